Background: an optimization exercise with open tools, aiming at small area, a short achievable clock period and few clock cycles per item. Do not read the settings as production practice.
At most, simulation tests tie the RTL to the original design; equivalence was not proved.
The runs stand in the order in which they began. Some may have run side by side, so a run need not build on the results above it, and the first need not be the original design.
Some runs may be left out. An edit can pass the tests and still lose a function that they never use.
Only the layout flow was run in runs 2 to 5, 8 and 10; the RTL was not checked for function there.

## design/flow/design.v

```verilog
module decconv_dec (
  input  wire         clk,
  input  wire         rst_n,
  input  wire         start,
  input  wire         w128,
  input  wire [5:0]   prec,
  input  wire [5:0]   scale,
  input  wire [5:0]   tlen,
  input  wire [383:0] tbuf,
  output wire         busy,
  output reg          done,
  output reg  [3:0]   err,
  output reg  [5:0]   pos,
  output reg  [5:0]   ord,
  output reg  [5:0]   lim,
  output reg  [127:0] r
);
  localparam integer LMAX = 48;
  localparam [3:0] E_OK    = 4'd0,
                   E_EMPTY = 4'd1,
                   E_INV   = 4'd2,
                   E_IOVF  = 4'd3,
                   E_FOVF  = 4'd4,
                   E_PARAM = 4'd9;
  localparam [2:0] ST_IDLE = 3'd0,
                   ST_INT  = 3'd1,
                   ST_FRAC = 3'd2,
                   ST_FMUL = 3'd3,
                   ST_CI   = 3'd4,
                   ST_CF   = 3'd5,
                   ST_FIN  = 3'd6;
  reg [2:0]   state;
  reg [383:0] buf_r;
  reg [5:0]   n;
  reg [5:0]   p;           
  reg [5:0]   s_r;
  reg [5:0]   budget;
  reg         neg;
  reg [5:0]   icount;
  reg [5:0]   scount;
  reg [6:0]   meaningful;
  reg [6:0]   cnt;
  reg [3:0]   d_r;
  reg [127:0] integral;
  reg [127:0] frac;
  assign busy = (state != ST_IDLE);
  function [127:0] mul10(input [127:0] x);
    mul10 = {x[124:0], 3'b000} + {x[126:0], 1'b0};
  endfunction
  wire [5:0] pmax      = w128 ? 6'd38 : 6'd9;
  wire       bad_param = (scale > prec) || (prec > pmax) || (tlen > LMAX);
  wire [7:0] c        = buf_r[8*p +: 8];
  wire       is_digit = (c >= 8'h30) && (c <= 8'h39);
  wire [3:0] dig      = c[3:0];
  wire [5:0] icount_nxt = icount + 6'd1;
  wire [6:0] scount_nxt = {1'b0, scount} + meaningful;
  wire [127:0] sum = integral + frac;
  always @(posedge clk) begin
    if (!rst_n) begin
      state <= ST_IDLE;
      done  <= 1'b0;
    end else begin
      done <= 1'b0;
      case (state)
        ST_IDLE: begin
          if (start) begin
            if (bad_param) begin
              err   <= E_PARAM;
              pos   <= 6'd0;
              ord   <= 6'd0;
              lim   <= 6'd0;
              r     <= 128'd0;
              done  <= 1'b1;
              state <= ST_IDLE;
            end else if (tlen == 6'd0) begin
              err   <= E_EMPTY;
              pos   <= 6'd0;
              ord   <= 6'd0;
              lim   <= 6'd0;
              r     <= 128'd0;
              done  <= 1'b1;
              state <= ST_IDLE;
            end else begin
              buf_r      <= tbuf;
              n          <= tlen;
              s_r        <= scale;
              budget     <= prec - scale;
              neg        <= (tbuf[7:0] == 8'h2D);
              p          <= (tbuf[7:0] == 8'h2D) ? 6'd1 : 6'd0;
              icount     <= 6'd0;
              scount     <= 6'd0;
              meaningful <= 7'd1;
              integral   <= 128'd0;
              frac       <= 128'd0;
              state      <= ST_INT;
            end
          end
        end
        ST_INT: begin
          if (p == n) begin
            cnt   <= {1'b0, s_r};
            state <= ST_CI;
          end else if (c == 8'h2E) begin
            p     <= p + 6'd1;
            state <= ST_FRAC;
          end else if (!is_digit) begin
            err   <= E_INV;
            pos   <= p;
            ord   <= 6'd0;
            lim   <= 6'd0;
            r     <= 128'd0;
            done  <= 1'b1;
            state <= ST_IDLE;
          end else if (dig == 4'd0 && icount == 6'd0) begin
            p <= p + 6'd1;
          end else if (icount_nxt > budget) begin
            err   <= E_IOVF;
            pos   <= p;
            ord   <= icount_nxt;
            lim   <= budget;
            r     <= 128'd0;
            done  <= 1'b1;
            state <= ST_IDLE;
          end else begin
            icount   <= icount_nxt;
            integral <= mul10(integral) + {124'd0, dig};
            p        <= p + 6'd1;
          end
        end
        ST_FRAC: begin
          if (p == n) begin
            cnt   <= {1'b0, s_r};
            state <= ST_CI;
          end else if (!is_digit) begin
            err   <= E_INV;
            pos   <= p;
            ord   <= 6'd0;
            lim   <= 6'd0;
            r     <= 128'd0;
            done  <= 1'b1;
            state <= ST_IDLE;
          end else if (dig == 4'd0) begin
            meaningful <= meaningful + 7'd1;
            p          <= p + 6'd1;
          end else if (scount_nxt > {1'b0, s_r}) begin
            err   <= E_FOVF;
            pos   <= p;
            ord   <= scount_nxt[5:0];
            lim   <= s_r;
            r     <= 128'd0;
            done  <= 1'b1;
            state <= ST_IDLE;
          end else begin
            scount <= scount_nxt[5:0];
            if (meaningful == 7'd1) begin
              frac <= mul10(frac) + {124'd0, dig};
              p    <= p + 6'd1;
            end else begin
              frac  <= mul10(frac);
              cnt   <= meaningful - 7'd1;
              d_r   <= dig;
              state <= ST_FMUL;
            end
            meaningful <= 7'd1;
          end
        end
        ST_FMUL: begin
          cnt <= cnt - 7'd1;
          if (cnt == 7'd1) begin
            frac  <= mul10(frac) + {124'd0, d_r};
            p     <= p + 6'd1;
            state <= ST_FRAC;
          end else begin
            frac <= mul10(frac);
          end
        end
        ST_CI: begin
          if (cnt == 7'd0) begin
            cnt   <= {1'b0, s_r - scount};
            state <= ST_CF;
          end else begin
            integral <= mul10(integral);
            cnt      <= cnt - 7'd1;
          end
        end
        ST_CF: begin
          if (cnt == 7'd0) begin
            state <= ST_FIN;
          end else begin
            frac <= mul10(frac);
            cnt  <= cnt - 7'd1;
          end
        end
        ST_FIN: begin
          r     <= neg ? (~sum + 128'd1) : sum;
          err   <= E_OK;
          pos   <= 6'd0;
          ord   <= 6'd0;
          lim   <= 6'd0;
          done  <= 1'b1;
          state <= ST_IDLE;
        end
        default: state <= ST_IDLE;
      endcase
    end
  end
endmodule
```

## design/flow/run.sh

```bash
#!/bin/bash
# synth_recipe.tcl (not shown) runs the flow's synth.tcl, then flattens the netlist and writes it again
# the make line also repeats each setting of config.mk as NAME=value (left out here)
make -C /OpenROAD-flow-scripts/flow DESIGN_CONFIG=/design/flow/config.mk WORK_HOME=/design/flow/orfs CLKGATE_MAP_FILE= SYNTH_SCRIPT=/design/flow/synth_recipe.tcl finish
```

## design/flow/config.mk

```make
export PLATFORM = sky130hd
export DESIGN_NAME = decconv_dec
export DESIGN_NICKNAME = decconv_dec
export VERILOG_FILES = /design/flow/design.v
export SDC_FILE = /design/flow/constraint.sdc
export NUM_CORES = 4
export LEC_CHECK = 0
export CAP_MARGIN = 20
export CORE_MARGIN = 2
export CORE_UTILIZATION = 40
export SLEW_MARGIN = 20
```

## design/flow/constraint.sdc

```tcl
create_clock -name core_clock -period 10.0 [get_ports {clk}]
set_input_delay 2.0000 -clock core_clock [delete_from_list [all_inputs] [get_ports {clk}]]
set_output_delay 2.0000 -clock core_clock [all_outputs]
set_load 0.01 [all_outputs]
```

==> flow_summary_export.csv, run 1 <==
group,metric,value,unit
global_route,grt_max_degree,198,
sta,fin_tns_setup,0,ns
synth,yosysUniqueCellTypes,113,
clock_tree,clk_pin_slew,0.06,ns
synth,syn-num-nets,9629,
routing,wl_per_cell,32.9,µm
placement,gp_congestion,1.09,
sta,timing.final.crit_share,82.3,%
setup_path,critPathLaunchType,"flip-flop",
routing,firstDrtPassIters,9,
layout,layout-drive-gt1-share,6.13,%
global_route,grt_antenna_before_repair,49,
layout,syn_to_final_growth,15.7,%
layout,fillers,18200,
clock_tree,cts-root-buf,"clkbuf_16",
clock_tree,h-tree-depth,3,
sta,maxSlewViolCount,0,
setup_path,cp.required,10.45,ns
synth,avgSynthCellArea,8.54,µm²
synth,synth-seq-area-share,33.9,%
routing,postRouteWirelength,388,mm
setup_path,end_kind,"flip-flop",
synth,ys.flop_type,"edfxtp_1",
routing,viasPerCell,6.62,
global_route,global_route.overflow_total,0,
sta,fin_hold_ws,0.547,ns
sta,final_hold_viol_count,0,
setup_path,crit_buf_inv,1,
placement,place_ws,2.15,ns
setup_path,crit_chain,"buf_4, mux4_2, mux2_2, a21oi_1, o22ai_1, ha_1, a21o_1, a21oi_1, nor3_1, nand4_1, a21oi_1, and3_1, nand3_1, or4b_2, nor3_2, nand4_1, nor3_1, nor4bb_1, xor2_1, o22ai_1",
synth,synthCells,8787,
setup_path,crit_top_cell,"a21oi_1",
sta,fin_skew,0.0796,ns
worst_hold_path,hold_path_class,"flip-flop to flip-flop",
routing,vias,78000,
sta,setup_viol,0,
global_route,grt_pass1_vias,73500,
clock_tree,cts_resized,0,
floorplan,core.rowCount,158,
sta,grt_setup_unrepaired,"false",
clock_tree,numCtsBuffers,100,
floorplan,ioPinCount,558,
global_route,grt_pass1_wl,541,mm
clock_tree,cts.sinks,849,
synth,synth_top_area_share,33.8,%
setup_path,path_delay_family,"simple AND/OR/NAND/NOR gates",
sta,tightest_slew,1.33,ns
clock_tree,clk_path_buf_depth,3,
routing,drc,0,
setup_path,worst-path-max-fanout,53,
placement,place.port_buffers,557,
flow_run,cap_viol_max_count,0,
setup_path,worstPathArrival,8.68,ns
layout,final_core_util,46.7,%
placement,detailed_place_hpwl,325,mm
synth,yosysTopAreaCell,"edfxtp_1",
sta,finalCriticalPeriod,8.23,ns
setup_path,cp_slowest_cell,"edfxtp_1",
synth,synth-edff-count,845,
layout,fin_nets,10000,
synth,yosys_register_bits,849,
synth,ys_async_sr_fraction,0,%
floorplan,coreArea,186000,µm²
synth,yosys-top-cells-area,"edfxtp_1 (34%), ha_1 (7.1%), a21oi_1 (5.6%)",
global_route,grt_use_total,39.2,%
floorplan,start_util,40.4,%
clock_tree,cts_tree,"done",
clock_tree,clk_latency,0.81,ns
clock_tree,postCtsSetupRepairBufs,0,
floorplan,die_h,437,µm
synth,synth_area,75000,µm²
setup_path,max_stage_delay,1.02,ns
floorplan,dieArea,191000,µm²
synth,ys.warnings.count,1,
sta,maxSlewHeadroom,10.5,%
routing,drt_iter0_drc,10100,
routing,ant_nets,0,
sta,fmax,121,MHz
setup_path,critPathKind,"flip-flop to flip-flop",
floorplan,die_w,437,µm
clock_tree,ctsHoldBuffers,0,
sta,finalWorstSetupSlack,1.77,ns
outcome,status,"finished clean",
-- state kept, by name, summed over array words and instances, names as in the netlist, 3 cells and up --
register and flops:
ord 6, budget 6, icount 6, r 128, err 4, frac 128
meaningful 7, state 3, cnt 7, n 6, buf_r 384, lim 6
pos 6, s_r 6, scount 6, d_r 4, p 6, integral 128
-- cell usage after synthesis, types with 21 or more instances --
master	number
a31oi_1	79
mux4_2	94
nor2b_1	47
inv_1	177
nand2_1	979
o21a_1	66
o211ai_1	66
or3_1	86
a211oi_1	76
edfxtp_1	845
and3_1	91
or4_1	38
a211o_1	21
mux2i_1	45
a21boi_0	34
a21oi_1	847
nand3_1	265
o21ai_0	637
o21bai_1	88
buf_2	37
xor2_1	250
nand2b_1	57
o31ai_1	96
or2_2	59
a221oi_1	31
clkbuf_1	317
xnor2_1	329
a2111oi_0	21
a22oi_1	29
nor4b_1	22
nor4_1	137
o21ai_1	58
nor3_1	312
nand4_1	312
ha_1	427
and4_1	39
nor2_1	852
o22ai_1	81
a21o_1	185
and2_1	87
-- area by class of cell --
type | instances | area [µm²] | area share, %
Clock inverter | 74 | 781 | 0.899
Multi-Input combinational cell | 7379 | 47600 | 54.9
Sequential cell | 849 | 25500 | 29.3
Timing Repair Buffer | 683 | 6570 | 7.57
Antenna cell | 25 | 62.6 | 0.0721
Tap cell | 2480 | 3100 | 3.57
Inverter | 179 | 672 | 0.774
Clock buffer | 112 | 2550 | 2.93
-- routing by layer --
layer	global-route usage, %	wire, µm
met1	50.2	153000
met2	61.8	173000
met3	8.54	37200
met4	20.5	24400
met5	0	172
-- metrics by stage --
| step | cell area [µm²] | instances |
|---|---|---|
| final | 86800 | 11800 |
| after global routing | 86800 | 11800 |
| after CTS | 86700 | 11800 |
| after detailed placement | 83400 | 11600 |
| after global placement | 83300 | 11600 |
| after floorplan | 75100 | 8787 |
-- final timing paths --
| kind | start | endpoint | slack (ns) | cells after the start |
|---|---|---|---|---|
| worst max-delay path | p[1] | integral[120] | 1.77 | 20 |
| worst min-delay path | d_r[0] | frac[0] | 0.55 | 1 |
| worst max register to register | p[1] | integral[120] | 1.77 | 20 |
| worst min register to register | d_r[0] | frac[0] | 0.55 | 1 |
-- kinds of logic after synthesis --
logic type	share of synthesized area (%)
simple gates	23.0
compound gates	22.4
buf+inv	2.89
fa+ha+maj	7.36
mux	3.65
xor+xnor	6.76
flops	33.9
-- cells in the final DEF, fill, tap and decap left out, drive strengths merged, types with 39 or more instances in the layout --
| cell | synthesis | final |
|---|---|---|
| or4 | 41 | 41 |
| nand3 | 266 | 266 |
| clkbuf | 317 | 112 |
| edfxtp | 845 | 845 |
| mux4 | 94 | 94 |
| or3 | 87 | 87 |
| nand2 | 980 | 980 |
| o211ai | 66 | 66 |
| o21ai | 695 | 695 |
| and2 | 91 | 91 |
| xnor2 | 329 | 329 |
| nor2b | 47 | 47 |
| buf | 63 | 126 |
| inv | 178 | 183 |
| o22ai | 81 | 81 |
| o31ai | 100 | 100 |
| nor4 | 149 | 149 |
| clkdlybuf4s50 | 0 | 557 |
| a211oi | 78 | 78 |
| and3 | 91 | 91 |
| nor2 | 852 | 852 |
| and4 | 39 | 39 |
| mux2i | 45 | 45 |
| a21o | 185 | 185 |
| a21oi | 848 | 848 |
| nand2b | 57 | 57 |
| nor3 | 316 | 316 |
| a31oi | 80 | 80 |
| clkinv | 1 | 57 |
| nand4 | 315 | 315 |
| ha | 427 | 427 |
| o21a | 66 | 66 |
| o21bai | 88 | 88 |
| or2 | 69 | 69 |
| xor2 | 250 | 250 |
Testbench counts, summed over its fixed seeds: cycles 32,661, items 1,200.
Power of run 1 is not shown: the default activity estimate is doubtful for this run.
==> run 2: changes to the inputs <==
==> design/flow/design.v (replaced) <==
module decconv_dec (
  input  wire         clk,
  input  wire         rst_n,
  input  wire         start,
  input  wire         w128,
  input  wire [5:0]   prec,
  input  wire [5:0]   scale,
  input  wire [5:0]   tlen,
  input  wire [383:0] tbuf,
  output wire         busy,
  output reg          done,
  output reg  [3:0]   err,
  output reg  [5:0]   pos,
  output reg  [5:0]   ord,
  output reg  [5:0]   lim,
  output reg  [127:0] r
);
  localparam integer LMAX = 48;
  localparam [3:0] E_OK    = 4'd0,
                   E_EMPTY = 4'd1,
                   E_INV   = 4'd2,
                   E_IOVF  = 4'd3,
                   E_FOVF  = 4'd4,
                   E_PARAM = 4'd9;
  function automatic [6:0] first64(input [63:0] x);
    reg [31:0] a;
    reg [15:0] b;
    reg [7:0]  c;
    reg [3:0]  d;
    reg [1:0]  e;
    reg [5:0]  k;
    begin
      k[5] = ~|x[31:0];
      a    = k[5] ? x[63:32] : x[31:0];
      k[4] = ~|a[15:0];
      b    = k[4] ? a[31:16] : a[15:0];
      k[3] = ~|b[7:0];
      c    = k[3] ? b[15:8] : b[7:0];
      k[2] = ~|c[3:0];
      d    = k[2] ? c[7:4] : c[3:0];
      k[1] = ~|d[1:0];
      e    = k[1] ? d[3:2] : d[1:0];
      k[0] = ~e[0];
      first64 = {|x, k};
    end
  endfunction
  reg         busy_r;
  reg         first;       
  reg         flt;         
  reg [191:0] cbuf;        
  reg [5:0]   dotpos;      
  reg [5:0]   s_r;
  reg [5:0]   bud;         
  reg         neg;
  reg [1:0]   pad;         
  reg [7:0]   dcnt;        
  reg [13:0]  chk;         
  assign busy = busy_r;
  wire       accept    = start & ~busy_r;
  wire [5:0] pmax      = w128 ? 6'd38 : 6'd9;
  wire       bad_param = (scale > prec) || (prec > pmax) || (tlen > LMAX);
  wire       empty     = (tlen == 6'd0);
  wire       in_neg    = (tbuf[7:0] == 8'h2D);
  reg [191:0] in_code;
  reg [63:0]  in_dot;
  integer i;
  always @* begin
    in_dot = 64'd0;
    for (i = 0; i < LMAX; i = i + 1) begin
      if (i >= tlen)
        in_code[4*i +: 4] = 4'd0;
      else if (tbuf[8*i+7 -: 4] == 4'h3 && tbuf[8*i +: 4] <= 4'd9)
        in_code[4*i +: 4] = tbuf[8*i +: 4];
      else if (i == 0 && in_neg)
        in_code[4*i +: 4] = 4'd0;
      else
        in_code[4*i +: 4] = 4'hF;
      in_dot[i] = (i < tlen) ? (tbuf[8*i +: 8] == 8'h2E) : (i == tlen);
    end
    in_dot[LMAX] = 1'b1;
  end
  wire [6:0] dot_f     = first64(in_dot);
  wire [5:0] in_dotpos = dot_f[5:0];
  wire [1:0] in_c      = -scale[1:0];
  wire [1:0] in_pad    = in_c - in_dotpos[1:0];
  wire [7:0] in_dcnt   = {2'b00, in_dotpos[5:2] + {3'd0, (in_dotpos[1:0] > in_c)}, in_c};
  function automatic [13:0] chunk4(input [15:0] d, input n);
    reg [3:0] a, b, c, e;
    begin
      a = n ? 4'd9 - d[15:12] : d[15:12];
      b = n ? 4'd9 - d[11:8]  : d[11:8];
      c = n ? 4'd9 - d[7:4]   : d[7:4];
      e = n ? 4'd9 - d[3:0]   : d[3:0];
      chunk4 = a * 10'd1000 + b * 7'd100 + c * 4'd10 + e;
    end
  endfunction
  function automatic [15:0] lanes(input [35:0] s, input [1:0] pd, input [7:0] dc);
    reg [2:0] sel;
    integer l;
    begin
      for (l = 0; l < 4; l = l + 1) begin
        sel = l[2:0] + 3'd3 - {1'b0, pd} + {2'b00, ($signed(dc) <= l)};
        lanes[15-4*l -: 4] = s[4*sel +: 4];
      end
    end
  endfunction
  wire [7:0]  dcnt1  = dcnt - 8'd4;
  wire        last0  = ($signed(dcnt)  + $signed({2'b00, s_r}) <= 8'sd4);
  wire        last1  = ($signed(dcnt1) + $signed({2'b00, s_r}) <= 8'sd4);
  wire [13:0] chunk0 = chunk4(lanes({4'd0, cbuf[19:0], 12'd0}, pad, dcnt), neg);
  wire [14:0] r0lo   = {1'b0, chunk0} + {14'd0, neg & last0} - (neg ? 15'd10000 : 15'd0);
  wire [13:0] chunk1 = chunk4(lanes({4'd0, cbuf[35:4]}, pad, dcnt1), neg) + {13'd0, neg & last1};
  wire [127:0] horner = (r << 13) + (r << 11) - (r << 8) + (r << 4) + {114'd0, chk};
  reg [63:0] f_inv, f_nz, f_any;
  reg [3:0]  cc;
  reg        isdig;
  wire [6:0] thr4 = {1'b0, dotpos} + {1'b0, s_r};
  integer j;
  always @* begin
    f_inv = 64'd0;
    f_nz  = 64'd0;
    f_any = 64'd0;
    for (j = 0; j < LMAX; j = j + 1) begin
      cc    = cbuf[4*j +: 4];
      isdig = ~(cc[3] & (cc[2] | cc[1]));
      f_inv[j] = ~isdig & (dotpos != j);
      f_nz[j]  = isdig & (cc != 4'd0);
      f_any[j] = f_inv[j] | (f_nz[j] & (j > thr4));
    end
  end
  wire [6:0] nz_f  = first64(f_nz);
  wire [6:0] p3    = {1'b0, nz_f[5:0]} + {1'b0, bud};
  wire       ex3   = nz_f[6] & (p3 < {1'b0, dotpos});
  wire [6:0] any_f = first64(f_any);
  wire [5:0] fp    = any_f[5:0];
  wire       is3   = ex3 & (~any_f[6] | ({1'b0, fp} > p3));
  wire       is2   = ~is3 & any_f[6] & f_inv[fp];
  wire       is4   = ~is3 & any_f[6] & ~is2;
  wire       fault = is3 | any_f[6];
  always @(posedge clk) begin
    if (!rst_n) begin
      busy_r <= 1'b0;
      done   <= 1'b0;
      first  <= 1'b0;
      flt    <= 1'b0;
    end else begin
      done <= 1'b0;
      if (!busy_r) begin
        if (start) begin
          busy_r <= 1'b1;
          if (bad_param || empty)
            flt <= 1'b1;
          else
            first <= 1'b1;
        end
      end else if (flt) begin
        flt    <= 1'b0;
        busy_r <= 1'b0;
        done   <= 1'b1;
      end else begin
        first <= 1'b0;
        if (first && fault) begin
          flt <= 1'b1;
        end else if (last0) begin
          busy_r <= 1'b0;
          done   <= 1'b1;
        end
      end
    end
  end
  always @(posedge clk) begin
    if (accept) begin
      cbuf   <= in_code;
      dotpos <= in_dotpos;
      s_r    <= scale;
      bud    <= prec - scale;
      neg    <= in_neg;
      pad    <= in_pad;
      dcnt   <= in_dcnt;
    end else begin
      cbuf <= {16'd0, cbuf[191:16]};
      dcnt <= dcnt1;
    end
    chk <= chunk1;
  end
  always @(posedge clk) begin
    if (flt)
      r <= 128'd0;
    else if (first)
      r <= {{113{r0lo[14]}}, r0lo};
    else if (busy_r)
      r <= horner;
  end
  always @(posedge clk) begin
    if (accept) begin
      err <= bad_param ? E_PARAM : (empty ? E_EMPTY : E_OK);
      pos <= 6'd0;
      ord <= 6'd0;
      lim <= 6'd0;
    end else if (first) begin
      err <= is3 ? E_IOVF : is2 ? E_INV : is4 ? E_FOVF : E_OK;
      pos <= is3 ? p3[5:0] : (is2 | is4) ? fp : 6'd0;
      ord <= is3 ? bud + 6'd1 : is4 ? fp - dotpos : 6'd0;
      lim <= is3 ? bud : is4 ? s_r : 6'd0;
    end
  end
endmodule
==> run 2 against run 1 <==
  * Sequential cell count fell by 460
  * Final cell count fell by 36%
  * Critical path depth rose by 14
  * First-iteration DRC count fell by 64%
  * Synthesized area fell by 41%
  * Final area fell by 39%
  * Setup slack got worse by 1.1 ns
  * Synthesized cell count fell by 37%
  * Sequential share of layout area fell by 14 points
  * Clock skew fell by 0.048 ns
  * Non-clock buffer count fell by 34
==> flow_summary_export.csv, run 2 <==
group,metric,value,unit
setup_path,worstPathArrival,9.90,ns
setup_path,cp.required,10.59,ns
floorplan,core.rowCount,122,
layout,regArea,8070,µm²
layout,layout_commonest_cell,"inv_1",
synth,ys.flop_type,"dfxtp_1",
layout,syn_to_final_growth,20.3,%
clock_tree,clk_path_buf_depth,3,
clock_tree,ctsHoldBuffers,0,
clock_tree,cts.sinks,389,
layout,fin_nets,7120,
sta,setup_viol,0,
clock_tree,clk_pin_slew,0.06,ns
placement,post_dp_cell_area,51600,µm²
setup_path,max_stage_delay,0.74,ns
synth,synth-edff-count,27,
placement,detailed_place_hpwl,157,mm
clock_tree,cts_tree,"done",
sta,maxSlewHeadroom,14.2,%
global_route,grt_use_total,32.2,%
floorplan,die_h,337,µm
sta,timing.final.crit_share,93.1,%
routing,viasPerCell,5.84,
synth,ys.warnings.count,1,
global_route,grt_pass1_vias,42800,
sta,finalWorstSetupSlack,0.690,ns
sta,final_hold_viol_count,0,
outcome,status,"finished clean",
synth,avgSynthCellArea,8.05,µm²
routing,vias,43800,
global_route,grt_pass1_wl,275,mm
synth,synthCells,5511,
layout,mostFrequentLayoutCells,"inv_1 (561), clkdlybuf4s50_1 (556), o21ai_0 (554)",
synth,ys_async_sr_fraction,0,%
setup_path,end_kind,"flip-flop",
sta,maxSlewViolCount,0,
sta,fin_skew,0.0320,ns
global_route,global_route.overflow_total,0,
synth,yosys_register_bits,389,
synth,synth_area,44400,µm²
setup_path,cp_slowest_cell,"a2111oi_0",
synth,yosysUniqueCellTypes,104,
layout,multi_input_area,33300,µm²
synth,syn-num-nets,6659,
synth,synth-seq-area-share,18.2,%
layout,largest_register_ffs,192,
placement,place_ws,0.869,ns
clock_tree,cts-root-buf,"clkbuf_16",
global_route,grt_antenna_before_repair,5,
clock_tree,clk_latency,0.66,ns
routing,drc,0,
clock_tree,postCtsSetupRepairBufs,0,
layout,fillers,11000,
layout,final_core_util,48.4,%
placement,gp_congestion,1.02,
clock_tree,numCtsBuffers,50,
setup_path,worst-path-max-fanout,19,
floorplan,coreArea,110000,µm²
floorplan,die_w,337,µm
floorplan,ioPinCount,558,
setup_path,critPathLaunchType,"flip-flop",
placement,place.port_buffers,557,
clock_tree,h-tree-depth,2,
routing,drt_iter0_drc,3602,
routing,firstDrtPassIters,6,
synth,synth_top_area_share,16.3,%
layout,layout-drive-gt1-share,5.64,%
synth,yosysMostFrequentCell,"inv_1",
setup_path,critPathKind,"flip-flop to flip-flop",
layout,largest_register,"cbuf",
synth,yosysTopAreaCell,"dfxtp_1",
setup_path,crit_buf_inv,3,
floorplan,dieArea,114000,µm²
routing,postRouteWirelength,186,mm
layout,reg.largest.list,"cbuf: 192 flops, r: 128 flops, chk: 14 flops",
flow_run,cap_viol_max_count,0,
worst_hold_path,hold_path_class,"flip-flop to flip-flop",
layout,design_area,53400,µm²
setup_path,path_delay_family,"compound AO/OA/AOI/OAI gates",
sta,fin_tns_setup,0,ns
global_route,grt_max_degree,123,
routing,wl_per_cell,24.8,µm
floorplan,start_util,40.2,%
sta,fmax,107,MHz
sta,tightest_slew,1.28,ns
sta,grt_setup_unrepaired,"false",
setup_path,crit_top_cell,"a21oi_1",
sta,finalCriticalPeriod,9.31,ns
synth,synthTopCellsByCount,"inv_1 (562), o21ai_0 (555), nand2_1 (516)",
synth,yosys-top-cells-area,"dfxtp_1 (16%), ha_1 (13%), fa_1 (13%)",
routing,ant_nets,0,
-- run 2: cell types whose count changed in the layout (fill, tap and decap cells not counted), sizes merged, moves of 358 or more --
cell	before	now
edfxtp	845	27
dfxtp	4	362
inv	183	574
nand2	980	517
nor2	852	376
a21oi	848	378
-- run 2: path summary, 6_finish.rpt --
| kind | end | slack, ns | depth (start not counted) | from |
|---|---|---|---|---|
| max | lim[3] | 0.69 | 34 | cbuf[13] |
| min | cbuf[120] | 0.46 | 2 | cbuf[136] |
| max reg2reg | lim[3] | 0.69 | 34 | cbuf[13] |
| min reg2reg | cbuf[120] | 0.46 | 2 | cbuf[136] |
-- run 2: cells by family (layout without fill, tap and decap cells) --
group / Yosys count / after routing / synth area share [%]
compound gates: 1673 / 1673 / 23.9
xor+xnor: 223 / 223 / 4.40
fa+ha+maj: 742 / 742 / 25.7
buf+inv: 809 / 1309 / 6.98
flops: 389 / 389 / 18.2
mux: 99 / 99 / 3.39
other cells: 0 / 1 / 0
simple gates: 1576 / 1576 / 17.6
-- run 2: worst register-to-register path: cells and delay by family, from the launching register on --
family | cells | cell delay (ns)
DFF | 1 | 0.49
AOI/OAI and AO/OA | 14 | 3.77
adders and majority gates | 3 | 1.10
and+or+nand+nor | 14 | 3.18
buffers and inverters | 3 | 0.74
-- run 2: final cells by class --
type / count / share of cell area [%]
clock buffer: 58 / 2.54
antenna: 1 / 0.00469
inverter: 569 / 4.01
clock inverter: 33 / 0.727
sequential: 389 / 15.1
timing repair buffer: 649 / 11.8
multi-input combinational: 4313 / 62.4
tap: 1488 / 3.49
-- run 2: metrics by stage --
stage	cells	hold slack [ns]
after floorplan	5511	0.407
after global placement	7407	0.441
after detailed placement	7408	0.441
after CTS	7499	0.458
after global routing	7499	0.486
final	7500	0.459
-- run 2: what timing repair did --
action,in CTS,in global routing
endpoints found under the setup margin,0,8
hold endpoints to repair,0,0
resized for setup,0,1
-- run 2: metal layers --
layer / up-vias / track usage (%) / share of wire [%]
met1: 21000 / 39.4 / 40
met4: 10 / 17.1 / 6.2
met3: 445 / 6.29 / 7.6
li1: 20500 / - / -
met2: 1903 / 53.4 / 46
met5: - / 0 / 0.033
Power of run 2 is left out: the tool's default activity adds up to more than one toggle a clock period on the data nets, which glitch-free logic cannot reach.
==> run 3: changes to the inputs <==
==> design/flow/design.v (replaced) <==
module decconv_dec (
  input  wire         clk,
  input  wire         rst_n,
  input  wire         start,
  input  wire         w128,
  input  wire [5:0]   prec,
  input  wire [5:0]   scale,
  input  wire [5:0]   tlen,
  input  wire [383:0] tbuf,
  output wire         busy,
  output reg          done,
  output reg  [3:0]   err,
  output reg  [5:0]   pos,
  output reg  [5:0]   ord,
  output reg  [5:0]   lim,
  output reg  [127:0] r
);
  localparam integer LMAX = 48;
  localparam [3:0] E_OK    = 4'd0,
                   E_EMPTY = 4'd1,
                   E_INV   = 4'd2,
                   E_IOVF  = 4'd3,
                   E_FOVF  = 4'd4,
                   E_PARAM = 4'd9;
  reg         busy_r;
  reg         first;       
  reg         flt;         
  reg         exr;         
  reg [191:0] cbuf;        
  reg [5:0]   dotpos;      
  reg [5:0]   s_r;
  reg [5:0]   bud;         
  reg         neg;
  reg [3:0]   pada, padb;  
  reg [3:0]   cpat;        
  reg [3:0]   adja;        
  reg [3:0]   hi;          
  reg [4:0]   hb;          
  reg [3:0]   adjb;        
  reg [5:0]   qr;          
  reg [3:0]   kmod;        
  reg         k10, k11, k12;   
  reg         la, lb;      
  reg [13:0]  chk;         
  reg [5:0]   sp;          
  reg [5:0]   icnt;        
  assign busy = busy_r;
  wire       accept    = start & ~busy_r;
  wire [5:0] pmax      = w128 ? 6'd38 : 6'd9;
  wire       bad_param = (scale > prec) || (prec > pmax) || (tlen > LMAX);
  wire       empty     = (tlen == 6'd0);
  wire       in_neg    = (tbuf[7:0] == 8'h2D);
  reg [48:0]  in_x;        
  reg [48:0]  in_pre;      
  reg [48:0]  in_fo;       
  reg [191:0] in_code;
  reg [5:0]   in_dotpos;
  integer i, k;
  always @* begin
    for (i = 0; i < LMAX; i = i + 1)
      in_x[i] = (i < tlen) ? (tbuf[8*i +: 8] == 8'h2E) : (i == tlen);
    in_x[LMAX] = 1'b1;
    in_pre = {in_x[47:0], 1'b0};
    for (k = 1; k < 64; k = k * 2)
      in_pre = in_pre | (in_pre << k);
    in_fo = in_x & ~in_pre;
    in_dotpos = 6'd0;
    for (i = 0; i <= LMAX; i = i + 1)
      if (in_fo[i]) in_dotpos = in_dotpos | i[5:0];
    for (i = 0; i < LMAX; i = i + 1) begin
      if (i >= tlen || in_fo[i] || (i == 0 && in_neg))
        in_code[4*i +: 4] = 4'd0;
      else if (tbuf[8*i+7 -: 4] == 4'h3 && tbuf[8*i +: 4] <= 4'd9)
        in_code[4*i +: 4] = tbuf[8*i +: 4];
      else
        in_code[4*i +: 4] = 4'hF;
    end
  end
  wire [1:0] in_c   = -scale[1:0];
  wire [1:0] in_pad = in_c - in_dotpos[1:0];
  wire [3:0] in_hi  = in_dotpos[5:2] + {3'd0, (in_dotpos[1:0] > in_c)};
  wire [3:0] in_cs  = scale[5:2] + {3'd0, |scale[1:0]};                     
  wire       in_la  = (in_hi == 4'd0 && in_cs <= 4'd1) || (in_hi == 4'd1 && in_cs == 4'd0);
  wire       in_lb  = (in_hi == 4'd0 && in_cs <= 4'd2) || (in_hi == 4'd1 && in_cs <= 4'd1) ||
                      (in_hi == 4'd2 && in_cs == 4'd0);
  wire [1:0] in_cs2  = -scale[1:0];
  wire [3:0] in_cpat = {1'b1, in_cs2 <= 2'd2, in_cs2 <= 2'd1, in_cs2 == 2'd0};    
  function automatic [15:0] lanes(input [31:0] s, input [3:0] pd, input [3:0] adj);
    reg [19:0] m;
    integer l;
    begin
      for (l = 0; l < 5; l = l + 1)
        m[4*l +: 4] = ({4{pd[0]}} & s[4*(l+3) +: 4]) | ({4{pd[1]}} & s[4*(l+2) +: 4]) |
                      ({4{pd[2]}} & s[4*(l+1) +: 4]) | ({4{pd[3]}} & s[4*l +: 4]);
      for (l = 0; l < 4; l = l + 1)
        lanes[15-4*l -: 4] = adj[l] ? m[4*(l+1) +: 4] : m[4*l +: 4];
    end
  endfunction
  function automatic [13:0] value4(input [15:0] d);
    value4 = d[15:12] * 10'd1000 + d[11:8] * 7'd100 + d[7:4] * 4'd10 + d[3:0];
  endfunction
  function automatic [15:0] nines(input [15:0] d, input n);
    integer l;
    begin
      for (l = 0; l < 4; l = l + 1)
        nines[4*l +: 4] = n ? 4'd9 - d[4*l +: 4] : d[4*l +: 4];
    end
  endfunction
  wire [5:0] q1    = {2'b00, hi} + {2'b00, s_r[5:2]} + {5'd0, |s_r[1:0]} - 6'd2;
  wire [5:0] qc    = first ? q1 : qr;                   
  wire       lastr = first ? la : $signed(qr) < 0;      
  wire       lastb = first ? lb : $signed(qr) <= 0;     
  wire [13:0] r0m = value4(nines(lanes({cbuf[19:0], 12'd0}, pada, adja), neg)) + {13'd0, neg & lastr}
                    + (neg ? 14'd6384 : 14'd0);
  wire        r0s = neg & ~(lastr & (cbuf[19:0] == 20'd0));
  wire [14:0] r0  = {r0s, r0m};
  wire [31:0] kmsk = {{4{k10}}, {16{k11}}, {12{k12}}};
  wire [31:0] sb   = cbuf[35:4] & ~kmsk;
  wire [13:0] cb   = value4(nines(lanes(sb, padb, adjb), neg)) + {13'd0, neg & lastb} + 14'd256;
  wire [127:0] nr = ~r;
  wire cs1 = r[0] ^ r[2];
  wire cs2 = r[0] & r[2];
  wire cs3 = r[1] ^ r[3];
  wire cs4 = r[1] & r[3];
  wire cs5 = r[2] ^ r[4];
  wire cs6 = r[2] & r[4];
  wire cs7 = r[3] ^ r[5];
  wire cs8 = r[3] & r[5];
  wire cs9 = r[4] ^ r[6];
  wire cs10 = r[4] & r[6];
  wire cs11 = r[5] ^ r[7];
  wire cs12 = r[5] & r[7];
  wire cs13 = r[6] ^ r[8];
  wire cs14 = r[6] & r[8];
  wire cs15 = r[7] ^ r[9];
  wire cs16 = r[7] & r[9];
  wire cs17 = r[8] ^ r[10];
  wire cs18 = r[8] & r[10];
  wire cs19 = r[9] ^ r[11];
  wire cs20 = r[9] & r[11];
  wire cs21 = r[10] ^ r[12];
  wire cs22 = r[10] & r[12];
  wire cs23 = r[11] ^ r[13];
  wire cs24 = r[11] & r[13];
  wire cs25 = r[12] ^ r[14];
  wire cs26 = r[12] & r[14];
  wire cs27 = r[13] ^ r[15];
  wire cs28 = r[13] & r[15];
  wire cs29 = r[14] ^ r[16];
  wire cs30 = r[14] & r[16];
  wire cs31 = r[15] ^ r[17];
  wire cs32 = r[15] & r[17];
  wire cs33 = r[16] ^ r[18];
  wire cs34 = r[16] & r[18];
  wire cs35 = r[17] ^ r[19];
  wire cs36 = r[17] & r[19];
  wire cs37 = r[18] ^ r[20];
  wire cs38 = r[18] & r[20];
  wire cs39 = r[19] ^ r[21];
  wire cs40 = r[19] & r[21];
  wire cs41 = r[20] ^ r[22];
  wire cs42 = r[20] & r[22];
  wire cs43 = r[21] ^ r[23];
  wire cs44 = r[21] & r[23];
  wire cs45 = r[22] ^ r[24];
  wire cs46 = r[22] & r[24];
  wire cs47 = r[23] ^ r[25];
  wire cs48 = r[23] & r[25];
  wire cs49 = r[24] ^ r[26];
  wire cs50 = r[24] & r[26];
  wire cs51 = r[25] ^ r[27];
  wire cs52 = r[25] & r[27];
  wire cs53 = r[26] ^ r[28];
  wire cs54 = r[26] & r[28];
  wire cs55 = r[27] ^ r[29];
  wire cs56 = r[27] & r[29];
  wire cs57 = r[28] ^ r[30];
  wire cs58 = r[28] & r[30];
  wire cs59 = r[29] ^ r[31];
  wire cs60 = r[29] & r[31];
  wire cs61 = r[30] ^ r[32];
  wire cs62 = r[30] & r[32];
  wire cs63 = r[31] ^ r[33];
  wire cs64 = r[31] & r[33];
  wire cs65 = r[32] ^ r[34];
  wire cs66 = r[32] & r[34];
  wire cs67 = r[33] ^ r[35];
  wire cs68 = r[33] & r[35];
  wire cs69 = r[34] ^ r[36];
  wire cs70 = r[34] & r[36];
  wire cs71 = r[35] ^ r[37];
  wire cs72 = r[35] & r[37];
  wire cs73 = r[36] ^ r[38];
  wire cs74 = r[36] & r[38];
  wire cs75 = r[37] ^ r[39];
  wire cs76 = r[37] & r[39];
  wire cs77 = r[38] ^ r[40];
  wire cs78 = r[38] & r[40];
  wire cs79 = r[39] ^ r[41];
  wire cs80 = r[39] & r[41];
  wire cs81 = r[40] ^ r[42];
  wire cs82 = r[40] & r[42];
  wire cs83 = r[41] ^ r[43];
  wire cs84 = r[41] & r[43];
  wire cs85 = r[42] ^ r[44];
  wire cs86 = r[42] & r[44];
  wire cs87 = r[43] ^ r[45];
  wire cs88 = r[43] & r[45];
  wire cs89 = r[44] ^ r[46];
  wire cs90 = r[44] & r[46];
  wire cs91 = r[45] ^ r[47];
  wire cs92 = r[45] & r[47];
  wire cs93 = r[46] ^ r[48];
  wire cs94 = r[46] & r[48];
  wire cs95 = r[47] ^ r[49];
  wire cs96 = r[47] & r[49];
  wire cs97 = r[48] ^ r[50];
  wire cs98 = r[48] & r[50];
  wire cs99 = r[49] ^ r[51];
  wire cs100 = r[49] & r[51];
  wire cs101 = r[50] ^ r[52];
  wire cs102 = r[50] & r[52];
  wire cs103 = r[51] ^ r[53];
  wire cs104 = r[51] & r[53];
  wire cs105 = r[52] ^ r[54];
  wire cs106 = r[52] & r[54];
  wire cs107 = r[53] ^ r[55];
  wire cs108 = r[53] & r[55];
  wire cs109 = r[54] ^ r[56];
  wire cs110 = r[54] & r[56];
  wire cs111 = r[55] ^ r[57];
  wire cs112 = r[55] & r[57];
  wire cs113 = r[56] ^ r[58];
  wire cs114 = r[56] & r[58];
  wire cs115 = r[57] ^ r[59];
  wire cs116 = r[57] & r[59];
  wire cs117 = r[58] ^ r[60];
  wire cs118 = r[58] & r[60];
  wire cs119 = r[59] ^ r[61];
  wire cs120 = r[59] & r[61];
  wire cs121 = r[60] ^ r[62];
  wire cs122 = r[60] & r[62];
  wire cs123 = r[61] ^ r[63];
  wire cs124 = r[61] & r[63];
  wire cs125 = r[62] ^ r[64];
  wire cs126 = r[62] & r[64];
  wire cs127 = r[63] ^ r[65];
  wire cs128 = r[63] & r[65];
  wire cs129 = r[64] ^ r[66];
  wire cs130 = r[64] & r[66];
  wire cs131 = r[65] ^ r[67];
  wire cs132 = r[65] & r[67];
  wire cs133 = r[66] ^ r[68];
  wire cs134 = r[66] & r[68];
  wire cs135 = r[67] ^ r[69];
  wire cs136 = r[67] & r[69];
  wire cs137 = r[68] ^ r[70];
  wire cs138 = r[68] & r[70];
  wire cs139 = r[69] ^ r[71];
  wire cs140 = r[69] & r[71];
  wire cs141 = r[70] ^ r[72];
  wire cs142 = r[70] & r[72];
  wire cs143 = r[71] ^ r[73];
  wire cs144 = r[71] & r[73];
  wire cs145 = r[72] ^ r[74];
  wire cs146 = r[72] & r[74];
  wire cs147 = r[73] ^ r[75];
  wire cs148 = r[73] & r[75];
  wire cs149 = r[74] ^ r[76];
  wire cs150 = r[74] & r[76];
  wire cs151 = r[75] ^ r[77];
  wire cs152 = r[75] & r[77];
  wire cs153 = r[76] ^ r[78];
  wire cs154 = r[76] & r[78];
  wire cs155 = r[77] ^ r[79];
  wire cs156 = r[77] & r[79];
  wire cs157 = r[78] ^ r[80];
  wire cs158 = r[78] & r[80];
  wire cs159 = r[79] ^ r[81];
  wire cs160 = r[79] & r[81];
  wire cs161 = r[80] ^ r[82];
  wire cs162 = r[80] & r[82];
  wire cs163 = r[81] ^ r[83];
  wire cs164 = r[81] & r[83];
  wire cs165 = r[82] ^ r[84];
  wire cs166 = r[82] & r[84];
  wire cs167 = r[83] ^ r[85];
  wire cs168 = r[83] & r[85];
  wire cs169 = r[84] ^ r[86];
  wire cs170 = r[84] & r[86];
  wire cs171 = r[85] ^ r[87];
  wire cs172 = r[85] & r[87];
  wire cs173 = r[86] ^ r[88];
  wire cs174 = r[86] & r[88];
  wire cs175 = r[87] ^ r[89];
  wire cs176 = r[87] & r[89];
  wire cs177 = r[88] ^ r[90];
  wire cs178 = r[88] & r[90];
  wire cs179 = r[89] ^ r[91];
  wire cs180 = r[89] & r[91];
  wire cs181 = r[90] ^ r[92];
  wire cs182 = r[90] & r[92];
  wire cs183 = r[91] ^ r[93];
  wire cs184 = r[91] & r[93];
  wire cs185 = r[92] ^ r[94];
  wire cs186 = r[92] & r[94];
  wire cs187 = r[93] ^ r[95];
  wire cs188 = r[93] & r[95];
  wire cs189 = r[94] ^ r[96];
  wire cs190 = r[94] & r[96];
  wire cs191 = r[95] ^ r[97];
  wire cs192 = r[95] & r[97];
  wire cs193 = r[96] ^ r[98];
  wire cs194 = r[96] & r[98];
  wire cs195 = r[97] ^ r[99];
  wire cs196 = r[97] & r[99];
  wire cs197 = r[98] ^ r[100];
  wire cs198 = r[98] & r[100];
  wire cs199 = r[99] ^ r[101];
  wire cs200 = r[99] & r[101];
  wire cs201 = r[100] ^ r[102];
  wire cs202 = r[100] & r[102];
  wire cs203 = r[101] ^ r[103];
  wire cs204 = r[101] & r[103];
  wire cs205 = r[102] ^ r[104];
  wire cs206 = r[102] & r[104];
  wire cs207 = r[103] ^ r[105];
  wire cs208 = r[103] & r[105];
  wire cs209 = r[104] ^ r[106];
  wire cs210 = r[104] & r[106];
  wire cs211 = r[105] ^ r[107];
  wire cs212 = r[105] & r[107];
  wire cs213 = r[106] ^ r[108];
  wire cs214 = r[106] & r[108];
  wire cs215 = r[107] ^ r[109];
  wire cs216 = r[107] & r[109];
  wire cs217 = r[108] ^ r[110];
  wire cs218 = r[108] & r[110];
  wire cs219 = r[109] ^ r[111];
  wire cs220 = r[109] & r[111];
  wire cs221 = r[110] ^ r[112];
  wire cs222 = r[110] & r[112];
  wire cs223 = r[111] ^ r[113];
  wire cs224 = r[111] & r[113];
  wire cs225 = r[112] ^ r[114];
  wire cs226 = r[112] & r[114];
  wire cs227 = r[113] ^ r[115];
  wire cs228 = r[113] & r[115];
  wire cs229 = r[114] ^ r[116];
  wire cs230 = r[114] & r[116];
  wire cs231 = r[0] ^ nr[3];
  wire cs232 = r[0] & nr[3];
  wire cs233 = r[1] ^ nr[4] ^ r[8];
  wire cs234 = (r[1] & nr[4]) | (r[1] & r[8]) | (nr[4] & r[8]);
  wire cs235 = nr[5] ^ r[9] ^ chk[13];
  wire cs236 = (nr[5] & r[9]) | (nr[5] & chk[13]) | (r[9] & chk[13]);
  wire cs237 = nr[6] ^ r[10] ^ cs2;
  wire cs238 = (nr[6] & r[10]) | (nr[6] & cs2) | (r[10] & cs2);
  wire cs239 = nr[7] ^ r[11] ^ cs4;
  wire cs240 = (nr[7] & r[11]) | (nr[7] & cs4) | (r[11] & cs4);
  wire cs241 = nr[8] ^ r[12] ^ cs6;
  wire cs242 = (nr[8] & r[12]) | (nr[8] & cs6) | (r[12] & cs6);
  wire cs243 = nr[9] ^ r[13] ^ cs8;
  wire cs244 = (nr[9] & r[13]) | (nr[9] & cs8) | (r[13] & cs8);
  wire cs245 = nr[10] ^ r[14] ^ cs10;
  wire cs246 = (nr[10] & r[14]) | (nr[10] & cs10) | (r[14] & cs10);
  wire cs247 = nr[11] ^ r[15] ^ cs12;
  wire cs248 = (nr[11] & r[15]) | (nr[11] & cs12) | (r[15] & cs12);
  wire cs249 = nr[12] ^ r[16] ^ cs14;
  wire cs250 = (nr[12] & r[16]) | (nr[12] & cs14) | (r[16] & cs14);
  wire cs251 = nr[13] ^ r[17] ^ cs16;
  wire cs252 = (nr[13] & r[17]) | (nr[13] & cs16) | (r[17] & cs16);
  wire cs253 = nr[14] ^ r[18] ^ cs18;
  wire cs254 = (nr[14] & r[18]) | (nr[14] & cs18) | (r[18] & cs18);
  wire cs255 = nr[15] ^ r[19] ^ cs20;
  wire cs256 = (nr[15] & r[19]) | (nr[15] & cs20) | (r[19] & cs20);
  wire cs257 = nr[16] ^ r[20] ^ cs22;
  wire cs258 = (nr[16] & r[20]) | (nr[16] & cs22) | (r[20] & cs22);
  wire cs259 = nr[17] ^ r[21] ^ cs24;
  wire cs260 = (nr[17] & r[21]) | (nr[17] & cs24) | (r[21] & cs24);
  wire cs261 = nr[18] ^ r[22] ^ cs26;
  wire cs262 = (nr[18] & r[22]) | (nr[18] & cs26) | (r[22] & cs26);
  wire cs263 = nr[19] ^ r[23] ^ cs28;
  wire cs264 = (nr[19] & r[23]) | (nr[19] & cs28) | (r[23] & cs28);
  wire cs265 = nr[20] ^ r[24] ^ cs30;
  wire cs266 = (nr[20] & r[24]) | (nr[20] & cs30) | (r[24] & cs30);
  wire cs267 = nr[21] ^ r[25] ^ cs32;
  wire cs268 = (nr[21] & r[25]) | (nr[21] & cs32) | (r[25] & cs32);
  wire cs269 = nr[22] ^ r[26] ^ cs34;
  wire cs270 = (nr[22] & r[26]) | (nr[22] & cs34) | (r[26] & cs34);
  wire cs271 = nr[23] ^ r[27] ^ cs36;
  wire cs272 = (nr[23] & r[27]) | (nr[23] & cs36) | (r[27] & cs36);
  wire cs273 = nr[24] ^ r[28] ^ cs38;
  wire cs274 = (nr[24] & r[28]) | (nr[24] & cs38) | (r[28] & cs38);
  wire cs275 = nr[25] ^ r[29] ^ cs40;
  wire cs276 = (nr[25] & r[29]) | (nr[25] & cs40) | (r[29] & cs40);
  wire cs277 = nr[26] ^ r[30] ^ cs42;
  wire cs278 = (nr[26] & r[30]) | (nr[26] & cs42) | (r[30] & cs42);
  wire cs279 = nr[27] ^ r[31] ^ cs44;
  wire cs280 = (nr[27] & r[31]) | (nr[27] & cs44) | (r[31] & cs44);
  wire cs281 = nr[28] ^ r[32] ^ cs46;
  wire cs282 = (nr[28] & r[32]) | (nr[28] & cs46) | (r[32] & cs46);
  wire cs283 = nr[29] ^ r[33] ^ cs48;
  wire cs284 = (nr[29] & r[33]) | (nr[29] & cs48) | (r[33] & cs48);
  wire cs285 = nr[30] ^ r[34] ^ cs50;
  wire cs286 = (nr[30] & r[34]) | (nr[30] & cs50) | (r[34] & cs50);
  wire cs287 = nr[31] ^ r[35] ^ cs52;
  wire cs288 = (nr[31] & r[35]) | (nr[31] & cs52) | (r[35] & cs52);
  wire cs289 = nr[32] ^ r[36] ^ cs54;
  wire cs290 = (nr[32] & r[36]) | (nr[32] & cs54) | (r[36] & cs54);
  wire cs291 = nr[33] ^ r[37] ^ cs56;
  wire cs292 = (nr[33] & r[37]) | (nr[33] & cs56) | (r[37] & cs56);
  wire cs293 = nr[34] ^ r[38] ^ cs58;
  wire cs294 = (nr[34] & r[38]) | (nr[34] & cs58) | (r[38] & cs58);
  wire cs295 = nr[35] ^ r[39] ^ cs60;
  wire cs296 = (nr[35] & r[39]) | (nr[35] & cs60) | (r[39] & cs60);
  wire cs297 = nr[36] ^ r[40] ^ cs62;
  wire cs298 = (nr[36] & r[40]) | (nr[36] & cs62) | (r[40] & cs62);
  wire cs299 = nr[37] ^ r[41] ^ cs64;
  wire cs300 = (nr[37] & r[41]) | (nr[37] & cs64) | (r[41] & cs64);
  wire cs301 = nr[38] ^ r[42] ^ cs66;
  wire cs302 = (nr[38] & r[42]) | (nr[38] & cs66) | (r[42] & cs66);
  wire cs303 = nr[39] ^ r[43] ^ cs68;
  wire cs304 = (nr[39] & r[43]) | (nr[39] & cs68) | (r[43] & cs68);
  wire cs305 = nr[40] ^ r[44] ^ cs70;
  wire cs306 = (nr[40] & r[44]) | (nr[40] & cs70) | (r[44] & cs70);
  wire cs307 = nr[41] ^ r[45] ^ cs72;
  wire cs308 = (nr[41] & r[45]) | (nr[41] & cs72) | (r[45] & cs72);
  wire cs309 = nr[42] ^ r[46] ^ cs74;
  wire cs310 = (nr[42] & r[46]) | (nr[42] & cs74) | (r[46] & cs74);
  wire cs311 = nr[43] ^ r[47] ^ cs76;
  wire cs312 = (nr[43] & r[47]) | (nr[43] & cs76) | (r[47] & cs76);
  wire cs313 = nr[44] ^ r[48] ^ cs78;
  wire cs314 = (nr[44] & r[48]) | (nr[44] & cs78) | (r[48] & cs78);
  wire cs315 = nr[45] ^ r[49] ^ cs80;
  wire cs316 = (nr[45] & r[49]) | (nr[45] & cs80) | (r[49] & cs80);
  wire cs317 = nr[46] ^ r[50] ^ cs82;
  wire cs318 = (nr[46] & r[50]) | (nr[46] & cs82) | (r[50] & cs82);
  wire cs319 = nr[47] ^ r[51] ^ cs84;
  wire cs320 = (nr[47] & r[51]) | (nr[47] & cs84) | (r[51] & cs84);
  wire cs321 = nr[48] ^ r[52] ^ cs86;
  wire cs322 = (nr[48] & r[52]) | (nr[48] & cs86) | (r[52] & cs86);
  wire cs323 = nr[49] ^ r[53] ^ cs88;
  wire cs324 = (nr[49] & r[53]) | (nr[49] & cs88) | (r[53] & cs88);
  wire cs325 = nr[50] ^ r[54] ^ cs90;
  wire cs326 = (nr[50] & r[54]) | (nr[50] & cs90) | (r[54] & cs90);
  wire cs327 = nr[51] ^ r[55] ^ cs92;
  wire cs328 = (nr[51] & r[55]) | (nr[51] & cs92) | (r[55] & cs92);
  wire cs329 = nr[52] ^ r[56] ^ cs94;
  wire cs330 = (nr[52] & r[56]) | (nr[52] & cs94) | (r[56] & cs94);
  wire cs331 = nr[53] ^ r[57] ^ cs96;
  wire cs332 = (nr[53] & r[57]) | (nr[53] & cs96) | (r[57] & cs96);
  wire cs333 = nr[54] ^ r[58] ^ cs98;
  wire cs334 = (nr[54] & r[58]) | (nr[54] & cs98) | (r[58] & cs98);
  wire cs335 = nr[55] ^ r[59] ^ cs100;
  wire cs336 = (nr[55] & r[59]) | (nr[55] & cs100) | (r[59] & cs100);
  wire cs337 = nr[56] ^ r[60] ^ cs102;
  wire cs338 = (nr[56] & r[60]) | (nr[56] & cs102) | (r[60] & cs102);
  wire cs339 = nr[57] ^ r[61] ^ cs104;
  wire cs340 = (nr[57] & r[61]) | (nr[57] & cs104) | (r[61] & cs104);
  wire cs341 = nr[58] ^ r[62] ^ cs106;
  wire cs342 = (nr[58] & r[62]) | (nr[58] & cs106) | (r[62] & cs106);
  wire cs343 = nr[59] ^ r[63] ^ cs108;
  wire cs344 = (nr[59] & r[63]) | (nr[59] & cs108) | (r[63] & cs108);
  wire cs345 = nr[60] ^ r[64] ^ cs110;
  wire cs346 = (nr[60] & r[64]) | (nr[60] & cs110) | (r[64] & cs110);
  wire cs347 = nr[61] ^ r[65] ^ cs112;
  wire cs348 = (nr[61] & r[65]) | (nr[61] & cs112) | (r[65] & cs112);
  wire cs349 = nr[62] ^ r[66] ^ cs114;
  wire cs350 = (nr[62] & r[66]) | (nr[62] & cs114) | (r[66] & cs114);
  wire cs351 = nr[63] ^ r[67] ^ cs116;
  wire cs352 = (nr[63] & r[67]) | (nr[63] & cs116) | (r[67] & cs116);
  wire cs353 = nr[64] ^ r[68] ^ cs118;
  wire cs354 = (nr[64] & r[68]) | (nr[64] & cs118) | (r[68] & cs118);
  wire cs355 = nr[65] ^ r[69] ^ cs120;
  wire cs356 = (nr[65] & r[69]) | (nr[65] & cs120) | (r[69] & cs120);
  wire cs357 = nr[66] ^ r[70] ^ cs122;
  wire cs358 = (nr[66] & r[70]) | (nr[66] & cs122) | (r[70] & cs122);
  wire cs359 = nr[67] ^ r[71] ^ cs124;
  wire cs360 = (nr[67] & r[71]) | (nr[67] & cs124) | (r[71] & cs124);
  wire cs361 = nr[68] ^ r[72] ^ cs126;
  wire cs362 = (nr[68] & r[72]) | (nr[68] & cs126) | (r[72] & cs126);
  wire cs363 = nr[69] ^ r[73] ^ cs128;
  wire cs364 = (nr[69] & r[73]) | (nr[69] & cs128) | (r[73] & cs128);
  wire cs365 = nr[70] ^ r[74] ^ cs130;
  wire cs366 = (nr[70] & r[74]) | (nr[70] & cs130) | (r[74] & cs130);
  wire cs367 = nr[71] ^ r[75] ^ cs132;
  wire cs368 = (nr[71] & r[75]) | (nr[71] & cs132) | (r[75] & cs132);
  wire cs369 = nr[72] ^ r[76] ^ cs134;
  wire cs370 = (nr[72] & r[76]) | (nr[72] & cs134) | (r[76] & cs134);
  wire cs371 = nr[73] ^ r[77] ^ cs136;
  wire cs372 = (nr[73] & r[77]) | (nr[73] & cs136) | (r[77] & cs136);
  wire cs373 = nr[74] ^ r[78] ^ cs138;
  wire cs374 = (nr[74] & r[78]) | (nr[74] & cs138) | (r[78] & cs138);
  wire cs375 = nr[75] ^ r[79] ^ cs140;
  wire cs376 = (nr[75] & r[79]) | (nr[75] & cs140) | (r[79] & cs140);
  wire cs377 = nr[76] ^ r[80] ^ cs142;
  wire cs378 = (nr[76] & r[80]) | (nr[76] & cs142) | (r[80] & cs142);
  wire cs379 = nr[77] ^ r[81] ^ cs144;
  wire cs380 = (nr[77] & r[81]) | (nr[77] & cs144) | (r[81] & cs144);
  wire cs381 = nr[78] ^ r[82] ^ cs146;
  wire cs382 = (nr[78] & r[82]) | (nr[78] & cs146) | (r[82] & cs146);
  wire cs383 = nr[79] ^ r[83] ^ cs148;
  wire cs384 = (nr[79] & r[83]) | (nr[79] & cs148) | (r[83] & cs148);
  wire cs385 = nr[80] ^ r[84] ^ cs150;
  wire cs386 = (nr[80] & r[84]) | (nr[80] & cs150) | (r[84] & cs150);
  wire cs387 = nr[81] ^ r[85] ^ cs152;
  wire cs388 = (nr[81] & r[85]) | (nr[81] & cs152) | (r[85] & cs152);
  wire cs389 = nr[82] ^ r[86] ^ cs154;
  wire cs390 = (nr[82] & r[86]) | (nr[82] & cs154) | (r[86] & cs154);
  wire cs391 = nr[83] ^ r[87] ^ cs156;
  wire cs392 = (nr[83] & r[87]) | (nr[83] & cs156) | (r[87] & cs156);
  wire cs393 = nr[84] ^ r[88] ^ cs158;
  wire cs394 = (nr[84] & r[88]) | (nr[84] & cs158) | (r[88] & cs158);
  wire cs395 = nr[85] ^ r[89] ^ cs160;
  wire cs396 = (nr[85] & r[89]) | (nr[85] & cs160) | (r[89] & cs160);
  wire cs397 = nr[86] ^ r[90] ^ cs162;
  wire cs398 = (nr[86] & r[90]) | (nr[86] & cs162) | (r[90] & cs162);
  wire cs399 = nr[87] ^ r[91] ^ cs164;
  wire cs400 = (nr[87] & r[91]) | (nr[87] & cs164) | (r[91] & cs164);
  wire cs401 = nr[88] ^ r[92] ^ cs166;
  wire cs402 = (nr[88] & r[92]) | (nr[88] & cs166) | (r[92] & cs166);
  wire cs403 = nr[89] ^ r[93] ^ cs168;
  wire cs404 = (nr[89] & r[93]) | (nr[89] & cs168) | (r[93] & cs168);
  wire cs405 = nr[90] ^ r[94] ^ cs170;
  wire cs406 = (nr[90] & r[94]) | (nr[90] & cs170) | (r[94] & cs170);
  wire cs407 = nr[91] ^ r[95] ^ cs172;
  wire cs408 = (nr[91] & r[95]) | (nr[91] & cs172) | (r[95] & cs172);
  wire cs409 = nr[92] ^ r[96] ^ cs174;
  wire cs410 = (nr[92] & r[96]) | (nr[92] & cs174) | (r[96] & cs174);
  wire cs411 = nr[93] ^ r[97] ^ cs176;
  wire cs412 = (nr[93] & r[97]) | (nr[93] & cs176) | (r[97] & cs176);
  wire cs413 = nr[94] ^ r[98] ^ cs178;
  wire cs414 = (nr[94] & r[98]) | (nr[94] & cs178) | (r[98] & cs178);
  wire cs415 = nr[95] ^ r[99] ^ cs180;
  wire cs416 = (nr[95] & r[99]) | (nr[95] & cs180) | (r[99] & cs180);
  wire cs417 = nr[96] ^ r[100] ^ cs182;
  wire cs418 = (nr[96] & r[100]) | (nr[96] & cs182) | (r[100] & cs182);
  wire cs419 = nr[97] ^ r[101] ^ cs184;
  wire cs420 = (nr[97] & r[101]) | (nr[97] & cs184) | (r[101] & cs184);
  wire cs421 = nr[98] ^ r[102] ^ cs186;
  wire cs422 = (nr[98] & r[102]) | (nr[98] & cs186) | (r[102] & cs186);
  wire cs423 = nr[99] ^ r[103] ^ cs188;
  wire cs424 = (nr[99] & r[103]) | (nr[99] & cs188) | (r[103] & cs188);
  wire cs425 = nr[100] ^ r[104] ^ cs190;
  wire cs426 = (nr[100] & r[104]) | (nr[100] & cs190) | (r[104] & cs190);
  wire cs427 = nr[101] ^ r[105] ^ cs192;
  wire cs428 = (nr[101] & r[105]) | (nr[101] & cs192) | (r[105] & cs192);
  wire cs429 = nr[102] ^ r[106] ^ cs194;
  wire cs430 = (nr[102] & r[106]) | (nr[102] & cs194) | (r[106] & cs194);
  wire cs431 = nr[103] ^ r[107] ^ cs196;
  wire cs432 = (nr[103] & r[107]) | (nr[103] & cs196) | (r[107] & cs196);
  wire cs433 = nr[104] ^ r[108] ^ cs198;
  wire cs434 = (nr[104] & r[108]) | (nr[104] & cs198) | (r[108] & cs198);
  wire cs435 = nr[105] ^ r[109] ^ cs200;
  wire cs436 = (nr[105] & r[109]) | (nr[105] & cs200) | (r[109] & cs200);
  wire cs437 = nr[106] ^ r[110] ^ cs202;
  wire cs438 = (nr[106] & r[110]) | (nr[106] & cs202) | (r[110] & cs202);
  wire cs439 = nr[107] ^ r[111] ^ cs204;
  wire cs440 = (nr[107] & r[111]) | (nr[107] & cs204) | (r[111] & cs204);
  wire cs441 = nr[108] ^ r[112] ^ cs206;
  wire cs442 = (nr[108] & r[112]) | (nr[108] & cs206) | (r[112] & cs206);
  wire cs443 = nr[109] ^ r[113] ^ cs208;
  wire cs444 = (nr[109] & r[113]) | (nr[109] & cs208) | (r[113] & cs208);
  wire cs445 = nr[110] ^ r[114] ^ cs210;
  wire cs446 = (nr[110] & r[114]) | (nr[110] & cs210) | (r[114] & cs210);
  wire cs447 = nr[111] ^ r[115] ^ cs212;
  wire cs448 = (nr[111] & r[115]) | (nr[111] & cs212) | (r[115] & cs212);
  wire cs449 = nr[112] ^ r[116] ^ cs214;
  wire cs450 = (nr[112] & r[116]) | (nr[112] & cs214) | (r[116] & cs214);
  wire cs451 = nr[113] ^ r[117] ^ cs216;
  wire cs452 = (nr[113] & r[117]) | (nr[113] & cs216) | (r[117] & cs216);
  wire cs453 = nr[114] ^ r[118] ^ cs218;
  wire cs454 = (nr[114] & r[118]) | (nr[114] & cs218) | (r[118] & cs218);
  wire cs455 = nr[115] ^ r[119] ^ cs220;
  wire cs456 = (nr[115] & r[119]) | (nr[115] & cs220) | (r[119] & cs220);
  wire cs457 = nr[116] ^ r[120] ^ cs222;
  wire cs458 = (nr[116] & r[120]) | (nr[116] & cs222) | (r[120] & cs222);
  wire cs459 = nr[117] ^ r[121] ^ cs224;
  wire cs460 = (nr[117] & r[121]) | (nr[117] & cs224) | (r[121] & cs224);
  wire cs461 = nr[118] ^ r[122] ^ cs226;
  wire cs462 = (nr[118] & r[122]) | (nr[118] & cs226) | (r[122] & cs226);
  wire cs463 = nr[119] ^ r[123] ^ cs228;
  wire cs464 = (nr[119] & r[123]) | (nr[119] & cs228) | (r[123] & cs228);
  wire cs465 = nr[0] ^ r[4];
  wire cs466 = nr[0] & r[4];
  wire cs467 = nr[1] ^ r[5] ^ chk[9];
  wire cs468 = (nr[1] & r[5]) | (nr[1] & chk[9]) | (r[5] & chk[9]);
  wire cs469 = nr[2] ^ r[6] ^ chk[10];
  wire cs470 = (nr[2] & r[6]) | (nr[2] & chk[10]) | (r[6] & chk[10]);
  wire cs471 = r[7] ^ chk[11] ^ cs231;
  wire cs472 = (r[7] & chk[11]) | (r[7] & cs231) | (chk[11] & cs231);
  wire cs473 = chk[12] ^ cs232 ^ cs233;
  wire cs474 = (chk[12] & cs232) | (chk[12] & cs233) | (cs232 & cs233);
  wire cs475 = cs1 ^ cs234 ^ cs235;
  wire cs476 = (cs1 & cs234) | (cs1 & cs235) | (cs234 & cs235);
  wire cs477 = cs3 ^ cs236 ^ cs237;
  wire cs478 = (cs3 & cs236) | (cs3 & cs237) | (cs236 & cs237);
  wire cs479 = cs5 ^ cs238 ^ cs239;
  wire cs480 = (cs5 & cs238) | (cs5 & cs239) | (cs238 & cs239);
  wire cs481 = cs7 ^ cs240 ^ cs241;
  wire cs482 = (cs7 & cs240) | (cs7 & cs241) | (cs240 & cs241);
  wire cs483 = cs9 ^ cs242 ^ cs243;
  wire cs484 = (cs9 & cs242) | (cs9 & cs243) | (cs242 & cs243);
  wire cs485 = cs11 ^ cs244 ^ cs245;
  wire cs486 = (cs11 & cs244) | (cs11 & cs245) | (cs244 & cs245);
  wire cs487 = cs13 ^ cs246 ^ cs247;
  wire cs488 = (cs13 & cs246) | (cs13 & cs247) | (cs246 & cs247);
  wire cs489 = cs15 ^ cs248 ^ cs249;
  wire cs490 = (cs15 & cs248) | (cs15 & cs249) | (cs248 & cs249);
  wire cs491 = cs17 ^ cs250 ^ cs251;
  wire cs492 = (cs17 & cs250) | (cs17 & cs251) | (cs250 & cs251);
  wire cs493 = cs19 ^ cs252 ^ cs253;
  wire cs494 = (cs19 & cs252) | (cs19 & cs253) | (cs252 & cs253);
  wire cs495 = cs21 ^ cs254 ^ cs255;
  wire cs496 = (cs21 & cs254) | (cs21 & cs255) | (cs254 & cs255);
  wire cs497 = cs23 ^ cs256 ^ cs257;
  wire cs498 = (cs23 & cs256) | (cs23 & cs257) | (cs256 & cs257);
  wire cs499 = cs25 ^ cs258 ^ cs259;
  wire cs500 = (cs25 & cs258) | (cs25 & cs259) | (cs258 & cs259);
  wire cs501 = cs27 ^ cs260 ^ cs261;
  wire cs502 = (cs27 & cs260) | (cs27 & cs261) | (cs260 & cs261);
  wire cs503 = cs29 ^ cs262 ^ cs263;
  wire cs504 = (cs29 & cs262) | (cs29 & cs263) | (cs262 & cs263);
  wire cs505 = cs31 ^ cs264 ^ cs265;
  wire cs506 = (cs31 & cs264) | (cs31 & cs265) | (cs264 & cs265);
  wire cs507 = cs33 ^ cs266 ^ cs267;
  wire cs508 = (cs33 & cs266) | (cs33 & cs267) | (cs266 & cs267);
  wire cs509 = cs35 ^ cs268 ^ cs269;
  wire cs510 = (cs35 & cs268) | (cs35 & cs269) | (cs268 & cs269);
  wire cs511 = cs37 ^ cs270 ^ cs271;
  wire cs512 = (cs37 & cs270) | (cs37 & cs271) | (cs270 & cs271);
  wire cs513 = cs39 ^ cs272 ^ cs273;
  wire cs514 = (cs39 & cs272) | (cs39 & cs273) | (cs272 & cs273);
  wire cs515 = cs41 ^ cs274 ^ cs275;
  wire cs516 = (cs41 & cs274) | (cs41 & cs275) | (cs274 & cs275);
  wire cs517 = cs43 ^ cs276 ^ cs277;
  wire cs518 = (cs43 & cs276) | (cs43 & cs277) | (cs276 & cs277);
  wire cs519 = cs45 ^ cs278 ^ cs279;
  wire cs520 = (cs45 & cs278) | (cs45 & cs279) | (cs278 & cs279);
  wire cs521 = cs47 ^ cs280 ^ cs281;
  wire cs522 = (cs47 & cs280) | (cs47 & cs281) | (cs280 & cs281);
  wire cs523 = cs49 ^ cs282 ^ cs283;
  wire cs524 = (cs49 & cs282) | (cs49 & cs283) | (cs282 & cs283);
  wire cs525 = cs51 ^ cs284 ^ cs285;
  wire cs526 = (cs51 & cs284) | (cs51 & cs285) | (cs284 & cs285);
  wire cs527 = cs53 ^ cs286 ^ cs287;
  wire cs528 = (cs53 & cs286) | (cs53 & cs287) | (cs286 & cs287);
  wire cs529 = cs55 ^ cs288 ^ cs289;
  wire cs530 = (cs55 & cs288) | (cs55 & cs289) | (cs288 & cs289);
  wire cs531 = cs57 ^ cs290 ^ cs291;
  wire cs532 = (cs57 & cs290) | (cs57 & cs291) | (cs290 & cs291);
  wire cs533 = cs59 ^ cs292 ^ cs293;
  wire cs534 = (cs59 & cs292) | (cs59 & cs293) | (cs292 & cs293);
  wire cs535 = cs61 ^ cs294 ^ cs295;
  wire cs536 = (cs61 & cs294) | (cs61 & cs295) | (cs294 & cs295);
  wire cs537 = cs63 ^ cs296 ^ cs297;
  wire cs538 = (cs63 & cs296) | (cs63 & cs297) | (cs296 & cs297);
  wire cs539 = cs65 ^ cs298 ^ cs299;
  wire cs540 = (cs65 & cs298) | (cs65 & cs299) | (cs298 & cs299);
  wire cs541 = cs67 ^ cs300 ^ cs301;
  wire cs542 = (cs67 & cs300) | (cs67 & cs301) | (cs300 & cs301);
  wire cs543 = cs69 ^ cs302 ^ cs303;
  wire cs544 = (cs69 & cs302) | (cs69 & cs303) | (cs302 & cs303);
  wire cs545 = cs71 ^ cs304 ^ cs305;
  wire cs546 = (cs71 & cs304) | (cs71 & cs305) | (cs304 & cs305);
  wire cs547 = cs73 ^ cs306 ^ cs307;
  wire cs548 = (cs73 & cs306) | (cs73 & cs307) | (cs306 & cs307);
  wire cs549 = cs75 ^ cs308 ^ cs309;
  wire cs550 = (cs75 & cs308) | (cs75 & cs309) | (cs308 & cs309);
  wire cs551 = cs77 ^ cs310 ^ cs311;
  wire cs552 = (cs77 & cs310) | (cs77 & cs311) | (cs310 & cs311);
  wire cs553 = cs79 ^ cs312 ^ cs313;
  wire cs554 = (cs79 & cs312) | (cs79 & cs313) | (cs312 & cs313);
  wire cs555 = cs81 ^ cs314 ^ cs315;
  wire cs556 = (cs81 & cs314) | (cs81 & cs315) | (cs314 & cs315);
  wire cs557 = cs83 ^ cs316 ^ cs317;
  wire cs558 = (cs83 & cs316) | (cs83 & cs317) | (cs316 & cs317);
  wire cs559 = cs85 ^ cs318 ^ cs319;
  wire cs560 = (cs85 & cs318) | (cs85 & cs319) | (cs318 & cs319);
  wire cs561 = cs87 ^ cs320 ^ cs321;
  wire cs562 = (cs87 & cs320) | (cs87 & cs321) | (cs320 & cs321);
  wire cs563 = cs89 ^ cs322 ^ cs323;
  wire cs564 = (cs89 & cs322) | (cs89 & cs323) | (cs322 & cs323);
  wire cs565 = cs91 ^ cs324 ^ cs325;
  wire cs566 = (cs91 & cs324) | (cs91 & cs325) | (cs324 & cs325);
  wire cs567 = cs93 ^ cs326 ^ cs327;
  wire cs568 = (cs93 & cs326) | (cs93 & cs327) | (cs326 & cs327);
  wire cs569 = cs95 ^ cs328 ^ cs329;
  wire cs570 = (cs95 & cs328) | (cs95 & cs329) | (cs328 & cs329);
  wire cs571 = cs97 ^ cs330 ^ cs331;
  wire cs572 = (cs97 & cs330) | (cs97 & cs331) | (cs330 & cs331);
  wire cs573 = cs99 ^ cs332 ^ cs333;
  wire cs574 = (cs99 & cs332) | (cs99 & cs333) | (cs332 & cs333);
  wire cs575 = cs101 ^ cs334 ^ cs335;
  wire cs576 = (cs101 & cs334) | (cs101 & cs335) | (cs334 & cs335);
  wire cs577 = cs103 ^ cs336 ^ cs337;
  wire cs578 = (cs103 & cs336) | (cs103 & cs337) | (cs336 & cs337);
  wire cs579 = cs105 ^ cs338 ^ cs339;
  wire cs580 = (cs105 & cs338) | (cs105 & cs339) | (cs338 & cs339);
  wire cs581 = cs107 ^ cs340 ^ cs341;
  wire cs582 = (cs107 & cs340) | (cs107 & cs341) | (cs340 & cs341);
  wire cs583 = cs109 ^ cs342 ^ cs343;
  wire cs584 = (cs109 & cs342) | (cs109 & cs343) | (cs342 & cs343);
  wire cs585 = cs111 ^ cs344 ^ cs345;
  wire cs586 = (cs111 & cs344) | (cs111 & cs345) | (cs344 & cs345);
  wire cs587 = cs113 ^ cs346 ^ cs347;
  wire cs588 = (cs113 & cs346) | (cs113 & cs347) | (cs346 & cs347);
  wire cs589 = cs115 ^ cs348 ^ cs349;
  wire cs590 = (cs115 & cs348) | (cs115 & cs349) | (cs348 & cs349);
  wire cs591 = cs117 ^ cs350 ^ cs351;
  wire cs592 = (cs117 & cs350) | (cs117 & cs351) | (cs350 & cs351);
  wire cs593 = cs119 ^ cs352 ^ cs353;
  wire cs594 = (cs119 & cs352) | (cs119 & cs353) | (cs352 & cs353);
  wire cs595 = cs121 ^ cs354 ^ cs355;
  wire cs596 = (cs121 & cs354) | (cs121 & cs355) | (cs354 & cs355);
  wire cs597 = cs123 ^ cs356 ^ cs357;
  wire cs598 = (cs123 & cs356) | (cs123 & cs357) | (cs356 & cs357);
  wire cs599 = cs125 ^ cs358 ^ cs359;
  wire cs600 = (cs125 & cs358) | (cs125 & cs359) | (cs358 & cs359);
  wire cs601 = cs127 ^ cs360 ^ cs361;
  wire cs602 = (cs127 & cs360) | (cs127 & cs361) | (cs360 & cs361);
  wire cs603 = cs129 ^ cs362 ^ cs363;
  wire cs604 = (cs129 & cs362) | (cs129 & cs363) | (cs362 & cs363);
  wire cs605 = cs131 ^ cs364 ^ cs365;
  wire cs606 = (cs131 & cs364) | (cs131 & cs365) | (cs364 & cs365);
  wire cs607 = cs133 ^ cs366 ^ cs367;
  wire cs608 = (cs133 & cs366) | (cs133 & cs367) | (cs366 & cs367);
  wire cs609 = cs135 ^ cs368 ^ cs369;
  wire cs610 = (cs135 & cs368) | (cs135 & cs369) | (cs368 & cs369);
  wire cs611 = cs137 ^ cs370 ^ cs371;
  wire cs612 = (cs137 & cs370) | (cs137 & cs371) | (cs370 & cs371);
  wire cs613 = cs139 ^ cs372 ^ cs373;
  wire cs614 = (cs139 & cs372) | (cs139 & cs373) | (cs372 & cs373);
  wire cs615 = cs141 ^ cs374 ^ cs375;
  wire cs616 = (cs141 & cs374) | (cs141 & cs375) | (cs374 & cs375);
  wire cs617 = cs143 ^ cs376 ^ cs377;
  wire cs618 = (cs143 & cs376) | (cs143 & cs377) | (cs376 & cs377);
  wire cs619 = cs145 ^ cs378 ^ cs379;
  wire cs620 = (cs145 & cs378) | (cs145 & cs379) | (cs378 & cs379);
  wire cs621 = cs147 ^ cs380 ^ cs381;
  wire cs622 = (cs147 & cs380) | (cs147 & cs381) | (cs380 & cs381);
  wire cs623 = cs149 ^ cs382 ^ cs383;
  wire cs624 = (cs149 & cs382) | (cs149 & cs383) | (cs382 & cs383);
  wire cs625 = cs151 ^ cs384 ^ cs385;
  wire cs626 = (cs151 & cs384) | (cs151 & cs385) | (cs384 & cs385);
  wire cs627 = cs153 ^ cs386 ^ cs387;
  wire cs628 = (cs153 & cs386) | (cs153 & cs387) | (cs386 & cs387);
  wire cs629 = cs155 ^ cs388 ^ cs389;
  wire cs630 = (cs155 & cs388) | (cs155 & cs389) | (cs388 & cs389);
  wire cs631 = cs157 ^ cs390 ^ cs391;
  wire cs632 = (cs157 & cs390) | (cs157 & cs391) | (cs390 & cs391);
  wire cs633 = cs159 ^ cs392 ^ cs393;
  wire cs634 = (cs159 & cs392) | (cs159 & cs393) | (cs392 & cs393);
  wire cs635 = cs161 ^ cs394 ^ cs395;
  wire cs636 = (cs161 & cs394) | (cs161 & cs395) | (cs394 & cs395);
  wire cs637 = cs163 ^ cs396 ^ cs397;
  wire cs638 = (cs163 & cs396) | (cs163 & cs397) | (cs396 & cs397);
  wire cs639 = cs165 ^ cs398 ^ cs399;
  wire cs640 = (cs165 & cs398) | (cs165 & cs399) | (cs398 & cs399);
  wire cs641 = cs167 ^ cs400 ^ cs401;
  wire cs642 = (cs167 & cs400) | (cs167 & cs401) | (cs400 & cs401);
  wire cs643 = cs169 ^ cs402 ^ cs403;
  wire cs644 = (cs169 & cs402) | (cs169 & cs403) | (cs402 & cs403);
  wire cs645 = cs171 ^ cs404 ^ cs405;
  wire cs646 = (cs171 & cs404) | (cs171 & cs405) | (cs404 & cs405);
  wire cs647 = cs173 ^ cs406 ^ cs407;
  wire cs648 = (cs173 & cs406) | (cs173 & cs407) | (cs406 & cs407);
  wire cs649 = cs175 ^ cs408 ^ cs409;
  wire cs650 = (cs175 & cs408) | (cs175 & cs409) | (cs408 & cs409);
  wire cs651 = cs177 ^ cs410 ^ cs411;
  wire cs652 = (cs177 & cs410) | (cs177 & cs411) | (cs410 & cs411);
  wire cs653 = cs179 ^ cs412 ^ cs413;
  wire cs654 = (cs179 & cs412) | (cs179 & cs413) | (cs412 & cs413);
  wire cs655 = cs181 ^ cs414 ^ cs415;
  wire cs656 = (cs181 & cs414) | (cs181 & cs415) | (cs414 & cs415);
  wire cs657 = cs183 ^ cs416 ^ cs417;
  wire cs658 = (cs183 & cs416) | (cs183 & cs417) | (cs416 & cs417);
  wire cs659 = cs185 ^ cs418 ^ cs419;
  wire cs660 = (cs185 & cs418) | (cs185 & cs419) | (cs418 & cs419);
  wire cs661 = cs187 ^ cs420 ^ cs421;
  wire cs662 = (cs187 & cs420) | (cs187 & cs421) | (cs420 & cs421);
  wire cs663 = cs189 ^ cs422 ^ cs423;
  wire cs664 = (cs189 & cs422) | (cs189 & cs423) | (cs422 & cs423);
  wire cs665 = cs191 ^ cs424 ^ cs425;
  wire cs666 = (cs191 & cs424) | (cs191 & cs425) | (cs424 & cs425);
  wire cs667 = cs193 ^ cs426 ^ cs427;
  wire cs668 = (cs193 & cs426) | (cs193 & cs427) | (cs426 & cs427);
  wire cs669 = cs195 ^ cs428 ^ cs429;
  wire cs670 = (cs195 & cs428) | (cs195 & cs429) | (cs428 & cs429);
  wire cs671 = cs197 ^ cs430 ^ cs431;
  wire cs672 = (cs197 & cs430) | (cs197 & cs431) | (cs430 & cs431);
  wire cs673 = cs199 ^ cs432 ^ cs433;
  wire cs674 = (cs199 & cs432) | (cs199 & cs433) | (cs432 & cs433);
  wire cs675 = cs201 ^ cs434 ^ cs435;
  wire cs676 = (cs201 & cs434) | (cs201 & cs435) | (cs434 & cs435);
  wire cs677 = cs203 ^ cs436 ^ cs437;
  wire cs678 = (cs203 & cs436) | (cs203 & cs437) | (cs436 & cs437);
  wire cs679 = cs205 ^ cs438 ^ cs439;
  wire cs680 = (cs205 & cs438) | (cs205 & cs439) | (cs438 & cs439);
  wire cs681 = cs207 ^ cs440 ^ cs441;
  wire cs682 = (cs207 & cs440) | (cs207 & cs441) | (cs440 & cs441);
  wire cs683 = cs209 ^ cs442 ^ cs443;
  wire cs684 = (cs209 & cs442) | (cs209 & cs443) | (cs442 & cs443);
  wire cs685 = cs211 ^ cs444 ^ cs445;
  wire cs686 = (cs211 & cs444) | (cs211 & cs445) | (cs444 & cs445);
  wire cs687 = cs213 ^ cs446 ^ cs447;
  wire cs688 = (cs213 & cs446) | (cs213 & cs447) | (cs446 & cs447);
  wire cs689 = cs215 ^ cs448 ^ cs449;
  wire cs690 = (cs215 & cs448) | (cs215 & cs449) | (cs448 & cs449);
  wire cs691 = cs217 ^ cs450 ^ cs451;
  wire cs692 = (cs217 & cs450) | (cs217 & cs451) | (cs450 & cs451);
  wire cs693 = cs219 ^ cs452 ^ cs453;
  wire cs694 = (cs219 & cs452) | (cs219 & cs453) | (cs452 & cs453);
  wire cs695 = cs221 ^ cs454 ^ cs455;
  wire cs696 = (cs221 & cs454) | (cs221 & cs455) | (cs454 & cs455);
  wire cs697 = cs223 ^ cs456 ^ cs457;
  wire cs698 = (cs223 & cs456) | (cs223 & cs457) | (cs456 & cs457);
  wire cs699 = cs225 ^ cs458 ^ cs459;
  wire cs700 = (cs225 & cs458) | (cs225 & cs459) | (cs458 & cs459);
  wire cs701 = cs227 ^ cs460 ^ cs461;
  wire cs702 = (cs227 & cs460) | (cs227 & cs461) | (cs460 & cs461);
  wire cs703 = cs229 ^ cs462 ^ cs463;
  wire cs704 = (cs229 & cs462) | (cs229 & cs463) | (cs462 & cs463);
  wire [127:0] hx = {cs702, cs700, cs698, cs696, cs694, cs692, cs690, cs688, cs686, cs684, cs682, cs680, cs678, cs676, cs674, cs672, cs670, cs668, cs666, cs664, cs662, cs660, cs658, cs656, cs654, cs652, cs650, cs648, cs646, cs644, cs642, cs640, cs638, cs636, cs634, cs632, cs630, cs628, cs626, cs624, cs622, cs620, cs618, cs616, cs614, cs612, cs610, cs608, cs606, cs604, cs602, cs600, cs598, cs596, cs594, cs592, cs590, cs588, cs586, cs584, cs582, cs580, cs578, cs576, cs574, cs572, cs570, cs568, cs566, cs564, cs562, cs560, cs558, cs556, cs554, cs552, cs550, cs548, cs546, cs544, cs542, cs540, cs538, cs536, cs534, cs532, cs530, cs528, cs526, cs524, cs522, cs520, cs518, cs516, cs514, cs512, cs510, cs508, cs506, cs504, cs502, cs500, cs498, cs496, cs494, cs492, cs490, cs488, cs486, cs484, cs482, cs480, cs478, cs476, cs474, cs472, cs470, cs468, cs466, chk[8], r[3], r[2], r[1], r[0], chk[3], chk[2], chk[1], chk[0]};
  wire [127:0] hy = {cs703, cs701, cs699, cs697, cs695, cs693, cs691, cs689, cs687, cs685, cs683, cs681, cs679, cs677, cs675, cs673, cs671, cs669, cs667, cs665, cs663, cs661, cs659, cs657, cs655, cs653, cs651, cs649, cs647, cs645, cs643, cs641, cs639, cs637, cs635, cs633, cs631, cs629, cs627, cs625, cs623, cs621, cs619, cs617, cs615, cs613, cs611, cs609, cs607, cs605, cs603, cs601, cs599, cs597, cs595, cs593, cs591, cs589, cs587, cs585, cs583, cs581, cs579, cs577, cs575, cs573, cs571, cs569, cs567, cs565, cs563, cs561, cs559, cs557, cs555, cs553, cs551, cs549, cs547, cs545, cs543, cs541, cs539, cs537, cs535, cs533, cs531, cs529, cs527, cs525, cs523, cs521, cs519, cs517, cs515, cs513, cs511, cs509, cs507, cs505, cs503, cs501, cs499, cs497, cs495, cs493, cs491, cs489, cs487, cs485, cs483, cs481, cs479, cs477, cs475, cs473, cs471, cs469, cs467, cs465, chk[7], chk[6], chk[5], chk[4], 1'b0, 1'b0, 1'b0, 1'b0};
  wire [127:0] horner = hx + hy;
  function automatic [47:0] therm48(input [6:0] v);
    integer q;
    begin
      for (q = 0; q < 48; q = q + 1)
        therm48[q] = (v[6:4] > q / 16) || ((v[6:4] == q / 16) && (v[3:0] > q % 16));
    end
  endfunction
  wire [6:0]  thr4 = {1'b0, dotpos} + {1'b0, s_r} + 7'd1;      
  wire [6:0]  thr3 = {1'b0, dotpos} - {1'b0, bud};             
  wire [47:0] lt3  = thr3[6] ? 48'd0 : therm48(thr3);
  wire [47:0] lt4  = therm48(thr4);
  reg  [47:0] f_bad;
  reg  [3:0]  fc;
  integer j;
  always @* begin
    for (j = 0; j < LMAX; j = j + 1) begin
      fc = cbuf[4*j +: 4];
      f_bad[j] = (fc == 4'hF) || ((fc != 4'd0) && (lt3[j] || !lt4[j]));
    end
  end
  wire ex_now = |f_bad;
  wire ex     = first ? ex_now : exr;
  wire       s_at  = (sp[5:2] == kmod);
  wire [3:0] s_c   = cbuf[4*sp[1:0] +: 4];
  wire [6:0] s_fq  = {1'b0, sp} - {1'b0, dotpos};
  wire       s_int = s_fq[6];
  wire       s_dot = (s_fq == 7'd0);
  wire       s_inv = (s_c == 4'hF);
  wire       s_sig = (s_c != 4'd0) || (icnt != 6'd0);
  wire [5:0] s_ic  = icnt + 6'd1;
  wire       s_e3  = s_int && !s_inv && s_sig && (s_ic > bud);
  wire       s_e4  = !s_int && !s_dot && !s_inv && (s_c != 4'd0) && (s_fq > {1'b0, s_r});
  wire       s_e2  = s_inv && !s_dot;
  wire       hit   = s_at && (s_e2 || s_e3 || s_e4);
  always @(posedge clk) begin
    if (!rst_n) begin
      busy_r <= 1'b0;
      done   <= 1'b0;
      first  <= 1'b0;
      flt    <= 1'b0;
    end else begin
      done <= 1'b0;
      if (!busy_r) begin
        if (start) begin
          busy_r <= 1'b1;
          if (bad_param || empty)
            flt <= 1'b1;
          else
            first <= 1'b1;
        end
      end else if (flt) begin
        flt    <= 1'b0;
        busy_r <= 1'b0;
        done   <= 1'b1;
      end else begin
        first <= 1'b0;
        if (ex) begin
          if (hit)
            flt <= 1'b1;
        end else if (lastr) begin
          busy_r <= 1'b0;
          done   <= 1'b1;
        end
      end
    end
  end
  always @(posedge clk) begin
    if (accept) begin
      cbuf   <= in_code;
      dotpos <= in_dotpos;
      s_r    <= scale;
      bud    <= prec - scale;
      neg    <= in_neg;
      pada   <= 4'd1 << in_pad;
      padb   <= 4'd1 << in_pad;
      hi     <= in_hi;
      cpat   <= in_cpat;
      adja   <= (in_hi == 4'd0) ? in_cpat : 4'd0;
      la     <= in_la;
      lb     <= in_lb;
      hb     <= {1'b0, in_hi} - 5'd1;
      adjb   <= (in_hi == 4'd0) ? 4'hF : (in_hi == 4'd1) ? in_cpat : 4'd0;
      kmod   <= 4'd0;
      k10    <= 1'b0;
      k11    <= 1'b0;
      k12    <= 1'b0;
      sp     <= 6'd0;
      icnt   <= 6'd0;
    end else begin
      cbuf   <= {cbuf[15:0], cbuf[191:16]};
      hb     <= hb - 5'd1;
      adjb   <= ($signed(hb) < 1) ? 4'hF : (hb == 5'd1) ? cpat : 4'd0;
      kmod   <= (kmod == 4'd11) ? 4'd0 : kmod + 4'd1;
      k10    <= k10 | (kmod == 4'd9);
      k11    <= k11 | (kmod == 4'd10);
      k12    <= k12 | (kmod == 4'd11);
      if (s_at) begin
        sp <= sp + 6'd1;
        if (s_int && !s_inv && s_sig)
          icnt <= s_ic;
      end
    end
    qr  <= qc - 6'd1;
    chk <= cb;
    if (first)
      exr <= ex_now;
  end
  always @(posedge clk) begin
    if (first || flt)
      r <= flt ? 128'd0 : {{113{r0[14]}}, r0};
    else if (busy_r)
      r <= horner;
  end
  always @(posedge clk) begin
    if (accept) begin
      err <= bad_param ? E_PARAM : (empty ? E_EMPTY : E_OK);
      pos <= 6'd0;
      ord <= 6'd0;
      lim <= 6'd0;
    end else if (busy_r && !flt && ex && hit) begin
      err <= s_e2 ? E_INV : s_e3 ? E_IOVF : E_FOVF;
      pos <= sp;
      ord <= s_e2 ? 6'd0 : s_e3 ? s_ic : s_fq[5:0];
      lim <= s_e2 ? 6'd0 : s_e3 ? bud : s_r;
    end
  end
endmodule
==> run 3 against run 2 <==
  * Non-clock buffer count fell by 41
  * Die area is 0.96% lower
  * Global-route usage is 3.0 points lower
  * Synthesized cell count down 1.7%
  * Routed wire length decreased by 10%
  * Critical path depth is 14 lower
  * Fmax up 14%
  * Critical endpoint is now la
==> flow_summary_export.csv, run 3 <==
group,metric,value,unit
outcome,status,"finished clean",
placement,detailed_place_hpwl,138,mm
floorplan,die_w,335,µm
worst_hold_path,hp-start,"pos[2]",
worst_hold_path,hold_end,"pos[2]",
layout,largest_register,"cbuf",
floorplan,start_util,40.4,%
worst_hold_path,hold_depth,2,
synth,ys.flop_type,"dfxtp_1",
setup_path,path_delay_family,"simple AND/OR/NAND/NOR gates",
setup_path,worstPathArrival,8.56,ns
floorplan,die_h,335,µm
setup_path,critPathKind,"input pin to flip-flop",
routing,drt_iter0_drc,3301,
global_route,grt_antenna_before_repair,12,
floorplan,coreArea,109000,µm²
synth,yosys-top-cells-area,"fa_1 (13%), dfxtp_1 (12%), ha_1 (12%)",
layout,reg.largest.list,"cbuf: 192 flops, r: 128 flops, chk: 14 flops",
sta,timing.final.crit_share,81.4,%
clock_tree,cts_resized,0,
clock_tree,clk_pin_slew,0.06,ns
global_route,grt_pass1_wl,252,mm
sta,maxSlewViolCount,0,
clock_tree,cts-root-buf,"clkbuf_16",
synth,yosysTopAreaCell,"fa_1",
sta,tightest_slew,1.17,ns
routing,vias,41400,
sta,grt_setup_unrepaired,"false",
routing,drc,0,
synth,yosys_register_bits,431,
synth,synthTopCellsByCount,"inv_1 (791), o21ai_0 (542), nand2_1 (524)",
flow_run,cap_viol_max_count,0,
setup_path,critPathLaunchType,"input pin",
sta,fmax,123,MHz
layout,multi_input_area,29800,µm²
floorplan,dieArea,112000,µm²
setup_path,worst-path-max-fanout,18,
clock_tree,clk_path_buf_depth,3,
setup_path,crit_top_cell,"ha_1",
synth,yosys.area_share.adder,24.7,%
layout,layout-drive-gt1-share,3.43,%
setup_path,rr_endpoint,"r[126]",
setup_path,cp.required,10.42,ns
placement,gp_congestion,1.01,
synth,synth_area,43900,µm²
synth,yosys.area_share.simple,19.2,%
layout,layout_commonest_cell,"inv_1",
floorplan,core.rowCount,121,
sta,finalCriticalPeriod,8.14,ns
layout,largest_register_ffs,192,
synth,synth_top_area_share,12.7,%
global_route,global_route.overflow_total,0,
synth,yosysUniqueCellTypes,103,
routing,ant_nets,0,
layout,fillers,10600,
floorplan,ioPinCount,558,
routing,postRouteWirelength,167,mm
clock_tree,h-tree-depth,2,
synth,synthCells,5419,
routing,firstDrtPassIters,10,
synth,yosysMostFrequentCell,"inv_1",
clock_tree,ctsHoldBuffers,0,
layout,fin_nets,6978,
global_route,grt_use_total,29.2,%
setup_path,end_kind,"flip-flop",
sta,maxSlewHeadroom,21.2,%
setup_path,cp_slowest_cell,"nor2_1",
clock_tree,cts.sinks,431,
synth,ys_async_sr_fraction,0,%
synth,synth_mux_area_share,1.00,%
synth,synthXorXnorAreaFrac,4.46,%
sta,setup_viol,0,
synth,synth_comb_area_leader,"adder cells",
synth,synth-seq-area-share,23.5,%
clock_tree,cts_tree,"done",
synth,synth-edff-count,168,
setup_path,timing.reg2reg.setup_slack,3.33,ns
placement,place.port_buffers,557,
sta,fin_skew,0.0296,ns
layout,syn_to_final_growth,19.6,%
sta,final_hold_viol_count,0,
global_route,grt_pass1_vias,41300,
clock_tree,clk_latency,0.63,ns
global_route,grt_max_degree,104,
clock_tree,postCtsSetupRepairBufs,0,
synth,avgSynthCellArea,8.11,µm²
sta,fin_tns_setup,0,ns
synth,syn-num-nets,6524,
synth,synth_compound_area_share,18.4,%
setup_path,rr_worst_depth,19,
clock_tree,numCtsBuffers,51,
synth,ys.warnings.count,1,
setup_path,crit_buf_inv,1,
routing,wl_per_cell,22.8,µm
setup_path,max_stage_delay,0.87,ns
setup_path,r2r_start,"r[5]",
worst_hold_path,hold_path_class,"flip-flop to flip-flop",
routing,viasPerCell,5.65,
setup_path,crit_chain,"clkdlybuf4s50_1, nor2_1, nand2_1, a31oi_1, nand3b_1, nor4_4, nand3_4, or4_1, or3b_1, and4_4, nand4_1, or4_1, ha_1, fa_1, ha_1, ha_1, xor2_2, a31oi_4, nand2_1, nor4_1",
layout,regArea,10300,µm²
layout,mostFrequentLayoutCells,"inv_1 (790), clkdlybuf4s50_1 (557), o21ai_0 (542)",
run 3: cell count changes in the layout (fill, tap and decap cells not counted), moves of 35 or more:
cell	before	now
dfxtp_1	360	263
nand3_1	107	163
mux4_2	39	4
nand4_1	80	135
inv_1	561	790
a21o_1	165	99
a21oi_1	376	269
o21a_1	84	30
nor2_1	372	419
a211oi_1	60	17
ha_1	463	420
buf_4	89	49
edfxtp_1	27	168
run 3: cell type report:
type	count	area share, %
repair buffers	608	11.4
inverters	792	5.66
diodes	8	0.0381
multi-input cells	3989	56.8
clock inverters	15	0.155
well taps	1414	3.37
clock buffers	76	2.93
flip-flops and latches	431	19.6
run 3: worst max path at each step:
stage,end,startpoint,cells after the start
detailed placement,la,tlen[3],21
finish,la,tlen[4],20
CTS,la,tlen[3],21
floorplan,adja[0],tlen[5],21
global route,adjb[2],tlen[4],22
global placement,adjb[1],tlen[4],22
run 3: cells by family after synthesis:
group,after synthesis
flip-flops,431
XOR/XNOR,223
AND/OR/NAND/NOR,1703
buffers and inverters,999
adder cells (fa/ha/maj),699
AO/OA/AOI/OAI,1326
multiplexers,38
run 3: worst register-to-register path: stages (launching register included):
cell and delay, ns:
edfxtp_1 0.54, ha_1 0.28, inv_1 0.07, fa_1 0.42, fa_1 0.49, inv_1 0.05
ha_1 0.42, and3_1 0.27, nand3_1 0.14, a2111o_1 0.41, nand3_1 0.15, nor4b_1 0.59
o21ai_0 0.39, a211o_1 0.44, o21ai_1 0.55, a311oi_1 0.35, nor4_1 0.34, a2111oi_0 0.13
xor2_1 0.16, o21ai_0 0.31
run 3: metrics by stage:
stage               util, %  setup slack, ns  hold slack [ns]  cells  cell area [µm²]
floorplan                 -             3.27            0.437   5419            43900
global placement       46.7             1.47            0.457   7232            50800
detailed placement     46.7             1.37            0.457   7232            50800
CTS                    48.2             2.01            0.466   7323            52400
global route           48.2             1.47            0.481   7333            52500
finish                 48.2             1.86            0.465   7333            52500
run 3: per-layer routing:
layer	part of all wire (%)	routed length (µm)	GRT usage [%]	vias up
met5	0.0078	13	0	-
li1	-	-	-	19700
met1	41	69300	36.5	19800
met2	47	78700	49.3	1579
met3	6.3	10600	4.58	334
met4	5.1	8590	13.8	2
Power of run 3 is left out for the same reason.
==> run 4: changes to the inputs <==
--- a/design/flow/config.mk
+++ b/design/flow/config.mk
@@ -7,2 +7,3 @@
 export LEC_CHECK = 0
+export ABC_CLOCK_PERIOD_IN_PS = 5000
 export CAP_MARGIN = 20
@@ -10,2 +11,3 @@
 export CORE_UTILIZATION = 40
+export SETUP_SLACK_MARGIN = 4.5
 export SLEW_MARGIN = 20
==> run 4 against run 3 <==
  * Synthesized area unchanged
  * Critical endpoint is now lb
  * Fmax increased by 30%
  * Critical path type unchanged
  * Global-route usage rose by 0.97 points
  * Still clean
==> flow_summary_export.csv, run 4 <==
group,metric,value,unit
synth,synth_top_area_share,12.7,%
routing,viasPerCell,5.69,
layout,fillers,10300,
synth,synth-seq-area-share,23.5,%
routing,ant_nets,0,
sta,maxSlewHeadroom,22.2,%
synth,yosysUniqueCellTypes,103,
floorplan,core.rowCount,121,
layout,largest_register_ffs,192,
setup_path,worstPathArrival,6.61,ns
clock_tree,clk_pin_slew,0.06,ns
layout,largest_register,"cbuf",
placement,gp_congestion,1.01,
floorplan,start_util,40.4,%
setup_path,worst-path-max-fanout,5,
clock_tree,ctsHoldBuffers,0,
floorplan,ioPinCount,558,
sta,final_hold_viol_count,0,
global_route,grt_use_total,30.2,%
synth,yosysMostFrequentCell,"inv_1",
sta,fin_tns_setup,0,ns
sta,setup_viol,0,
clock_tree,h-tree-depth,2,
placement,place.port_buffers,557,
sta,fin_skew,0.0390,ns
setup_path,critPathKind,"input pin to flip-flop",
setup_path,end_kind,"flip-flop",
routing,postRouteWirelength,174,mm
synth,synthTopCellsByCount,"inv_1 (791), o21ai_0 (542), nand2_1 (524)",
routing,firstDrtPassIters,9,
sta,finalWorstSetupSlack,3.74,ns
setup_path,critPathLaunchType,"input pin",
synth,synth_comb_area_leader,"adder cells",
routing,wl_per_cell,23.1,µm
layout,regArea,10300,µm²
synth,yosys.area_share.adder,24.7,%
layout,reg.largest.list,"cbuf: 192 flops, r: 128 flops, chk: 14 flops",
synth,yosysTopAreaCell,"fa_1",
routing,drt_iter0_drc,3485,
synth,ys.flop_type,"dfxtp_1",
synth,yosys-top-cells-area,"fa_1 (13%), dfxtp_1 (12%), ha_1 (12%)",
layout,fin_nets,7170,
sta,maxSlewViolCount,0,
sta,fmax,160,MHz
global_route,grt_pass1_wl,260,mm
floorplan,dieArea,112000,µm²
synth,ys_async_sr_fraction,0,%
layout,mostFrequentLayoutCells,"inv_1 (775), clkdlybuf4s50_1 (528), nand2_1 (512)",
floorplan,die_h,335,µm
synth,yosys_register_bits,431,
clock_tree,cts_tree,"done",
layout,multi_input_area,32100,µm²
clock_tree,cts.sinks,431,
global_route,grt_pass1_vias,42600,
setup_path,cp.required,10.35,ns
synth,synth-edff-count,168,
placement,place_ws,1.61,ns
routing,drc,0,
clock_tree,cts-root-buf,"clkbuf_16",
clock_tree,numCtsBuffers,53,
outcome,status,"finished clean",
worst_hold_path,hold_path_class,"flip-flop to flip-flop",
flow_run,cap_viol_max_count,0,
global_route,global_route.overflow_total,0,
placement,detailed_place_hpwl,140,mm
synth,syn-num-nets,6524,
floorplan,die_w,335,µm
clock_tree,clk_latency,0.65,ns
layout,syn_to_final_growth,28.6,%
layout,layout_commonest_cell,"inv_1",
sta,grt_setup_unrepaired,"true",
synth,synthCells,5419,
sta,timing.final.crit_share,62.6,%
synth,synth_compound_area_share,18.4,%
routing,vias,42800,
sta,finalCriticalPeriod,6.26,ns
clock_tree,clk_path_buf_depth,3,
synth,synthXorXnorAreaFrac,4.46,%
global_route,grt_max_degree,93,
global_route,grt_antenna_before_repair,14,
synth,synth_mux_area_share,1.00,%
sta,tightest_slew,1.16,ns
synth,yosys.area_share.simple,19.2,%
synth,synth_area,43900,µm²
layout,layout-drive-gt1-share,11.8,%
floorplan,coreArea,109000,µm²
synth,ys.warnings.count,1,
synth,avgSynthCellArea,8.11,µm²
run 4: per-layer routing:
layer	share of wire [%]	up-vias	global-route usage, %
met2	47	1715	51.0
met5	0.014	-	0
met4	5.2	4	13.5
met1	41	20700	38.2
li1	-	20100	-
met3	6.2	373	4.30
run 4: layout make-up:
cell class / count / area share (%)
sequential: 431 / 18.3
multi-input combinational: 3989 / 56.8
clock inverter: 23 / 0.332
tap: 1414 / 3.13
clock buffer: 76 / 2.68
inverter: 792 / 5.30
antenna: 6 / 0.0266
timing repair buffer: 798 / 13.5
run 4: per-stage QoR:
step	cell area, µm²	utilization (%)	std cells	hold WS, ns
after floorplan	44100	-	5419	0.437
after global placement	50900	46.8	7228	0.457
after detailed placement	50900	46.8	7229	0.464
after CTS	55100	50.6	7454	0.474
after global routing	56500	51.9	7525	0.483
final	56500	51.9	7529	0.468
run 4: cell families after synthesis:
group	after synthesis
AO/OA/AOI/OAI	1326
buffers and inverters	999
flip-flops	431
multiplexers	38
AND/OR/NAND/NOR	1703
XOR/XNOR	223
adder cells (fa/ha/maj)	699
run 4: repair_timing:
item                                    in CTS  in global routing
gates cloned                                 5                  0
pin swaps                                  119                124
endpoints found under the setup margin     175                 79
hold endpoints to repair                     0                  0
resized for setup                          331                183
setup buffers                              121                 69
run 4: worst paths after layout:
kind	from	endpoint	slack [ns]	cells past startpoint
max	tbuf[24]	lb	3.74	23
min	pos[4]	pos[4]	0.47	2
max reg2reg	pada[1]	chk[13]	4.33	28
min reg2reg	pos[4]	pos[4]	0.47	2
run 4: worst max-delay path, stage by stage:
cell and delay (ns):
dlygate4sd2_1 0.27, nor4bb_4 0.64, nand4_1 0.21, o21ai_2 0.13
nor4_4 0.08, and4b_2 0.32, nand3_4 0.12, buf_4 0.14
or2_4 0.14, nor2_1 0.07, o211ai_1 0.15, nand4_1 0.15
or4_4 0.56, ha_4 0.18, fa_2 0.38, ha_4 0.19
ha_4 0.30, inv_4 0.06, ha_4 0.17, a21oi_2 0.09
nor2_1 0.05, a21oi_1 0.12, nor3_1 0.08
Power of run 4 is left out for the same reason.
## Run 5: large edit since run 4, in outline
design/flow/design.v: 954 -> 1817 lines; modules unchanged: 0
  decconv_dec: edited, 954 -> 1817 lines, shown in part
==> module decconv_dec, changes in run 5, first 48 of 1484 lines <==
@@ -33,8 +33,8 @@
   reg         neg;
-  reg [3:0]   pada, padb;  
+  reg [1:0]   pad;         
   reg [3:0]   cpat;        
-  reg [3:0]   adja;        
-  reg [3:0]   hi;          
+  reg [19:0]  sela;        
+  reg [19:0]  selb;        
+  reg         dot2;        
   reg [4:0]   hb;          
-  reg [3:0]   adjb;        
   reg [5:0]   qr;          
@@ -55,2 +55,3 @@
   reg [48:0]  in_fo;       
+  reg [47:0]  in_lt;       
   reg [191:0] in_code;
@@ -59,4 +60,6 @@
   always @* begin
-    for (i = 0; i < LMAX; i = i + 1)
+    for (i = 0; i < LMAX; i = i + 1) begin
+      in_lt[i] = (i >= tlen);
       in_x[i] = (i < tlen) ? (tbuf[8*i +: 8] == 8'h2E) : (i == tlen);
+    end
     in_x[LMAX] = 1'b1;
@@ -70,3 +73,3 @@
     for (i = 0; i < LMAX; i = i + 1) begin
-      if (i >= tlen || in_fo[i] || (i == 0 && in_neg))
+      if (i >= tlen || (i == 0 && in_neg))
         in_code[4*i +: 4] = 4'd0;
@@ -74,2 +77,4 @@
         in_code[4*i +: 4] = tbuf[8*i +: 4];
+      else if (tbuf[8*i +: 8] == 8'h2E)
+        in_code[4*i +: 4] = 4'hA;
       else
@@ -80,20 +85,16 @@
   wire [1:0] in_pad = in_c - in_dotpos[1:0];
-  wire [3:0] in_hi  = in_dotpos[5:2] + {3'd0, (in_dotpos[1:0] > in_c)};
-  wire [3:0] in_cs  = scale[5:2] + {3'd0, |scale[1:0]};                     
-  wire       in_la  = (in_hi == 4'd0 && in_cs <= 4'd1) || (in_hi == 4'd1 && in_cs == 4'd0);
-  wire       in_lb  = (in_hi == 4'd0 && in_cs <= 4'd2) || (in_hi == 4'd1 && in_cs <= 4'd1) ||
-                      (in_hi == 4'd2 && in_cs == 4'd0);
+  reg in_h0, in_h1, in_la, in_lb;
+  integer u;
+  always @* begin
+    in_h0 = 1'b0; in_h1 = 1'b0; in_la = 1'b0; in_lb = 1'b0;
+    for (u = 0; u <= 8; u = u + 1) begin
+      if (in_fo[u] && u <= in_c) in_h0 = 1'b1;
==> run 5 against run 4 <==
  * Clock skew grew 0.0017 ns
  * Non-clock buffer count shrank 6
  * Critical path type unchanged
  * Critical endpoint is now sela[13]
  * Routed wire length grew 2.3%
  * Global-route usage shrank 0.28 points
  * Still clean on timing, DRC and antenna
==> flow_summary_export.csv, run 5 <==
group,metric,value,unit
outcome,status,"finished clean",
synth,ys.warnings.count,1,
clock_tree,cts-root-buf,"clkbuf_16",
global_route,global_route.overflow_total,0,
routing,wl_met1,74.1,mm
clock_tree,clk_pin_slew,0.06,ns
worst_hold_path,hold_path_class,"flip-flop to flip-flop",
routing,firstDrtPassIters,6,
layout,layout_commonest_cell,"inv_1",
routing,wl_per_cell,23.5,µm
synth,yosysUniqueCellTypes,102,
setup_path,critPathLaunchType,"input pin",
synth,synth_area,44900,µm²
layout,layout-drive-gt1-share,10.8,%
sta,fin_skew,0.0407,ns
setup_path,cp.required,10.43,ns
routing,drt_iter0_drc,4203,
routing,met3_length,14.5,mm
layout,syn_to_final_growth,28.0,%
setup_path,r2r_start,"bud[0]",
synth,yosys_register_bits,452,
routing,ant_nets,0,
setup_path,crit_top_cell,"buf_6",
setup_path,critPathKind,"input pin to flip-flop",
floorplan,die_h,339,µm
sta,final_hold_viol_count,0,
placement,gp_congestion,1.06,
global_route,grt_max_degree,110,
floorplan,ioPinCount,558,
routing,vias,43200,
flow_run,cap_viol_max_count,0,
synth,ys_async_sr_fraction,0,%
placement,place.port_buffers,557,
floorplan,dieArea,115000,µm²
synth,yosysTopAreaCell,"fa_1",
routing,dr_wl_met2,80.9,mm
sta,grt_setup_unrepaired,"true",
routing,top_layer,"met5",
setup_path,end_kind,"flip-flop",
clock_tree,h-tree-depth,2,
clock_tree,clk_latency,0.69,ns
synth,synth-seq-area-share,24.1,%
layout,largest_register_ffs,192,
clock_tree,clk_path_buf_depth,3,
synth,synthTopCellsByCount,"inv_1 (707), nand2_1 (502), o21ai_0 (456)",
setup_path,setup.worst_path.start,"tlen[2]",
layout,fin_nets,7155,
routing,viasPerCell,5.72,
synth,yosys-top-cells-area,"fa_1 (13%), ha_1 (13%), dfxtp_1 (12%)",
placement,detailed_place_hpwl,142,mm
synth,syn-num-nets,6484,
synth,yosysMostFrequentCell,"inv_1",
clock_tree,numCtsBuffers,54,
sta,maxSlewHeadroom,20.9,%
sta,maxSlewViolCount,0,
clock_tree,ctsHoldBuffers,0,
floorplan,coreArea,111000,µm²
global_route,grt_antenna_before_repair,16,
routing,postRouteWirelength,178,mm
layout,reg.largest.list,"cbuf: 192 flops, r: 128 flops, selb: 20 flops",
sta,tightest_slew,1.15,ns
setup_path,timing.reg2reg.setup_slack,4.60,ns
layout,largest_register,"cbuf",
synth,synthCells,5344,
floorplan,die_w,339,µm
setup_path,crit_chain,"buf_4, buf_6, and2_2, nor2_1, o211ai_1, nor3_2, nand4_1, buf_4, nor4_4, buf_6, buf_6, a2111oi_4, nand4_1, a21oi_2, o211ai_1, buf_4, ha_4, xnor2_4, xnor2_4, buf_12, buf_6, xnor2_2, and2_1",
sta,fin_tns_setup,0,ns
global_route,grt_pass1_vias,41900,
floorplan,core.rowCount,122,
routing,drc,0,
sta,setup_viol,0,
synth,avgSynthCellArea,8.40,µm²
sta,finalCriticalPeriod,5.73,ns
clock_tree,cts.sinks,452,
worst_hold_path,hp-start,"ord[1]",
setup_path,worstPathArrival,6.16,ns
layout,mostFrequentLayoutCells,"inv_1 (701), clkdlybuf4s50_1 (501), nand2_1 (497)",
clock_tree,cts_tree,"done",
layout,fillers,10600,
setup_path,worst-path-max-fanout,18,
global_route,grt_pass1_wl,263,mm
setup_path,max_stage_delay,0.40,ns
synth,synth-edff-count,178,
sta,timing.final.crit_share,57.3,%
synth,ys.flop_type,"dfxtp_1",
setup_path,cp_slowest_cell,"a2111oi_4",
sta,fmax,174,MHz
synth,synth_top_area_share,12.6,%
global_route,grt_use_total,29.9,%
floorplan,start_util,40.4,%
[run 5: cell types whose count changed in the layout (fill, tap and decap cells not counted), sizes merged, moves of 27 or more]
cell,before,now
o21ai,560,460
inv,793,717
o31ai,29,94
a21oi,269,226
nand3,164,122
a211oi,18,59
nand4,137,99
nor4,67,31
ha,420,451
nor3,64,95
a21o,99,71
clkdlybuf4s50,528,501
mux2i,30,57
[run 5: area by class of cell]
| cell class | instances | area (µm²) | share of cell area [%] |
|---|---|---|---|
| Inverter | 710 | 2670 | 4.64 |
| Timing Repair Buffer | 792 | 7690 | 13.4 |
| Sequential cell | 452 | 10900 | 18.9 |
| Clock inverter | 32 | 468 | 0.815 |
| Clock buffer | 69 | 1490 | 2.59 |
| Multi-Input combinational cell | 4005 | 32400 | 56.4 |
| Tap cell | 1488 | 1860 | 3.24 |
| Antenna cell | 6 | 15.0 | 0.0261 |
[run 5: through the flow]
| step | area, µm² | cells | setup slack [ns] | utilization (%) | hold WS [ns] |
|---|---|---|---|---|---|
| CTS | 55600 | 7441 | 4.49 | 50.1 | 0.468 |
| global placement | 52200 | 7260 | 2.25 | 47.0 | 0.452 |
| global route | 57400 | 7553 | 4.21 | 51.8 | 0.475 |
| finish | 57400 | 7554 | 4.27 | 51.8 | 0.469 |
| floorplan | 45100 | 5344 | 4.32 | - | 0.425 |
| detailed placement | 52200 | 7260 | 2.26 | 47.0 | 0.457 |
[run 5: routing by layer]
layer,global-route usage (%),vias to the layer above
met5,0,-
met2,48.3,1852
met3,5.93,399
li1,-,20100
met4,12.6,14
met1,39.0,20800
[run 5: final timing paths]
| check | end | cells past startpoint |
|---|---|---|
| max | sela[13] | 23 |
| min | ord[1] | 2 |
| max reg2reg | err[2] | 17 |
| min reg2reg | ord[1] | 2 |
[run 5: cells by family after synthesis]
| family | after synthesis | share of synthesized area [%] |
|---|---|---|
| fa+ha+maj | 735 | 25.2 |
| buf+inv | 887 | 7.55 |
| flops | 452 | 24.1 |
| compound gates | 1310 | 18.5 |
| xor+xnor | 236 | 4.61 |
| simple gates | 1654 | 18.3 |
| mux | 70 | 1.65 |
[run 5: worst max-delay path: cells and delay by family]
family,cells,cell delay [ns]
AOI/OAI and AO/OA,4,1.01
and+or+nand+nor,7,1.11
buffers and inverters,8,1.36
adders and majority gates,1,0.17
xor gates and xnor gates,3,0.48
[run 5: repair_timing]
item / in CTS / in global routing
gates resized for setup: 237 / 195
setup buffers: 76 / 106
endpoints found under the setup margin: 90 / 90
pin swaps: 52 / 83
gates cloned: 4 / 1
Power of run 5 is left out for the same reason.
==> run 6: changes to the inputs <==
--- a/design/flow/design.v
+++ b/design/flow/design.v
@@ -33,3 +33,3 @@
   reg         neg;
-  reg [1:0]   pad;         
+  reg [3:0]   pad1;        
   reg [3:0]   cpat;        
@@ -84,3 +84,12 @@
   wire [1:0] in_c   = -scale[1:0];
-  wire [1:0] in_pad = in_c - in_dotpos[1:0];
+  reg  [3:0] in_res;
+  reg  [3:0] in_pad1;
+  integer v;
+  always @* begin
+    in_res = 4'd0;
+    for (v = 0; v <= LMAX; v = v + 1)
+      in_res[v % 4] = in_res[v % 4] | in_fo[v];
+    for (v = 0; v < 4; v = v + 1)
+      in_pad1[v] = in_res[(in_c - v) & 3];
+  end
   reg in_h0, in_h1, in_la, in_lb;
@@ -118,10 +127,8 @@
   endfunction
-  function automatic [19:0] sel5(input [1:0] pd, input [3:0] adj);
+  function automatic [19:0] sel5(input [3:0] pd1, input [3:0] adj);
     integer l;
-    reg [2:0] e;
     begin
-      for (l = 0; l < 4; l = l + 1) begin
-        e = 3'd3 - {1'b0, pd} + {2'b00, adj[l]};
-        sel5[5*l +: 5] = 5'd1 << e;
-      end
+      for (l = 0; l < 4; l = l + 1)
+        sel5[5*l +: 5] = adj[l] ? {pd1[0], pd1[1], pd1[2], pd1[3], 1'b0}
+                                : {1'b0, pd1[0], pd1[1], pd1[2], pd1[3]};
     end
@@ -133,4 +140,4 @@
   wire [5:0] qc    = first ? q1 : qr;                   
-  wire       lastr = first ? la : $signed(qr) < 0;      
-  wire       lastb = first ? lb : $signed(qr) <= 0;     
+  wire       lastr = first ? la : qr[5];                 
+  wire       lastb = first ? lb : (qr[5] || qr == 6'd0);  
   wire [13:0] r0m = value4(nines(lanes5({cbuf[19:0], 12'd0}, sela), neg)) + {13'd0, neg & lastr}
@@ -1765,8 +1772,8 @@
       neg    <= in_neg;
-      pad    <= in_pad;
+      pad1   <= in_pad1;
       cpat   <= in_cpat;
-      sela   <= sel5(in_pad, in_h0 ? in_cpat : 4'd0);
+      sela   <= sel5(in_pad1, in_h0 ? in_cpat : 4'd0);
       la     <= in_la;
       lb     <= in_lb;
-      selb   <= sel5(in_pad, in_h0 ? 4'hF : in_h1 ? in_cpat : 4'd0);
+      selb   <= sel5(in_pad1, in_h0 ? 4'hF : in_h1 ? in_cpat : 4'd0);
       dot2   <= in_dot2;
@@ -1781,3 +1788,3 @@
       hb     <= hbc - 5'd1;
-      selb   <= sel5(pad, ($signed(hbc) < 1) ? 4'hF : (hbc == 5'd1) ? cpat : 4'd0);
+      selb   <= sel5(pad1, (hbc[4] || hbc == 5'd0) ? 4'hF : (hbc == 5'd1) ? cpat : 4'd0);
       kmod   <= (kmod == 4'd11) ? 4'd0 : kmod + 4'd1;
==> run 6 against run 5 <==
  * Highest routed layer unchanged
  * Routed wire length up 9.1%
  * Sequential share of layout area down 0.082 points
  * Sequential cell count up 2
  * Still clean on timing, DRC and antenna
  * Count of clock-buffer cells in the layout up 11
==> flow_summary_export.csv, run 6 <==
group,metric,value,unit
sta,finalCriticalPeriod,5.60,ns
setup_path,crit_top_cell,"or4_4",
synth,synth-edff-count,180,
synth,ys_async_sr_fraction,0,%
setup_path,path_delay_family,"simple AND/OR/NAND/NOR gates",
routing,dr_wl_met2,87.4,mm
routing,vias,45100,
worst_hold_path,hold_path_class,"flip-flop to flip-flop",
clock_tree,cts-root-buf,"clkbuf_16",
layout,largest_register,"cbuf",
setup_path,max_stage_delay,0.62,ns
floorplan,dieArea,117000,µm²
floorplan,die_h,342,µm
setup_path,crit_buf_inv,2,
layout,layout_commonest_cell,"inv_1",
synth,synthTopCellsByCount,"inv_1 (717), nand2_1 (505), o21ai_0 (497)",
synth,ys.warnings.count,1,
clock_tree,h-tree-depth,2,
synth,yosysUniqueCellTypes,95,
synth,yosys-top-cells-area,"fa_1 (12%), dfxtp_1 (12%), ha_1 (12%)",
flow_run,cap_viol_max_count,0,
global_route,grt_pass1_vias,43900,
routing,postRouteWirelength,194,mm
sta,fin_tns_setup,0,ns
routing,wl_per_cell,25.3,µm
placement,dp.cells,7378,
setup_path,cp_slowest_cell,"clkdlybuf4s50_1",
setup_path,critPathLaunchType,"input pin",
setup_path,critPathKind,"input pin to flip-flop",
floorplan,coreArea,113000,µm²
global_route,grt_max_degree,250,
routing,viasPerCell,5.89,
synth,ys.flop_type,"dfxtp_1",
layout,design_area,57800,µm²
setup_path,worst-path-max-fanout,8,
layout,final_core_util,51.3,%
clock_tree,clk_latency,0.70,ns
routing,met3_length,16.8,mm
routing,firstDrtPassIters,6,
synth,synth-seq-area-share,23.9,%
sta,grt_setup_unrepaired,"true",
layout,fillers,10600,
global_route,grt_antenna_before_repair,21,
layout,largest_register_ffs,192,
synth,synth_top_area_share,12.4,%
clock_tree,ctsHoldBuffers,0,
synth,yosysTopAreaCell,"fa_1",
sta,timing.final.crit_share,56.0,%
routing,ant_nets,0,
sta,maxSlewViolCount,0,
setup_path,cp.required,10.54,ns
floorplan,start_util,40.5,%
placement,place.port_buffers,557,
layout,syn_to_final_growth,26.7,%
global_route,grt_pass1_wl,283,mm
floorplan,ioPinCount,558,
clock_tree,numCtsBuffers,57,
outcome,status,"finished clean",
clock_tree,cts.sinks,454,
setup_path,worstPathArrival,6.14,ns
clock_tree,clk_pin_slew,0.06,ns
placement,detailed_place_hpwl,156,mm
sta,fmax,179,MHz
synth,synthCells,5434,
floorplan,die_w,342,µm
setup_path,end_kind,"flip-flop",
global_route,global_route.overflow_total,0,
floorplan,core.rowCount,123,
setup_path,crit_chain,"clkdlybuf4s50_1, or4b_2, o22ai_1, nand2_1, nand3_2, or4_4, or4_4, o41ai_4, nor4_4, mux4_2, buf_6, a222oi_1",
routing,top_layer,"met5",
global_route,grt_use_total,32.4,%
layout,fin_nets,7224,
sta,maxSlewHeadroom,15.5,%
sta,tightest_slew,1.23,ns
placement,post_dp_cell_area,53000,µm²
sta,setup_viol,0,
routing,drt_iter0_drc,4421,
layout,mostFrequentLayoutCells,"inv_1 (707), clkdlybuf4s50_1 (537), nand2_1 (501)",
routing,drc,0,
layout,layout-drive-gt1-share,9.63,%
synth,synth_area,45700,µm²
clock_tree,cts_tree,"done",
layout,final_cell_count_no_fill,7653,
synth,yosysMostFrequentCell,"inv_1",
clock_tree,clk_path_buf_depth,3,
synth,avgSynthCellArea,8.40,µm²
routing,wl_met1,80.2,mm
synth,syn-num-nets,6560,
sta,final_hold_viol_count,0,
synth,yosys_register_bits,454,
placement,gp_congestion,1.02,
layout,reg.largest.list,"cbuf: 192 flops, r: 128 flops, selb: 20 flops",
sta,fin_skew,0.0582,ns
-- run 6: changes by cell type after synthesis, moves of 14 or more --
cell,delta
o211ai_1,+40
xor2_1,-42
or3_1,+25
o21ai_0,+41
ha_1,-14
or4_1,+24
nor2_1,-60
and2_1,-17
nand4_1,+21
o31ai_1,-23
-- run 6: worst paths after layout --
| check | cells past startpoint | to | from | slack, ns |
|---|---|---|---|---|
| worst max-delay path | 12 | selb[2] | tbuf[96] | 4.40 |
| worst min-delay path | 2 | cbuf[161] | cbuf[177] | 0.44 |
| worst max register to register | 13 | done | s_r[0] | 4.67 |
| worst min register to register | 2 | cbuf[161] | cbuf[177] | 0.44 |
-- run 6: logic make-up (layout without fill, tap and decap cells) --
| kind of cell | Yosys count | in the layout | synth area share (%) |
|---|---|---|---|
| XOR/XNOR | 183 | 183 | 3.51 |
| AND/OR/NAND/NOR | 1661 | 1662 | 18.7 |
| buffers and inverters | 907 | 1616 | 7.55 |
| other | 0 | 6 | 0 |
| flip-flops | 454 | 454 | 23.9 |
| AO/OA/AOI/OAI | 1429 | 1429 | 20.1 |
| adder cells (fa/ha/maj) | 721 | 721 | 24.4 |
| multiplexers | 79 | 82 | 1.90 |
-- run 6: area by class of cell --
class | count | area (µm²) | area share (%)
multi-input combinational | 4077 | 32600 | 56.4
sequential | 454 | 10900 | 18.9
timing repair buffer | 785 | 7590 | 13.1
inverter | 723 | 2720 | 4.71
tap | 1500 | 1880 | 3.24
clock buffer | 80 | 1690 | 2.92
clock inverter | 28 | 418 | 0.722
antenna | 6 | 15.0 | 0.0260
-- run 6: tightest hold or removal path: stages (launching register included) --
cell and delay (ns):
dfxtp_1 0.32, nand2_1 0.07, o31ai_1 0.06
-- run 6: layer usage --
layer | global-route usage, % | up-vias
li1 | - | 20800
met1 | 41.8 | 21800
met2 | 52.4 | 2024
met3 | 6.91 | 459
met4 | 13.6 | 8
met5 | 0 | -
-- run 6: repair_timing --
action	CTS	global route
setup buffers	48	104
setup endpoints to repair	95	74
gates cloned	6	2
pin swaps	30	66
gates resized for setup	138	160
-- run 6: metrics by stage --
stage | worst slack, ns | hold WS (ns)
2_1_floorplan | 4.06 | 0.425
4_1_cts | 4.35 | 0.455
5_1_grt | 4.33 | 0.483
6_report | 4.40 | 0.444
3_5_place_dp | 2.56 | 0.448
3_3_place_gp | 2.64 | 0.448
Testbench counts for the RTL of run 6, summed over its fixed seeds: cycles 5,748, items 1,200.
Power of run 6 is left out for the same reason.
==> run 7: changes to the inputs <==
--- a/design/flow/design.v
+++ b/design/flow/design.v
@@ -38,2 +38,4 @@
   reg         dot2;        
+  reg         anyf;        
+  reg [7:0]   ub;          
   reg [4:0]   hb;          
@@ -105,2 +107,9 @@
   end
+  reg in_anyf;
+  integer a;
+  always @* begin
+    in_anyf = 1'b0;
+    for (a = 0; a < LMAX; a = a + 1)
+      if (in_code[4*a +: 4] == 4'hF) in_anyf = 1'b1;
+  end
   wire in_dot2 = |(in_x[47:0] & in_pre[47:0] & ~in_lt[47:0]);
@@ -142,3 +151,4 @@
   wire       lastb = first ? lb : (qr[5] || qr == 6'd0);  
-  wire [13:0] r0m = value4(nines(lanes5({cbuf[19:0], 12'd0}, sela), neg)) + {13'd0, neg & lastr}
+  wire [15:0] da  = lanes5({cbuf[19:0], 12'd0}, sela);
+  wire [13:0] r0m = value4(nines(da, neg)) + {13'd0, neg & lastr}
                     + (neg ? 14'd6384 : 14'd0);
@@ -155,3 +165,4 @@
   wire [31:0] sb   = cbuf[35:4] & ~kmsk;
-  wire [13:0] cb   = value4(nines(lanes5(sb, selb), neg)) + {13'd0, neg & lastb} + 14'd256;
+  wire [15:0] db   = lanes5(sb, selb);
+  wire [13:0] cb   = value4(nines(db, neg)) + {13'd0, neg & lastb} + 14'd256;
   wire [127:0] nr = ~r;
@@ -1707,4 +1718,14 @@
   wire [6:0]  thr4 = {1'b0, dotpos} + {1'b0, s_r} + 7'd1;      
-  wire [6:0]  thr3 = {1'b0, dotpos} - {1'b0, bud};             
-  wire [47:0] lt3  = thr3[6] ? 48'd0 : therm48(thr3);
+  wire [7:0]  u0   = {2'b00, hi, cs} - {2'b00, bud};
+  wire [7:0]  uc   = first ? u0 - 8'd4 : ub;                    
+  function automatic f3(input [15:0] d, input [7:0] u);
+    integer l;
+    begin
+      f3 = 1'b0;
+      for (l = 0; l < 4; l = l + 1)
+        if (d[15-4*l -: 4] != 4'd0 && !u[7] && u > l) f3 = 1'b1;
+    end
+  endfunction
+  wire        f3a  = f3(da, u0);
+  wire        f3b  = f3(db, uc);
   wire [47:0] lt4  = therm48(thr4);
@@ -1716,6 +1737,6 @@
       fc = cbuf[4*j +: 4];
-      f_bad[j] = (fc == 4'hF) || ((fc != 4'd0) && (fc <= 4'd9) && (lt3[j] || !lt4[j]));
+      f_bad[j] = (fc != 4'd0) && (fc <= 4'd9) && !lt4[j];
     end
   end
-  wire ex_now = |f_bad || dot2;
+  wire ex_now = |f_bad || dot2 || anyf || f3a;
   wire ex     = first ? ex_now : exr;
@@ -1779,2 +1800,3 @@
       dot2   <= in_dot2;
+      anyf   <= in_anyf;
       kmod   <= 4'd0;
@@ -1801,4 +1823,6 @@
     chk <= cb;
-    if (first)
-      exr <= ex_now;
+    if (busy_r) begin
+      exr <= ex | f3b;
+      ub  <= uc - 8'd4;
+    end
   end
--- a/design/flow/config.mk
+++ b/design/flow/config.mk
@@ -10,4 +10,4 @@
 export CORE_MARGIN = 2
-export CORE_UTILIZATION = 40
-export SETUP_SLACK_MARGIN = 4.5
+export CORE_UTILIZATION = 45
+export SETUP_SLACK_MARGIN = 5.0
 export SLEW_MARGIN = 20
==> run 7 against run 6 <==
  * Critical path depth grew 10
  * Fmax rose by 6.9%
  * Final cell count fell by 4.1%
  * Count of clock-buffer cells in the layout unchanged
  * Synthesized area decreased by 2.0%
==> flow_summary_export.csv, run 7 <==
group,metric,value,unit
outcome,status,"finished clean",
clock_tree,numCtsBuffers,57,
synth,yosysTopAreaCell,"edfxtp_1",
routing,vias,43500,
clock_tree,cts_tree,"done",
synth,ys.warnings.count,1,
routing,drt_iter0_drc,3986,
sta,timing.final.crit_share,52.3,%
sta,final_hold_viol_count,0,
synth,syn-num-nets,6391,
layout,largest_register,"cbuf",
synth,ys_async_sr_fraction,0,%
layout,fin_nets,7129,
placement,gp_congestion,1.01,
layout,layout_commonest_cell,"inv_1",
setup_path,critPathKind,"flip-flop to flip-flop",
placement,place.port_buffers,557,
clock_tree,clk_latency,0.69,ns
clock_tree,cts-root-buf,"clkbuf_16",
routing,postRouteWirelength,181,mm
floorplan,ioPinCount,558,
layout,final_core_util,59.3,%
worst_hold_path,hold_depth,2,
floorplan,start_util,45.5,%
setup_path,cp.required,10.43,ns
layout,syn_to_final_growth,30.4,%
floorplan,dieArea,102000,µm²
worst_hold_path,hold_path_class,"flip-flop to flip-flop",
routing,firstDrtPassIters,9,
synth,synth_area,44800,µm²
clock_tree,clk_pin_slew,0.07,ns
sta,setup_viol,0,
sta,maxSlewHeadroom,26.1,%
synth,yosysMostFrequentCell,"inv_1",
global_route,grt_max_degree,237,
setup_path,rr_worst_depth,22,
global_route,global_route.overflow_total,0,
synth,avgSynthCellArea,8.50,µm²
synth,yosysUniqueCellTypes,99,
synth,synthTopCellsByCount,"inv_1 (708), o21ai_0 (585), nand2_1 (487)",
sta,tightest_slew,1.11,ns
synth,yosys_register_bits,463,
routing,wl_per_cell,24.6,µm
sta,grt_setup_unrepaired,"true",
sta,fin_skew,0.0333,ns
setup_path,worst-path-max-fanout,5,
global_route,grt_use_total,34.5,%
synth,ys.flop_type,"dfxtp_1",
synth,synth-seq-area-share,25.0,%
layout,layout-drive-gt1-share,14.0,%
layout,largest_register_ffs,192,
layout,mostFrequentLayoutCells,"inv_1 (683), o21ai_0 (542), clkdlybuf4s50_1 (539)",
layout,fillers,8940,
sta,fmax,191,MHz
floorplan,die_h,319,µm
floorplan,coreArea,98400,µm²
routing,drc,0,
floorplan,die_w,319,µm
global_route,grt_pass1_wl,266,mm
global_route,grt_pass1_vias,42600,
setup_path,worstPathArrival,5.67,ns
setup_path,critPathLaunchType,"flip-flop",
placement,detailed_place_hpwl,142,mm
floorplan,core.rowCount,115,
clock_tree,h-tree-depth,2,
sta,finalCriticalPeriod,5.23,ns
clock_tree,clk_path_buf_depth,3,
layout,reg.largest.list,"cbuf: 192 flops, r: 128 flops, selb: 20 flops",
synth,yosys-top-cells-area,"edfxtp_1 (13%), fa_1 (13%), ha_1 (12%)",
routing,ant_nets,0,
setup_path,end_kind,"flip-flop",
synth,synth-edff-count,190,
global_route,grt_antenna_before_repair,12,
clock_tree,cts.sinks,463,
sta,fin_tns_setup,0,ns
synth,synth_top_area_share,12.7,%
sta,maxSlewViolCount,0,
layout,multi_input_area,32800,µm²
routing,viasPerCell,5.93,
layout,regArea,11200,µm²
synth,synthCells,5265,
flow_run,cap_viol_max_count,0,
## run 7: cell count changes in the layout (fill, tap and decap cells not counted), sizes merged, moves of 35 or more
cell / change
a211oi: -39
buf: +57
nand3: +35
nand4: -73
nor2: -54
o211ai: -36
o21ai: +105
xor2: +40
## run 7: path summary, 6_finish.rpt
check                                 end  slack (ns)  startpoint
worst min register to register  cbuf[166]        0.44   cbuf[182]
worst max-delay path                r[13]        4.77     sela[3]
worst min-delay path            cbuf[166]        0.44   cbuf[182]
worst max register to register      r[13]        4.77     sela[3]
## run 7: worst max-delay path: stages, from the launching register on
cell and delay (ns):
edfxtp_1 0.50, a22o_1 0.22, inv_2 0.06, ha_4 0.26, mux2_4 0.19, inv_4 0.04
buf_4 0.12, buf_4 0.13, fa_1 0.49, fa_1 0.56, ha_4 0.32, nand2b_1 0.08
a21oi_2 0.14, nor2_2 0.06, xor2_1 0.15, ha_1 0.35, ha_4 0.29, ha_4 0.20
or3_4 0.38, o21ai_4 0.08, a2111oi_2 0.05, o21ba_2 0.25, a21oi_1 0.05
## run 7: area by class of cell
type / instances / share of cell area [%]
flip-flops and latches: 463 / 19.2
multi-input cells: 3919 / 56.2
clock buffers: 80 / 2.82
inverters: 716 / 4.63
repair buffers: 846 / 14.0
clock inverters: 27 / 0.439
diodes: 5 / 0.0214
well taps: 1287 / 2.76
## run 7: layer usage
layer  routed length (µm)  share of wire (%)  track usage [%]
met4                 9050                5.0             15.1
met2                83300                 46             56.4
met5                   64              0.035                0
met3                13100                7.2             6.10
met1                75100                 42             44.6
## run 7: kinds of logic (layout without fill, tap and decap cells)
logic type	Yosys count	count (layout)	synth area share [%]
AOI/OAI and AO/OA	1397	1397	19.3
xor gates and xnor gates	216	216	4.23
adders and majority gates	720	720	24.9
buffers and inverters	890	1669	7.59
DFF	463	463	25.0
muxes	83	87	2.05
other	0	5	0
and+or+nand+nor	1496	1499	17.0
## run 7: metrics by stage
step           cell area, µm²  std cells  setup slack [ns]  hold WS, ns
6_report                58400       7343              4.77        0.441
5_1_grt                 58400       7340              4.58        0.468
4_1_cts                 56500       7254              4.84        0.423
3_5_place_dp            51900       6978              2.81        0.442
3_3_place_gp            51900       6978              2.90        0.439
2_1_floorplan           45100       5265              4.52        0.416
## run 7: timing repair
item,4_1_cts,5_1_grt
pin swaps,91,90
setup buffers,157,80
gates resized for setup,287,263
cloned,12,4
hold buffers,0,0
endpoints found under the setup margin,167,146
Testbench counts for the RTL of run 7, summed over its fixed seeds: cycles 5,748, items 1,200.
Power of run 7 is left out for the same reason.
==> run 8: changes to the inputs <==
--- a/design/flow/design.v
+++ b/design/flow/design.v
@@ -152,4 +152,111 @@
   wire [15:0] da  = lanes5({cbuf[19:0], 12'd0}, sela);
-  wire [13:0] r0m = value4(nines(da, neg)) + {13'd0, neg & lastr}
-                    + (neg ? 14'd6384 : 14'd0);
+  wire [15:0] dna = nines(da, neg);
+  wire        cina = neg & lastr;
+  wire ua_1 = ~dna[12] ^ dna[9] ^ dna[4];
+  wire ua_2 = (~dna[12] & dna[9]) | (~dna[12] & dna[4]) | (dna[9] & dna[4]);
+  wire ua_3 = ~dna[12] ^ ~dna[13] ^ dna[10];
+  wire ua_4 = (~dna[12] & ~dna[13]) | (~dna[12] & dna[10]) | (~dna[13] & dna[10]);
+  wire ua_5 = dna[5] ^ dna[7];
+  wire ua_6 = dna[5] & dna[7];
+  wire ua_7 = ~dna[13] ^ ~dna[14] ^ dna[8];
+  wire ua_8 = (~dna[13] & ~dna[14]) | (~dna[13] & dna[8]) | (~dna[14] & dna[8]);
+  wire ua_9 = dna[11] ^ dna[6];
+  wire ua_10 = dna[11] & dna[6];
+  wire ua_11 = ~dna[14] ^ ~dna[15] ^ dna[8];
+  wire ua_12 = (~dna[14] & ~dna[15]) | (~dna[14] & dna[8]) | (~dna[15] & dna[8]);
+  wire ua_13 = dna[9] ^ dna[7];
+  wire ua_14 = dna[9] & dna[7];
+  wire ua_15 = ~dna[15] ^ dna[9] ^ dna[10];
+  wire ua_16 = (~dna[15] & dna[9]) | (~dna[15] & dna[10]) | (dna[9] & dna[10]);
+  wire ua_17 = dna[6] ^ dna[3];
+  wire ua_18 = dna[6] & dna[3];
+  wire ua_19 = ~neg ^ ua_2 ^ ua_3;
+  wire ua_20 = (~neg & ua_2) | (~neg & ua_3) | (ua_2 & ua_3);
+  wire ua_21 = ua_4 ^ ua_6 ^ ua_7;
+  wire ua_22 = (ua_4 & ua_6) | (ua_4 & ua_7) | (ua_6 & ua_7);
+  wire ua_23 = ua_8 ^ ua_10 ^ ua_11;
+  wire ua_24 = (ua_8 & ua_10) | (ua_8 & ua_11) | (ua_10 & ua_11);
+  wire ua_25 = 1'b1 ^ ua_12 ^ ua_14;
+  wire ua_26 = (1'b1 & ua_12) | (1'b1 & ua_14) | (ua_12 & ua_14);
+  wire ua_27 = dna[10] ^ dna[11] ^ neg;
+  wire ua_28 = (dna[10] & dna[11]) | (dna[10] & neg) | (dna[11] & neg);
+  wire ua_29 = dna[8] ^ dna[5];
+  wire ua_30 = dna[8] & dna[5];
+  wire ua_31 = 1'b1 ^ ua_1 ^ ua_17;
+  wire ua_32 = (1'b1 & ua_1) | (1'b1 & ua_17) | (ua_1 & ua_17);
+  wire ua_33 = ua_5 ^ ua_18 ^ ua_19;
+  wire ua_34 = (ua_5 & ua_18) | (ua_5 & ua_19) | (ua_18 & ua_19);
+  wire ua_35 = ua_9 ^ ua_20 ^ ua_21;
+  wire ua_36 = (ua_9 & ua_20) | (ua_9 & ua_21) | (ua_20 & ua_21);
+  wire ua_37 = ua_13 ^ ua_22 ^ ua_23;
+  wire ua_38 = (ua_13 & ua_22) | (ua_13 & ua_23) | (ua_22 & ua_23);
+  wire ua_39 = ua_15 ^ ua_24 ^ ua_25;
+  wire ua_40 = (ua_15 & ua_24) | (ua_15 & ua_25) | (ua_24 & ua_25);
+  wire ua_41 = ua_16 ^ ua_26 ^ ua_27;
+  wire ua_42 = (ua_16 & ua_26) | (ua_16 & ua_27) | (ua_26 & ua_27);
+  wire ua_43 = dna[11] ^ 1'b1 ^ ua_28;
+  wire ua_44 = (dna[11] & 1'b1) | (dna[11] & ua_28) | (1'b1 & ua_28);
+  wire ua_45 = dna[12] ^ 1'b1;
+  wire ua_46 = dna[12] & 1'b1;
+  wire ua_47 = dna[13] ^ ~neg;
+  wire ua_48 = dna[13] & ~neg;
+  wire ua_49 = dna[14] ^ 1'b1;
+  wire ua_50 = dna[14] & 1'b1;
+  wire ua_51 = dna[15] ^ ~neg;
+  wire ua_52 = dna[15] & ~neg;
+  wire [13:0] ua_x = {ua_50, ua_48, ua_46, ua_44, ua_42, ua_40, ua_38, ua_36, ua_34, ua_32, ua_30, dna[2], dna[4], dna[0]};
+  wire [13:0] ua_y = {ua_51, ua_49, ua_47, ua_45, ua_43, ua_41, ua_39, ua_37, ua_35, ua_33, ua_31, ua_29, dna[1], cina};
+  wire [13:0] ua_g = ua_x & ua_y;
+  wire [13:0] ua_p = ua_x ^ ua_y;
+  wire ua_G0_1 = ua_g[1] | (ua_p[1] & ua_g[0]);
+  wire ua_P0_1 = ua_p[1] & ua_p[0];
+  wire ua_G0_3 = ua_g[3] | (ua_p[3] & ua_g[2]);
+  wire ua_P0_3 = ua_p[3] & ua_p[2];
+  wire ua_G0_5 = ua_g[5] | (ua_p[5] & ua_g[4]);
+  wire ua_P0_5 = ua_p[5] & ua_p[4];
+  wire ua_G0_7 = ua_g[7] | (ua_p[7] & ua_g[6]);
+  wire ua_P0_7 = ua_p[7] & ua_p[6];
+  wire ua_G0_9 = ua_g[9] | (ua_p[9] & ua_g[8]);
+  wire ua_P0_9 = ua_p[9] & ua_p[8];
+  wire ua_G0_11 = ua_g[11] | (ua_p[11] & ua_g[10]);
+  wire ua_P0_11 = ua_p[11] & ua_p[10];
+  wire ua_G0_13 = ua_g[13] | (ua_p[13] & ua_g[12]);
+  wire ua_P0_13 = ua_p[13] & ua_p[12];
+  wire ua_G1_2 = ua_g[2] | (ua_p[2] & ua_G0_1);
+  wire ua_P1_2 = ua_p[2] & ua_P0_1;
+  wire ua_G1_3 = ua_G0_3 | (ua_P0_3 & ua_G0_1);
+  wire ua_P1_3 = ua_P0_3 & ua_P0_1;
+  wire ua_G1_6 = ua_g[6] | (ua_p[6] & ua_G0_5);
+  wire ua_P1_6 = ua_p[6] & ua_P0_5;
+  wire ua_G1_7 = ua_G0_7 | (ua_P0_7 & ua_G0_5);
+  wire ua_P1_7 = ua_P0_7 & ua_P0_5;
+  wire ua_G1_10 = ua_g[10] | (ua_p[10] & ua_G0_9);
+  wire ua_P1_10 = ua_p[10] & ua_P0_9;
+  wire ua_G1_11 = ua_G0_11 | (ua_P0_11 & ua_G0_9);
+  wire ua_P1_11 = ua_P0_11 & ua_P0_9;
+  wire ua_G2_4 = ua_g[4] | (ua_p[4] & ua_G1_3);
+  wire ua_P2_4 = ua_p[4] & ua_P1_3;
+  wire ua_G2_5 = ua_G0_5 | (ua_P0_5 & ua_G1_3);
+  wire ua_P2_5 = ua_P0_5 & ua_P1_3;
+  wire ua_G2_6 = ua_G1_6 | (ua_P1_6 & ua_G1_3);
+  wire ua_P2_6 = ua_P1_6 & ua_P1_3;
+  wire ua_G2_7 = ua_G1_7 | (ua_P1_7 & ua_G1_3);
+  wire ua_P2_7 = ua_P1_7 & ua_P1_3;
+  wire ua_G2_12 = ua_g[12] | (ua_p[12] & ua_G1_11);
+  wire ua_P2_12 = ua_p[12] & ua_P1_11;
+  wire ua_G2_13 = ua_G0_13 | (ua_P0_13 & ua_G1_11);
+  wire ua_P2_13 = ua_P0_13 & ua_P1_11;
+  wire ua_G3_8 = ua_g[8] | (ua_p[8] & ua_G2_7);
+  wire ua_P3_8 = ua_p[8] & ua_P2_7;
+  wire ua_G3_9 = ua_G0_9 | (ua_P0_9 & ua_G2_7);
+  wire ua_P3_9 = ua_P0_9 & ua_P2_7;
+  wire ua_G3_10 = ua_G1_10 | (ua_P1_10 & ua_G2_7);
+  wire ua_P3_10 = ua_P1_10 & ua_P2_7;
+  wire ua_G3_11 = ua_G1_11 | (ua_P1_11 & ua_G2_7);
+  wire ua_P3_11 = ua_P1_11 & ua_P2_7;
+  wire ua_G3_12 = ua_G2_12 | (ua_P2_12 & ua_G2_7);
+  wire ua_P3_12 = ua_P2_12 & ua_P2_7;
+  wire ua_G3_13 = ua_G2_13 | (ua_P2_13 & ua_G2_7);
+  wire ua_P3_13 = ua_P2_13 & ua_P2_7;
+  wire [13:0] r0m = ua_p ^ {ua_G3_12, ua_G3_11, ua_G3_10, ua_G3_9, ua_G3_8, ua_G2_7, ua_G2_6, ua_G2_5, ua_G2_4, ua_G1_3, ua_G1_2, ua_G0_1, ua_g[0], 1'b0};
   reg         r0z;
@@ -166,3 +273,111 @@
   wire [15:0] db   = lanes5(sb, selb);
-  wire [13:0] cb   = value4(nines(db, neg)) + {13'd0, neg & lastb} + 14'd256;
+  wire [15:0] dnb  = nines(db, neg);
+  wire        cinb = neg & lastb;
+  wire ub_1 = ~dnb[12] ^ dnb[9] ^ dnb[4];
+  wire ub_2 = (~dnb[12] & dnb[9]) | (~dnb[12] & dnb[4]) | (dnb[9] & dnb[4]);
+  wire ub_3 = ~dnb[12] ^ ~dnb[13] ^ dnb[10];
+  wire ub_4 = (~dnb[12] & ~dnb[13]) | (~dnb[12] & dnb[10]) | (~dnb[13] & dnb[10]);
+  wire ub_5 = dnb[5] ^ dnb[7];
+  wire ub_6 = dnb[5] & dnb[7];
+  wire ub_7 = ~dnb[13] ^ ~dnb[14] ^ dnb[8];
+  wire ub_8 = (~dnb[13] & ~dnb[14]) | (~dnb[13] & dnb[8]) | (~dnb[14] & dnb[8]);
+  wire ub_9 = dnb[11] ^ dnb[6];
+  wire ub_10 = dnb[11] & dnb[6];
+  wire ub_11 = ~dnb[14] ^ ~dnb[15] ^ dnb[8];
+  wire ub_12 = (~dnb[14] & ~dnb[15]) | (~dnb[14] & dnb[8]) | (~dnb[15] & dnb[8]);
+  wire ub_13 = dnb[9] ^ dnb[7];
+  wire ub_14 = dnb[9] & dnb[7];
+  wire ub_15 = ~dnb[15] ^ dnb[9] ^ dnb[10];
+  wire ub_16 = (~dnb[15] & dnb[9]) | (~dnb[15] & dnb[10]) | (dnb[9] & dnb[10]);
+  wire ub_17 = dnb[6] ^ dnb[3];
+  wire ub_18 = dnb[6] & dnb[3];
+  wire ub_19 = 1'b1 ^ ub_2 ^ ub_3;
+  wire ub_20 = (1'b1 & ub_2) | (1'b1 & ub_3) | (ub_2 & ub_3);
+  wire ub_21 = ub_4 ^ ub_6 ^ ub_7;
+  wire ub_22 = (ub_4 & ub_6) | (ub_4 & ub_7) | (ub_6 & ub_7);
+  wire ub_23 = ub_8 ^ ub_10 ^ ub_11;
+  wire ub_24 = (ub_8 & ub_10) | (ub_8 & ub_11) | (ub_10 & ub_11);
+  wire ub_25 = 1'b1 ^ ub_12 ^ ub_14;
+  wire ub_26 = (1'b1 & ub_12) | (1'b1 & ub_14) | (ub_12 & ub_14);
+  wire ub_27 = dnb[10] ^ dnb[11] ^ 1'b1;
+  wire ub_28 = (dnb[10] & dnb[11]) | (dnb[10] & 1'b1) | (dnb[11] & 1'b1);
+  wire ub_29 = dnb[8] ^ dnb[5];
+  wire ub_30 = dnb[8] & dnb[5];
+  wire ub_31 = 1'b1 ^ ub_1 ^ ub_17;
+  wire ub_32 = (1'b1 & ub_1) | (1'b1 & ub_17) | (ub_1 & ub_17);
+  wire ub_33 = ub_5 ^ ub_18 ^ ub_19;
+  wire ub_34 = (ub_5 & ub_18) | (ub_5 & ub_19) | (ub_18 & ub_19);
+  wire ub_35 = ub_9 ^ ub_20 ^ ub_21;
+  wire ub_36 = (ub_9 & ub_20) | (ub_9 & ub_21) | (ub_20 & ub_21);
+  wire ub_37 = ub_13 ^ ub_22 ^ ub_23;
+  wire ub_38 = (ub_13 & ub_22) | (ub_13 & ub_23) | (ub_22 & ub_23);
+  wire ub_39 = ub_15 ^ ub_24 ^ ub_25;
+  wire ub_40 = (ub_15 & ub_24) | (ub_15 & ub_25) | (ub_24 & ub_25);
+  wire ub_41 = ub_16 ^ ub_26 ^ ub_27;
+  wire ub_42 = (ub_16 & ub_26) | (ub_16 & ub_27) | (ub_26 & ub_27);
+  wire ub_43 = dnb[11] ^ 1'b1 ^ ub_28;
+  wire ub_44 = (dnb[11] & 1'b1) | (dnb[11] & ub_28) | (1'b1 & ub_28);
+  wire ub_45 = dnb[12] ^ 1'b1;
+  wire ub_46 = dnb[12] & 1'b1;
+  wire ub_47 = dnb[13] ^ 1'b1;
+  wire ub_48 = dnb[13] & 1'b1;
+  wire ub_49 = dnb[14] ^ 1'b1;
+  wire ub_50 = dnb[14] & 1'b1;
+  wire ub_51 = dnb[15] ^ 1'b1;
+  wire ub_52 = dnb[15] & 1'b1;
+  wire [13:0] ub_x = {ub_50, ub_48, ub_46, ub_44, ub_42, ub_40, ub_38, ub_36, ub_34, ub_32, ub_30, dnb[2], dnb[4], dnb[0]};
+  wire [13:0] ub_y = {ub_51, ub_49, ub_47, ub_45, ub_43, ub_41, ub_39, ub_37, ub_35, ub_33, ub_31, ub_29, dnb[1], cinb};
+  wire [13:0] ub_g = ub_x & ub_y;
+  wire [13:0] ub_p = ub_x ^ ub_y;
+  wire ub_G0_1 = ub_g[1] | (ub_p[1] & ub_g[0]);
+  wire ub_P0_1 = ub_p[1] & ub_p[0];
+  wire ub_G0_3 = ub_g[3] | (ub_p[3] & ub_g[2]);
+  wire ub_P0_3 = ub_p[3] & ub_p[2];
+  wire ub_G0_5 = ub_g[5] | (ub_p[5] & ub_g[4]);
+  wire ub_P0_5 = ub_p[5] & ub_p[4];
+  wire ub_G0_7 = ub_g[7] | (ub_p[7] & ub_g[6]);
+  wire ub_P0_7 = ub_p[7] & ub_p[6];
+  wire ub_G0_9 = ub_g[9] | (ub_p[9] & ub_g[8]);
+  wire ub_P0_9 = ub_p[9] & ub_p[8];
+  wire ub_G0_11 = ub_g[11] | (ub_p[11] & ub_g[10]);
+  wire ub_P0_11 = ub_p[11] & ub_p[10];
+  wire ub_G0_13 = ub_g[13] | (ub_p[13] & ub_g[12]);
+  wire ub_P0_13 = ub_p[13] & ub_p[12];
+  wire ub_G1_2 = ub_g[2] | (ub_p[2] & ub_G0_1);
+  wire ub_P1_2 = ub_p[2] & ub_P0_1;
+  wire ub_G1_3 = ub_G0_3 | (ub_P0_3 & ub_G0_1);
+  wire ub_P1_3 = ub_P0_3 & ub_P0_1;
+  wire ub_G1_6 = ub_g[6] | (ub_p[6] & ub_G0_5);
+  wire ub_P1_6 = ub_p[6] & ub_P0_5;
+  wire ub_G1_7 = ub_G0_7 | (ub_P0_7 & ub_G0_5);
+  wire ub_P1_7 = ub_P0_7 & ub_P0_5;
+  wire ub_G1_10 = ub_g[10] | (ub_p[10] & ub_G0_9);
+  wire ub_P1_10 = ub_p[10] & ub_P0_9;
+  wire ub_G1_11 = ub_G0_11 | (ub_P0_11 & ub_G0_9);
+  wire ub_P1_11 = ub_P0_11 & ub_P0_9;
+  wire ub_G2_4 = ub_g[4] | (ub_p[4] & ub_G1_3);
+  wire ub_P2_4 = ub_p[4] & ub_P1_3;
+  wire ub_G2_5 = ub_G0_5 | (ub_P0_5 & ub_G1_3);
+  wire ub_P2_5 = ub_P0_5 & ub_P1_3;
+  wire ub_G2_6 = ub_G1_6 | (ub_P1_6 & ub_G1_3);
+  wire ub_P2_6 = ub_P1_6 & ub_P1_3;
+  wire ub_G2_7 = ub_G1_7 | (ub_P1_7 & ub_G1_3);
+  wire ub_P2_7 = ub_P1_7 & ub_P1_3;
+  wire ub_G2_12 = ub_g[12] | (ub_p[12] & ub_G1_11);
+  wire ub_P2_12 = ub_p[12] & ub_P1_11;
+  wire ub_G2_13 = ub_G0_13 | (ub_P0_13 & ub_G1_11);
+  wire ub_P2_13 = ub_P0_13 & ub_P1_11;
+  wire ub_G3_8 = ub_g[8] | (ub_p[8] & ub_G2_7);
+  wire ub_P3_8 = ub_p[8] & ub_P2_7;
+  wire ub_G3_9 = ub_G0_9 | (ub_P0_9 & ub_G2_7);
+  wire ub_P3_9 = ub_P0_9 & ub_P2_7;
+  wire ub_G3_10 = ub_G1_10 | (ub_P1_10 & ub_G2_7);
+  wire ub_P3_10 = ub_P1_10 & ub_P2_7;
+  wire ub_G3_11 = ub_G1_11 | (ub_P1_11 & ub_G2_7);
+  wire ub_P3_11 = ub_P1_11 & ub_P2_7;
+  wire ub_G3_12 = ub_G2_12 | (ub_P2_12 & ub_G2_7);
+  wire ub_P3_12 = ub_P2_12 & ub_P2_7;
+  wire ub_G3_13 = ub_G2_13 | (ub_P2_13 & ub_G2_7);
+  wire ub_P3_13 = ub_P2_13 & ub_P2_7;
+  wire [13:0] cb = ub_p ^ {ub_G3_12, ub_G3_11, ub_G3_10, ub_G3_9, ub_G3_8, ub_G2_7, ub_G2_6, ub_G2_5, ub_G2_4, ub_G1_3, ub_G1_2, ub_G0_1, ub_g[0], 1'b0};
   wire [127:0] nr = ~r;
==> design/flow/flow/run.sh (new file) <==
#!/bin/bash
set -o pipefail
cp standard.sh standard.sh.txt 2>/dev/null
export BUFFER_PORTS_ARGS="-buffer_cell sky130_fd_sc_hd__buf_2"
bash standard.sh > standard.log 2>&1
==> design/flow/standard.sh (new file) <==
#!/bin/bash
# synth_recipe.tcl (not shown) runs the flow's synth.tcl, then flattens the netlist and writes it again
# the make line also repeats each setting of config.mk as NAME=value (left out here)
make -C /OpenROAD-flow-scripts/flow DESIGN_CONFIG=/design/flow/config.mk WORK_HOME=/design/flow/orfs CLKGATE_MAP_FILE= SYNTH_SCRIPT=/design/flow/synth_recipe.tcl "${@:-finish}"
removed: design/flow/run.sh
==> run 8 against run 7 <==
  * Still clean on timing, DRC and antenna
  * Sequential share of layout area grew 2.0 points
  * Synthesized area shrank 3.0%
  * Fmax is 0.19% higher
  * Global-route usage is 0.21 points lower
  * Highest routed layer unchanged
  * Final cell count decreased by 3.1%
  * Clock skew shrank 0.010 ns
  * Critical endpoint is now selb[7]
==> flow_summary_export.csv, run 8 <==
group,metric,value,unit
outcome,status,"finished clean",
layout,fin_nets,6849,
placement,place_ws,2.80,ns
synth,yosys_register_bits,463,
clock_tree,cts_tree,"done",
routing,drc,0,
clock_tree,h-tree-depth,2,
setup_path,critPathKind,"input pin to flip-flop",
floorplan,coreArea,95300,µm²
global_route,grt_antenna_before_repair,20,
synth,synth_compound_area_share,19.6,%
synth,avgSynthCellArea,8.53,µm²
flow_run,cap_viol_max_count,0,
synth,ys.warnings.count,1,
clock_tree,numCtsBuffers,55,
layout,regArea,11200,µm²
floorplan,ioPinCount,558,
routing,ant_nets,0,
sta,timing.final.crit_share,52.3,%
synth,ys.flop_type,"dfxtp_1",
routing,wl_per_cell,24.8,µm
floorplan,die_h,315,µm
synth,synthCells,5089,
routing,top_layer,"met5",
clock_tree,cts.sinks,463,
routing,met3_length,17.3,mm
layout,syn_to_final_growth,21.9,%
setup_path,cp_slowest_cell,"mux4_2",
setup_path,cp.required,10.51,ns
clock_tree,clk_path_buf_depth,3,
routing,vias,42400,
setup_path,max_stage_delay,0.48,ns
clock_tree,clk_latency,0.63,ns
synth,synth_comb_area_leader,"adder cells",
global_route,global_route.overflow_total,0,
routing,postRouteWirelength,176,mm
sta,grt_setup_unrepaired,"true",
setup_path,end_kind,"flip-flop",
setup_path,crit_top_cell,"and4_4",
layout,layout-drive-gt1-share,21.5,%
synth,synth_mux_area_share,2.06,%
synth,ys_async_sr_fraction,0,%
synth,yosysTopAreaCell,"edfxtp_1",
synth,synth-seq-area-share,25.7,%
setup_path,worstPathArrival,5.74,ns
synth,synth_area,43400,µm²
global_route,grt_pass1_wl,255,mm
sta,tightest_slew,1.37,ns
floorplan,core.rowCount,113,
worst_hold_path,hold_path_class,"flip-flop to flip-flop",
synth,yosysUniqueCellTypes,107,
sta,finalCriticalPeriod,5.23,ns
setup_path,critPathLaunchType,"input pin",
clock_tree,clk_pin_slew,0.06,ns
floorplan,dieArea,98900,µm²
sta,setup_viol,0,
sta,fmax,191,MHz
synth,yosys-top-cells-area,"edfxtp_1 (13%), fa_1 (13%), dfxtp_1 (13%)",
synth,syn-num-nets,6149,
layout,multi_input_area,30600,µm²
setup_path,worst-path-max-fanout,18,
clock_tree,cts-root-buf,"clkbuf_16",
global_route,grt_pass1_vias,40500,
layout,reg.largest.list,"cbuf: 192 flops, r: 128 flops, selb: 20 flops",
sta,fin_tns_setup,0,ns
placement,detailed_place_hpwl,140,mm
floorplan,die_w,315,µm
synth,synth-edff-count,190,
global_route,grt_use_total,34.2,%
synth,yosysMostFrequentCell,"inv_1",
placement,place.port_buffers,557,
sta,finalWorstSetupSlack,4.77,ns
routing,firstDrtPassIters,11,
sta,fin_skew,0.0232,ns
floorplan,start_util,45.5,%
setup_path,r2r_start,"r[18]",
synth,yosys.area_share.adder,23.7,%
routing,viasPerCell,5.96,
setup_path,setup.worst_path.start,"tlen[4]",
routing,wl_met1,72.1,mm
synth,synthTopCellsByCount,"inv_1 (682), o21ai_0 (556), nand2_1 (474)",
synth,synthXorXnorAreaFrac,3.63,%
worst_hold_path,hp-start,"cbuf[58]",
layout,layout_commonest_cell,"inv_1",
layout,largest_register_ffs,192,
synth,synth_top_area_share,13.1,%
sta,maxSlewViolCount,0,
setup_path,crit_chain,"buf_12, bufbuf_16, or3_4, nor2_1, o21ai_1, and4_4, nand4_4, nor4_4, buf_4, o21ai_0, and4_4, mux4_2, buf_6, a222oi_1",
sta,maxSlewHeadroom,8.52,%
global_route,grt_max_degree,253,
routing,drt_iter0_drc,4282,
sta,final_hold_viol_count,0,
synth,yosys.area_share.simple,17.6,%
layout,mostFrequentLayoutCells,"inv_1 (665), buf_2 (552), o21ai_0 (512)",
routing,dr_wl_met2,78.8,mm
layout,largest_register,"cbuf",
layout,fillers,8904,
placement,gp_congestion,1.03,
run 8: timing repair:
item,4_1_cts,5_1_grt
pin swaps,57,112
hold endpoints to repair,0,0
gates resized for setup,223,183
cloned,6,5
setup buffers,108,100
setup endpoints to repair,157,128
hold buffers,0,0
run 8: per-stage QoR:
step,util [%],hold slack (ns),instances,cell area (µm²)
final,55.5,0.457,7113,52900
after floorplan,-,0.416,5089,43600
after CTS,53.8,0.457,6994,51300
after global placement,49.8,0.440,6778,47500
after detailed placement,49.8,0.447,6778,47500
after global routing,55.5,0.478,7099,52900
run 8: final cells by class:
class	count	share of cell area (%)
Antenna cell	14	0.0662
Clock buffer	73	2.94
Clock inverter	29	0.520
Inverter	687	4.90
Multi-Input combinational cell	3770	57.8
Sequential cell	463	21.2
Tap cell	1265	2.99
Timing Repair Buffer	812	9.59
run 8: worst paths after layout:
| check | to | slack [ns] | cells after the start |
|---|---|---|---|
| worst min register to register | cbuf[42] | 0.46 | 2 |
| worst max-delay path | selb[7] | 4.77 | 14 |
| worst min-delay path | cbuf[42] | 0.46 | 2 |
| worst max register to register | r[126] | 4.97 | 18 |
run 8: per-layer routing:
layer	up-vias	track usage, %
met1	20600	45.1
li1	19400	-
met4	10	13.5
met3	416	7.75
met2	2019	54.5
met5	-	0
run 8: critical path, delay by kind of cell:
family                 cells  cell delay, ns
and+or+nand+nor            6            1.49
muxes                      1            0.48
buffers and inverters      4            0.80
AOI/OAI and AO/OA          3            0.94
run 8: cell families (layout without fill, tap and decap cells):
| kind of cell | count (synthesis) | after routing |
|---|---|---|
| AO/OA/AOI/OAI | 1339 | 1339 |
| AND/OR/NAND/NOR | 1511 | 1513 |
| XOR/XNOR | 180 | 180 |
| buffers and inverters | 859 | 1601 |
| adder cells (fa/ha/maj) | 654 | 654 |
| multiplexers | 83 | 84 |
| other | 0 | 14 |
| flip-flops | 463 | 463 |
Power of run 8 is left out for the same reason.
==> run 9: changes to the inputs <==
--- a/design/flow/design.v
+++ b/design/flow/design.v
@@ -2002,3 +2002,3 @@
   always @(posedge clk) begin
-    if (accept) begin
+    if (!busy_r) begin
       cbuf   <= in_code;
==> design/flow/flow/run.sh (replaced) <==
#!/bin/bash
set -o pipefail
cp standard.sh standard.sh.txt 2>/dev/null
export BUFFER_PORTS_ARGS="-buffer_cell sky130_fd_sc_hd__buf_1"
bash standard.sh > standard.log 2>&1
==> run 9 against run 8 <==
  * Final cell count rose by 0.96%
  * Fmax rose by 0.63%
  * Worst hold slack barely moved
  * Clock skew barely moved
  * Still clean on timing, DRC and antenna
==> flow_summary_export.csv, run 9 <==
group,metric,value,unit
placement,post_dp_cell_area,46900,µm²
floorplan,ioPinCount,558,
outcome,status,"finished clean",
placement,gp_congestion,1.02,
clock_tree,cts.sinks,463,
setup_path,rr_worst_depth,17,
sta,fmax,193,MHz
sta,final_hold_viol_count,0,
layout,mostFrequentLayoutCells,"inv_1 (665), o21ai_0 (552), buf_1 (551)",
layout,design_area,53200,µm²
floorplan,core.rowCount,113,
synth,synthCells,5109,
synth,synth_compound_area_share,19.7,%
worst_hold_path,hold_end,"cbuf[136]",
worst_hold_path,hold_path_class,"flip-flop to flip-flop",
layout,layout_commonest_cell,"inv_1",
global_route,global_route.overflow_total,0,
placement,place.port_buffers,557,
routing,vias,42500,
worst_hold_path,hp-start,"cbuf[152]",
synth,yosys-top-cells-area,"edfxtp_1 (13%), fa_1 (13%), dfxtp_1 (13%)",
worst_hold_path,hold_depth,2,
synth,synthTopCellsByCount,"inv_1 (676), o21ai_0 (585), nand2_1 (516)",
setup_path,critPathKind,"input pin to flip-flop",
sta,grt_setup_unrepaired,"true",
sta,maxSlewHeadroom,26.3,%
sta,fin_hold_ws,0.456,ns
placement,dp.cells,6813,
sta,finalCriticalPeriod,5.19,ns
global_route,grt_use_total,34.3,%
sta,setup_viol,0,
placement,detailed_place_hpwl,137,mm
sta,maxSlewViolCount,0,
setup_path,critPathLaunchType,"input pin",
layout,reg.largest.list,"cbuf: 192 flops, r: 128 flops, selb: 20 flops",
clock_tree,cts_tree,"done",
global_route,grt_pass1_vias,40700,
synth,synth_area,43400,µm²
synth,synth-seq-area-share,25.7,%
synth,synth_top_area_share,13.1,%
clock_tree,h-tree-depth,2,
setup_path,r2r_start,"cbuf[8]",
synth,ys_async_sr_fraction,0,%
floorplan,coreArea,95300,µm²
layout,layout-drive-gt1-share,12.9,%
setup_path,cp.required,10.58,ns
setup_path,rr_endpoint,"r[13]",
layout,final_cell_count_no_fill,7181,
synth,synth-edff-count,190,
clock_tree,clk_pin_slew,0.06,ns
synth,avgSynthCellArea,8.50,µm²
sta,fin_tns_setup,0,ns
routing,drt_iter0_drc,4692,
layout,largest_register,"cbuf",
synth,yosysUniqueCellTypes,104,
sta,fin_skew,0.0230,ns
flow_run,cap_viol_max_count,0,
clock_tree,numCtsBuffers,58,
clock_tree,clk_path_buf_depth,3,
sta,tightest_slew,1.10,ns
global_route,grt_pass1_wl,256,mm
layout,syn_to_final_growth,22.6,%
clock_tree,clk_latency,0.67,ns
clock_tree,ctsHoldBuffers,0,
floorplan,die_h,315,µm
synth,yosysTopAreaCell,"edfxtp_1",
routing,wl_per_cell,24.4,µm
routing,firstDrtPassIters,7,
global_route,grt_max_degree,231,
setup_path,end_kind,"flip-flop",
synth,yosys_register_bits,463,
synth,synth_mux_area_share,1.60,%
setup_path,worstPathArrival,5.77,ns
floorplan,start_util,45.5,%
routing,ant_nets,0,
clock_tree,cts-root-buf,"clkbuf_16",
routing,postRouteWirelength,175,mm
synth,syn-num-nets,6169,
synth,yosysMostFrequentCell,"inv_1",
synth,ys.warnings.count,1,
floorplan,die_w,315,µm
global_route,grt_antenna_before_repair,16,
routing,drc,0,
layout,fin_nets,6915,
floorplan,dieArea,98900,µm²
sta,timing.final.crit_share,51.9,%
synth,ys.flop_type,"dfxtp_1",
synth,synthXorXnorAreaFrac,3.73,%
synth,synth_comb_area_leader,"adder cells",
routing,viasPerCell,5.92,
setup_path,timing.reg2reg.setup_slack,4.99,ns
setup_path,worst-path-max-fanout,6,
synth,yosys.area_share.simple,18.0,%
layout,largest_register_ffs,192,
synth,yosys.area_share.adder,23.7,%
run 9: cell count changes in the layout (fill, tap and decap cells not counted), moves of 20 or more:
| cell | before | now |
|---|---|---|
| and3_1 | 52 | 32 |
| buf_2 | 552 | 0 |
| xnor2_1 | 93 | 122 |
| nand2_1 | 468 | 507 |
| nand3_1 | 121 | 141 |
| o21ai_0 | 512 | 552 |
| nor2_1 | 323 | 255 |
| xor2_1 | 83 | 60 |
| buf_4 | 227 | 257 |
| buf_1 | 0 | 551 |
| mux2i_1 | 65 | 36 |
| nand4_1 | 54 | 32 |
run 9: routing by layer:
metal	share of wire, %	track usage (%)
met2	45	54.7
met5	0.059	0
met4	4.2	13.5
met3	9.3	7.43
met1	41	45.3
run 9: worst max-delay path: stages:
cell and delay [ns]:
clkbuf_16 0.15, buf_16 0.14, or4_4 0.60, a21oi_4 0.21, nand3_4 0.13, buf_4 0.16, or4_4 0.54, or4_4 0.47
o2111ai_4 0.25, nor3_4 0.09, mux4_2 0.62, nand2b_4 0.19, a32oi_1 0.19
run 9: worst max path at each step:
stage	start	end	slack, ns
3_5_place_dp	tlen[5]	selb[8]	3.03
5_1_grt	sela[7]	r[13]	4.77
2_1_floorplan	tlen[4]	sela[13]	4.61
4_1_cts	tbuf[7]	selb[7]	4.95
6_report	tlen[3]	selb[8]	4.81
3_3_place_gp	tlen[5]	selb[8]	2.98
run 9: logic make-up after synthesis:
group | Yosys count
xor+xnor | 185
buf+inv | 849
fa+ha+maj | 656
compound gates | 1367
flops | 463
simple gates | 1527
mux | 62
run 9: area by class of cell:
| type | count | area [µm²] |
|---|---|---|
| fill | 8949 | 42100 |
| multi-input combinational | 3799 | 30900 |
| sequential | 463 | 11200 |
| timing repair buffer | 851 | 4850 |
| inverter | 681 | 2570 |
| clock buffer | 84 | 1840 |
| tap | 1265 | 1580 |
| clock inverter | 26 | 253 |
| antenna | 11 | 27.5 |
| timing repair inverter | 1 | 5.00 |
run 9: what timing repair did:
action	CTS	global route
cloned	14	0
resized for setup	255	182
endpoints found under the setup margin	152	129
pin swaps	46	65
setup buffers	112	120
run 9: through the flow:
stage | utilization [%] | setup slack [ns]
floorplan | - | 4.61
global placement | 49.2 | 2.98
detailed placement | 49.2 | 3.03
CTS | 53.9 | 4.95
global route | 55.8 | 4.77
finish | 55.8 | 4.81
Testbench counts for the RTL of run 9, summed over its fixed seeds: cycles 5,748, items 1,200.
Power of run 9 is left out for the same reason.
==> run 10: changes to the inputs <==
--- a/design/flow/design.v
+++ b/design/flow/design.v
@@ -35,4 +35,4 @@
   reg [3:0]   cpat;        
-  reg [19:0]  sela;        
-  reg [19:0]  selb;        
+  reg [23:0]  sela;        
+  reg [23:0]  selb;        
   reg         dot2;        
@@ -40,2 +40,3 @@
   reg [7:0]   ub;          
+  reg [3:0]   hi;          
   reg [4:0]   hb;          
@@ -85,4 +86,23 @@
   end
-  wire [1:0] in_c   = -scale[1:0];
+  wire [1:0] in_c   = {scale[1] ^ scale[0], scale[0]};           
   reg  [3:0] in_res;
+  wire [1:0] in_csg = {in_c[1] ^ (in_c[0] & in_neg), in_c[0] ^ in_neg};    
+  wire [9:0] in_tc;
+  assign in_tc[9:5] = 5'd0;
+  assign in_tc[0] = 1'b1;
+  assign in_tc[1] = |in_c | in_neg;
+  assign in_tc[2] = in_c[1] | (in_c[0] & in_neg);
+  assign in_tc[3] = (&in_c) | (in_c[1] & in_neg);
+  assign in_tc[4] = (&in_c) & in_neg;
+  reg [3:0] in_hi;
+  integer hj, ht, hk;
+  always @* begin
+    in_hi = 4'd0;
+    for (hj = 0; hj <= LMAX; hj = hj + 1)
+      for (ht = 0; ht <= 4; ht = ht + 1) begin
+        hk = (hj - ht + 3 < 0) ? 0 : (hj - ht + 3) / 4;
+        if (in_fo[hj] && in_tc[ht] && !in_tc[ht + 1])
+          in_hi = in_hi | hk[3:0];
+      end
+  end
   reg  [3:0] in_pad1;
@@ -94,3 +114,3 @@
     for (v = 0; v < 4; v = v + 1)
-      in_pad1[v] = in_res[(in_c - v) & 3];
+      in_pad1[v] = in_res[(in_csg - v) & 3];
   end
@@ -100,7 +120,7 @@
     in_h0 = 1'b0; in_h1 = 1'b0; in_la = 1'b0; in_lb = 1'b0;
-    for (u = 0; u <= 8; u = u + 1) begin
-      if (in_fo[u] && u <= in_c) in_h0 = 1'b1;
-      if (in_fo[u] && u > in_c && u <= in_c + 4) in_h1 = 1'b1;
-      if (in_fo[u] && scale + u <= 4) in_la = 1'b1;
-      if (in_fo[u] && scale + u <= 8) in_lb = 1'b1;
+    for (u = 0; u <= 9; u = u + 1) begin
+      if (in_fo[u] && in_tc[u]) in_h0 = 1'b1;
+      if (in_fo[u] && !in_tc[u] && (u < 4 || in_tc[(u + 6) % 10])) in_h1 = 1'b1;
+      if (in_fo[u] && ((u <= 4 && scale <= 4 - u) || (in_neg && u <= 5 && scale == 5 - u))) in_la = 1'b1;
+      if (in_fo[u] && ((u <= 8 && scale <= 8 - u) || (in_neg && scale == 9 - u))) in_lb = 1'b1;
     end
@@ -115,3 +135,3 @@
   wire in_dot2 = |(in_x[47:0] & in_pre[47:0] & ~in_lt[47:0]);
-  wire [1:0] in_cs2  = -scale[1:0];
+  wire [1:0] in_cs2  = in_c;
   wire [3:0] in_cpat = {1'b1, in_cs2 <= 2'd2, in_cs2 <= 2'd1, in_cs2 == 2'd0};    
@@ -127,12 +147,12 @@
   endfunction
-  function automatic [15:0] lanes5(input [31:0] s, input [19:0] sel);
+  function automatic [15:0] lanes6(input [35:0] s, input [23:0] sel);
     integer l, e;
     begin
-      lanes5 = 16'd0;
+      lanes6 = 16'd0;
       for (l = 0; l < 4; l = l + 1)
-        for (e = 0; e < 5; e = e + 1)
-          lanes5[15-4*l -: 4] = lanes5[15-4*l -: 4] | ({4{sel[5*l+e]}} & s[4*(l+e) +: 4]);
+        for (e = 0; e < 6; e = e + 1)
+          lanes6[15-4*l -: 4] = lanes6[15-4*l -: 4] | ({4{sel[6*l+e]}} & s[4*(l+e) +: 4]);
     end
   endfunction
-  function automatic [19:0] sel5(input [3:0] pd1, input [3:0] adj);
+  function automatic [23:0] sel6(input [3:0] pd1, input sg, input [3:0] adj);
     integer l;
@@ -140,4 +160,5 @@
       for (l = 0; l < 4; l = l + 1)
-        sel5[5*l +: 5] = adj[l] ? {pd1[0], pd1[1], pd1[2], pd1[3], 1'b0}
-                                : {1'b0, pd1[0], pd1[1], pd1[2], pd1[3]};
+        sel6[6*l +: 6] = (sg & adj[l])  ? {pd1[0], pd1[1], pd1[2], pd1[3], 2'b00} :
+                         (sg ^ adj[l])  ? {1'b0, pd1[0], pd1[1], pd1[2], pd1[3], 1'b0} :
+                                          {2'b00, pd1[0], pd1[1], pd1[2], pd1[3]};
     end
@@ -145,3 +166,2 @@
   wire [1:0] cs    = -s_r[1:0];
-  wire [3:0] hi    = dotpos[5:2] + {3'd0, (dotpos[1:0] > cs)};    
   wire [4:0] hbc   = first ? {1'b0, hi} - 5'd1 : hb;
@@ -151,3 +171,3 @@
   wire       lastb = first ? lb : (qr[5] || qr == 6'd0);  
-  wire [15:0] da  = lanes5({cbuf[19:0], 12'd0}, sela);
+  wire [15:0] da  = lanes6({cbuf[23:0], 12'd0}, sela);
   wire [15:0] dna = nines(da, neg);
@@ -265,3 +285,3 @@
     r0z = 1'b1;
-    for (z = 0; z < 5; z = z + 1)
+    for (z = 0; z < 6; z = z + 1)
       if (cbuf[4*z +: 4] != 4'd0 && cbuf[4*z +: 4] != 4'hA) r0z = 1'b0;
@@ -270,5 +290,5 @@
   wire [14:0] r0  = {r0s, r0m};
-  wire [31:0] kmsk = {{4{k10}}, {16{k11}}, {12{k12}}};
-  wire [31:0] sb   = cbuf[35:4] & ~kmsk;
-  wire [15:0] db   = lanes5(sb, selb);
+  wire [35:0] kmsk = {{8{k10}}, {16{k11}}, {12{k12}}};
+  wire [35:0] sb   = cbuf[39:4] & ~kmsk;
+  wire [15:0] db   = lanes6(sb, selb);
   wire [15:0] dnb  = nines(db, neg);
@@ -2009,7 +2029,8 @@
       pad1   <= in_pad1;
+      hi     <= in_hi;
       cpat   <= in_cpat;
-      sela   <= sel5(in_pad1, in_h0 ? in_cpat : 4'd0);
+      sela   <= sel6(in_pad1, in_neg, in_h0 ? in_cpat : 4'd0);
       la     <= in_la;
       lb     <= in_lb;
-      selb   <= sel5(in_pad1, in_h0 ? 4'hF : in_h1 ? in_cpat : 4'd0);
+      selb   <= sel6(in_pad1, in_neg, in_h0 ? 4'hF : in_h1 ? in_cpat : 4'd0);
       dot2   <= in_dot2;
@@ -2025,3 +2046,3 @@
       hb     <= hbc - 5'd1;
-      selb   <= sel5(pad1, (hbc[4] || hbc == 5'd0) ? 4'hF : (hbc == 5'd1) ? cpat : 4'd0);
+      selb   <= sel6(pad1, neg, (hbc[4] || hbc == 5'd0) ? 4'hF : (hbc == 5'd1) ? cpat : 4'd0);
       kmod   <= (kmod == 4'd11) ? 4'd0 : kmod + 4'd1;
==> run 10 against run 9 <==
  * Setup slack improved by 0.0074 ns
  * Clock skew increased by 0.015 ns
  * Sequential cell count increased by 12
  * Final cell count increased by 3.0%
  * Critical endpoint is now selb[7]
  * Non-clock buffer count increased by 122
  * Final area increased by 4.9%
  * Synthesized cell count increased by 1.6%
  * Fmax increased by 0.14%
==> flow_summary_export.csv, run 10 <==
group,metric,value,unit
synth,yosys-top-cells-area,"edfxtp_1 (13%), fa_1 (13%), dfxtp_1 (13%)",
sta,tightest_slew,1.18,ns
routing,vias,44700,
synth,synth-seq-area-share,26.0,%
global_route,grt_pass1_vias,42600,
synth,synthCells,5193,
routing,firstDrtPassIters,7,
sta,timing.final.crit_share,51.8,%
synth,synth_mux_area_share,1.79,%
sta,finalCriticalPeriod,5.18,ns
layout,layout_commonest_cell,"inv_1",
layout,layout-drive-gt1-share,16.5,%
clock_tree,cts.sinks,475,
sta,maxSlewHeadroom,21.5,%
flow_run,cap_viol_max_count,0,
placement,place.port_buffers,557,
global_route,grt_use_total,36.2,%
setup_path,worstPathArrival,5.77,ns
floorplan,core.rowCount,115,
setup_path,critPathKind,"input pin to flip-flop",
floorplan,ioPinCount,558,
synth,synth_area,44200,µm²
routing,drt_iter0_drc,4869,
synth,ys_async_sr_fraction,0,%
layout,mostFrequentLayoutCells,"inv_1 (682), buf_1 (542), o21ai_0 (521)",
sta,maxSlewViolCount,0,
setup_path,rr_worst_depth,17,
outcome,status,"finished clean",
synth,yosys.area_share.simple,17.8,%
routing,ant_nets,0,
clock_tree,h-tree-depth,2,
clock_tree,ctsHoldBuffers,0,
sta,fmax,193,MHz
synth,synthTopCellsByCount,"inv_1 (696), o21ai_0 (550), nand2_1 (460)",
synth,synth_comb_area_leader,"adder cells",
setup_path,r2r_start,"r[61]",
synth,yosys.area_share.adder,23.1,%
global_route,grt_pass1_wl,274,mm
clock_tree,clk_pin_slew,0.07,ns
routing,postRouteWirelength,191,mm
global_route,grt_max_degree,113,
synth,synth-edff-count,198,
setup_path,endpoint,"selb[7]",
clock_tree,numCtsBuffers,58,
synth,yosys_register_bits,475,
floorplan,die_w,318,µm
layout,syn_to_final_growth,26.1,%
clock_tree,clk_path_buf_depth,3,
clock_tree,clk_latency,0.69,ns
sta,fin_tns_setup,0,ns
clock_tree,cts-root-buf,"clkbuf_16",
synth,avgSynthCellArea,8.52,µm²
synth,syn-num-nets,6247,
synth,synth_top_area_share,13.4,%
setup_path,end_kind,"flip-flop",
routing,drc,0,
placement,detailed_place_hpwl,146,mm
layout,largest_register_ffs,192,
routing,wl_per_cell,25.8,µm
floorplan,dieArea,101000,µm²
sta,fin_skew,0.0383,ns
floorplan,die_h,318,µm
setup_path,setup.worst_path.start,"tlen[3]",
global_route,grt_antenna_before_repair,21,
synth,yosysTopAreaCell,"edfxtp_1",
placement,gp_congestion,1.04,
layout,fin_nets,7100,
sta,grt_setup_unrepaired,"true",
synth,synthXorXnorAreaFrac,3.86,%
floorplan,coreArea,97800,µm²
global_route,global_route.overflow_total,0,
synth,synth_compound_area_share,19.7,%
synth,ys.warnings.count,1,
setup_path,worst-path-max-fanout,10,
setup_path,timing.reg2reg.setup_slack,4.86,ns
synth,yosysUniqueCellTypes,114,
layout,largest_register,"cbuf",
sta,final_hold_viol_count,0,
setup_path,rr_endpoint,"r[107]",
routing,viasPerCell,6.04,
setup_path,cp.required,10.59,ns
sta,setup_viol,0,
worst_hold_path,hold_path_class,"flip-flop to flip-flop",
layout,reg.largest.list,"cbuf: 192 flops, r: 128 flops, selb: 24 flops",
synth,yosysMostFrequentCell,"inv_1",
floorplan,start_util,45.2,%
setup_path,critPathLaunchType,"input pin",
synth,ys.flop_type,"dfxtp_1",
clock_tree,cts_tree,"done",
[run 10: changes by cell type in the layout (fill, tap and decap cells not counted), sizes merged, moves of 17 or more]
cell,delta
nand2,-55
nor4bb,-18
mux2i,+20
inv,+19
buf,+115
a22oi,+17
nor2,+88
o21ai,-37
nand4,+18
[run 10: worst min path at each step]
stage	from	to	slack [ns]	cells past startpoint
2_1_floorplan	cbuf[116]	cbuf[100]	0.42	2
3_3_place_gp	cbuf[96]	cbuf[80]	0.45	2
3_5_place_dp	cbuf[113]	cbuf[97]	0.45	2
4_1_cts	cbuf[104]	cbuf[88]	0.42	2
5_1_grt	cbuf[104]	cbuf[88]	0.46	2
6_report	cbuf[104]	cbuf[88]	0.43	2
[run 10: what timing repair did]
item / 4_1_cts / 5_1_grt
cloned: 19 / 5
pin swaps: 119 / 116
endpoints found under the setup margin: 179 / 128
setup buffers: 207 / 129
resized for setup: 331 / 266
[run 10: metal layers]
layer	GRT usage (%)	wire (µm)	vias up	share of wire (%)
met1	47.0	76500	21700	40
li1	-	-	20100	-
met3	10.8	21000	520	11
met2	56.7	84200	2310	44
met5	0	330	-	0.17
met4	14.3	8640	20	4.5
[run 10: logic make-up after synthesis]
logic type / Yosys count
AND/OR/NAND/NOR: 1543
AO/OA/AOI/OAI: 1370
buffers and inverters: 889
adder cells (fa/ha/maj): 651
flip-flops: 475
XOR/XNOR: 195
multiplexers: 70
[run 10: area by class of cell]
type	instances	area [µm²]
antenna	16	40.0
inverter	700	2650
timing repair buffer	973	5960
clock buffer	75	1590
clock inverter	34	434
fill	8998	42100
multi-input combinational	3836	32000
timing repair inverter	2	10.0
tap	1287	1610
sequential	475	11500
[run 10: critical path: stages]
cell and delay (ns):
buf_8 0.13, buf_12 0.15, nor3_2 0.38, nand2_2 0.27
o21ai_4 0.21, nand4_4 0.24, nor4_4 0.31, buf_6 0.20
nand3_4 0.11, o32a_1 0.39, nor4b_4 0.14, buf_4 0.18
mux2i_4 0.26, buf_6 0.15, buf_12 0.10, mux2_4 0.19
nor2_2 0.05, o41ai_2 0.27
[run 10: per-stage QoR]
step | hold WS (ns) | instance area (µm²) | worst slack [ns] | std cells | util [%]
finish | 0.429 | 55800 | 4.82 | 7398 | 57.0
global placement | 0.448 | 47900 | 3.04 | 6913 | 49.0
CTS | 0.418 | 53500 | 4.88 | 7248 | 54.6
detailed placement | 0.447 | 48000 | 2.99 | 6913 | 49.0
floorplan | 0.420 | 44500 | 4.60 | 5193 | -
global route | 0.463 | 55800 | 4.72 | 7383 | 57.0
Power of run 10 is left out for the same reason.
==> run 11: changes to the inputs <==
==> design/flow/design.v: back to that of run 9 <==
--- a/design/flow/config.mk
+++ b/design/flow/config.mk
@@ -10,3 +10,4 @@
 export CORE_MARGIN = 2
-export CORE_UTILIZATION = 45
+export CORE_UTILIZATION = 50
+export PLACE_DENSITY = 0.65
 export SETUP_SLACK_MARGIN = 5.0
==> run 11 against run 10 <==
  * Via count down 4.2%
  * Synthesized area down 1.9%
  * Sequential cell count down 12
  * Fmax down 1.9%
  * Critical path type unchanged
  * Die area down 12%
  * Non-clock buffer count down 134
  * Core utilization up 3.7 points
  * Clock skew down 0.0082 ns
  * Register-to-register slack better by 0.10 ns
  * Routed wire length down 11%
  * Still clean on timing, DRC and antenna
==> flow_summary_export.csv, run 11 <==
group,metric,value,unit
clock_tree,cts.sinks,463,
setup_path,max_stage_delay,0.58,ns
sta,fin_skew,0.0302,ns
layout,largest_register_ffs,192,
routing,met3_length,17.5,mm
floorplan,die_w,299,µm
placement,place.port_buffers,557,
synth,yosysMostFrequentCell,"inv_1",
worst_hold_path,hold_depth,2,
synth,ys.warnings.count,1,
sta,fmax,189,MHz
flow_run,cap_viol_max_count,0,
setup_path,cp_num_cells,16,
layout,fin_nets,6902,
clock_tree,h-tree-depth,2,
global_route,grt_max_degree,210,
layout,fillers,7776,
layout,reg.largest.list,"cbuf: 192 flops, r: 128 flops, selb: 20 flops",
setup_path,worst-path-max-fanout,6,
synth,synthTopCellsByCount,"inv_1 (676), o21ai_0 (585), nand2_1 (516)",
global_route,grt_pass1_wl,249,mm
global_route,grt_use_total,36.7,%
setup_path,critPathKind,"input pin to flip-flop",
clock_tree,cts_tree,"done",
setup_path,path_delay_family,"simple AND/OR/NAND/NOR gates",
synth,synth_top_area_share,13.1,%
setup_path,crit_top_cell,"buf_6",
clock_tree,ctsHoldBuffers,0,
layout,final_core_util,60.7,%
floorplan,start_util,50.3,%
setup_path,end_kind,"flip-flop",
layout,largest_register,"cbuf",
floorplan,ioPinCount,558,
global_route,grt_antenna_before_repair,19,
sta,final_hold_viol_count,0,
sta,maxSlewViolCount,0,
setup_path,worstPathArrival,5.78,ns
setup_path,rr_worst_depth,20,
synth,ys_async_sr_fraction,0,%
routing,viasPerCell,6.07,
synth,syn-num-nets,6169,
routing,ant_nets,0,
setup_path,critPathLaunchType,"input pin",
synth,synthCells,5109,
sta,fin_tns_setup,0,ns
sta,fin_hold_ws,0.455,ns
synth,yosysUniqueCellTypes,104,
floorplan,die_h,299,µm
synth,yosys-top-cells-area,"edfxtp_1 (13%), fa_1 (13%), dfxtp_1 (13%)",
setup_path,cp.required,10.50,ns
setup_path,crit_chain,"clkbuf_16, buf_12, buf_8, a211o_4, nand4_1, nand2_2, nand4bb_4, buf_6, or4_4, nor4_4, buf_4, a32oi_4, nor4b_4, mux4_2, buf_6, mux2i_1",
outcome,status,"finished clean",
layout,layout_commonest_cell,"inv_1",
sta,finalCriticalPeriod,5.28,ns
routing,dr_wl_met2,77.2,mm
worst_hold_path,hold_path_class,"flip-flop to flip-flop",
clock_tree,cts-root-buf,"clkbuf_16",
synth,synth-edff-count,190,
clock_tree,clk_path_buf_depth,3,
synth,yosysTopAreaCell,"edfxtp_1",
setup_path,crit_buf_inv,6,
clock_tree,numCtsBuffers,57,
layout,layout-drive-gt1-share,12.5,%
synth,yosys_register_bits,463,
routing,postRouteWirelength,170,mm
routing,vias,42800,
layout,mostFrequentLayoutCells,"inv_1 (666), o21ai_0 (555), buf_1 (552)",
synth,avgSynthCellArea,8.50,µm²
routing,wl_per_cell,24.1,µm
sta,setup_viol,0,
routing,top_layer,"met5",
routing,drt_iter0_drc,4610,
sta,tightest_slew,1.08,ns
synth,synth_area,43400,µm²
global_route,global_route.overflow_total,0,
floorplan,coreArea,86300,µm²
routing,wl_met1,67.3,mm
layout,syn_to_final_growth,20.8,%
sta,timing.final.crit_share,52.8,%
floorplan,core.rowCount,108,
sta,grt_setup_unrepaired,"true",
global_route,grt_pass1_vias,40300,
routing,firstDrtPassIters,12,
sta,maxSlewHeadroom,27.9,%
clock_tree,clk_latency,0.66,ns
placement,detailed_place_hpwl,133,mm
synth,synth-seq-area-share,25.7,%
routing,drc,0,
placement,gp_congestion,1.07,
floorplan,dieArea,89200,µm²
clock_tree,clk_pin_slew,0.06,ns
synth,ys.flop_type,"dfxtp_1",
setup_path,cp_slowest_cell,"mux4_2",
==> run 11: per-stage QoR <==
step / std cells / worst slack (ns) / instance area [µm²]
CTS: 6925 / 4.92 / 50500
finish: 7059 / 4.72 / 52400
global route: 7046 / 4.69 / 52400
floorplan: 5109 / 4.61 / 43500
global placement: 6696 / 3.21 / 46700
detailed placement: 6696 / 3.10 / 46700
==> run 11: worst reg2reg max path, delay by kind of cell (launching register included) <==
kind,cells,cell delay (ns)
buf+inv,3,0.28
fa+ha+maj,5,1.95
compound gates,9,1.66
flops,1,0.43
simple gates,3,0.59
==> run 11: layout make-up <==
class | count | area (µm²) | area share [%]
timing repair buffer | 839 | 4470 | 8.52
tap | 1155 | 1450 | 2.76
clock buffer | 68 | 1550 | 2.96
multi-input combinational | 3799 | 30800 | 58.7
sequential | 463 | 11200 | 21.3
timing repair inverter | 1 | 5.00 | 0.00954
antenna | 16 | 40.0 | 0.0763
clock inverter | 37 | 395 | 0.754
inverter | 681 | 2570 | 4.89
==> run 11: path summary, 6_finish.rpt <==
path                  start  slack, ns         to
setup / recovery    tlen[3]       4.72   sela[17]
hold reg to reg   cbuf[164]       0.45  cbuf[148]
hold / removal    cbuf[164]       0.45  cbuf[148]
setup reg to reg    sela[7]       4.96      r[13]
==> run 11: routing by layer <==
layer | vias up | GRT usage [%]
met5 | - | 0
met4 | 18 | 16.0
met3 | 480 | 9.00
met2 | 2257 | 58.7
met1 | 20500 | 47.1
li1 | 19500 | -
==> run 11: cells by family after synthesis <==
| group | Yosys count | share of synthesized area [%] |
|---|---|---|
| XOR/XNOR | 185 | 3.73 |
| adder cells (fa/ha/maj) | 656 | 23.7 |
| AND/OR/NAND/NOR | 1527 | 18.0 |
| buffers and inverters | 849 | 7.49 |
| AO/OA/AOI/OAI | 1367 | 19.7 |
| multiplexers | 62 | 1.60 |
| flip-flops | 463 | 25.7 |
==> run 11: timing repair <==
item / in CTS / in global routing
gates cloned: 4 / 2
pin swaps: 59 / 66
hold endpoints to repair: 0 / 0
setup buffers: 120 / 115
setup endpoints to repair: 148 / 135
resized for setup: 201 / 191
Testbench counts for the RTL of run 11, summed over its fixed seeds: cycles 5,748, items 1,200.
Power of run 11 is left out for the same reason.
==> run 12: changes to the inputs <==
--- a/design/flow/config.mk
+++ b/design/flow/config.mk
@@ -8,7 +8,6 @@
 export ABC_CLOCK_PERIOD_IN_PS = 5000
-export CAP_MARGIN = 20
+export CAP_MARGIN = 5
 export CORE_MARGIN = 2
-export CORE_UTILIZATION = 50
-export PLACE_DENSITY = 0.65
+export CORE_UTILIZATION = 45
 export SETUP_SLACK_MARGIN = 5.0
-export SLEW_MARGIN = 20
+export SLEW_MARGIN = 5
==> run 12 against run 11 <==
  * Sequential cell count unchanged
  * Worst hold slack worse by 0.0019 ns
  * Largest cell class unchanged
  * Fmax up 0.38%
  * Synthesized area unchanged
  * Sequential share of layout area down 0.23 points
  * Final cell count up 1.7%
  * Register-to-register slack better by 0.05 ns
  * Global-route usage down 2.0 points
  * Critical endpoint is now sela[7]
  * Count of clock-buffer cells in the layout up 6
  * Core utilization down 5.1 points
==> flow_summary_export.csv, run 12 <==
group,metric,value,unit
outcome,status,"finished clean",
synth,syn-num-nets,6169,
synth,synth-edff-count,190,
synth,ys.flop_type,"dfxtp_1",
clock_tree,clk_latency,0.66,ns
routing,wl_per_cell,24.5,µm
setup_path,critPathLaunchType,"input pin",
layout,reg.largest.list,"cbuf: 192 flops, r: 128 flops, selb: 20 flops",
clock_tree,numCtsBuffers,57,
sta,maxSlewViolCount,0,
clock_tree,cts.sinks,463,
synth,yosys_register_bits,463,
routing,viasPerCell,5.92,
clock_tree,cts-root-buf,"clkbuf_16",
layout,syn_to_final_growth,22.2,%
synth,ys_async_sr_fraction,0,%
setup_path,crit_top_cell,"buf_4",
setup_path,worst-path-max-fanout,5,
synth,yosysUniqueCellTypes,104,
synth,synthCells,5109,
setup_path,rr_worst_depth,20,
global_route,grt_antenna_before_repair,17,
placement,place_ws,3.03,ns
layout,largest_register,"cbuf",
setup_path,cp.required,10.54,ns
placement,detailed_place_hpwl,137,mm
setup_path,end_kind,"flip-flop",
routing,firstDrtPassIters,10,
sta,fin_tns_setup,0,ns
setup_path,setup.worst_path.start,"tlen[3]",
layout,final_core_util,55.6,%
synth,avgSynthCellArea,8.50,µm²
layout,fin_nets,6915,
setup_path,max_stage_delay,0.61,ns
setup_path,crit_chain,"clkbuf_16, buf_12, a2111o_1, and4_4, a31o_4, nand2b_4, or4_4, buf_6, nor4_4, buf_4, a32oi_2, nor4b_4, buf_4, mux4_2, buf_4, inv_2, mux2_4",
layout,largest_register_ffs,192,
layout,final_cell_count_no_fill,7176,
sta,finalWorstSetupSlack,4.74,ns
floorplan,core.rowCount,113,
setup_path,r2r_start,"sela[7]",
sta,fin_skew,0.0289,ns
synth,yosysTopAreaCell,"edfxtp_1",
floorplan,die_w,315,µm
sta,finalCriticalPeriod,5.26,ns
synth,yosysMostFrequentCell,"inv_1",
floorplan,coreArea,95300,µm²
setup_path,worstPathArrival,5.80,ns
clock_tree,clk_pin_slew,0.07,ns
clock_tree,cts_tree,"done",
layout,layout-drive-gt1-share,12.8,%
flow_run,cap_viol_max_count,0,
setup_path,cp_slowest_cell,"or4_4",
floorplan,start_util,45.5,%
routing,vias,42500,
routing,postRouteWirelength,176,mm
clock_tree,clk_path_buf_depth,3,
synth,synth_top_area_share,13.1,%
synth,ys.warnings.count,1,
layout,layout_commonest_cell,"inv_1",
synth,synth_area,43400,µm²
floorplan,die_h,315,µm
global_route,grt_pass1_vias,40900,
synth,synth-seq-area-share,25.7,%
global_route,grt_max_degree,231,
routing,drc,0,
global_route,grt_use_total,34.6,%
floorplan,dieArea,98900,µm²
placement,dp.cells,6813,
sta,final_hold_viol_count,0,
setup_path,critPathKind,"input pin to flip-flop",
placement,place.port_buffers,557,
floorplan,ioPinCount,558,
global_route,grt_pass1_wl,258,mm
setup_path,timing.reg2reg.setup_slack,5.01,ns
clock_tree,h-tree-depth,2,
setup_path,endpoint,"sela[7]",
routing,drt_iter0_drc,4522,
sta,fmax,190,MHz
synth,yosys-top-cells-area,"edfxtp_1 (13%), fa_1 (13%), dfxtp_1 (13%)",
sta,setup_viol,0,
synth,synthTopCellsByCount,"inv_1 (676), o21ai_0 (585), nand2_1 (516)",
routing,ant_nets,0,
sta,grt_setup_unrepaired,"true",
placement,gp_congestion,1.02,
sta,tightest_slew,1.12,ns
global_route,global_route.overflow_total,0,
worst_hold_path,hold_path_class,"flip-flop to flip-flop",
layout,mostFrequentLayoutCells,"inv_1 (664), buf_1 (551), o21ai_0 (550)",
sta,timing.final.crit_share,52.6,%
sta,maxSlewHeadroom,25.0,%
setup_path,rr_endpoint,"r[13]",
[run 12: cell types whose count changed in the layout (fill, tap and decap cells not counted), sizes merged]
cell	previous run	this run
buf	832	842
diode	16	9
bufbuf	0	5
clkbuf	75	78
clkinv	23	20
clkinvlp	8	6
mux4	4	5
[run 12: how the worst min path moves through the flow]
stage                   start        end  slack, ns  cells after the start
floorplan           cbuf[156]  cbuf[140]       0.42                      2
global placement    cbuf[152]  cbuf[136]       0.44                      2
detailed placement  cbuf[152]  cbuf[136]       0.44                      2
CTS                 cbuf[170]  cbuf[154]       0.44                      2
global route        cbuf[152]  cbuf[136]       0.47                      2
finish              cbuf[112]   cbuf[96]       0.45                      2
[run 12: through the flow]
| stage | cell area (µm²) | hold WS (ns) |
|---|---|---|
| CTS | 51600 | 0.442 |
| global placement | 46900 | 0.444 |
| global route | 53000 | 0.469 |
| floorplan | 43500 | 0.420 |
| finish | 53000 | 0.453 |
| detailed placement | 46900 | 0.443 |
[run 12: worst max-delay path: cells and delay by family]
family | cells | cell delay (ns)
mux | 2 | 0.60
compound gates | 3 | 0.68
simple gates | 5 | 1.48
buf+inv | 7 | 1.01
[run 12: logic make-up after synthesis]
logic type,synth area share (%)
AND/OR/NAND/NOR,18.0
XOR/XNOR,3.73
adder cells (fa/ha/maj),23.7
buffers and inverters,7.49
AO/OA/AOI/OAI,19.7
multiplexers,1.60
flip-flops,25.7
[run 12: cell type report]
type | instances | area (µm²)
clock inverter | 32 | 327
timing repair buffer | 851 | 4840
tap | 1265 | 1580
clock buffer | 74 | 1730
timing repair inverter | 1 | 5.00
antenna | 9 | 22.5
fill | 8912 | 42300
sequential | 463 | 11200
multi-input combinational | 3800 | 30800
inverter | 681 | 2570
[run 12: timing repair]
| action | CTS | global route |
|---|---|---|
| hold buffers | 0 | 0 |
| setup buffers | 150 | 81 |
| cloned | 17 | 0 |
| pin swaps | 46 | 73 |
| gates resized for setup | 267 | 166 |
| setup endpoints to repair | 150 | 134 |
[run 12: metal layers]
metal  routed length, µm  global-route usage, %  vias up
met2               79400                   55.2     1958
met4                7540                   13.4       16
met1               72400                   45.7    20600
met5                 126                      0        -
met3               16300                   7.68      414
li1                    -                      -    19500
Power of run 12 is left out for the same reason.
==> run 13: changes to the inputs <==
--- a/design/flow/config.mk
+++ b/design/flow/config.mk
@@ -8,3 +8,3 @@
 export ABC_CLOCK_PERIOD_IN_PS = 5000
-export CAP_MARGIN = 5
+export CAP_MARGIN = 20
 export CORE_MARGIN = 2
@@ -12,2 +12,3 @@
 export SETUP_SLACK_MARGIN = 5.0
-export SLEW_MARGIN = 5
+export SLEW_MARGIN = 20
+export TNS_END_PERCENT = 0
==> run 13 against run 12 <==
  * Non-clock buffer count is 72 lower
  * First-iteration DRC count increased by 2.4%
  * Register-to-register slack got worse by 0.17 ns
  * Critical path depth is 2 lower
  * Setup slack improved by 0.080 ns
  * Sequential share of layout area increased by 0.54 points
  * Critical path type unchanged
==> flow_summary_export.csv, run 13 <==
group,metric,value,unit
outcome,status,"finished clean",
floorplan,die_h,315,µm
placement,detailed_place_hpwl,134,mm
setup_path,rr_worst_depth,14,
synth,yosysUniqueCellTypes,104,
global_route,global_route.overflow_total,0,
layout,largest_register_ffs,192,
floorplan,ioPinCount,558,
setup_path,critPathKind,"input pin to flip-flop",
layout,layout_commonest_cell,"inv_1",
sta,grt_setup_unrepaired,"true",
layout,fin_nets,6842,
flow_run,cap_viol_max_count,0,
routing,drc,0,
synth,yosys_register_bits,463,
setup_path,worst-path-max-fanout,14,
sta,maxSlewViolCount,0,
sta,fmax,193,MHz
synth,ys.warnings.count,1,
layout,mostFrequentLayoutCells,"inv_1 (670), o21ai_0 (558), buf_1 (548)",
synth,synth-edff-count,190,
setup_path,cp.required,10.55,ns
sta,setup_viol,0,
synth,synthTopCellsByCount,"inv_1 (676), o21ai_0 (585), nand2_1 (516)",
routing,drt_iter0_drc,4630,
synth,synth-seq-area-share,25.7,%
sta,timing.final.crit_share,51.8,%
routing,viasPerCell,5.95,
clock_tree,cts-root-buf,"clkbuf_16",
placement,gp_congestion,1.06,
synth,ys_async_sr_fraction,0,%
synth,synth_top_area_share,13.1,%
clock_tree,clk_latency,0.64,ns
synth,yosysMostFrequentCell,"inv_1",
clock_tree,numCtsBuffers,57,
setup_path,worstPathArrival,5.74,ns
clock_tree,clk_path_buf_depth,3,
clock_tree,cts.sinks,463,
routing,vias,42300,
worst_hold_path,hold_path_class,"flip-flop to flip-flop",
worst_hold_path,hold_depth,2,
sta,fin_tns_setup,0,ns
floorplan,dieArea,98900,µm²
layout,syn_to_final_growth,19.0,%
global_route,grt_pass1_wl,246,mm
synth,avgSynthCellArea,8.50,µm²
floorplan,die_w,315,µm
global_route,grt_use_total,32.8,%
synth,synthCells,5109,
synth,ys.flop_type,"dfxtp_1",
worst_hold_path,hold_end,"lim[4]",
sta,finalCriticalPeriod,5.18,ns
layout,reg.largest.list,"cbuf: 192 flops, r: 128 flops, selb: 20 flops",
routing,firstDrtPassIters,9,
setup_path,rr_endpoint,"err[1]",
routing,postRouteWirelength,170,mm
floorplan,start_util,45.5,%
global_route,grt_antenna_before_repair,18,
clock_tree,clk_pin_slew,0.06,ns
setup_path,r2r_start,"s_r[1]",
synth,synth_area,43400,µm²
sta,final_hold_viol_count,0,
global_route,grt_max_degree,113,
sta,fin_skew,0.0226,ns
global_route,grt_pass1_vias,40000,
routing,ant_nets,0,
layout,layout-drive-gt1-share,10.1,%
setup_path,end_kind,"flip-flop",
synth,yosys-top-cells-area,"edfxtp_1 (13%), fa_1 (13%), dfxtp_1 (13%)",
clock_tree,h-tree-depth,2,
setup_path,timing.reg2reg.setup_slack,4.84,ns
clock_tree,cts_tree,"done",
setup_path,critPathLaunchType,"input pin",
placement,place.port_buffers,557,
worst_hold_path,hp-start,"lim[4]",
layout,largest_register,"cbuf",
sta,maxSlewHeadroom,30.0,%
sta,tightest_slew,1.04,ns
floorplan,coreArea,95300,µm²
floorplan,core.rowCount,113,
routing,wl_per_cell,23.9,µm
synth,yosysTopAreaCell,"edfxtp_1",
synth,syn-num-nets,6169,
-- run 13: how the worst max path moves through the flow --
stage / cells after the start / to / startpoint / slack [ns]
final: 15 / selb[8] / tlen[0] / 4.82
after global placement: 13 / sela[12] / tlen[5] / 3.11
after floorplan: 13 / sela[13] / tlen[4] / 4.61
after global routing: 19 / err[2] / s_r[0] / 4.72
after detailed placement: 13 / sela[3] / tlen[5] / 3.20
after CTS: 17 / r[85] / r[32] / 4.86
-- run 13: cell type report --
type | instances | area, µm²
multi-input cells | 3799 | 30100
fillers | 9120 | 43700
clock inverters | 19 | 144
repair buffers | 779 | 4180
flip-flops and latches | 463 | 11200
diodes | 8 | 20.0
clock buffers | 89 | 1840
well taps | 1265 | 1580
inverters | 681 | 2560
repair inverters | 1 | 5.00
-- run 13: critical path: stages --
cell and delay (ns):
clkbuf_4 0.17, buf_12 0.17, and3_1 0.37, a21oi_1 0.25, or2_2 0.19, nand4_1 0.18, or4_4 0.54, buf_6 0.17
buf_4 0.14, o211ai_1 0.36, nor4_2 0.06, buf_4 0.17, mux4_2 0.53, nand2b_4 0.17, a32oi_2 0.24
-- run 13: logic make-up (layout without fill, tap and decap cells) --
family / Yosys count / in the layout / share of synthesized area (%)
AO/OA/AOI/OAI: 1367 / 1367 / 19.7
adder cells (fa/ha/maj): 656 / 656 / 23.7
AND/OR/NAND/NOR: 1527 / 1527 / 18.0
buffers and inverters: 849 / 1569 / 7.49
flip-flops: 463 / 463 / 25.7
other: 0 / 8 / 0
XOR/XNOR: 185 / 185 / 3.73
multiplexers: 62 / 64 / 1.60
-- run 13: repair_timing --
| action | in CTS | in global routing |
|---|---|---|
| setup buffers | 54 | 97 |
| hold endpoints to repair | 0 | 0 |
| hold buffers | 0 | 0 |
| endpoints found under the setup margin | 146 | 149 |
| gates cloned | 1 | 18 |
| resized for setup | 125 | 176 |
| pin swaps | 26 | 61 |
-- run 13: per-stage QoR --
| stage | util (%) | instance area (µm²) | setup slack (ns) | hold WS [ns] | std cells |
|---|---|---|---|---|---|
| global route | 54.2 | 51600 | 4.72 | 0.477 | 7098 |
| detailed placement | 49.2 | 46900 | 3.20 | 0.443 | 6818 |
| global placement | 49.2 | 46900 | 3.11 | 0.442 | 6818 |
| finish | 54.2 | 51600 | 4.82 | 0.453 | 7104 |
| CTS | 52.2 | 49800 | 4.86 | 0.449 | 6981 |
| floorplan | - | 43500 | 4.61 | 0.420 | 5109 |
-- run 13: layer usage --
layer  share of wire [%]  global-route usage [%]  vias to the layer above
met5               0.068                       0                        -
met4                 4.2                    12.5                       20
met3                 9.9                    7.11                      450
met2                  45                    53.0                     2009
met1                  40                    42.7                    20400
li1                    -                       -                    19400
Power of run 13 is left out for the same reason.
==> run 14: changes to the inputs <==
--- a/design/flow/config.mk
+++ b/design/flow/config.mk
@@ -13,2 +13,2 @@
 export SLEW_MARGIN = 20
-export TNS_END_PERCENT = 0
+export TNS_END_PERCENT = 30
==> run 14 against run 13 <==
  * Setup slack improved by 0.013 ns
  * Final cell count rose by 0.93%
  * Synthesized area did not move
  * Routed wire length rose by 2.4%
  * Critical endpoint is now sela[7]
  * Critical path depth did not move
  * Core utilization rose by 1.1 points
  * Non-clock buffer count rose by 62
  * Sequential cell count did not move
  * Clock skew rose by 0.012 ns
  * Final area rose by 2.1%
  * Still clean on timing, DRC and antenna
  * First-iteration DRC count fell by 6.7%
==> flow_summary_export.csv, run 14 <==
group,metric,value,unit
outcome,status,"finished clean",
synth,ys.warnings.count,1,
layout,layout_commonest_cell,"inv_1",
floorplan,die_h,315,µm
global_route,grt_pass1_vias,41200,
clock_tree,cts.sinks,463,
sta,final_hold_viol_count,0,
layout,reg.largest.list,"cbuf: 192 flops, r: 128 flops, selb: 20 flops",
setup_path,rr_endpoint,"r[13]",
global_route,use_met3,8.54,%
layout,largest_register,"cbuf",
layout,fillers,8964,
setup_path,critPathLaunchType,"input pin",
routing,vias,42700,
synth,yosysTopAreaCell,"edfxtp_1",
synth,syn-num-nets,6169,
setup_path,cp_slowest_cell,"nor2b_1",
routing,firstDrtPassIters,9,
clock_tree,cts-root-buf,"clkbuf_16",
sta,fmax,193,MHz
layout,syn_to_final_growth,21.5,%
clock_tree,cts_tree,"done",
flow_run,cap_viol_max_count,0,
clock_tree,numCtsBuffers,58,
sta,finalCriticalPeriod,5.17,ns
sta,maxSlewViolCount,0,
worst_hold_path,hold_end,"cbuf[93]",
sta,fin_tns_setup,0,ns
clock_tree,clk_path_buf_depth,3,
placement,post_dp_cell_area,46900,µm²
global_route,use_met2,54.1,%
routing,viasPerCell,5.95,
synth,yosys_register_bits,463,
clock_tree,clk_pin_slew,0.06,ns
routing,drc,0,
placement,dp.cells,6821,
layout,final_cell_count_no_fill,7170,
setup_path,crit_chain,"clkbuf_16, bufbuf_16, nor2b_1, nand3_1, o21a_1, and3_1, nand4_1, buf_4, nor4_4, buf_4, a32oi_2, nor4b_4, mux4_2, inv_1, mux2_2",
setup_path,worst-path-max-fanout,17,
synth,yosysUniqueCellTypes,104,
synth,synth_area,43400,µm²
global_route,grt_max_degree,110,
setup_path,rr_worst_depth,21,
setup_path,path_delay_family,"simple AND/OR/NAND/NOR gates",
worst_hold_path,hp-start,"cbuf[109]",
layout,design_area,52700,µm²
sta,grt_setup_unrepaired,"true",
global_route,global_route.overflow_total,0,
setup_path,crit_top_cell,"buf_4",
sta,fin_skew,0.0348,ns
clock_tree,h-tree-depth,2,
synth,synth-seq-area-share,25.7,%
floorplan,core.rowCount,113,
setup_path,r2r_start,"cbuf[10]",
synth,synthTopCellsByCount,"inv_1 (676), o21ai_0 (585), nand2_1 (516)",
global_route,grt_antenna_before_repair,16,
floorplan,start_util,45.5,%
sta,maxSlewHeadroom,31.2,%
floorplan,dieArea,98900,µm²
synth,synth_top_area_share,13.1,%
setup_path,worstPathArrival,5.59,ns
setup_path,timing.reg2reg.setup_slack,5.02,ns
placement,place.port_buffers,557,
routing,ant_nets,0,
placement,gp_congestion,1.07,
worst_hold_path,hold_path_class,"flip-flop to flip-flop",
global_route,busiest_layer,"met2",
setup_path,cp.required,10.42,ns
synth,synth-edff-count,190,
layout,largest_register_ffs,192,
setup_path,max_stage_delay,0.50,ns
synth,avgSynthCellArea,8.50,µm²
placement,detailed_place_hpwl,137,mm
floorplan,die_w,315,µm
layout,regArea,11200,µm²
sta,tightest_slew,1.01,ns
layout,final_core_util,55.3,%
layout,fin_nets,6906,
setup_path,crit_buf_inv,5,
synth,yosysMostFrequentCell,"inv_1",
clock_tree,ctsHoldBuffers,0,
setup_path,end_kind,"flip-flop",
worst_hold_path,hold_depth,2,
synth,ys_async_sr_fraction,0,%
synth,ys.flop_type,"dfxtp_1",
layout,multi_input_area,30600,µm²
sta,timing.final.crit_share,51.7,%
synth,synthCells,5109,
global_route,grt_util_met1,43.7,%
setup_path,critPathKind,"input pin to flip-flop",
layout,layout-drive-gt1-share,11.9,%
floorplan,ioPinCount,558,
global_route,grt_use_total,34.0,%
clock_tree,clk_latency,0.68,ns
floorplan,coreArea,95300,µm²
global_route,grt_pass1_wl,254,mm
routing,drt_iter0_drc,4322,
synth,yosys-top-cells-area,"edfxtp_1 (13%), fa_1 (13%), dfxtp_1 (13%)",
layout,mostFrequentLayoutCells,"inv_1 (669), o21ai_0 (554), buf_1 (552)",
routing,wl_per_cell,24.3,µm
sta,setup_viol,0,
routing,postRouteWirelength,174,mm
==> run 14: changes by cell type in the layout (fill, tap and decap cells not counted), moves of 5 or more <==
cell,change
clkbuf_16,-10
buf_16,+6
buf_4,+61
o21ai_2,+8
bufinv_16,+5
ha_2,+6
o21ai_1,-5
a21oi_2,+7
bufbuf_16,+5
ha_4,+17
a21oi_1,-6
clkbuf_1,-6
ha_1,-23
==> run 14: cell families (layout without fill, tap and decap cells) <==
family	after synthesis	after routing	synth area share, %
compound gates	1367	1367	19.7
xor+xnor	185	185	3.73
fa+ha+maj	656	656	23.7
buf+inv	849	1630	7.49
flops	463	463	25.7
mux	62	64	1.60
other cells	0	12	0
simple gates	1527	1528	18.0
==> run 14: worst max path at each step <==
stage                     cells past startpoint       from       end
final                                        15    tlen[5]   sela[7]
after global routing                         15    tlen[2]   selb[8]
after CTS                                    17      r[24]    r[127]
after detailed placement                     12  tbuf[261]   sela[3]
after global placement                       12  tbuf[261]  sela[12]
after floorplan                              13    tlen[4]  sela[13]
==> run 14: per-layer routing <==
| metal | share of wire [%] | wire length [µm] |
|---|---|---|
| met5 | 0.13 | 226 |
| met4 | 5.1 | 8960 |
| met3 | 9.5 | 16500 |
| met2 | 45 | 77900 |
| met1 | 40 | 70500 |
==> run 14: per-stage QoR <==
| stage | worst slack, ns | hold WS [ns] |
|---|---|---|
| 3_3_place_gp | 3.13 | 0.443 |
| 4_1_cts | 4.93 | 0.453 |
| 5_1_grt | 4.80 | 0.477 |
| 3_5_place_dp | 3.04 | 0.447 |
| 6_report | 4.83 | 0.453 |
| 2_1_floorplan | 4.61 | 0.420 |
==> run 14: cell type report <==
cell class	count	area share, %
Multi-Input combinational cell	3800	58.0
Clock inverter	26	0.579
Sequential cell	463	21.2
Inverter	681	4.86
Clock buffer	81	3.33
Timing Repair Buffer	841	8.98
Tap cell	1265	3.00
Timing Repair inverter	1	0.00949
Antenna cell	12	0.0569
==> run 14: worst reg2reg max path, delay by kind of cell (launching register included) <==
kind	cells	cell delay (ns)
AOI/OAI and AO/OA	9	1.49
adders and majority gates	5	2.00
buffers and inverters	4	0.48
DFF	1	0.30
and+or+nand+nor	3	0.59
==> run 14: repair_timing <==
item | CTS | global route
resized for setup | 208 | 163
setup buffers | 125 | 87
pin swaps | 47 | 55
setup endpoints to repair | 144 | 137
cloned | 15 | 3
Power of run 14 is left out for the same reason.
==> run 15: changes to the inputs <==
--- a/design/flow/config.mk
+++ b/design/flow/config.mk
@@ -8,3 +8,3 @@
 export ABC_CLOCK_PERIOD_IN_PS = 5000
-export CAP_MARGIN = 20
+export CAP_MARGIN = 10
 export CORE_MARGIN = 2
@@ -12,3 +12,3 @@
 export SETUP_SLACK_MARGIN = 5.0
-export SLEW_MARGIN = 20
-export TNS_END_PERCENT = 30
+export SLEW_MARGIN = 10
+export TNS_END_PERCENT = 0
==> run 15 against run 14 <==
  * Critical path type unchanged
  * Highest routed layer unchanged
  * Global-route usage decreased by 0.77 points
  * Final area decreased by 2.8%
  * Critical path depth unchanged
  * Die area unchanged
  * First-iteration DRC count increased by 4.4%
==> flow_summary_export.csv, run 15 <==
group,metric,value,unit
outcome,status,"finished clean",
synth,avgSynthCellArea,8.50,µm²
sta,final_hold_viol_count,0,
synth,yosys-top-cells-area,"edfxtp_1 (13%), fa_1 (13%), dfxtp_1 (13%)",
clock_tree,ctsHoldBuffers,0,
synth,synth_top_area_share,13.1,%
sta,maxSlewViolCount,0,
setup_path,critPathLaunchType,"input pin",
layout,largest_register,"cbuf",
global_route,grt_pass1_wl,249,mm
sta,setup_viol,0,
clock_tree,cts_tree,"done",
routing,vias,42000,
setup_path,worstPathArrival,5.83,ns
setup_path,cp.required,10.55,ns
floorplan,start_util,45.5,%
synth,synth_comb_area_leader,"adder cells",
synth,ys.flop_type,"dfxtp_1",
floorplan,die_h,315,µm
synth,synth_area,43400,µm²
clock_tree,clk_pin_slew,0.06,ns
layout,fin_nets,6827,
layout,layout-drive-gt1-share,9.34,%
synth,yosys.area_share.adder,23.7,%
synth,ys.warnings.count,1,
sta,fmax,190,MHz
routing,firstDrtPassIters,8,
synth,synth_compound_area_share,19.7,%
synth,yosysTopAreaCell,"edfxtp_1",
layout,reg.largest.list,"cbuf: 192 flops, r: 128 flops, selb: 20 flops",
sta,tightest_slew,1.18,ns
global_route,grt_antenna_before_repair,19,
sta,maxSlewHeadroom,21.1,%
global_route,grt_max_degree,113,
synth,syn-num-nets,6169,
sta,finalCriticalPeriod,5.28,ns
placement,place.port_buffers,557,
synth,synthXorXnorAreaFrac,3.73,%
setup_path,end_kind,"flip-flop",
synth,synthTopCellsByCount,"inv_1 (676), o21ai_0 (585), nand2_1 (516)",
layout,mostFrequentLayoutCells,"inv_1 (673), o21ai_0 (564), buf_1 (552)",
routing,ant_nets,0,
synth,yosysUniqueCellTypes,104,
setup_path,worst-path-max-fanout,10,
routing,drt_iter0_drc,4511,
clock_tree,h-tree-depth,2,
global_route,grt_pass1_vias,40400,
sta,fin_skew,0.0235,ns
layout,largest_register_ffs,192,
synth,synthCells,5109,
floorplan,ioPinCount,558,
layout,layout_commonest_cell,"inv_1",
synth,yosysMostFrequentCell,"inv_1",
floorplan,dieArea,98900,µm²
sta,fin_tns_setup,0,ns
clock_tree,clk_path_buf_depth,3,
clock_tree,numCtsBuffers,58,
global_route,global_route.overflow_total,0,
synth,yosys_register_bits,463,
synth,ys_async_sr_fraction,0,%
clock_tree,clk_latency,0.64,ns
floorplan,die_w,315,µm
global_route,grt_use_total,33.2,%
routing,wl_per_cell,23.7,µm
floorplan,core.rowCount,113,
routing,viasPerCell,5.92,
synth,yosys.area_share.simple,18.0,%
worst_hold_path,hold_path_class,"flip-flop to flip-flop",
flow_run,cap_viol_max_count,0,
routing,postRouteWirelength,168,mm
setup_path,critPathKind,"input pin to flip-flop",
synth,synth_mux_area_share,1.60,%
placement,gp_congestion,1.06,
synth,synth-seq-area-share,25.7,%
clock_tree,cts.sinks,463,
routing,drc,0,
synth,synth-edff-count,190,
clock_tree,cts-root-buf,"clkbuf_16",
placement,detailed_place_hpwl,134,mm
layout,syn_to_final_growth,18.1,%
sta,timing.final.crit_share,52.8,%
sta,grt_setup_unrepaired,"true",
floorplan,coreArea,95300,µm²
==> run 15: cell counts after synthesis <==
No cell type changed its count.
==> run 15: cell type report <==
cell class / count / area (µm²)
tap: 1265 / 1580
antenna: 11 / 27.5
fill: 9155 / 44000
timing repair buffer: 764 / 3940
clock inverter: 37 / 312
sequential: 463 / 11200
multi-input combinational: 3798 / 29900
timing repair inverter: 1 / 5.00
clock buffer: 72 / 1700
inverter: 681 / 2560
==> run 15: worst paths after layout <==
path	endpoint	slack (ns)	depth (start not counted)	start
min reg2reg	cbuf[36]	0.46	2	cbuf[52]
max reg2reg	r[90]	4.89	17	r[1]
min	cbuf[36]	0.46	2	cbuf[52]
max	selb[8]	4.72	15	tlen[4]
==> run 15: per-layer routing <==
layer / vias to the layer above / wire, µm / global-route usage [%]
met5: - / 131 / 0
met4: 20 / 7740 / 13.9
met3: 444 / 17200 / 7.85
met2: 2006 / 76300 / 53.2
met1: 20200 / 67000 / 42.9
li1: 19400 / - / -
==> run 15: cells by family (layout without fill, tap and decap cells) <==
family | count (synthesis) | in the layout
DFF | 463 | 463
buffers and inverters | 849 | 1555
and+or+nand+nor | 1527 | 1527
adders and majority gates | 656 | 656
xor gates and xnor gates | 185 | 185
AOI/OAI and AO/OA | 1367 | 1367
other | 0 | 11
muxes | 62 | 63
==> run 15: through the flow <==
stage / cells / area (µm²) / hold slack, ns / setup WS [ns] / utilization (%)
finish: 7092 / 51200 / 0.456 / 4.72 / 53.8
global route: 7082 / 51200 / 0.470 / 4.68 / 53.7
CTS: 7024 / 50500 / 0.436 / 4.86 / 53.0
detailed placement: 6818 / 46900 / 0.440 / 2.95 / 49.2
global placement: 6818 / 46900 / 0.442 / 3.11 / 49.2
floorplan: 5109 / 43500 / 0.420 / 4.61 / -
==> run 15: what timing repair did <==
action,in CTS,in global routing
endpoints found under the setup margin,146,150
gates resized for setup,175,63
gates cloned,5,3
pin swaps,45,33
setup buffers,92,54
==> run 15: critical path, cell delays in order <==
cell       delay (ns)
clkbuf_4         0.19
clkbuf_16        0.21
a211o_4          0.32
nand4_1          0.23
nand2_2          0.11
nand4bb_4        0.25
or4_4            0.60
buf_12           0.16
buf_8            0.12
buf_6            0.11
o211ai_1         0.39
nor4_4           0.13
mux4_2           0.56
nand2b_4         0.18
a32oi_2          0.24
Power of run 15 is left out for the same reason.

## separate check: timing with driven ports
In the flow no input, the clock included, has a driving cell. The finished layouts below were timed again as built, in two steps.
Step 1, drivers: a clkbuf_16 drives clk and a buf_2 each remaining input, both assumed.
Step 2 adds t to the input delays and takes it off the output delays; t is the mean of the earliest and latest rising clock arrival at the registers after step 1. Input paths then give back, and output paths get back, about the clock's delay inside the block.
a / b / c = no drivers / after step 1 / after step 2; a / b = the first two.
run | shift t [ns] | slack for setup (ns) | clock arrival spread, ns | cell pins on the clock port's net
run 1 | 0.863 | 1.765 / 1.765 / 1.765 | 0.080 / 0.079 | 1
run 2 | 0.725 | 0.690 / 0.690 / 0.690 | 0.032 / 0.032 | 1
run 3 | 0.688 | 1.861 / 1.878 / 1.191 | 0.033 / 0.033 | 1
run 4 | 0.710 | 3.739 / 3.713 / 3.003 | 0.040 / 0.039 | 1
run 5 | 0.752 | 4.267 / 4.268 / 3.516 | 0.041 / 0.042 | 1
run 6 | 0.756 | 4.402 / 4.468 / 3.712 | 0.059 / 0.059 | 1
run 7 | 0.758 | 4.765 / 4.765 / 4.133 | 0.034 / 0.033 | 1
run 8 | 0.701 | 4.775 / 4.725 / 4.025 | 0.026 / 0.027 | 1
run 9 | 0.740 | 4.808 / 4.851 / 4.112 | 0.023 / 0.023 | 1
run 10 | 0.742 | 4.815 / 4.810 / 4.069 | 0.041 / 0.041 | 1
run 11 | 0.710 | 4.717 / 4.745 / 4.035 | 0.031 / 0.031 | 1
run 12 | 0.727 | 4.736 / 4.776 / 4.049 | 0.029 / 0.030 | 1
run 13 | 0.712 | 4.817 / 4.838 / 4.158 | 0.026 / 0.025 | 1
run 14 | 0.744 | 4.829 / 4.869 / 4.125 | 0.035 / 0.035 | 1
run 15 | 0.709 | 4.725 / 4.758 / 4.049 | 0.026 / 0.026 | 1
After both steps every run listed still meets setup and hold. The setup slack of run 5, which loses most, moves by +0.001 ns with the drivers and by -0.751 ns with both steps.
